Context: an optimization exercise on an open-source flow, tuned for small area, a short achievable clock period and few clock cycles. The choices shown serve that exercise and are no tape-out recipe. In this exercise RTL edits were held to simulation tests only and were not proved equivalent to the original. Order is by start time. A run may have started before the one above it ended, and the first run may already hold edits. Not every run is shown, and edits may drop behaviour that the tests do not exercise.

==> flow/design.v <==
module owc #(
    parameter [7:0] FAMILY_A = 8'h10,
    parameter [7:0] FAMILY_B = 8'h28
) (
    input             clk,
    input             rst,         
    input             cmd_valid,
    input      [15:0] cmd,
    output reg        rsp_valid,
    output reg [15:0] rsp,
    output reg        bus_req,
    output reg [1:0]  bus_op,      
    output reg        bus_wbit,
    input             bus_ack,
    input             bus_rbit
);
    localparam [2:0] C_OK = 3'd0, C_BUSEMPTY = 3'd1, C_ADDRCRC = 3'd2,
                     C_UNSUPPORTED = 3'd3, C_SPADCRC = 3'd4, C_NOMORE = 3'd5,
                     C_NODATA = 3'd6, C_ILLEGAL = 3'd7;
    localparam [1:0] PH_IDLE = 2'd0, PH_SEARCHING = 2'd1, PH_EXHAUSTED = 2'd2;
    localparam [1:0] OP_RESET = 2'd0, OP_READ = 2'd1, OP_WRITE = 2'd2;
    localparam [2:0] ST_RESET = 3'd0, ST_CMD = 3'd1, ST_ID = 3'd2,
                     ST_CMP = 3'd3, ST_DIR = 3'd4;
    localparam [7:0] SEARCH_CMD = 8'hF0;
    reg  [7:0]  crc_r;
    reg         ck, fd, ng;
    reg  [1:0]  phase;
    reg  [6:0]  lastd;
    reg  [63:0] rom;       
    reg  [71:0] bufr;      
    reg  [11:0] whole;
    reg  [6:0]  frac;
    reg  [3:0]  tlen;
    reg  [63:0] tstr;      
    reg         busy;
    reg  [2:0]  step;
    reg  [2:0]  cmd_bit;
    reg  [6:0]  k;
    reg  [6:0]  last_zero;
    reg  [63:0] work;
    reg         id_bit;
    function [7:0] crc8_byte;
        input [7:0] c_in;
        input [7:0] b;
        reg   [7:0] c;
        integer n;
        begin
            c = c_in ^ b;
            for (n = 0; n < 8; n = n + 1)
                c = c[0] ? ((c >> 1) ^ 8'h8C) : (c >> 1);
            crc8_byte = c;
        end
    endfunction
    reg [7:0] crc_rom;     
    reg [7:0] crc_buf;     
    integer j;
    always @* begin
        crc_rom = 8'h00;
        for (j = 0; j < 7; j = j + 1)
            crc_rom = crc8_byte(crc_rom, rom[8*j +: 8]);
        crc_buf = 8'h00;
        for (j = 0; j < 8; j = j + 1)
            crc_buf = crc8_byte(crc_buf, bufr[8*j +: 8]);
    end
    wire [15:0] raw    = bufr[15:0];
    wire        neg    = raw[15];
    wire [16:0] mag    = neg ? (17'h10000 - {1'b0, raw}) : {1'b0, raw};
    wire [17:0] scaled = mag * 6 + mag / 4;
    wire [17:0] whole_full = scaled / 100;
    wire [17:0] frac_full  = scaled % 100;
    wire [11:0] dec_whole  = whole_full[11:0];
    wire [6:0]  dec_frac   = frac_full[6:0];
    reg  [63:0] dec_str;
    reg  [3:0]  dec_len;
    reg  [3:0]  dig [0:3];         
    integer nd, p, q;
    always @* begin
        dig[0] = (dec_whole / 1000) % 10;
        dig[1] = (dec_whole / 100) % 10;
        dig[2] = (dec_whole / 10) % 10;
        dig[3] = dec_whole % 10;
        if (dec_whole >= 1000)     nd = 4;
        else if (dec_whole >= 100) nd = 3;
        else if (dec_whole >= 10)  nd = 2;
        else                       nd = 1;
        dec_str = 64'd0;
        p = 0;
        if (neg) begin
            dec_str[8*p +: 8] = 8'h2D;
            p = p + 1;
        end
        for (q = 0; q < 4; q = q + 1) begin
            if (q >= 4 - nd) begin
                dec_str[8*p +: 8] = 8'h30 + {4'd0, dig[q]};
                p = p + 1;
            end
        end
        dec_str[8*p +: 8] = 8'h2E;
        p = p + 1;
        dec_str[8*p +: 8] = 8'h30 + {1'b0, dec_frac / 10};
        p = p + 1;
        dec_str[8*p +: 8] = 8'h30 + {1'b0, dec_frac % 10};
        p = p + 1;
        dec_len = p[3:0];
    end
    wire [3:0] opc = cmd[15:12];
    wire [3:0] fa  = cmd[11:8];
    wire [7:0] fd8 = cmd[7:0];
    reg addr_mapped;
    always @* begin
        addr_mapped = (fd8 <= 8'h07) ||
                      (fd8 >= 8'h10 && fd8 <= 8'h17) ||
                      (fd8 >= 8'h20 && fd8 <= 8'h28) ||
                      (fd8 >= 8'h30 && fd8 <= 8'h37);
    end
    reg legal;
    always @* begin
        case (opc)
            4'h0, 4'h1, 4'h3, 4'h4, 4'h5, 4'h6: legal = (fa == 4'd0) && (fd8 == 8'd0);
            4'h2, 4'h7:                         legal = (fa == 4'd0);
            4'h8:                               legal = (fa <= 4'd8);
            4'h9:                               legal = (fa == 4'd0) && addr_mapped;
            default:                            legal = 1'b0;
        endcase
    end
    reg [7:0] rd_data;
    always @* begin
        rd_data = 8'h00;
        if (fd8 == 8'h00)                    rd_data = crc_r;
        else if (fd8 == 8'h01)               rd_data = {5'd0, ng, fd, ck};
        else if (fd8 == 8'h02)               rd_data = {6'd0, phase};
        else if (fd8 == 8'h03)               rd_data = {1'b0, lastd};
        else if (fd8 == 8'h04)               rd_data = whole[7:0];
        else if (fd8 == 8'h05)               rd_data = {4'd0, whole[11:8]};
        else if (fd8 == 8'h06)               rd_data = {1'b0, frac};
        else if (fd8 == 8'h07)               rd_data = {4'd0, tlen};
        else if (fd8[7:4] == 4'h1 && !fd8[3]) rd_data = rom[8*fd8[2:0] +: 8];
        else if (fd8[7:4] == 4'h2)           rd_data = bufr[8*fd8[3:0] +: 8];
        else if (fd8[7:4] == 4'h3 && !fd8[3]) rd_data = tstr[8*fd8[2:0] +: 8];
    end
    reg       dir;
    reg       disc;
    always @* begin
        disc = !id_bit && !bus_rbit;
        if (!disc)
            dir = id_bit;
        else if (k < lastd)
            dir = rom[k - 7'd1];
        else if (k == lastd)
            dir = 1'b1;
        else
            dir = 1'b0;
    end
    always @(posedge clk) begin
        if (rst) begin
            crc_r     <= 8'h00;
            ck        <= 1'b0;
            fd        <= 1'b0;
            ng        <= 1'b0;
            phase     <= PH_IDLE;
            lastd     <= 7'd0;
            rom       <= 64'd0;
            bufr      <= 72'd0;
            whole     <= 12'd0;
            frac      <= 7'd0;
            tlen      <= 4'd0;
            tstr      <= 64'd0;
            busy      <= 1'b0;
            step      <= ST_RESET;
            cmd_bit   <= 3'd0;
            k         <= 7'd0;
            last_zero <= 7'd0;
            work      <= 64'd0;
            id_bit    <= 1'b0;
            rsp_valid <= 1'b0;
            rsp       <= 16'h0000;
            bus_req   <= 1'b0;
            bus_op    <= OP_RESET;
            bus_wbit  <= 1'b0;
        end else begin
            rsp_valid <= 1'b0;
            if (busy) begin
                if (bus_req && bus_ack) begin
                    case (step)
                        ST_RESET: begin
                            if (!bus_rbit) begin
                                phase     <= PH_EXHAUSTED;
                                lastd     <= 7'd0;
                                fd        <= 1'b0;
                                busy      <= 1'b0;
                                bus_req   <= 1'b0;
                                rsp_valid <= 1'b1;
                                rsp       <= {5'd0, C_BUSEMPTY, 8'h00};
                            end else begin
                                step     <= ST_CMD;
                                cmd_bit  <= 3'd0;
                                bus_op   <= OP_WRITE;
                                bus_wbit <= SEARCH_CMD[0];
                            end
                        end
                        ST_CMD: begin
                            if (cmd_bit == 3'd7) begin
                                step      <= ST_ID;
                                k         <= 7'd1;
                                last_zero <= 7'd0;
                                work      <= 64'd0;
                                bus_op    <= OP_READ;
                            end else begin
                                cmd_bit  <= cmd_bit + 3'd1;
                                bus_wbit <= SEARCH_CMD[cmd_bit + 3'd1];
                            end
                        end
                        ST_ID: begin
                            id_bit <= bus_rbit;
                            step   <= ST_CMP;
                        end
                        ST_CMP: begin
                            if (id_bit && bus_rbit) begin
                                phase     <= PH_EXHAUSTED;
                                lastd     <= 7'd0;
                                fd        <= 1'b0;
                                busy      <= 1'b0;
                                bus_req   <= 1'b0;
                                rsp_valid <= 1'b1;
                                rsp       <= {5'd0, C_BUSEMPTY, 8'h00};
                            end else begin
                                work[k - 7'd1] <= dir;
                                if (disc && !dir)
                                    last_zero <= k;
                                step     <= ST_DIR;
                                bus_op   <= OP_WRITE;
                                bus_wbit <= dir;
                            end
                        end
                        ST_DIR: begin
                            if (k == 7'd64) begin
                                rom       <= work;
                                lastd     <= last_zero;
                                phase     <= (last_zero == 7'd0) ? PH_EXHAUSTED : PH_SEARCHING;
                                fd        <= 1'b1;
                                busy      <= 1'b0;
                                bus_req   <= 1'b0;
                                rsp_valid <= 1'b1;
                                rsp       <= {5'd0, C_OK, work[7:0]};
                            end else begin
                                k      <= k + 7'd1;
                                step   <= ST_ID;
                                bus_op <= OP_READ;
                            end
                        end
                        default: ;
                    endcase
                end
            end else if (cmd_valid) begin
                rsp_valid <= 1'b1;
                if (!legal) begin
                    rsp <= {5'd0, C_ILLEGAL, 8'h00};
                end else begin
                    case (opc)
                        4'h0: rsp <= {5'd0, C_OK, 8'h00};                    
                        4'h1: begin                                          
                            crc_r <= 8'h00;
                            rsp   <= {5'd0, C_OK, 8'h00};
                        end
                        4'h2: begin                                          
                            crc_r <= crc8_byte(crc_r, fd8);
                            rsp   <= {5'd0, C_OK, crc8_byte(crc_r, fd8)};
                        end
                        4'h3: begin                                          
                            if (!fd) begin
                                ck  <= 1'b0;
                                rsp <= {5'd0, C_NODATA, 8'h00};
                            end else if (crc_rom == rom[63:56]) begin
                                ck  <= 1'b1;
                                rsp <= {5'd0, C_OK, crc_rom};
                            end else begin
                                ck  <= 1'b0;
                                rsp <= {5'd0, C_ADDRCRC, crc_rom};
                            end
                        end
                        4'h4: begin                                          
                            if (crc_buf == bufr[71:64]) begin
                                ck  <= 1'b1;
                                rsp <= {5'd0, C_OK, crc_buf};
                            end else begin
                                ck  <= 1'b0;
                                rsp <= {5'd0, C_SPADCRC, crc_buf};
                            end
                        end
                        4'h5: begin                                          
                            phase <= PH_IDLE;
                            lastd <= 7'd0;
                            fd    <= 1'b0;
                            rsp   <= {5'd0, C_OK, 8'h00};
                        end
                        4'h6: begin                                          
                            if (phase == PH_EXHAUSTED) begin
                                fd  <= 1'b0;
                                rsp <= {5'd0, C_NOMORE, 8'h00};
                            end else begin
                                rsp_valid <= 1'b0;
                                busy      <= 1'b1;
                                step      <= ST_RESET;
                                bus_req   <= 1'b1;
                                bus_op    <= OP_RESET;
                                bus_wbit  <= 1'b0;
                            end
                        end
                        4'h7: begin                                          
                            if (fd8 != FAMILY_A && fd8 != FAMILY_B) begin
                                ck    <= 1'b0;
                                ng    <= 1'b0;
                                whole <= 12'd0;
                                frac  <= 7'd0;
                                tlen  <= 4'd0;
                                tstr  <= 64'd0;
                                rsp   <= {5'd0, C_UNSUPPORTED, fd8};
                            end else if (crc_buf != bufr[71:64]) begin
                                ck    <= 1'b0;
                                ng    <= 1'b0;
                                whole <= 12'd0;
                                frac  <= 7'd0;
                                tlen  <= 4'd0;
                                tstr  <= 64'd0;
                                rsp   <= {5'd0, C_SPADCRC, crc_buf};
                            end else begin
                                ck    <= 1'b1;
                                ng    <= neg;
                                whole <= dec_whole;
                                frac  <= dec_frac;
                                tlen  <= dec_len;
                                tstr  <= dec_str;
                                rsp   <= {5'd0, C_OK, 4'd0, dec_len};
                            end
                        end
                        4'h8: begin                                          
                            bufr[8*fa +: 8] <= fd8;
                            rsp <= {5'd0, C_OK, fd8};
                        end
                        4'h9: rsp <= {5'd0, C_OK, rd_data};                  
                        default: rsp <= {5'd0, C_ILLEGAL, 8'h00};
                    endcase
                end
            end
        end
    end
endmodule
==> flow/run.sh <==
#!/bin/bash
# synth_recipe.tcl (not shown) runs the flow's synth.tcl, then flattens the netlist and writes it again
# the make line also repeats each setting of config.mk as NAME=value (left out here)
make -C /OpenROAD-flow-scripts/flow DESIGN_CONFIG=/design/flow/config.mk WORK_HOME=/design/flow/orfs CLKGATE_MAP_FILE= SYNTH_SCRIPT=/design/flow/synth_recipe.tcl finish
==> flow/config.mk <==
export PLATFORM = sky130hd
export DESIGN_NAME = owc
export DESIGN_NICKNAME = owc
export VERILOG_FILES = /design/flow/design.v
export SDC_FILE = /design/flow/constraint.sdc
export NUM_CORES = 4
export LEC_CHECK = 0
export CAP_MARGIN = 20
export CORE_MARGIN = 2
export CORE_UTILIZATION = 40
export PLACE_DENSITY = 0.6
export SLEW_MARGIN = 20
==> flow/constraint.sdc <==
create_clock -name core_clock -period 18.0 [get_ports {clk}]
set_input_delay 3.6000 -clock core_clock [delete_from_list [all_inputs] [get_ports {clk}]]
set_output_delay 3.6000 -clock core_clock [all_outputs]
set_load 0.01 [all_outputs]
==> results of run 1 <==
[cells in the mapped netlist, drive strengths merged, types with 22 or more instances]
| cell | number | area share, % |
|---|---|---|
| buf | 52 | 0.94 |
| nor2 | 453 | 5.6 |
| mux2 | 22 | 0.83 |
| ha | 77 | 3.1 |
| and3 | 41 | 0.86 |
| a21o | 32 | 0.78 |
| clkbuf | 177 | 2.2 |
| nand3 | 96 | 1.6 |
| xnor2 | 342 | 9.9 |
| a221oi | 29 | 0.85 |
| mux2i | 84 | 2.8 |
| nand2 | 505 | 6.2 |
| o22ai | 33 | 0.67 |
| o21ai | 231 | 3.9 |
| a211oi | 36 | 1.0 |
| o211ai | 38 | 1.1 |
| inv | 79 | 0.97 |
| nor2b | 34 | 0.69 |
| nand2b | 36 | 0.76 |
| a21oi | 263 | 4.5 |
| xor2 | 96 | 2.8 |
| and2 | 36 | 0.74 |
| or2 | 26 | 0.53 |
| a31oi | 43 | 0.97 |
| a22oi | 175 | 4.3 |
| nor3 | 80 | 1.4 |
| mux4 | 72 | 5.3 |
| nor4 | 31 | 0.72 |
| dfxtp | 345 | 23 |
[logic make-up after synthesis]
family	Yosys count	synth area share [%]
AOI/OAI and AO/OA	1153	26.5
xor gates and xnor gates	438	12.7
adders and majority gates	94	3.81
buffers and inverters	311	4.13
DFF	345	22.6
muxes	178	8.92
other	2	0.0245
and+or+nand+nor	1430	21.4
[metrics by stage]
stage,instance area [sq um],hold WS [ns],utilization (%)
after global routing,33400,0.467,44.1
after CTS,33200,0.443,43.8
after floorplan,30600,0.410,-
after global placement,31900,0.427,42.0
final,33400,0.442,44.1
after detailed placement,31900,0.435,42.0
[how the worst min path moves through the flow]
stage / startpoint / end / slack [ns] / cells after the start
2_1_floorplan: tstr[50] / tstr[50] / 0.41 / 2
3_3_place_gp: tstr[0] / tstr[0] / 0.43 / 2
3_5_place_dp: tstr[0] / tstr[0] / 0.43 / 2
4_1_cts: tstr[0] / tstr[0] / 0.44 / 2
5_1_grt: work[37] / rom[37] / 0.47 / 2
6_report: tstr[0] / tstr[0] / 0.44 / 2
[state kept, by name, indices dropped and copies added, names as in the netlist, 8 cells and up]
register and count:
bufr 72, crc_r 8, rom 64, rsp 11, tstr 64, whole 12, work 64
[what timing repair did]
action / 4_1_cts / 5_1_grt
setup buffers: 0 / 2
hold buffers: 0 / 0
endpoints found under the hold margin: 0 / 0
endpoints found under the setup margin: 0 / 63
resized for setup: 0 / 34
[worst max-delay path: cells and delay by family, from the launching register on]
kind | cells | cell delay, ns
AOI/OAI and AO/OA | 24 | 5.84
xor gates and xnor gates | 1 | 0.11
adders and majority gates | 8 | 2.77
buffers and inverters | 5 | 0.87
DFF | 1 | 0.44
muxes | 3 | 1.18
and+or+nand+nor | 23 | 5.55
[metal layers]
| layer | up-vias | track usage, % |
|---|---|---|
| li1 | 14300 | - |
| met1 | 14500 | 36.3 |
| met3 | 176 | 3.01 |
| met4 | 0 | 8.49 |
| met2 | 1208 | 41.1 |
| met5 | - | 0 |
[placed cells by master, fill, tap and decap left out, types with 32 or more instances in the layout]
| cell type | Yosys | final |
|---|---|---|
| and3_1 | 39 | 38 |
| nand2b_1 | 35 | 35 |
| nor2b_1 | 34 | 34 |
| a31oi_1 | 40 | 40 |
| o21ai_0 | 198 | 197 |
| a22oi_1 | 175 | 175 |
| clkdlybuf4s50_1 | 0 | 32 |
| and2_1 | 35 | 35 |
| buf_4 | 13 | 80 |
| clkbuf_16 | 0 | 39 |
| nor3_1 | 75 | 73 |
| xnor2_1 | 338 | 334 |
| mux4_2 | 72 | 72 |
| a21oi_1 | 253 | 253 |
| mux2i_1 | 80 | 76 |
| a21o_1 | 32 | 32 |
| inv_1 | 75 | 75 |
| nor2_1 | 450 | 445 |
| ha_1 | 77 | 77 |
| xor2_1 | 94 | 93 |
| nand2_1 | 505 | 504 |
| nand3_1 | 95 | 94 |
| dfxtp_1 | 345 | 342 |
[area by class of cell]
cell class | count | area, sq um | area share (%)
Clock buffer | 55 | 1100 | 3.28
Inverter | 82 | 313 | 0.936
Timing Repair Buffer | 114 | 941 | 2.82
Clock inverter | 16 | 225 | 0.674
Tap cell | 978 | 1220 | 3.66
Sequential cell | 345 | 6910 | 20.7
Multi-Input combinational cell | 3300 | 22700 | 67.9
==> out/qor.yml, run 1 <==
status:
  status: "finished clean"
timing:
  setup_ws_ns: 1.11
  worst_pin_slew_ns: 1.07
  report.final.slew_viol_count: 0
  layout_min_cycle_time_ns: 16.89
  skew_ns: 0.0266
  final_hold_viol_count: 0
  fin_tns_setup_ns: 0
  period_share_pct: 93.8
  setup_viol: 0
  maxSlewHeadroom_pct: 28.6
  fmax_mhz: 59.2
route:
  dr_wl_met2_um: 47400
  dr_total_vias: 30200
  drtIter0Drc: 3051
  wirelength_um: 105000
  via_per_inst: 6.18
  met3_length_um: 6960
  wl_per_cell_um: 21.6
  route.detailed.drc: 0
  highest_layer: "met4"
  drt_pass1_iterations: 7
  wl_met1_um: 47700
  antenna_left: 0
critical_path:
  cp_data_required_time_ns: 18.47
  critPathLaunchType: "flip-flop"
  criticalPathCategory: "flip-flop to flip-flop"
  crit_fanout: 12
  startpoint: "bufr[1]"
  r2r_slack_ns: 1.11
  crit_end: "tstr[59]"
  cp_common_cell: "ha_1"
  max_stage_delay_ns: 0.62
  critPathSlowestCell: "a221oi_1"
  worstReg2RegStart: "bufr[1]"
  crit_arrival_ns: 17.36
  worstReg2RegEnd: "tstr[59]"
  rr_worst_depth: 64
  worstSetupEndpointType: "flip-flop"
clock_tree:
  clockBufferDepth: 3
  cts_tree: "done"
  cts_htree_levels: 2
  cts.clk_slew.worst_paths_ns: 0.06
  cts_buffers: 39
  cts_sinks: 345
  clk_latency_ns: 0.58
  root_buffer: "clkbuf_16"
min_path:
  holdCritPathClass: "flip-flop to flip-flop"
finish:
  layout-drive-gt1-share_pct: 10.3
  num_antenna_cells: 0
  area_growth_pct: 9.10
  layout.nets: 3983
  fillCellCount: 7641
  finalNonFillerCells: 4890
synth:
  synth.avg_cell_area_sq_um: 7.75
  ys_seq_elements: 345
  syn-cell-area_sq_um: 30600
  synth_edf_count: 0
  synth.distinct_cells: 133
  ys.flop_type: "dfxtp_1"
  ys_warn_count: 2
  synthArstFlopShare_pct: 0
  syn_inst: 3951
  ys_seq_area_share_pct: 22.6
grt:
  grt_max_degree: 97
  grt_pass1_wl_um: 164000
  antenna_found_initial: 0
  grt_overflow: 0
  grtUsageTotal_pct: 25.9
  grt_pass1_vias: 27600
placed_design:
  dp_slack_ns: 0.684
  dp_hpwl_um: 77400
  placed_cells: 4817
  io_buffers: 36
  place_congestion: 0.977
job:
  drv_cap: 0
floorplanning:
  io_pins: 42
  die_w_um: 281
  die_h_um: 281
  coreArea_sq_um: 75800
  die-area_sq_um: 78800
  fp-row-count: 101
  start_util_pct: 40.4
Testbench counts, summed over its fixed seeds: cycles 38,774.
Power of run 1 is not shown: the default activity estimate is doubtful for this run.
==> inputs of run 2 (changes only) <==
==> flow/design.v (replaced) <==
module owc #(
    parameter [7:0] FAMILY_A = 8'h10,
    parameter [7:0] FAMILY_B = 8'h28
) (
    input             clk,
    input             rst,         
    input             cmd_valid,
    input      [15:0] cmd,
    output reg        rsp_valid,
    output     [15:0] rsp,
    output            bus_req,
    output     [1:0]  bus_op,      
    output            bus_wbit,
    input             bus_ack,
    input             bus_rbit
);
    localparam [2:0] C_OK = 3'd0, C_BUSEMPTY = 3'd1, C_ADDRCRC = 3'd2,
                     C_UNSUPPORTED = 3'd3, C_SPADCRC = 3'd4, C_NOMORE = 3'd5,
                     C_NODATA = 3'd6, C_ILLEGAL = 3'd7;
    localparam [1:0] PH_IDLE = 2'd0, PH_SEARCHING = 2'd1, PH_EXHAUSTED = 2'd2;
    localparam [2:0] ST_RESET = 3'b000, ST_ID = 3'b001, ST_CMP = 3'b101,
                     ST_CMD = 3'b010, ST_DIR = 3'b110;
    reg  [7:0]  crc_r;
    reg         ck, fd;
    reg  [1:0]  phase;
    reg  [6:0]  lastd;
    reg  [63:0] rom;       
    reg         romz;      
    reg  [71:0] bufr;      
    reg         ng;        
    reg  [15:0] mag;       
    reg         dv;        
    reg         busy;
    reg  [2:0]  st;
    reg  [6:0]  k;
    reg  [6:0]  last_zero;
    reg  [63:0] work;
    reg         id_bit;
    reg  [7:0]  crc_w;     
    reg  [7:0]  cacc;      
    reg  [3:0]  cp;
    reg         pend_s, pend_d;
    reg  [2:0]  rcode;
    reg  [7:0]  rdata;
    assign rsp      = {5'd0, rcode, rdata};
    assign bus_req  = busy;
    assign bus_op   = st[1:0];
    assign bus_wbit = st[2] ? work[63] : k[2];
    function [7:0] crc8_byte;
        input [7:0] c_in;
        input [7:0] b;
        reg   [7:0] c;
        integer n;
        begin
            c = c_in ^ b;
            for (n = 0; n < 8; n = n + 1)
                c = c[0] ? ((c >> 1) ^ 8'h8C) : (c >> 1);
            crc8_byte = c;
        end
    endfunction
    wire [3:0] opc = cmd[15:12];
    wire [3:0] fa  = cmd[11:8];
    wire [7:0] fd8 = cmd[7:0];
    wire a0 = (fa == 4'd0);
    wire d0 = (fd8 == 8'd0);
    wire addr_mapped = (fd8[7:3] == 5'b00000) ||
                       (fd8[7:3] == 5'b00010) ||
                       (fd8[7:4] == 4'h2 && (fd8[3:0] <= 4'd8)) ||
                       (fd8[7:3] == 5'b00110);
    reg legal;
    always @* begin
        case (opc)
            4'h0, 4'h1, 4'h3, 4'h4, 4'h5, 4'h6: legal = a0 && d0;
            4'h2, 4'h7:                         legal = a0;
            4'h8:                               legal = (fa <= 4'd8);
            4'h9:                               legal = a0 && addr_mapped;
            default:                            legal = 1'b0;
        endcase
    end
    wire take = cmd_valid && !busy && !pend_s && !pend_d;
    wire go   = take && legal;
    wire wrb  = go && (opc == 4'h8);
    wire       rd_cmd  = cmd_valid && (opc == 4'h9);
    wire [3:0] bsel    = rd_cmd ? fd8[3:0] : {1'b0, cp[2:0]};
    wire [7:0] buf_sel = bsel[3] ? bufr[71:64] : bufr[8*bsel[2:0] +: 8];
    wire       restart = wrb && !fa[3] && (fa <= cp);
    wire       sp_rdy  = cp[3];
    wire       sp_ok   = (cacc == bufr[71:64]);
    wire [11:0] whole = mag[15:4];
    wire [3:0]  fq    = mag[3:0];
    reg [3:0] f1, f0;
    always @* begin
        case (fq)
            4'd0:  begin f1 = 4'd0; f0 = 4'd0; end
            4'd1:  begin f1 = 4'd0; f0 = 4'd6; end
            4'd2:  begin f1 = 4'd1; f0 = 4'd2; end
            4'd3:  begin f1 = 4'd1; f0 = 4'd8; end
            4'd4:  begin f1 = 4'd2; f0 = 4'd5; end
            4'd5:  begin f1 = 4'd3; f0 = 4'd1; end
            4'd6:  begin f1 = 4'd3; f0 = 4'd7; end
            4'd7:  begin f1 = 4'd4; f0 = 4'd3; end
            4'd8:  begin f1 = 4'd5; f0 = 4'd0; end
            4'd9:  begin f1 = 4'd5; f0 = 4'd6; end
            4'd10: begin f1 = 4'd6; f0 = 4'd2; end
            4'd11: begin f1 = 4'd6; f0 = 4'd8; end
            4'd12: begin f1 = 4'd7; f0 = 4'd5; end
            4'd13: begin f1 = 4'd8; f0 = 4'd1; end
            4'd14: begin f1 = 4'd8; f0 = 4'd7; end
            default: begin f1 = 4'd9; f0 = 4'd3; end
        endcase
    end
    wire [6:0] frac = {3'd0, f1} * 7'd10 + {3'd0, f0};
    function [3:0] add3;
        input [3:0] x;
        case (x)
            4'd5: add3 = 4'd8;  4'd6: add3 = 4'd9;  4'd7: add3 = 4'd10;
            4'd8: add3 = 4'd11; 4'd9: add3 = 4'd12; 4'd10: add3 = 4'd13;
            4'd11: add3 = 4'd14; 4'd12: add3 = 4'd15; 4'd13: add3 = 4'd0;
            4'd14: add3 = 4'd1; 4'd15: add3 = 4'd2;
            default: add3 = x;
        endcase
    endfunction
    reg [15:0] bcd;
    integer b, q;
    always @* begin
        bcd = 16'd0;
        for (b = 11; b >= 0; b = b - 1) begin
            for (q = 0; q < 4; q = q + 1)
                bcd[4*q +: 4] = add3(bcd[4*q +: 4]);
            bcd = {bcd[14:0], whole[b]};
        end
    end
    wire [3:0] w0 = bcd[3:0], w1 = bcd[7:4], w2 = bcd[11:8], w3 = bcd[15:12];
    wire [2:0] nd1  = (w3 != 4'd0) ? 3'd3 : (w2 != 4'd0) ? 3'd2 :
                      (w1 != 4'd0) ? 3'd1 : 3'd0;               
    wire [3:0] tlen = dv ? ({1'b0, nd1} + 4'd4 + {3'd0, ng}) : 4'd0;
    wire [2:0] tj = fd8[2:0];
    wire [3:0] rpos = tlen - 4'd1 - {1'b0, tj};                 
    reg  [7:0] tch;
    always @* begin
        if ({1'b0, tj} >= tlen)       tch = 8'h00;
        else if (ng && tj == 3'd0)    tch = 8'h2D;
        else begin
            case (rpos[2:0])
                3'd0: tch = {4'h3, f0};
                3'd1: tch = {4'h3, f1};
                3'd2: tch = 8'h2E;
                3'd3: tch = {4'h3, w0};
                3'd4: tch = {4'h3, w1};
                3'd5: tch = {4'h3, w2};
                default: tch = {4'h3, w3};
            endcase
        end
    end
    wire [15:0] nraw = bufr[15:0];
    wire        nneg = nraw[15];
    wire [15:0] nmag = nneg ? (16'd0 - nraw) : nraw;
    wire signed [16:0] sraw = {nneg, nraw};
    wire ge1000 = nneg ? (sraw <= -17'sd16000) : (sraw >= 17'sd16000);
    wire ge100  = nneg ? (sraw <= -17'sd1600)  : (sraw >= 17'sd1600);
    wire ge10   = nneg ? (sraw <= -17'sd160)   : (sraw >= 17'sd160);
    wire [3:0] ntlen = 4'd4 + {3'd0, ge10} + {3'd0, ge100} + {3'd0, ge1000} + {3'd0, nneg};
    reg [7:0] rd_data;
    always @* begin
        rd_data = 8'h00;
        case (fd8[5:4])
            2'd0: case (fd8[2:0])
                3'd0: rd_data = crc_r;
                3'd1: rd_data = {5'd0, ng, fd, ck};
                3'd2: rd_data = {6'd0, phase};
                3'd3: rd_data = {1'b0, lastd};
                3'd4: rd_data = whole[7:0];
                3'd5: rd_data = {4'd0, whole[11:8]};
                3'd6: rd_data = {1'b0, frac};
                default: rd_data = {4'd0, tlen};
            endcase
            2'd1: rd_data = romz ? 8'h00 : rom[8*fd8[2:0] +: 8];
            2'd2: rd_data = buf_sel;
            default: rd_data = tch;
        endcase
    end
    wire disc = !id_bit && !bus_rbit;
    wire dir  = !disc ? id_bit :
                (k < lastd) ? work[0] :
                (k == lastd);
    wire step = busy && bus_ack;
    always @(posedge clk) begin
        if (rst) begin
            crc_r     <= 8'h00;
            ck        <= 1'b0;
            fd        <= 1'b0;
            phase     <= PH_IDLE;
            lastd     <= 7'd0;
            romz      <= 1'b1;
            bufr      <= 72'd0;
            ng        <= 1'b0;
            mag       <= 16'd0;
            dv        <= 1'b0;
            busy      <= 1'b0;
            st        <= ST_RESET;
            cacc      <= 8'h00;
            cp        <= 4'd8;
            pend_s    <= 1'b0;
            pend_d    <= 1'b0;
            rsp_valid <= 1'b0;
        end else begin
            rsp_valid <= 1'b0;
            if (restart) begin
                cacc <= 8'h00;
                cp   <= 4'd0;
            end else if (!sp_rdy && !rd_cmd) begin
                cacc <= crc8_byte(cacc, buf_sel);
                cp   <= cp + 4'd1;
            end
            if (busy) begin
                if (step) begin
                    case (st)
                        ST_RESET: begin
                            if (!bus_rbit) begin
                                phase     <= PH_EXHAUSTED;
                                lastd     <= 7'd0;
                                fd        <= 1'b0;
                                busy      <= 1'b0;
                                rsp_valid <= 1'b1;
                                rcode     <= C_BUSEMPTY;
                                rdata     <= 8'h00;
                            end else begin
                                st <= ST_CMD;
                                k  <= 7'd0;
                            end
                        end
                        ST_CMD: begin
                            if (k[2:0] == 3'd7) begin
                                st        <= ST_ID;
                                k         <= 7'd1;
                                last_zero <= 7'd0;
                                crc_w     <= 8'h00;
                            end else begin
                                k <= k + 7'd1;
                            end
                        end
                        ST_ID: begin
                            id_bit <= bus_rbit;
                            st     <= ST_CMP;
                        end
                        ST_CMP: begin
                            work <= {dir, work[63:1]};
                            if (id_bit && bus_rbit) begin
                                phase     <= PH_EXHAUSTED;
                                lastd     <= 7'd0;
                                fd        <= 1'b0;
                                busy      <= 1'b0;
                                rsp_valid <= 1'b1;
                                rcode     <= C_BUSEMPTY;
                                rdata     <= 8'h00;
                            end else begin
                                if (disc && !dir)
                                    last_zero <= k;
                                if (k <= 7'd56)
                                    crc_w <= {1'b0, crc_w[7:1]} ^ ((crc_w[0] ^ dir) ? 8'h8C : 8'h00);
                                st <= ST_DIR;
                            end
                        end
                        default: begin  
                            if (k[6]) begin
                                rom       <= work;
                                romz      <= 1'b0;
                                lastd     <= last_zero;
                                phase     <= (last_zero == 7'd0) ? PH_EXHAUSTED : PH_SEARCHING;
                                fd        <= 1'b1;
                                busy      <= 1'b0;
                                rsp_valid <= 1'b1;
                                rcode     <= C_OK;
                                rdata     <= work[7:0];
                            end else begin
                                k  <= k + 7'd1;
                                st <= ST_ID;
                            end
                        end
                    endcase
                end
            end else if (pend_s || pend_d) begin
                if (sp_rdy) begin
                    pend_s    <= 1'b0;
                    pend_d    <= 1'b0;
                    rsp_valid <= 1'b1;
                    ck        <= sp_ok;
                    if (pend_d) begin
                        dv    <= sp_ok;
                        ng    <= sp_ok & nneg;
                        mag   <= sp_ok ? nmag : 16'd0;
                        rcode <= sp_ok ? C_OK : C_SPADCRC;
                        rdata <= sp_ok ? {4'd0, ntlen} : cacc;
                    end else begin
                        rcode <= sp_ok ? C_OK : C_SPADCRC;
                        rdata <= cacc;
                    end
                end
            end else if (cmd_valid) begin
                rsp_valid <= 1'b1;
                rcode     <= C_OK;
                rdata     <= 8'h00;
                if (!legal) begin
                    rcode <= C_ILLEGAL;
                end else begin
                    case (opc)
                        4'h1: crc_r <= 8'h00;                                
                        4'h2: begin                                          
                            crc_r <= crc8_byte(crc_r, fd8);
                            rdata <= crc8_byte(crc_r, fd8);
                        end
                        4'h3: begin                                          
                            if (!fd) begin
                                ck    <= 1'b0;
                                rcode <= C_NODATA;
                            end else begin
                                ck    <= (crc_w == rom[63:56]);
                                rcode <= (crc_w == rom[63:56]) ? C_OK : C_ADDRCRC;
                                rdata <= crc_w;
                            end
                        end
                        4'h4: begin                                          
                            if (sp_rdy) begin
                                ck    <= sp_ok;
                                rcode <= sp_ok ? C_OK : C_SPADCRC;
                                rdata <= cacc;
                            end else begin
                                rsp_valid <= 1'b0;
                                pend_s    <= 1'b1;
                            end
                        end
                        4'h5: begin                                          
                            phase <= PH_IDLE;
                            lastd <= 7'd0;
                            fd    <= 1'b0;
                        end
                        4'h6: begin                                          
                            if (phase == PH_EXHAUSTED) begin
                                fd    <= 1'b0;
                                rcode <= C_NOMORE;
                            end else begin
                                rsp_valid <= 1'b0;
                                busy      <= 1'b1;
                                st        <= ST_RESET;
                            end
                        end
                        4'h7: begin                                          
                            if (fd8 != FAMILY_A && fd8 != FAMILY_B) begin
                                ck    <= 1'b0;
                                dv    <= 1'b0;
                                ng    <= 1'b0;
                                mag   <= 16'd0;
                                rcode <= C_UNSUPPORTED;
                                rdata <= fd8;
                            end else if (sp_rdy) begin
                                ck    <= sp_ok;
                                dv    <= sp_ok;
                                ng    <= sp_ok & nneg;
                                mag   <= sp_ok ? nmag : 16'd0;
                                rcode <= sp_ok ? C_OK : C_SPADCRC;
                                rdata <= sp_ok ? {4'd0, ntlen} : cacc;
                            end else begin
                                rsp_valid <= 1'b0;
                                pend_d    <= 1'b1;
                            end
                        end
                        4'h8: begin                                          
                            bufr[8*fa +: 8] <= fd8;
                            rdata <= fd8;
                        end
                        4'h9: rdata <= rd_data;                              
                        default: ;
                    endcase
                end
            end
        end
    end
endmodule
--- a/flow/config.mk
+++ b/flow/config.mk
@@ -5,6 +5,7 @@
 export SDC_FILE = /design/flow/constraint.sdc
 export NUM_CORES = 4
 export LEC_CHECK = 0
+export ABC_AREA = 1
 export CAP_MARGIN = 20
 export CORE_MARGIN = 2
 export CORE_UTILIZATION = 40
==> run 2 against run 1 <==
Wire length fell by 51%. Global-route usage fell by 2.0 points. Via count fell by 51%. Synthesized area fell by 46%. Cell count fell by 46%. Still clean. Critical path depth fell by 40. Non-clock buffer count fell by 61. Critical endpoint is now f1[0]. Design area fell by 45%. Setup slack improved by 7.4 ns. Utilization rose by 1.1 points. Maximum frequency rose by 79%. Largest cell class unchanged.
==> out/qor.yml, run 2 <==
clock_tree:
  clk_latency_ns: 0.55  # -0.03 ns
  cts_tree: "done"
  postCtsSetupBuffers: 0  # unchanged
  cts_hold_buffers: 0  # unchanged
  clockBufferDepth: 3  # unchanged
  cts_htree_levels: 2  # unchanged
  cts_sinks: 299  # -13%
  postCtsResizedCells: 0  # unchanged
  cts.clk_slew.worst_paths_ns: 0.06  # about the same
  root_buffer: "clkbuf_16"
  cts_buffers: 34  # -13%
synth:
  synth_top_area_share_pct: 29.5  # +6.9 points
  ys.flop_type: "edfxtp_1"
  ys_seq_area_share_pct: 46.1  # +24 points
  synth.avg_cell_area_sq_um: 7.95  # +2.6%
  synth_edf_count: 162  # +162
  syn-cell-area_sq_um: 16500  # -46%
  ys_seq_elements: 299  # -13%
  synthArstFlopShare_pct: 0  # unchanged
  yosys.area.top_type: "edfxtp_1"
  synth_area_leaders: "edfxtp_1, dfxtp_1, nand2_1"
  synth.distinct_cells: 59  # -56%
  syn_inst: 2077  # -47%
  synth_common_cells: "nand2_1, inv_1, nor2_1"
  ys_warn_count: 1  # -1
  synth_most_common_cell: "nand2_1"
floorplanning:
  io_pins: 42  # unchanged
  die_w_um: 207  # -26%
  die-area_sq_um: 42900  # -46%
  fp-row-count: 74  # -27%
  coreArea_sq_um: 40800  # -46%
  die_h_um: 207  # -26%
  start_util_pct: 40.4  # +0.066 points
route:
  wirelength_um: 51900  # -51%
  wl_per_cell_um: 19.6  # -9.1%
  drtIter0Drc: 1184  # -61%
  via_per_inst: 5.54  # -10%
  route.detailed.drc: 0  # unchanged
  drt_pass1_iterations: 5  # -2
  antenna_left: 0  # unchanged
  dr_total_vias: 14700  # -51%
placed_design:
  placed_cells: 2595  # -46%
  dp_hpwl_um: 38500  # -50%
  place_area_sq_um: 17400  # -45%
  place_congestion: 0.967  # -1.0%
  io_buffers: 36  # unchanged
timing:
  final_hold_viol_count: 0  # unchanged
  skew_ns: 0.0198  # -0.00682 ns
  report.final.slew_viol_count: 0  # unchanged
  worst_pin_slew_ns: 1.02  # -0.0506 ns
  maxSlewHeadroom_pct: 31.8  # +3.1 points
  period_share_pct: 52.5  # -41 points
  fmax_mhz: 106  # +79%
  setup_viol: 0  # unchanged
  layout_min_cycle_time_ns: 9.46  # -7.43 ns
  rsz0062_at_grt: "no"
  fin_tns_setup_ns: 0  # unchanged
finish:
  area_growth_pct: 11.6
  largest_reg_flops: 72  # unchanged
  stdcell_area_sq_um: 18400  # -45%
  finalNonFillerCells: 2651  # -46%
  num_antenna_cells: 0  # unchanged
  layout.nets: 2164  # -46%
  fillCellCount: 4083  # -47%
  final_cell_mix: "nand2_1, inv_1, edfxtp_1"
  layout-drive-gt1-share_pct: 7.08  # -3.2 points
  top_regs: "bufr: 72 flops, rom: 64 flops, work: 64 flops"
  regArea_sq_um: 7610  # +10%
  multi_input_area_sq_um: 7760  # -66%
  utilization_pct: 45.2  # +1.1 points
  layout_commonest_cell: "nand2_1"
  largest_register: "bufr"
grt:
  grt_pass1_wl_um: 80400  # -51%
  grt_pass1_vias: 14000  # -49%
  antenna_found_initial: 1  # +1
  grt_max_degree: 85  # -12%
  grtUsageTotal_pct: 23.9  # -2.0 points
  grt_overflow: 0  # unchanged
critical_path:
  critPathLaunchType: "primary input"
  crit_chain: "clkdlybuf4s50_1 -> nor2_2 -> inv_1 -> nor2_2 -> inv_1 -> o21ai_0 -> nand3_1 -> nand3_1 -> nand2_1 -> nand2_1 -> inv_1 -> nand2_1 -> nand2_1 -> nor2_1 -> clkinv_1 -> nor3_2 -> o21ai_0 -> a21oi_1 -> a21oi_1 -> nor2_1 -> inv_1 -> ha_1 -> o21ai_0 -> xnor2_1"
  cp_data_required_time_ns: 18.42  # -0.05 ns
  critPathSlowestCell: "clkdlybuf4s50_1"
  max_stage_delay_ns: 0.74  # +0.12 ns
  criticalPathCategory: "primary input to flip-flop"
  crit_fanout: 19  # +7
  crit_arrival_ns: 9.87  # -7.49 ns
  cp.buffers_inverters: 6  # +1
  worstSetupEndpointType: "flip-flop"
  crit_family: "simple AND/OR/NAND/NOR gates"
status:
  status: "finished clean"
job:
  drv_cap: 0  # unchanged
min_path:
  holdCritPathClass: "flip-flop to flip-flop"
-- run 2: cell types whose count changed after synthesis, moves of 80 or more --
cell	before	now
a21oi_1	253	158
edfxtp_1	0	162
xnor2_1	338	21
dfxtp_1	345	137
inv_1	75	225
clkbuf_1	177	55
o21ai_0	198	90
nor2_1	450	163
a22oi_1	175	34
mux2i_1	80	0
-- run 2: cells by family after synthesis --
family	after synthesis	synth area share, %
other	1	0.0227
XOR/XNOR	60	3.18
flip-flops	299	46.1
AO/OA/AOI/OAI	402	14.7
buffers and inverters	312	7.30
AND/OR/NAND/NOR	960	25.3
adder cells (fa/ha/maj)	43	3.44
-- run 2: stage by stage --
step / setup slack (ns) / hold slack [ns]
6_report: 8.54 / 0.443
5_1_grt: 7.92 / 0.448
4_1_cts: 8.27 / 0.444
3_5_place_dp: 7.73 / 0.429
3_3_place_gp: 7.88 / 0.424
2_1_floorplan: 10.93 / 0.421
-- run 2: cell type report --
| cell class | instances | area share, % |
|---|---|---|
| clock buffers | 44 | 4.93 |
| clock inverters | 11 | 0.543 |
| inverters | 242 | 4.93 |
| multi-input cells | 1470 | 42.1 |
| flip-flops and latches | 299 | 41.3 |
| well taps | 532 | 3.61 |
| repair buffers | 53 | 2.63 |
-- run 2: metal layers --
metal | part of all wire, % | global-route usage [%] | vias up
met1 | 44 | 31.7 | 7002
met3 | 6.3 | 4.40 | 112
met2 | 46 | 38.4 | 484
met4 | 3.9 | 9.85 | 2
met5 | 0.021 | 0 | -
li1 | - | - | 7084
-- run 2: path summary, 6_finish.rpt --
kind / depth (start not counted) / slack (ns) / end / startpoint
worst min-delay path: 0 / 0.44 / rom[33] / work[33]
worst max register to register: 49 / 11.47 / rdata[0] / mag[15]
worst max-delay path: 24 / 8.54 / f1[0] / cmd[1]
worst min register to register: 0 / 0.44 / rom[33] / work[33]
-- run 2: worst register-to-register path: cells and delay by family (launching register included) --
family          cells  cell delay, ns
flops               1            0.56
fa+ha+maj           3            0.96
simple gates       40            3.99
buf+inv             4            0.35
compound gates      2            0.50
Testbench counts for the RTL of run 2, summed over its fixed seeds: cycles 38,774.
Power of run 2 is not shown: the default activity estimate is doubtful for this run.
==> inputs of run 3 (changes only) <==
==> flow/design.v (replaced) <==
module owc #(
    parameter [7:0] FAMILY_A = 8'h10,
    parameter [7:0] FAMILY_B = 8'h28
) (
    input             clk,
    input             rst,         
    input             cmd_valid,
    input      [15:0] cmd,
    output reg        rsp_valid,
    output     [15:0] rsp,
    output            bus_req,
    output     [1:0]  bus_op,      
    output            bus_wbit,
    input             bus_ack,
    input             bus_rbit
);
    localparam [2:0] C_OK = 3'd0, C_BUSEMPTY = 3'd1, C_ADDRCRC = 3'd2,
                     C_UNSUPPORTED = 3'd3, C_SPADCRC = 3'd4, C_NOMORE = 3'd5,
                     C_NODATA = 3'd6, C_ILLEGAL = 3'd7;
    localparam [1:0] PH_IDLE = 2'd0, PH_SEARCHING = 2'd1, PH_EXHAUSTED = 2'd2;
    localparam [2:0] ST_RESET = 3'b000, ST_ID = 3'b001, ST_CMP = 3'b101,
                     ST_CMD = 3'b010, ST_DIR = 3'b110;
    localparam [2:0] AX_IDLE = 3'b000, AX_PEND_S = 3'b001, AX_PEND_D = 3'b010,
                     AX_DEC1 = 3'b011, AX_DEC3 = 3'b101,
                     AX_RDB = 3'b110;
    reg  [7:0]  crc_r;
    reg         ck, fd;
    reg  [1:0]  phase;
    reg  [6:0]  lastd;
    reg  [63:0] rom;       
    reg         romz;      
    reg  [71:0] bufr;      
    reg         ng;        
    reg  [15:0] mag;       
    reg         dv;        
    reg  [13:0] bcd_r;     
    reg         busy;
    reg  [2:0]  st;
    reg  [6:0]  k;
    reg  [6:0]  last_zero;
    reg  [63:0] work;
    reg         id_bit;
    reg  [7:0]  crc_w;     
    reg  [7:0]  cacc;      
    reg  [3:0]  cp;
    reg  [2:0]  rcode;
    reg  [7:0]  rdata;
    assign rsp      = {5'd0, rcode, rdata};
    assign bus_req  = busy;
    assign bus_op   = st[1:0];
    assign bus_wbit = st[2] ? work[63] : k[2];
    function [7:0] crc8_byte;
        input [7:0] c_in;
        input [7:0] b;
        reg   [7:0] c;
        integer n;
        begin
            c = c_in ^ b;
            for (n = 0; n < 8; n = n + 1)
                c = c[0] ? ((c >> 1) ^ 8'h8C) : (c >> 1);
            crc8_byte = c;
        end
    endfunction
    function [6:0] inc7;
        input [6:0] a;
        integer n;
        begin
            for (n = 0; n < 7; n = n + 1)
                inc7[n] = a[n] ^ ((a & ((7'd1 << n) - 7'd1)) == ((7'd1 << n) - 7'd1));
        end
    endfunction
    function lt7;
        input [6:0] a, b;
        integer n;
        reg lt, eq;
        begin
            lt = 1'b0; eq = 1'b1;
            for (n = 6; n >= 0; n = n - 1) begin
                lt = lt | (eq & !a[n] & b[n]);
                eq = eq & (a[n] == b[n]);
            end
            lt7 = lt;
        end
    endfunction
    wire [3:0] opc = cmd[15:12];
    wire [3:0] fa  = cmd[11:8];
    wire [7:0] fd8 = cmd[7:0];
    wire a0  = (fa == 4'd0);
    wire ad0 = a0 && (fd8 == 8'd0);
    wire addr_mapped = (fd8[7:6] == 2'b00) && (fd8[3] == 1'b0 || (fd8[5:4] == 2'b10 && fd8[2:0] == 3'd0));
    wire idle = !busy && (st == AX_IDLE);
    wire take = cmd_valid && idle;
    wire op_nop  = (opc == 4'h0) && ad0;
    wire op_clr  = (opc == 4'h1) && ad0;
    wire op_upd  = (opc == 4'h2) && a0;
    wire op_chka = (opc == 4'h3) && ad0;
    wire op_chks = (opc == 4'h4) && ad0;
    wire op_srst = (opc == 4'h5) && ad0;
    wire op_next = (opc == 4'h6) && ad0;
    wire op_dec  = (opc == 4'h7) && a0;
    wire op_wrb  = (opc == 4'h8) && (!fa[3] || fa[2:0] == 3'd0);
    wire op_rd   = (opc == 4'h9) && a0 && addr_mapped;
    wire legal   = op_nop | op_clr | op_upd | op_chka | op_chks | op_srst |
                   op_next | op_dec | op_wrb | op_rd;
    wire rd_buf  = (fd8[5:4] == 2'd2);
    wire fam_ok  = (fd8 == FAMILY_A) || (fd8 == FAMILY_B);
    wire exh     = (phase == PH_EXHAUSTED);
    wire       rdb     = !busy && (st == AX_RDB);
    wire [3:0] bsel    = rdb ? k[3:0] : cp;
    wire [7:0] buf_sel = bsel[3] ? bufr[71:64] : bufr[8*bsel[2:0] +: 8];
    wire       restart = take && op_wrb && !fa[3] && (fa[2:0] <= cp[2:0] || cp[3]);
    wire       sp_rdy  = cp[3];
    wire       sp_ok   = (cacc == bufr[71:64]);
    wire [11:0] whole = mag[15:4];
    wire [3:0]  fq    = mag[3:0];
    wire [127:0] FTAB = {8'h93, 8'h87, 8'h81, 8'h75, 8'h68, 8'h62, 8'h56, 8'h50,
                         8'h43, 8'h37, 8'h31, 8'h25, 8'h18, 8'h12, 8'h06, 8'h00};
    wire [7:0] fbcd = FTAB[8*fq +: 8];
    wire [127:0] FRTAB = 128'h5d57514b443e38322b251f19120c0600;
    wire [6:0] frac = FRTAB[8*fq +: 7];
    wire [3:0] w0 = bcd_r[3:0], w1 = bcd_r[7:4], w2 = bcd_r[11:8];
    wire [1:0] w3 = bcd_r[13:12];
    wire sig3 = (w3 != 2'd0);
    wire sig2 = sig3 || (w2 != 4'd0);
    wire sig1 = sig2 || (w1 != 4'd0);
    wire [1:0] nsig = {sig2, (sig1 && !sig2) || sig3};
    reg  [3:0] tlen;
    always @* begin
        case ({dv, nsig, ng})
            4'b1000: tlen = 4'd4;
            4'b1001: tlen = 4'd5;
            4'b1010: tlen = 4'd5;
            4'b1011: tlen = 4'd6;
            4'b1100: tlen = 4'd6;
            4'b1101: tlen = 4'd7;
            4'b1110: tlen = 4'd7;
            4'b1111: tlen = 4'd8;
            default: tlen = 4'd0;
        endcase
    end
    wire [7:0] sym [0:7];
    assign sym[0] = {4'h3, fbcd[3:0]};
    assign sym[1] = {4'h3, fbcd[7:4]};
    assign sym[2] = 8'h2E;
    assign sym[3] = {4'h3, w0};
    assign sym[4] = sig1 ? {4'h3, w1} : 8'h2D;
    assign sym[5] = sig2 ? {4'h3, w2} : 8'h2D;
    assign sym[6] = sig3 ? {6'b001100, w3} : 8'h2D;
    assign sym[7] = 8'h2D;
    reg  [7:0] tmask;      
    always @* begin
        case (tlen)
            4'd4: tmask = 8'h0F;
            4'd5: tmask = 8'h1F;
            4'd6: tmask = 8'h3F;
            4'd7: tmask = 8'h7F;
            4'd8: tmask = 8'hFF;
            default: tmask = 8'h00;
        endcase
    end
    reg  [31:0] rsel;
    integer pj;
    always @* begin
        for (pj = 0; pj < 8; pj = pj + 1)
            rsel[4*pj +: 4] = {!tmask[pj], tlen[2:0] - 3'd1 - pj[2:0]};
    end
    wire [2:0] tj   = fd8[2:0];
    wire [3:0] rp   = rsel[4*tj +: 4];
    wire [7:0] tch  = rp[3] ? 8'h00 : sym[rp[2:0]];
    wire [15:0] nraw = bufr[15:0];
    wire        nneg = nraw[15];
    reg  [15:0] nmag;
    integer i;
    always @* begin
        for (i = 0; i < 16; i = i + 1)
            nmag[i] = nraw[i] ^ (nneg && (i > 0) && ((nraw & ((16'd1 << i) - 16'd1)) != 16'd0));
    end
    reg [7:0] rd_data;
    always @* begin
        case (fd8[5:4])
            2'd0: case (fd8[2:0])
                3'd0: rd_data = crc_r;
                3'd1: rd_data = {5'd0, ng, fd, ck};
                3'd2: rd_data = {6'd0, phase};
                3'd3: rd_data = {1'b0, lastd};
                3'd4: rd_data = whole[7:0];
                3'd5: rd_data = {4'd0, whole[11:8]};
                3'd6: rd_data = {1'b0, frac};
                default: rd_data = {4'd0, tlen};
            endcase
            2'd1: rd_data = romz ? 8'h00 : rom[8*fd8[2:0] +: 8];
            default: rd_data = tch;
        endcase
    end
    wire disc = !id_bit && !bus_rbit;
    wire dir  = !disc ? id_bit :
                lt7(k, lastd) ? work[0] :            
                (k == lastd);
    wire step     = busy && bus_ack;
    wire ev_abort = step && ((st == ST_RESET && !bus_rbit) || (st == ST_CMP && id_bit && bus_rbit));
    wire ev_done  = step && (st == ST_DIR) && k[6];
    wire ps_fire  = !busy && (st == AX_PEND_S) && sp_rdy;
    wire pd_fire  = !busy && (st == AX_PEND_D) && sp_rdy;
    wire dec3     = !busy && (st == AX_DEC3);
    wire crcn_ok  = (crc_w == rom[63:56]);
    wire [7:0] crcn = crc8_byte(crc_r, fd8);
    wire c_next_go = op_next && !exh;
    wire c_chks_w  = op_chks && !sp_rdy;
    wire c_dec_now = op_dec && (!fam_ok || sp_rdy);         
    wire c_dec_w   = op_dec && fam_ok && !sp_rdy;
    wire c_rdb     = op_rd && rd_buf;
    wire dec_set   = (take && c_dec_now) || pd_fire;        
    wire dec_good  = (take ? fam_ok : 1'b1) && sp_ok;       
    wire c_defer   = c_next_go || c_chks_w || c_dec_w || c_rdb ||
                     (c_dec_now && fam_ok && sp_ok);
    wire rv_d = ev_abort || ev_done || ps_fire || (pd_fire && !sp_ok) || dec3 || rdb ||
                (take && !c_defer);
    wire [7:0] rdata_d =
          ({8{ev_done}}                       & work[7:0])
        | ({8{ps_fire || pd_fire}}            & cacc)
        | ({8{dec3}}                          & {4'd0, tlen})
        | ({8{rdb}}                           & buf_sel)
        | ({8{idle && op_upd}}                & crcn)
        | ({8{idle && op_chka && fd}}         & crc_w)
        | ({8{idle && (op_chks || (op_dec && fam_ok))}} & cacc)
        | ({8{idle && (op_wrb || (op_dec && !fam_ok))}} & fd8)
        | ({8{idle && op_rd}}                 & rd_data);
    wire [2:0] rcode_d =
          ({3{ev_abort}}                                   & C_BUSEMPTY)
        | ({3{(ps_fire || pd_fire) && !sp_ok}}             & C_SPADCRC)
        | ({3{idle && !legal}}                             & C_ILLEGAL)
        | ({3{idle && op_chka && !fd}}                     & C_NODATA)
        | ({3{idle && op_chka && fd && !crcn_ok}}          & C_ADDRCRC)
        | ({3{idle && op_chks && !sp_ok}}                  & C_SPADCRC)
        | ({3{idle && op_next && exh}}                     & C_NOMORE)
        | ({3{idle && op_dec && !fam_ok}}                  & C_UNSUPPORTED)
        | ({3{idle && op_dec && fam_ok && !sp_ok}}         & C_SPADCRC);
    always @(posedge clk) begin
        rdata     <= rdata_d;
        rcode     <= rcode_d;
        rsp_valid <= !rst && rv_d;
    end
    always @(posedge clk) begin
        if (rst)
            crc_r <= 8'h00;
        else if (take && (op_clr || op_upd))
            crc_r <= op_upd ? crcn : 8'h00;
    end
    always @(posedge clk) begin
        if (rst)
            ck <= 1'b0;
        else if (take && op_chka)
            ck <= fd && crcn_ok;
        else if ((take && ((op_chks && sp_rdy) || c_dec_now)) || ps_fire || pd_fire)
            ck <= (take && op_dec) ? (fam_ok && sp_ok) : sp_ok;
    end
    always @(posedge clk) begin
        if (rst) begin
            fd    <= 1'b0;
            phase <= PH_IDLE;
            lastd <= 7'd0;
        end else if (ev_abort) begin
            fd    <= 1'b0;
            phase <= PH_EXHAUSTED;
            lastd <= 7'd0;
        end else if (ev_done) begin
            fd    <= 1'b1;
            phase <= (last_zero == 7'd0) ? PH_EXHAUSTED : PH_SEARCHING;
            lastd <= last_zero;
        end else if (take && op_srst) begin
            fd    <= 1'b0;
            phase <= PH_IDLE;
            lastd <= 7'd0;
        end else if (take && op_next && exh) begin
            fd    <= 1'b0;
        end
    end
    always @(posedge clk) begin
        if (ev_done)
            rom <= work;
    end
    always @(posedge clk) begin
        if (rst)
            romz <= 1'b1;
        else if (ev_done)
            romz <= 1'b0;
    end
    wire [7:0] bwd = fd8 & {8{!rst}};
    genvar gb;
    generate
        for (gb = 0; gb < 9; gb = gb + 1) begin : g_buf
            always @(posedge clk) begin
                if (rst || (take && op_wrb && fa == gb))
                    bufr[8*gb +: 8] <= bwd;
            end
        end
    endgenerate
    always @(posedge clk) begin
        if (rst) begin
            ng  <= 1'b0;
            dv  <= 1'b0;
            mag <= 16'd0;
        end else if (dec_set) begin
            ng  <= dec_good && nneg;
            dv  <= dec_good;
            mag <= dec_good ? nmag : 16'd0;
        end
    end
    wire [5:0] wh = whole[11:6];
    wire [5:0] wl = whole[5:0];
    reg  [13:0] hb;
    always @* begin
        case (wh)
            6'd0:  hb = 14'h0000; 6'd1:  hb = 14'h0064; 6'd2:  hb = 14'h0128; 6'd3:  hb = 14'h0192;
            6'd4:  hb = 14'h0256; 6'd5:  hb = 14'h0320; 6'd6:  hb = 14'h0384; 6'd7:  hb = 14'h0448;
            6'd8:  hb = 14'h0512; 6'd9:  hb = 14'h0576; 6'd10: hb = 14'h0640; 6'd11: hb = 14'h0704;
            6'd12: hb = 14'h0768; 6'd13: hb = 14'h0832; 6'd14: hb = 14'h0896; 6'd15: hb = 14'h0960;
            6'd16: hb = 14'h1024; 6'd17: hb = 14'h1088; 6'd18: hb = 14'h1152; 6'd19: hb = 14'h1216;
            6'd20: hb = 14'h1280; 6'd21: hb = 14'h1344; 6'd22: hb = 14'h1408; 6'd23: hb = 14'h1472;
            6'd24: hb = 14'h1536; 6'd25: hb = 14'h1600; 6'd26: hb = 14'h1664; 6'd27: hb = 14'h1728;
            6'd28: hb = 14'h1792; 6'd29: hb = 14'h1856; 6'd30: hb = 14'h1920; 6'd31: hb = 14'h1984;
            default: hb = 14'h2048;
        endcase
    end
    wire [3:0] l1 = wl / 6'd10;
    wire [3:0] l0 = wl - l1 * 6'd10;
    wire [4:0] s0 = hb[3:0] + l0;
    wire       c0 = (s0 > 5'd9);
    wire [3:0] d0 = c0 ? s0[3:0] - 4'd10 : s0[3:0];
    wire [4:0] s1 = hb[7:4] + l1 + c0;
    wire       c1 = (s1 > 5'd9);
    wire [3:0] d1 = c1 ? s1[3:0] - 4'd10 : s1[3:0];
    wire [4:0] s2 = hb[11:8] + c1;
    wire       c2 = (s2 > 5'd9);
    wire [3:0] d2 = c2 ? s2[3:0] - 4'd10 : s2[3:0];
    wire [1:0] d3 = hb[13:12] + c2;
    always @(posedge clk)
        bcd_r <= {d3, d2, d1, d0};
    always @(posedge clk) begin
        if (rst) begin
            busy <= 1'b0;
            st   <= AX_IDLE;
        end else if (busy) begin
            if (ev_abort || ev_done) begin
                busy <= 1'b0;
                st   <= AX_IDLE;
            end else if (step) begin
                case (st)
                    ST_RESET: st <= ST_CMD;
                    ST_CMD:   if (k[2:0] == 3'd7) st <= ST_ID;
                    ST_ID:    st <= ST_CMP;
                    ST_CMP:   st <= ST_DIR;
                    default:  st <= ST_ID;
                endcase
            end
        end else begin
            case (st)
                AX_IDLE: if (take) begin
                    if (c_next_go) begin
                        busy <= 1'b1;
                        st   <= ST_RESET;
                    end else if (c_chks_w)
                        st <= AX_PEND_S;
                    else if (c_dec_w)
                        st <= AX_PEND_D;
                    else if (c_dec_now && fam_ok && sp_ok)
                        st <= AX_DEC1;
                    else if (c_rdb)
                        st <= AX_RDB;
                end
                AX_PEND_S: if (sp_rdy) st <= AX_IDLE;
                AX_PEND_D: if (sp_rdy) st <= sp_ok ? AX_DEC1 : AX_IDLE;
                AX_DEC1:   st <= AX_DEC3;
                default:   st <= AX_IDLE;
            endcase
        end
    end
    always @(posedge clk) begin
        if (step) begin
            case (st)
                ST_RESET: k <= 7'd0;
                ST_CMD:   k <= (k[2:0] == 3'd7) ? 7'd1 : inc7(k);
                ST_DIR:   k <= inc7(k);
                default:  ;
            endcase
        end else if (take && c_rdb) begin
            k[3:0] <= fd8[3:0];
        end
    end
    always @(posedge clk) begin
        if (step && st == ST_ID)
            id_bit <= bus_rbit;
    end
    always @(posedge clk) begin
        if (step && st == ST_CMP)
            work <= {dir, work[63:1]};
    end
    always @(posedge clk) begin
        if (step && st == ST_CMD)
            last_zero <= 7'd0;
        else if (step && st == ST_CMP && disc && !dir)
            last_zero <= k;
    end
    always @(posedge clk) begin
        if (step && st == ST_CMD)
            crc_w <= 8'h00;
        else if (step && st == ST_CMP && !(k[6] || (k[5:3] == 3'd7 && k[2:0] != 3'd0)))
            crc_w <= {1'b0, crc_w[7:1]} ^ ((crc_w[0] ^ dir) ? 8'h8C : 8'h00);
    end
    always @(posedge clk) begin
        if (rst) begin
            cacc <= 8'h00;
            cp   <= 4'd8;
        end else if (restart) begin
            cacc <= 8'h00;
            cp   <= 4'd0;
        end else if (!sp_rdy && !rdb) begin
            cacc <= crc8_byte(cacc, buf_sel);
            cp   <= {cp[3] | (&cp[2:0]), cp[2] ^ (&cp[1:0]), cp[1] ^ cp[0], !cp[0]};
        end
    end
endmodule
==> flow/config.mk (replaced) <==
export PLATFORM = sky130hd
export DESIGN_NAME = owc
export DESIGN_NICKNAME = owc
export VERILOG_FILES = /design/flow/design.v
export SDC_FILE = /design/flow/constraint.sdc
export NUM_CORES = 4
export LEC_CHECK = 0
export CAP_MARGIN = 20
export CORE_MARGIN = 2
export CORE_UTILIZATION = 60
export CTS_BUF_LIST = sky130_fd_sc_hd__clkbuf_2
export PLACE_DENSITY = 0.75
export SLEW_MARGIN = 20
==> run 3 against run 2 <==
Flip-flop and latch count rose by 15. Global-route usage increased by 5.2 points. Sequential share of layout area up 6.8 points. Register-to-register slack worse by 1.5 ns. Hold slack worse by 0.061 ns. Critical path depth is 12 higher. Die area shrank 34%. Maximum frequency increased by 18%. Count of clock-buffer cells in the layout increased by 69. Synthesized area is 1.7% lower. Via count decreased by 17%. Wire length shrank 21%. Highest routed layer is now met4.
==> out/qor.yml, run 3 <==
timing:
  rsz0062_at_grt: "no"
  fmax_mhz: 125  # +18%
  layout_min_cycle_time_ns: 8.03  # -1.43 ns
  final_hold_viol_count: 0  # unchanged
  report.final.slew_viol_count: 0  # unchanged
  skew_ns: 0.0967  # +0.0769 ns
  fin_tns_setup_ns: 0  # unchanged
  period_share_pct: 44.6  # -7.9 points
  worst_pin_slew_ns: 1.06  # +0.0412 ns
  setup_viol: 0  # unchanged
  maxSlewHeadroom_pct: 29.3  # -2.5 points
route:
  wirelength_um: 41200  # -21%
  via_per_inst: 6.26  # +13%
  drtIter0Drc: 1327  # +12%
  drt_pass1_iterations: 8  # +3
  antenna_left: 0  # unchanged
  wl_per_cell_um: 21.2  # +8.3%
  dr_total_vias: 12200  # -17%
  route.detailed.drc: 0  # unchanged
finish:
  layout.nets: 1611  # -26%
  final_cell_mix: "edfxtp_1, nor2_1, clkbuf_2"
  largest_reg_flops: 72  # unchanged
  top_regs: "bufr: 72 flops, rom: 64 flops, work: 64 flops"
  layout_commonest_cell: "edfxtp_1"
  fillCellCount: 2145  # -47%
  area_growth_pct: 7.27
  largest_register: "bufr"
  layout-drive-gt1-share_pct: 12.1  # +5.0 points
grt:
  grt_pass1_vias: 11800  # -16%
  grtUsageTotal_pct: 29.1  # +5.2 points
  grt_overflow: 0  # unchanged
  grt_max_degree: 71  # -16%
  grt_pass1_wl_um: 64000  # -20%
  antenna_found_initial: 1  # unchanged
critical_path:
  criticalPathCategory: "flip-flop to flip-flop"
  critPathLaunchType: "flip-flop"
  cp_common_cell: "ha_1"
  r2r_slack_ns: 9.97  # -1.50 ns
  crit_arrival_ns: 8.87  # -1.00 ns
  crit_fanout: 5  # -14
  worstSetupEndpointType: "flip-flop"
  worstReg2RegStart: "mag[7]"
  cp_data_required_time_ns: 18.84  # +0.42 ns
  max_stage_delay_ns: 0.55  # -0.19 ns
  critPathSlowestCell: "fa_1"
  startpoint: "mag[7]"
min_path:
  holdCritPathClass: "flip-flop to flip-flop"
  hold_start: "mag[4]"
synth:
  synthSimpleGateAreaFrac_pct: 13.0  # -12 points
  synth_compound_area_share_pct: 14.8  # +0.13 points
  synthXorXnorAreaFrac_pct: 5.49  # +2.3 points
  synth_area_leaders: "edfxtp_1, dfxtp_1, mux2i_1"
  ys_seq_area_share_pct: 51.5  # +5.5 points
  synth_mux_area_share_pct: 7.26  # +7.3 points
  ys.flop_type: "edfxtp_1"
  synth_edf_count: 208  # +28%
  synth.distinct_cells: 87  # +47%
  yosys.area.top_type: "edfxtp_1"
  ys_warn_count: 1  # unchanged
  synth_comb_area_leader: "compound AO/OA/AOI/OAI gates"
  synth_common_cells: "edfxtp_1, nor2_1, nand2_1"
  syn-cell-area_sq_um: 16200  # -1.7%
  synth_top_area_share_pct: 38.5  # +9.0 points
  synth_most_common_cell: "edfxtp_1"
  syn_inst: 1503  # -28%
  ys_seq_elements: 314  # +5.0%
  synth_fa_ha_area_share_pct: 4.07  # +0.63 points
  synth.avg_cell_area_sq_um: 10.8  # +36%
  synthArstFlopShare_pct: 0  # unchanged
placed_design:
  place_congestion: 0.928  # -4.1%
  io_buffers: 36  # unchanged
  dp_hpwl_um: 28400  # -26%
floorplanning:
  coreArea_sq_um: 26700  # -35%
  fp-row-count: 60  # -19%
  die_w_um: 168  # -19%
  die-area_sq_um: 28400  # -34%
  start_util_pct: 60.7  # +20 points
  die_h_um: 168  # -19%
  io_pins: 42  # unchanged
clock_tree:
  cts.clk_slew.worst_paths_ns: 0.10  # +0.04 ns
  cts_buffers: 79  # +130%
  root_buffer: "clkbuf_2"
  clk_latency_ns: 0.93  # +0.38 ns
  cts_htree_levels: 3  # +1
  cts_tree: "done"
  postCtsResizedCells: 0  # unchanged
  cts_sinks: 314  # +5.0%
  cts_hold_buffers: 0  # unchanged
  clockBufferDepth: 3  # unchanged
  postCtsSetupBuffers: 0  # unchanged
job:
  drv_cap: 0  # unchanged
status:
  status: "finished clean"
## run 3: cell count changes in the layout (fill, tap and decap cells not counted), sizes merged, moves of 19 or more
cell	delta
clkbuf	+69
nor2	-40
nor3	-19
edfxtp	+46
nand3	-121
inv	-187
mux2i	+68
xnor2	+49
dfxtp	-31
nor2b	+28
nand2	-410
a21oi	-81
## run 3: final cells by class
type | instances | area [sq um] | share of cell area [%]
flip-flops and latches | 314 | 8370 | 48.0
multi-input cells | 1048 | 7290 | 41.9
clock buffers | 113 | 566 | 3.25
repair buffers | 49 | 443 | 2.54
well taps | 341 | 427 | 2.45
inverters | 50 | 188 | 1.08
clock inverters | 26 | 129 | 0.740
diodes | 2 | 5.00 | 0.0287
## run 3: stage by stage
stage	util, %	setup WS [ns]	instance area (sq um)	hold slack [ns]	instances
global route	65.2	9.34	17400	0.405	1943
finish	65.2	9.97	17400	0.382	1943
global placement	62.6	10.21	16700	0.425	1802
detailed placement	62.6	9.96	16700	0.431	1802
floorplan	-	9.85	16300	0.374	1507
CTS	65.1	9.99	17400	0.392	1941
## run 3: worst max-delay path, delay by kind of cell (launching register included)
family	cells	cell delay, ns
simple gates	9	1.17
xor+xnor	2	0.46
flops	1	0.41
buf+inv	3	0.22
compound gates	11	2.32
fa+ha+maj	11	3.42
## run 3: metal layers
metal	part of all wire, %	up-vias	wire length, um	GRT usage (%)
li1	-	5684	-	-
met1	42	5878	17400	38.6
met2	47	515	19300	46.9
met3	7.9	95	3240	6.59
met4	3.0	0	1260	11.2
met5	0	-	0	0
## run 3: final timing paths
path / cells past startpoint / to
max: 36 / bcd_r[10]
max reg2reg: 36 / bcd_r[10]
min: 0 / bcd_r[0]
min reg2reg: 0 / bcd_r[0]
## run 3: kinds of logic after synthesis
group,after synthesis
compound gates,359
buf+inv,145
other cells,1
mux,93
simple gates,439
fa+ha+maj,51
xor+xnor,101
flops,314
Testbench counts for the RTL of run 3, summed over its fixed seeds: cycles 39,032.
Power of run 3 is not shown: the default activity estimate is doubtful for this run.
==> inputs of run 4 (changes only) <==
--- a/flow/design.v
+++ b/flow/design.v
@@ -21,7 +21,7 @@
     localparam [2:0] ST_RESET = 3'b000, ST_ID = 3'b001, ST_CMP = 3'b101,
                      ST_CMD = 3'b010, ST_DIR = 3'b110;
     localparam [2:0] AX_IDLE = 3'b000, AX_PEND_S = 3'b001, AX_PEND_D = 3'b010,
-                     AX_DEC1 = 3'b011, AX_DEC3 = 3'b101,
+                     AX_DEC1 = 3'b011, AX_DEC2 = 3'b100, AX_DEC3 = 3'b101,
                      AX_RDB = 3'b110;
     reg  [7:0]  crc_r;
     reg         ck, fd;
@@ -306,36 +306,24 @@
             mag <= dec_good ? nmag : 16'd0;
         end
     end
-    wire [5:0] wh = whole[11:6];
-    wire [5:0] wl = whole[5:0];
-    reg  [13:0] hb;
+    localparam [63:0] ADD3TAB = 64'h210fedcba9843210;    
+    wire        dstep1 = !busy && (st == AX_DEC1);
+    wire        dstep2 = !busy && (st == AX_DEC2);
+    wire [13:0] dd_in  = dstep1 ? {10'd0, whole[11:8]} : bcd_r;
+    wire [3:0]  dd_bit = dstep1 ? whole[7:4] : whole[3:0];
+    reg  [13:0] dd_out;
+    integer bi, bq;
     always @* begin
-        case (wh)
-            6'd0:  hb = 14'h0000; 6'd1:  hb = 14'h0064; 6'd2:  hb = 14'h0128; 6'd3:  hb = 14'h0192;
-            6'd4:  hb = 14'h0256; 6'd5:  hb = 14'h0320; 6'd6:  hb = 14'h0384; 6'd7:  hb = 14'h0448;
-            6'd8:  hb = 14'h0512; 6'd9:  hb = 14'h0576; 6'd10: hb = 14'h0640; 6'd11: hb = 14'h0704;
-            6'd12: hb = 14'h0768; 6'd13: hb = 14'h0832; 6'd14: hb = 14'h0896; 6'd15: hb = 14'h0960;
-            6'd16: hb = 14'h1024; 6'd17: hb = 14'h1088; 6'd18: hb = 14'h1152; 6'd19: hb = 14'h1216;
-            6'd20: hb = 14'h1280; 6'd21: hb = 14'h1344; 6'd22: hb = 14'h1408; 6'd23: hb = 14'h1472;
-            6'd24: hb = 14'h1536; 6'd25: hb = 14'h1600; 6'd26: hb = 14'h1664; 6'd27: hb = 14'h1728;
-            6'd28: hb = 14'h1792; 6'd29: hb = 14'h1856; 6'd30: hb = 14'h1920; 6'd31: hb = 14'h1984;
-            default: hb = 14'h2048;
-        endcase
+        dd_out = dd_in;
+        for (bi = 3; bi >= 0; bi = bi - 1) begin
+            for (bq = 0; bq < 3; bq = bq + 1)
+                dd_out[4*bq +: 4] = ADD3TAB[4*dd_out[4*bq +: 4] +: 4];
+            dd_out = {dd_out[12:0], dd_bit[bi]};
+        end
     end
-    wire [3:0] l1 = wl / 6'd10;
-    wire [3:0] l0 = wl - l1 * 6'd10;
-    wire [4:0] s0 = hb[3:0] + l0;
-    wire       c0 = (s0 > 5'd9);
-    wire [3:0] d0 = c0 ? s0[3:0] - 4'd10 : s0[3:0];
-    wire [4:0] s1 = hb[7:4] + l1 + c0;
-    wire       c1 = (s1 > 5'd9);
-    wire [3:0] d1 = c1 ? s1[3:0] - 4'd10 : s1[3:0];
-    wire [4:0] s2 = hb[11:8] + c1;
-    wire       c2 = (s2 > 5'd9);
-    wire [3:0] d2 = c2 ? s2[3:0] - 4'd10 : s2[3:0];
-    wire [1:0] d3 = hb[13:12] + c2;
     always @(posedge clk)
-        bcd_r <= {d3, d2, d1, d0};
+        if (dstep1 || dstep2)
+            bcd_r <= dd_out;
     always @(posedge clk) begin
         if (rst) begin
             busy <= 1'b0;
@@ -370,7 +358,8 @@
                 end
                 AX_PEND_S: if (sp_rdy) st <= AX_IDLE;
                 AX_PEND_D: if (sp_rdy) st <= sp_ok ? AX_DEC1 : AX_IDLE;
-                AX_DEC1:   st <= AX_DEC3;
+                AX_DEC1:   st <= AX_DEC2;
+                AX_DEC2:   st <= AX_DEC3;
                 default:   st <= AX_IDLE;
             endcase
         end
--- a/flow/config.mk
+++ b/flow/config.mk
@@ -8,6 +8,6 @@
 export CAP_MARGIN = 20
 export CORE_MARGIN = 2
 export CORE_UTILIZATION = 60
-export CTS_BUF_LIST = sky130_fd_sc_hd__clkbuf_2
+export CTS_BUF_LIST = sky130_fd_sc_hd__clkbuf_4
 export PLACE_DENSITY = 0.75
 export SLEW_MARGIN = 20
==> run 4 against run 3 <==
Register-to-register slack improved by 3.1 ns. Critical endpoint is now st[1]. Via count rose by 2.0%. Wire length increased by 2.3%.
==> out/qor.yml, run 4 <==
status:
  status: "finished clean"
synth:
  synth.distinct_cells: 77  # -11%
  synth_common_cells: "edfxtp_1, nand2_1, nor2_1"
  ys_seq_elements: 303  # -3.5%
  syn-cell-area_sq_um: 16500  # +1.5%
  synth.avg_cell_area_sq_um: 10.8  # about the same
  synth_top_area_share_pct: 40.5  # +2.0 points
  synth_area_leaders: "edfxtp_1, dfxtp_1, ha_1"
  synth_edf_count: 222  # +6.7%
  ys_warn_count: 1  # unchanged
  ys.flop_type: "edfxtp_1"
  yosys.area.top_type: "edfxtp_1"
  syn_inst: 1526  # +1.5%
  synth_most_common_cell: "edfxtp_1"
  ys_seq_area_share_pct: 50.3  # -1.2 points
  synthArstFlopShare_pct: 0  # unchanged
route:
  wirelength_um: 42200  # +2.3%
  route.detailed.drc: 0  # unchanged
  drt_pass1_iterations: 8  # unchanged
  wl_per_cell_um: 21.3  # +0.54%
  antenna_left: 0  # unchanged
  drtIter0Drc: 1361  # +2.6%
  dr_total_vias: 12400  # +2.0%
  via_per_inst: 6.28  # +0.23%
clock_tree:
  clockBufferDepth: 3  # unchanged
  clk_latency_ns: 0.73  # -0.20 ns
  root_buffer: "clkbuf_4"
  postCtsResizedCells: 0  # unchanged
  cts_buffers: 76  # -3.8%
  cts_hold_buffers: 0  # unchanged
  cts_htree_levels: 3  # unchanged
  cts.clk_slew.worst_paths_ns: 0.07  # -0.03 ns
  postCtsSetupBuffers: 0  # unchanged
  cts_tree: "done"
  cts_sinks: 303  # -3.5%
timing:
  worst_pin_slew_ns: 1.15  # +0.0897 ns
  maxSlewHeadroom_pct: 22.7  # -6.6 points
  skew_ns: 0.0511  # -0.0456 ns
  layout_min_cycle_time_ns: 6.56  # -1.47 ns
  setup_ws_ns: 11.44  # +1.47 ns
  timing.hold.ws_ns: 0.444  # +0.0621 ns
  report.final.slew_viol_count: 0  # unchanged
  fmax_mhz: 153  # +22%
  period_share_pct: 36.4  # -8.2 points
  setup_viol: 0  # unchanged
  rsz0062_at_grt: "no"
  final_hold_viol_count: 0  # unchanged
  fin_tns_setup_ns: 0  # unchanged
min_path:
  holdCritPathClass: "flip-flop to flip-flop"
  hold_start: "work[45]"
floorplanning:
  die_h_um: 170  # +0.72%
  start_util_pct: 61.1  # +0.39 points
  die-area_sq_um: 28800  # +1.5%
  die_w_um: 170  # +0.72%
  coreArea_sq_um: 27000  # +0.84%
  io_pins: 42  # unchanged
  fp-row-count: 60  # unchanged
critical_path:
  startpoint: "cmd[9]"
  r2r_slack_ns: 13.11  # +3.14 ns
  cp.buffers_inverters: 1  # -2
  worstSetupEndpointType: "flip-flop"
  critPathLaunchType: "primary input"
  cp_data_required_time_ns: 18.64  # -0.20 ns
  worstReg2RegEnd: "rdata[3]"
  crit_arrival_ns: 7.20  # -1.67 ns
  path_depth: 11  # -69%
  rr_worst_depth: 15  # -58%
  criticalPathCategory: "primary input to flip-flop"
  crit_fanout: 8  # +3
  crit_end: "st[1]"
  crit_chain: "clkdlybuf4s50_1 -> nor4_2 -> and4_1 -> nand3_1 -> o21ai_0 -> a21oi_1 -> o211a_1 -> a221oi_1 -> a32oi_1 -> o221ai_1 -> and2_1"
  max_stage_delay_ns: 0.76  # +0.21 ns
  crit_family: "simple AND/OR/NAND/NOR gates"
  critPathSlowestCell: "nor4_2"
  worstReg2RegStart: "bcd_r[13]"
grt:
  antenna_found_initial: 1  # unchanged
  grt_pass1_vias: 11700  # -0.42%
  grt_overflow: 0  # unchanged
  grtUsageTotal_pct: 29.6  # +0.50 points
  grt_pass1_wl_um: 65300  # +2.0%
  grt_max_degree: 78  # +9.9%
placed_design:
  io_buffers: 36  # unchanged
  dp_slack_ns: 10.51  # +0.555 ns
  dp_hpwl_um: 30000  # +5.5%
  place_congestion: 0.965  # +4.0%
finish:
  layout.nets: 1666  # +3.4%
  largest_register: "bufr"
  layout_commonest_cell: "edfxtp_1"
  fillCellCount: 2044  # -4.7%
  regArea_sq_um: 8290  # -0.96%
  final_cell_mix: "edfxtp_1, nand2_1, nor2_1"
  top_regs: "bufr: 72 flops, rom: 64 flops, work: 64 flops"
  largest_reg_flops: 72  # unchanged
  multi_input_area_sq_um: 7680  # +5.3%
  utilization_pct: 67.3  # +2.1 points
  layout-drive-gt1-share_pct: 12.7  # +0.54 points
  area_growth_pct: 10.0
job:
  drv_cap: 0  # unchanged
run 4: cell types whose count changed after synthesis, moves of 15 or more:
cell and delta:
nand2_1 +32, dfxtp_1 -25, ha_1 +21, o21ai_0 -20, inv_1 +16, o21ai_1 -15
run 4: worst min-delay path by stage:
| stage | endpoint | slack (ns) | cells after the start |
|---|---|---|---|
| after detailed placement | rom[47] | 0.43 | 0 |
| after global routing | work[42] | 0.45 | 0 |
| after CTS | rom[55] | 0.44 | 0 |
| after floorplan | rom[10] | 0.42 | 0 |
| final | rom[45] | 0.44 | 0 |
| after global placement | rom[18] | 0.42 | 0 |
run 4: cells by family (layout without fill, tap and decap cells):
logic type / Yosys count / in the layout / share of synthesized area, %
fa+ha+maj: 71 / 71 / 5.34
other cells: 1 / 6 / 0.0228
mux: 109 / 109 / 8.69
buf+inv: 150 / 255 / 3.71
xor+xnor: 105 / 105 / 5.67
flops: 303 / 303 / 50.3
compound gates: 318 / 318 / 12.8
simple gates: 469 / 469 / 13.4
run 4: layer usage:
metal	share of wire, %	up-vias	GRT usage [%]	wire length, um
met1	43	5965	40.7	18000
met5	0	-	0	0
met3	8.0	104	6.62	3360
met2	46	578	46.3	19600
met4	3.0	0	10.9	1270
li1	-	5767	-	-
run 4: worst register-to-register path, cell delays in order (launching register included):
cell and delay (ns):
edfxtp_1 0.42, nor2_1 0.44, nand2_1 0.30, o21ai_0 0.31, ha_1 0.20, o211a_1 0.29
inv_1 0.15, ha_1 0.39, xor2_1 0.75, nor2_1 0.12, a22o_1 0.26, a22o_1 0.24
nor3_1 0.21, o21ai_0 0.18, o2111ai_1 0.37, nand4_1 0.13
run 4: through the flow:
| step | std cells | cell area (sq um) |
|---|---|---|
| 2_1_floorplan | 1530 | 16500 |
| 3_3_place_gp | 1842 | 17100 |
| 3_5_place_dp | 1842 | 17100 |
| 4_1_cts | 1975 | 18100 |
| 5_1_grt | 1977 | 18100 |
| 6_report | 1977 | 18100 |
run 4: cell type report:
cell class / count / share of cell area, %
Sequential cell: 303 / 45.7
Clock inverter: 33 / 1.23
Inverter: 64 / 1.33
Clock buffer: 100 / 4.14
Timing Repair Buffer: 58 / 2.84
Antenna cell: 1 / 0.0138
Multi-Input combinational cell: 1077 / 42.4
Tap cell: 341 / 2.35
Testbench counts for the RTL of run 4, summed over its fixed seeds: cycles 39,161.
Power of run 4 is not shown: the default activity estimate is doubtful for this run.
==> inputs of run 5 (changes only) <==
==> flow/flow/run.sh (new file) <==
#!/bin/bash
set -euo pipefail
bash standard.sh \
    SETUP_SLACK_MARGIN=13 \
    "BUFFER_PORTS_ARGS=-buffer_cell sky130_fd_sc_hd__buf_2" \
    finish > flow_make.log 2>&1
==> flow/standard.sh (new file) <==
#!/bin/bash
# synth_recipe.tcl (not shown) runs the flow's synth.tcl, then flattens the netlist and writes it again
# the make line also repeats each setting of config.mk as NAME=value (left out here)
make -C /OpenROAD-flow-scripts/flow DESIGN_CONFIG=/design/flow/config.mk WORK_HOME=/design/flow/orfs CLKGATE_MAP_FILE= SYNTH_SCRIPT=/design/flow/synth_recipe.tcl "${@:-finish}"
removed: flow/run.sh
==> run 5 against run 4 <==
First-iteration DRC count is 3.5% higher. Critical path type unchanged. Critical path depth up 2. Maximum frequency is 26% higher. Largest cell class unchanged. Synthesized cell count unchanged. Register-to-register slack improved by 0.09 ns. Global-route usage rose by 1.1 points. Non-clock buffer count is 66 higher. Utilization grew 4.6 points. Design area grew 6.9%. Count of clock-buffer cells in the layout is 11 higher.
==> out/qor.yml, run 5 <==
synth:
  syn-cell-area_sq_um: 16500  # unchanged
  synth_compound_area_share_pct: 12.8  # unchanged
  syn_inst: 1526  # unchanged
  synth_mux_area_share_pct: 8.69  # unchanged
  synth_comb_area_leader: "simple AND/OR/NAND/NOR gates"
  synth_most_common_cell: "edfxtp_1"
  synth_top_area_share_pct: 40.5  # unchanged
  synthSimpleGateAreaFrac_pct: 13.4  # unchanged
  synth_common_cells: "edfxtp_1, nand2_1, nor2_1"
  ys_warn_count: 1  # unchanged
  synth_area_leaders: "edfxtp_1, dfxtp_1, ha_1"
  synth.distinct_cells: 77  # unchanged
  synthXorXnorAreaFrac_pct: 5.67  # unchanged
  yosys.area.top_type: "edfxtp_1"
  ys_seq_elements: 303  # unchanged
  synth_edf_count: 222  # unchanged
  ys.flop_type: "edfxtp_1"
  ys_seq_area_share_pct: 50.3  # unchanged
  synthArstFlopShare_pct: 0  # unchanged
  synth.avg_cell_area_sq_um: 10.8  # unchanged
  synth_fa_ha_area_share_pct: 5.34  # unchanged
clock_tree:
  cts_hold_buffers: 0  # unchanged
  cts_sinks: 303  # unchanged
  cts_buffers: 78  # +2.6%
  cts_tree: "done"
  cts_htree_levels: 3  # unchanged
  clockBufferDepth: 3  # unchanged
  cts.clk_slew.worst_paths_ns: 0.07  # about the same
  root_buffer: "clkbuf_4"
  clk_latency_ns: 0.72  # about the same
critical_path:
  crit_arrival_ns: 5.79  # -1.41 ns
  worstSetupEndpointType: "flip-flop"
  criticalPathCategory: "primary input to flip-flop"
  critPathLaunchType: "primary input"
  crit_fanout: 4  # -4
  cp_data_required_time_ns: 18.60  # -0.04 ns
  rr_worst_depth: 16  # +1
route:
  antenna_left: 0  # unchanged
  wl_per_cell_um: 21.8  # +2.5%
  dr_total_vias: 12900  # +4.0%
  via_per_inst: 6.28  # about the same
  met3_length_um: 3990  # +19%
  route.detailed.drc: 0  # unchanged
  drtIter0Drc: 1409  # +3.5%
  highest_layer: "met4"
  dr_wl_met2_um: 20900  # +7.1%
  wirelength_um: 44900  # +6.5%
  drt_pass1_iterations: 6  # -2
  wl_met1_um: 18700  # +3.8%
timing:
  final_hold_viol_count: 0  # unchanged
  maxSlewHeadroom_pct: 27.8  # +5.1 points
  skew_ns: 0.0700  # +0.0189 ns
  layout_min_cycle_time_ns: 5.20  # -1.36 ns
  setup_ws_ns: 12.80  # +1.36 ns
  worst_pin_slew_ns: 1.08  # -0.0672 ns
  fin_tns_setup_ns: 0  # unchanged
  rsz0062_at_grt: "yes"
  setup_viol: 0  # unchanged
  report.final.slew_viol_count: 0  # unchanged
  fmax_mhz: 192  # +26%
  period_share_pct: 28.9  # -7.6 points
grt:
  grt_pass1_wl_um: 68100  # +4.3%
  grtUsageTotal_pct: 30.7  # +1.1 points
  grt_max_degree: 83  # +6.4%
  antenna_found_initial: 1  # unchanged
  grt_overflow: 0  # unchanged
  grt_pass1_vias: 12100  # +3.5%
finish:
  final_cell_mix: "edfxtp_1, nand2_1, nor2_1"
  finalNonFillerCells: 2056  # +4.0%
  top_regs: "bufr: 72 flops, rom: 64 flops, work: 64 flops"
  largest_reg_flops: 72  # unchanged
  layout.nets: 1734  # +4.1%
  layout_commonest_cell: "edfxtp_1"
  largest_register: "bufr"
  layout-drive-gt1-share_pct: 22.8  # +10 points
  area_growth_pct: 17.6
job:
  drv_cap: 0  # unchanged
placed_design:
  io_buffers: 36  # unchanged
  dp_slack_ns: 11.23  # +0.719 ns
  dp_hpwl_um: 30100  # +0.35%
  place_congestion: 0.972  # +0.78%
  placed_cells: 1837  # -0.27%
floorplanning:
  io_pins: 42  # unchanged
  fp-row-count: 60  # unchanged
  start_util_pct: 61.1  # unchanged
  coreArea_sq_um: 27000  # unchanged
  die_w_um: 170  # unchanged
  die_h_um: 170  # unchanged
  die-area_sq_um: 28800  # unchanged
status:
  status: "finished clean"
min_path:
  holdCritPathClass: "flip-flop to flip-flop"
  hold_depth: 0  # unchanged
run 5: area by class of cell:
| class | instances | area, sq um |
|---|---|---|
| inverter | 64 | 246 |
| timing repair buffer | 124 | 1180 |
| clock buffer | 111 | 833 |
| sequential | 303 | 8300 |
| antenna | 1 | 2.50 |
| multi-input combinational | 1077 | 8220 |
| tap | 341 | 427 |
| clock inverter | 35 | 169 |
| fill | 1899 | 7570 |
run 5: repair_timing:
item / in CTS / in global routing
setup buffers: 25 / 40
pin swaps: 8 / 24
gates resized for setup: 49 / 55
gates cloned: 3 / 4
endpoints found under the setup margin: 98 / 36
run 5: logic make-up (layout without fill, tap and decap cells):
kind of cell | after synthesis | after routing
flip-flops | 303 | 303
other | 1 | 6
XOR/XNOR | 105 | 105
buffers and inverters | 150 | 334
AND/OR/NAND/NOR | 469 | 469
AO/OA/AOI/OAI | 318 | 318
adder cells (fa/ha/maj) | 71 | 71
multiplexers | 109 | 109
run 5: routing by layer:
| metal | up-vias | global-route usage, % |
|---|---|---|
| li1 | 5934 | - |
| met1 | 6184 | 43.0 |
| met2 | 680 | 48.6 |
| met3 | 118 | 6.30 |
| met4 | 0 | 9.40 |
| met5 | - | 0 |
run 5: worst paths after layout:
path                               start  endpoint  slack (ns)
worst min register to register  work[36]  work[35]        0.39
worst max-delay path             cmd[11]     st[0]       12.80
worst min-delay path            work[36]  work[35]        0.39
worst max register to register  bcd_r[6]  rdata[3]       13.20
run 5: per-stage QoR:
stage               cell area (sq um)  utilization (%)  hold slack, ns
floorplan                       17100                -           0.421
finish                          19400             71.9           0.389
global placement                17200             64.0           0.422
detailed placement              17200             64.0           0.429
global route                    19400             71.9           0.423
CTS                             18800             69.6           0.407
run 5: worst max-delay path, cell delays in order:
cell and delay (ns):
buf_8 0.10, nor4_4 0.25, buf_4 0.18, nand4_1 0.11
buf_6 0.14, buf_6 0.12, o31ai_4 0.24, a21oi_2 0.10
o211a_1 0.19, a221oi_4 0.29, buf_4 0.18, o21ai_2 0.05
o221a_2 0.24
Power of run 5 is not shown: the default activity estimate is doubtful for this run.
==> inputs of run 6 (changes only) <==
--- a/flow/design.v
+++ b/flow/design.v
@@ -21,7 +21,7 @@
     localparam [2:0] ST_RESET = 3'b000, ST_ID = 3'b001, ST_CMP = 3'b101,
                      ST_CMD = 3'b010, ST_DIR = 3'b110;
     localparam [2:0] AX_IDLE = 3'b000, AX_PEND_S = 3'b001, AX_PEND_D = 3'b010,
-                     AX_DEC1 = 3'b011, AX_DEC2 = 3'b100, AX_DEC3 = 3'b101,
+                     AX_DEC3 = 3'b101,
                      AX_RDB = 3'b110;
     reg  [7:0]  crc_r;
     reg         ck, fd;
@@ -33,7 +33,7 @@
     reg         ng;        
     reg  [15:0] mag;       
     reg         dv;        
-    reg  [13:0] bcd_r;     
+    wire [13:0] bcd_r;     
     reg         busy;
     reg  [2:0]  st;
     reg  [6:0]  k;
@@ -180,12 +180,12 @@
         case (fd8[5:4])
             2'd0: case (fd8[2:0])
                 3'd0: rd_data = crc_r;
-                3'd1: rd_data = {5'd0, ng, fd, ck};
+                3'd1: rd_data = {5'd0, ng && dv, fd, ck};
                 3'd2: rd_data = {6'd0, phase};
                 3'd3: rd_data = {1'b0, lastd};
-                3'd4: rd_data = whole[7:0];
-                3'd5: rd_data = {4'd0, whole[11:8]};
-                3'd6: rd_data = {1'b0, frac};
+                3'd4: rd_data = dv ? whole[7:0] : 8'h00;
+                3'd5: rd_data = {4'd0, dv ? whole[11:8] : 4'h0};
+                3'd6: rd_data = {1'b0, dv ? frac : 7'h00};
                 default: rd_data = {4'd0, tlen};
             endcase
             2'd1: rd_data = romz ? 8'h00 : rom[8*fd8[2:0] +: 8];
@@ -296,34 +296,38 @@
         end
     endgenerate
     always @(posedge clk) begin
-        if (rst) begin
-            ng  <= 1'b0;
-            dv  <= 1'b0;
-            mag <= 16'd0;
-        end else if (dec_set) begin
-            ng  <= dec_good && nneg;
-            dv  <= dec_good;
-            mag <= dec_good ? nmag : 16'd0;
+        if (take && op_dec) begin
+            ng  <= nneg;
+            mag <= nmag;
         end
     end
-    localparam [63:0] ADD3TAB = 64'h210fedcba9843210;    
-    wire        dstep1 = !busy && (st == AX_DEC1);
-    wire        dstep2 = !busy && (st == AX_DEC2);
-    wire [13:0] dd_in  = dstep1 ? {10'd0, whole[11:8]} : bcd_r;
-    wire [3:0]  dd_bit = dstep1 ? whole[7:4] : whole[3:0];
+    always @(posedge clk) begin
+        if (rst)
+            dv <= 1'b0;
+        else if (dec_set)
+            dv <= dec_good;
+    end
     reg  [13:0] dd_out;
+    reg  [3:0]  dg;
+    reg         cy, ge5;
     integer bi, bq;
     always @* begin
-        dd_out = dd_in;
-        for (bi = 3; bi >= 0; bi = bi - 1) begin
-            for (bq = 0; bq < 3; bq = bq + 1)
-                dd_out[4*bq +: 4] = ADD3TAB[4*dd_out[4*bq +: 4] +: 4];
-            dd_out = {dd_out[12:0], dd_bit[bi]};
+        dd_out = {10'd0, whole[11:8]};
+        for (bi = 7; bi >= 0; bi = bi - 1) begin
+            cy = whole[bi];
+            for (bq = 0; bq < 3; bq = bq + 1) begin
+                dg  = dd_out[4*bq +: 4];
+                ge5 = dg[3] | (dg[2] & (dg[1] | dg[0]));
+                dd_out[4*bq +: 4] = {(dg[2] & !dg[1] & !dg[0]) | (dg[3] & dg[0]),
+                                     (!dg[2] & dg[1]) | (dg[2] & dg[1] & dg[0]) | (dg[3] & !dg[0]),
+                                     (!dg[3] & !dg[2] & dg[0]) | (dg[2] & dg[1] & !dg[0]) | (dg[3] & !dg[0]),
+                                     cy};
+                cy = ge5;
+            end
+            dd_out[13:12] = {dd_out[12], cy};
         end
     end
-    always @(posedge clk)
-        if (dstep1 || dstep2)
-            bcd_r <= dd_out;
+    assign bcd_r = dd_out;
     always @(posedge clk) begin
         if (rst) begin
             busy <= 1'b0;
@@ -352,14 +356,12 @@
                     else if (c_dec_w)
                         st <= AX_PEND_D;
                     else if (c_dec_now && fam_ok && sp_ok)
-                        st <= AX_DEC1;
+                        st <= AX_DEC3;
                     else if (c_rdb)
                         st <= AX_RDB;
                 end
                 AX_PEND_S: if (sp_rdy) st <= AX_IDLE;
-                AX_PEND_D: if (sp_rdy) st <= sp_ok ? AX_DEC1 : AX_IDLE;
-                AX_DEC1:   st <= AX_DEC2;
-                AX_DEC2:   st <= AX_DEC3;
+                AX_PEND_D: if (sp_rdy) st <= sp_ok ? AX_DEC3 : AX_IDLE;
                 default:   st <= AX_IDLE;
             endcase
         end
--- a/flow/config.mk
+++ b/flow/config.mk
@@ -5,9 +5,13 @@
 export SDC_FILE = /design/flow/constraint.sdc
 export NUM_CORES = 4
 export LEC_CHECK = 0
+export ABC_AREA = 1
 export CAP_MARGIN = 20
 export CORE_MARGIN = 2
 export CORE_UTILIZATION = 60
-export CTS_BUF_LIST = sky130_fd_sc_hd__clkbuf_4
+export CTS_BUF_LIST = sky130_fd_sc_hd__clkbuf_8
+export CTS_CLUSTER_DIAMETER = 70
+export CTS_CLUSTER_SIZE = 20
 export PLACE_DENSITY = 0.75
 export SLEW_MARGIN = 20
+export TNS_END_PERCENT = 0
==> run 6 against run 5 <==
Non-clock buffer count shrank 16. Design area shrank 11%. Via count shrank 2.6%. Clock skew shrank 0.049 ns. Synthesized area shrank 8.6%. Sequential share of layout area grew 3.5 points. Wire length shrank 7.2%. Synthesized cell count grew 9.8%. Setup slack lost 0.18 ns.
==> out/qor.yml, run 6 <==
critical_path:
  crit_family: "simple AND/OR/NAND/NOR gates"
  critPathLaunchType: "flip-flop"
  critPathSlowestCell: "edfxtp_1"
  cp_data_required_time_ns: 18.50  # -0.10 ns
  max_stage_delay_ns: 0.50  # +0.21 ns
  crit_arrival_ns: 5.88  # +0.09 ns
  worstSetupEndpointType: "flip-flop"
  cp_common_cell: "nand2_1"
  crit_fanout: 7  # +3
  cp.buffers_inverters: 8  # +3
  criticalPathCategory: "flip-flop to flip-flop"
placed_design:
  place_area_sq_um: 15600  # -9.4%
  place_congestion: 0.965  # -0.72%
  dp_hpwl_um: 29300  # -2.6%
  io_buffers: 36  # unchanged
  placed_cells: 2009  # +9.4%
clock_tree:
  cts.clk_slew.worst_paths_ns: 0.12  # +0.05 ns
  clockBufferDepth: 3  # unchanged
  cts_tree: "done"
  cts_htree_levels: 1  # -2
  cts_buffers: 19  # -76%
  cts_sinks: 289  # -4.6%
  root_buffer: "clkbuf_8"
  clk_latency_ns: 0.55  # -0.17 ns
  cts_hold_buffers: 0  # unchanged
synth:
  ys_warn_count: 1  # unchanged
  syn-cell-area_sq_um: 15100  # -8.6%
  synth_edf_count: 225  # +1.4%
  synth_area_leaders: "edfxtp_1, dfxtp_1, nand2_1"
  synth.distinct_cells: 61  # -21%
  synth.avg_cell_area_sq_um: 8.99  # -17%
  ys_seq_area_share_pct: 53.4  # +3.1 points
  synthArstFlopShare_pct: 0  # unchanged
  synth_common_cells: "nand2_1, edfxtp_1, inv_1"
  synth_most_common_cell: "nand2_1"
  yosys.area.top_type: "edfxtp_1"
  ys_seq_elements: 289  # -4.6%
  ys.flop_type: "edfxtp_1"
  synth_top_area_share_pct: 44.9  # +4.4 points
  syn_inst: 1676  # +9.8%
floorplanning:
  die_h_um: 162  # -4.3%
  die_w_um: 162  # -4.3%
  fp-row-count: 57  # -5.0%
  start_util_pct: 61.6  # +0.45 points
  die-area_sq_um: 26400  # -8.4%
  io_pins: 42  # unchanged
  coreArea_sq_um: 24500  # -9.2%
finish:
  fillCellCount: 1839  # -3.2%
  finalNonFillerCells: 2102  # +2.2%
  stdcell_area_sq_um: 17300  # -11%
  largest_reg_flops: 72  # unchanged
  num_antenna_cells: 0  # -1
  layout.nets: 1811  # +4.4%
  area_growth_pct: 15.0
  multi_input_area_sq_um: 6880  # -16%
  layout-drive-gt1-share_pct: 20.2  # -2.6 points
  top_regs: "bufr: 72 flops, rom: 64 flops, work: 64 flops"
  largest_register: "bufr"
  final_cell_mix: "nand2_1, edfxtp_1, inv_1"
  regArea_sq_um: 8040  # -3.2%
  layout_commonest_cell: "nand2_1"
route:
  dr_total_vias: 12600  # -2.6%
  route.detailed.drc: 0  # unchanged
  wl_per_cell_um: 19.8  # -9.2%
  wirelength_um: 41700  # -7.2%
  drtIter0Drc: 1429  # +1.4%
  antenna_left: 0  # unchanged
  drt_pass1_iterations: 6  # unchanged
  via_per_inst: 5.99  # -4.7%
timing:
  fmax_mhz: 186  # -3.3%
  maxSlewHeadroom_pct: 34.4  # +6.7 points
  fin_tns_setup_ns: 0  # unchanged
  rsz0062_at_grt: "yes"
  report.final.slew_viol_count: 0  # unchanged
  skew_ns: 0.0208  # -0.0492 ns
  layout_min_cycle_time_ns: 5.37  # +0.177 ns
  worst_pin_slew_ns: 0.977  # -0.103 ns
  period_share_pct: 29.8  # +0.98 points
  final_hold_viol_count: 0  # unchanged
  setup_viol: 0  # unchanged
job:
  drv_cap: 0  # unchanged
grt:
  grt_overflow: 0  # unchanged
  met2_usage_pct: 48.7  # +0.12 points
  grt_pass1_vias: 11700  # -3.9%
  met3_usage_pct: 4.23  # -2.1 points
  gr-usage-met1_pct: 44.7  # +1.6 points
  grt_max_degree: 67  # -19%
  grtUsageTotal_pct: 30.9  # +0.16 points
  antenna_found_initial: 1  # unchanged
  grt_pass1_wl_um: 63000  # -7.6%
  busiest_layer: "met2"
status:
  status: "finished clean"
min_path:
  holdCritPathClass: "flip-flop to flip-flop"
==> run 6: metrics by stage <==
stage | setup WS, ns | hold slack [ns] | util (%)
finish | 12.63 | 0.452 | 70.9
global route | 12.31 | 0.454 | 70.9
CTS | 12.86 | 0.456 | 69.4
detailed placement | 11.54 | 0.431 | 63.9
global placement | 11.60 | 0.425 | 63.9
floorplan | 12.28 | 0.421 | -
==> run 6: repair_timing <==
item / CTS / global route
resized for setup: 153 / 68
endpoints found under the setup margin: 121 / 133
gates cloned: 1 / 0
pin swaps: 61 / 49
setup buffers: 46 / 13
==> run 6: final timing paths <==
check,from,end,slack (ns),depth (start not counted)
worst min register to register,work[9],work[8],0.45,0
worst max-delay path,mag[12],rdata[2],12.63,39
worst min-delay path,work[9],work[8],0.45,0
worst max register to register,mag[12],rdata[2],12.63,39
==> run 6: final cells by class <==
class / count / area share, %
sequential: 289 / 46.4
multi-input combinational: 1140 / 39.7
timing repair buffer: 108 / 4.75
inverter: 208 / 4.61
tap: 324 / 2.34
clock buffer: 19 / 1.51
clock inverter: 14 / 0.700
==> run 6: logic make-up (layout without fill, tap and decap cells) <==
family	after synthesis	in the layout	share of synthesized area, %
AOI/OAI and AO/OA	309	309	12.8
xor gates and xnor gates	67	67	3.90
adders and majority gates	24	24	1.99
buffers and inverters	251	349	6.50
DFF	289	289	53.4
other	1	5	0.0249
and+or+nand+nor	735	735	21.4
==> run 6: worst register-to-register path: cells and delay by family, from the launching register on <==
kind / cells / cell delay, ns
AOI/OAI and AO/OA: 5 / 0.92
xor gates and xnor gates: 1 / 0.20
adders and majority gates: 2 / 0.55
buffers and inverters: 8 / 0.92
DFF: 1 / 0.50
and+or+nand+nor: 23 / 2.26
==> run 6: per-layer routing <==
layer | part of all wire (%) | vias up
met5 | 0.031 | -
met4 | 3.4 | 2
met3 | 8.7 | 97
met2 | 46 | 587
met1 | 42 | 5977
li1 | - | 5919
Testbench counts for the RTL of run 6, summed over its fixed seeds: cycles 38,903.
Power of run 6 is not shown: the default activity estimate is doubtful for this run.
==> inputs of run 7 (changes only) <==
--- a/flow/design.v
+++ b/flow/design.v
@@ -120,9 +120,9 @@
     wire [6:0] frac = FRTAB[8*fq +: 7];
     wire [3:0] w0 = bcd_r[3:0], w1 = bcd_r[7:4], w2 = bcd_r[11:8];
     wire [1:0] w3 = bcd_r[13:12];
-    wire sig3 = (w3 != 2'd0);
-    wire sig2 = sig3 || (w2 != 4'd0);
-    wire sig1 = sig2 || (w1 != 4'd0);
+    wire sig3 = (whole[11:10] != 2'd0) || (&whole[9:5] && (whole[4] || whole[3]));
+    wire sig2 = (whole[11:7] != 5'd0) || (whole[6] && whole[5] && (whole[4] || whole[3] || whole[2]));
+    wire sig1 = (whole[11:4] != 8'd0) || (whole[3] && (whole[2] || whole[1]));
     wire [1:0] nsig = {sig2, (sig1 && !sig2) || sig3};
     reg  [3:0] tlen;
     always @* begin
--- a/flow/config.mk
+++ b/flow/config.mk
@@ -10,8 +10,8 @@
 export CORE_MARGIN = 2
 export CORE_UTILIZATION = 60
 export CTS_BUF_LIST = sky130_fd_sc_hd__clkbuf_8
-export CTS_CLUSTER_DIAMETER = 70
-export CTS_CLUSTER_SIZE = 20
+export CTS_CLUSTER_DIAMETER = 50
+export CTS_CLUSTER_SIZE = 14
 export PLACE_DENSITY = 0.75
 export SLEW_MARGIN = 20
 export TNS_END_PERCENT = 0
==> run 7 against run 6 <==
Critical endpoint is now crc_r[2]. Sequential share of layout area increased by 0.80 points. First-iteration DRC count grew 6.4%. Synthesized area grew 0.33%. Register-to-register slack improved by 0.49 ns. Wire length is 0.16% higher. Largest cell class unchanged. Synthesized cell count is 2.0% lower. Hold slack worse by 0.0036 ns. Count of clock-buffer cells in the layout is 13 higher. Critical path type is now primary input to flip-flop.
==> out/qor.yml, run 7 <==
floorplanning:
  die_h_um: 163  # +0.16%
  start_util_pct: 60.5  # -1.0 points
  coreArea_sq_um: 25000  # +2.1%
  die_w_um: 163  # +0.16%
  die-area_sq_um: 26500  # +0.32%
  io_pins: 42  # unchanged
  fp-row-count: 58  # +1.8%
synth:
  synth_edf_count: 225  # unchanged
  ys_seq_elements: 289  # unchanged
  synth.distinct_cells: 55  # -9.8%
  ys_seq_area_share_pct: 53.2  # -0.18 points
  synth_common_cells: "nand2_1, edfxtp_1, inv_1"
  synth_most_common_cell: "nand2_1"
  yosys.area.top_type: "edfxtp_1"
  synthArstFlopShare_pct: 0  # unchanged
  ys_warn_count: 1  # unchanged
  synth.avg_cell_area_sq_um: 9.20  # +2.4%
  synth_area_leaders: "edfxtp_1, dfxtp_1, nand2_1"
  syn_inst: 1642  # -2.0%
  ys.flop_type: "edfxtp_1"
  synth_top_area_share_pct: 44.7  # -0.15 points
  syn-cell-area_sq_um: 15100  # +0.33%
route:
  dr_wl_met2_um: 18900  # -0.55%
  antenna_left: 0  # unchanged
  dr_total_vias: 12400  # -1.5%
  wl_per_cell_um: 20.2  # +1.7%
  met3_length_um: 3550  # -2.7%
  highest_layer: "met4"
  drtIter0Drc: 1520  # +6.4%
  via_per_inst: 5.99  # about the same
  wl_met1_um: 17900  # +2.0%
  drt_pass1_iterations: 6  # unchanged
  route.detailed.drc: 0  # unchanged
  wirelength_um: 41800  # +0.16%
critical_path:
  critPathLaunchType: "primary input"
  crit_arrival_ns: 5.60  # -0.28 ns
  worstSetupEndpointType: "flip-flop"
  criticalPathCategory: "primary input to flip-flop"
  crit_fanout: 8  # +1
  cp_data_required_time_ns: 18.45  # -0.05 ns
clock_tree:
  cts_tree: "done"
  root_buffer: "clkbuf_8"
  clockBufferDepth: 3  # unchanged
  cts_sinks: 289  # unchanged
  cts_htree_levels: 1  # unchanged
  cts.clk_slew.worst_paths_ns: 0.09  # -0.03 ns
  clk_latency_ns: 0.61  # +0.06 ns
  cts_hold_buffers: 0  # unchanged
  cts_buffers: 31  # +12
grt:
  grtUsageTotal_pct: 31.6  # +0.77 points
  grt_overflow: 0  # unchanged
  grt_pass1_wl_um: 63900  # +1.5%
  grt_max_degree: 43  # -36%
  antenna_found_initial: 0  # -1
  grt_pass1_vias: 11600  # -0.97%
finish:
  utilization_pct: 68.3  # -2.6 points
  fillCellCount: 1987  # +8.0%
  layout_commonest_cell: "nand2_1"
  largest_register: "bufr"
  top_regs: "bufr: 72 flops, rom: 64 flops, work: 64 flops"
  final_cell_mix: "nand2_1, edfxtp_1, inv_1"
  layout.nets: 1761  # -2.8%
  largest_reg_flops: 72  # unchanged
  multi_input_area_sq_um: 6540  # -5.0%
  area_growth_pct: 12.7
  num_antenna_cells: 0  # unchanged
  layout-drive-gt1-share_pct: 16.7  # -3.6 points
  regArea_sq_um: 8040  # about the same
placed_design:
  io_buffers: 36  # unchanged
  dp_hpwl_um: 30100  # +2.7%
  place_congestion: 0.975  # +0.99%
timing:
  timing.hold.ws_ns: 0.449  # -0.00357 ns
  worst_pin_slew_ns: 0.867  # -0.109 ns
  fin_tns_setup_ns: 0  # unchanged
  report.final.slew_viol_count: 0  # unchanged
  skew_ns: 0.0433  # +0.0225 ns
  maxSlewHeadroom_pct: 42.0  # +7.5 points
  fmax_mhz: 194  # +4.2%
  period_share_pct: 28.6  # -1.2 points
  final_hold_viol_count: 0  # unchanged
  rsz0062_at_grt: "yes"
  setup_viol: 0  # unchanged
  layout_min_cycle_time_ns: 5.16  # -0.215 ns
status:
  status: "finished clean"
job:
  drv_cap: 0  # unchanged
min_path:
  holdCritPathClass: "flip-flop to flip-flop"
run 7: worst paths after layout:
check | from | end | slack, ns | depth (start not counted)
min reg2reg | work[34] | rom[34] | 0.45 | 0
max reg2reg | mag[14] | rdata[4] | 13.12 | 22
max | cmd[1] | crc_r[2] | 12.84 | 14
min | work[34] | rom[34] | 0.45 | 0
run 7: cells by family (layout without fill, tap and decap cells):
logic type | Yosys count | in the layout | synth area share (%)
buf+inv | 244 | 337 | 6.54
fa+ha+maj | 24 | 24 | 1.99
flops | 289 | 289 | 53.2
compound gates | 318 | 318 | 13.6
simple gates | 700 | 701 | 20.4
other cells | 1 | 5 | 0.0248
xor+xnor | 66 | 66 | 4.30
run 7: timing repair:
| item | in CTS | in global routing |
|---|---|---|
| pin swaps | 17 | 14 |
| setup buffers | 23 | 7 |
| hold endpoints to repair | 0 | 0 |
| resized for setup | 72 | 29 |
| endpoints found under the setup margin | 89 | 117 |
| cloned | 3 | 0 |
run 7: layout make-up:
type	count	area share [%]
sequential	289	47.2
multi-input combinational	1114	38.4
inverter	201	4.51
timing repair buffer	79	3.63
clock buffer	32	2.58
tap	330	2.42
clock inverter	25	1.29
run 7: stage by stage:
step	area, sq um	cells	worst slack, ns
5_1_grt	17000	2070	12.76
3_3_place_gp	15700	1980	11.50
3_5_place_dp	15700	1980	11.36
6_report	17000	2070	12.84
2_1_floorplan	15200	1646	12.29
4_1_cts	16900	2063	12.96
run 7: critical path, cell delays in order:
cell	delay [ns]
buf_12	0.12
nor2_4	0.13
inv_2	0.07
nor2_4	0.12
inv_2	0.07
nor2_4	0.10
inv_2	0.07
nor3_4	0.26
inv_2	0.12
buf_4	0.15
nor4_1	0.23
o21ai_1	0.34
nand2_1	0.15
a21oi_1	0.07
run 7: metal layers:
layer | up-vias | global-route usage (%)
met5 | - | 0
met4 | 0 | 10.3
met3 | 94 | 4.41
met2 | 582 | 49.1
met1 | 5865 | 46.3
li1 | 5858 | -
Testbench counts for the RTL of run 7, summed over its fixed seeds: cycles 38,903.
Power of run 7 is not shown: the default activity estimate is doubtful for this run.
==> inputs of run 8 (changes only) <==
--- a/flow/config.mk
+++ b/flow/config.mk
@@ -5,7 +5,6 @@
 export SDC_FILE = /design/flow/constraint.sdc
 export NUM_CORES = 4
 export LEC_CHECK = 0
-export ABC_AREA = 1
 export CAP_MARGIN = 20
 export CORE_MARGIN = 2
 export CORE_UTILIZATION = 60
==> run 8 against run 7 <==
Die area up 7.8%. Non-clock buffer count up 9. Hold slack lost 0.00078 ns. Sequential share of layout area is 2.3 points lower. Still clean on timing, DRC and antenna. First-iteration DRC count grew 25%.
==> out/qor.yml, run 8 <==
status:
  status: "finished clean"
finish:
  layout.nets: 1594  # -9.5%
  num_antenna_cells: 0  # unchanged
  fillCellCount: 2033  # +2.3%
  layout_commonest_cell: "edfxtp_1"
  final_cell_mix: "edfxtp_1, nand2_1, nor2_1"
  largest_register: "bufr"
  largest_reg_flops: 72  # unchanged
  layout-drive-gt1-share_pct: 15.8  # -0.90 points
  top_regs: "bufr: 72 flops, rom: 64 flops, work: 64 flops"
  area_growth_pct: 9.65
synth:
  synth_most_common_cell: "edfxtp_1"
  synth_edf_count: 225  # unchanged
  synth_common_cells: "edfxtp_1, nand2_1, nor2_1"
  ys_seq_area_share_pct: 49.3  # -3.9 points
  ys_warn_count: 1  # unchanged
  ys_seq_elements: 289  # unchanged
  synth.avg_cell_area_sq_um: 10.7  # +16%
  synth_area_leaders: "edfxtp_1, dfxtp_1, mux4_2"
  synth_top_area_share_pct: 41.4  # -3.3 points
  synthArstFlopShare_pct: 0  # unchanged
  syn_inst: 1526  # -7.1%
  syn-cell-area_sq_um: 16300  # +8.0%
  ys.flop_type: "edfxtp_1"
  yosys.area.top_type: "edfxtp_1"
  synth.distinct_cells: 99  # +80%
floorplanning:
  start_util_pct: 60.9  # +0.35 points
  io_pins: 42  # unchanged
  die-area_sq_um: 28500  # +7.8%
  die_w_um: 169  # +3.8%
  fp-row-count: 60  # +3.4%
  coreArea_sq_um: 26800  # +7.4%
  die_h_um: 169  # +3.8%
grt:
  grt_pass1_vias: 12000  # +4.2%
  grt_overflow: 0  # unchanged
  grt_max_degree: 65  # +51%
  antenna_found_initial: 0  # unchanged
  grt_pass1_wl_um: 68700  # +7.5%
  grtUsageTotal_pct: 31.2  # -0.43 points
timing:
  rsz0062_at_grt: "yes"
  final_hold_viol_count: 0  # unchanged
  fmax_mhz: 178  # -8.0%
  report.final.slew_viol_count: 0  # unchanged
  maxSlewHeadroom_pct: 35.0  # -6.9 points
  fin_tns_setup_ns: 0  # unchanged
  skew_ns: 0.0609  # +0.0176 ns
  layout_min_cycle_time_ns: 5.60  # +0.447 ns
  period_share_pct: 31.1  # +2.5 points
  worst_pin_slew_ns: 0.975  # +0.107 ns
  setup_viol: 0  # unchanged
placed_design:
  dp_hpwl_um: 30600  # +1.4%
  io_buffers: 36  # unchanged
  place_congestion: 0.937  # -3.9%
clock_tree:
  clk_latency_ns: 0.63  # +0.02 ns
  cts_hold_buffers: 0  # unchanged
  clockBufferDepth: 3  # unchanged
  cts.clk_slew.worst_paths_ns: 0.09  # about the same
  root_buffer: "clkbuf_8"
  cts_sinks: 289  # unchanged
  cts_buffers: 30  # -3.2%
  cts_htree_levels: 1  # unchanged
  cts_tree: "done"
route:
  antenna_left: 0  # unchanged
  via_per_inst: 6.69  # +12%
  route.detailed.drc: 0  # unchanged
  wl_per_cell_um: 23.3  # +16%
  wirelength_um: 44700  # +7.0%
  drtIter0Drc: 1902  # +25%
  dr_total_vias: 12800  # +3.3%
  drt_pass1_iterations: 6  # unchanged
critical_path:
  worstReg2RegStart: "mag[7]"
  rr_worst_depth: 19  # -14%
  crit_arrival_ns: 6.07  # +0.47 ns
  crit_fanout: 9  # +1
  cp_data_required_time_ns: 18.47  # +0.02 ns
  worstSetupEndpointType: "flip-flop"
  critPathLaunchType: "primary input"
  r2r_slack_ns: 12.57  # -0.55 ns
  criticalPathCategory: "primary input to flip-flop"
  worstReg2RegEnd: "rdata[1]"
min_path:
  hold_depth: 0  # unchanged
  min_to: "rom[27]"
  holdCritPathClass: "flip-flop to flip-flop"
  hold_start: "work[27]"
job:
  drv_cap: 0  # unchanged
## run 8: cell types whose count changed after synthesis, moves of 22 or more
cell / before / now
mux4_2: 0 / 34
xnor2_1: 19 / 70
xor2_1: 39 / 17
nand2_1: 330 / 133
nand3_1: 133 / 55
mux2i_1: 0 / 31
clkbuf_1: 19 / 56
inv_1: 180 / 40
nor3_1: 18 / 41
## run 8: layout make-up
type	instances	area, sq um	share of cell area (%)
repair buffers	88	788	4.40
clock inverters	24	211	1.18
well taps	341	427	2.38
clock buffers	32	440	2.46
inverters	41	160	0.895
multi-input cells	1099	7830	43.8
flip-flops and latches	289	8040	44.9
## run 8: timing repair
item | 4_1_cts | 5_1_grt
cloned | 5 | 0
resized for setup | 41 | 9
setup endpoints to repair | 204 | 141
setup buffers | 19 | 1
pin swaps | 14 | 4
## run 8: metal layers
layer	GRT usage (%)	up-vias	wire [um]	share of wire, %
met5	0	-	0	0
met4	9.30	0	1270	2.8
met3	4.72	85	3520	7.9
met2	49.7	632	20900	47
met1	44.7	6205	19000	43
li1	-	5880	-	-
## run 8: cell families after synthesis
family          after synthesis  synth area share, %
compound gates              390                 16.6
flops                       289                 49.3
mux                          69                 6.95
xor+xnor                     92                 5.24
other cells                   1               0.0230
simple gates                512                 15.6
buf+inv                     142                 4.04
fa+ha+maj                    31                 2.31
## run 8: how the worst max path moves through the flow
stage	cells after the start	to	slack [ns]	startpoint
detailed placement	15	rdata[1]	11.08	bus_ack
global placement	14	rdata[1]	11.21	cmd[0]
floorplan	8	dv	11.95	cmd[9]
global route	14	rdata[1]	12.28	cmd[0]
CTS	14	st[0]	12.40	cmd[0]
finish	8	cacc[2]	12.40	cmd[9]
## run 8: worst max-delay path, stage by stage
cell      delay (ns)
buf_2           0.14
or3_1           0.46
a2111o_1        0.52
or3_1           0.51
o21ai_0         0.36
buf_4           0.24
nor3_1          0.06
and3_1          0.18
## run 8: through the flow
step,std cells,cell area (sq um),hold WS (ns),worst slack [ns],utilization (%)
after detailed placement,1833,16700,0.430,11.08,62.3
after global placement,1833,16700,0.423,11.21,62.3
final,1914,17900,0.448,12.40,66.8
after global routing,1914,17900,0.457,12.28,66.8
after CTS,1913,17800,0.448,12.40,66.6
after floorplan,1530,16400,0.421,11.95,-
Power of run 8 is not shown: the default activity estimate is doubtful for this run.
==> inputs of run 9 (changes only) <==
--- a/flow/config.mk
+++ b/flow/config.mk
@@ -5,6 +5,7 @@
 export SDC_FILE = /design/flow/constraint.sdc
 export NUM_CORES = 4
 export LEC_CHECK = 0
+export ABC_AREA = 1
 export CAP_MARGIN = 20
 export CORE_MARGIN = 2
 export CORE_UTILIZATION = 60
@@ -13,4 +14,4 @@
 export CTS_CLUSTER_SIZE = 14
 export PLACE_DENSITY = 0.75
 export SLEW_MARGIN = 20
-export TNS_END_PERCENT = 0
+export TNS_END_PERCENT = 10
==> run 9 against run 8 <==
Still clean on timing, DRC and antenna. Flip-flop and latch count unchanged. Maximum frequency up 10%. Synthesized cell count rose by 7.6%. Global-route usage increased by 0.37 points. Utilization grew 1.9 points. Via count down 2.2%. Critical path type unchanged. Critical endpoint is now st[0].
==> out/qor.yml, run 9 <==
status:
  status: "finished clean"
finish:
  largest_register: "bufr"
  layout_commonest_cell: "nand2_1"
  layout.nets: 1770  # +11%
  fillCellCount: 1952  # -4.0%
  area_growth_pct: 13.4
  multi_input_area_sq_um: 6570  # -16%
  layout-drive-gt1-share_pct: 17.4  # +1.7 points
  regArea_sq_um: 8040  # about the same
  utilization_pct: 68.6  # +1.9 points
  largest_reg_flops: 72  # unchanged
  final_cell_mix: "nand2_1, edfxtp_1, inv_1"
  top_regs: "bufr: 72 flops, rom: 64 flops, work: 64 flops"
clock_tree:
  cts_buffers: 31  # +3.3%
  cts_sinks: 289  # unchanged
  clockBufferDepth: 3  # unchanged
  clk_latency_ns: 0.62  # about the same
  cts_htree_levels: 1  # unchanged
  cts_tree: "done"
  cts_hold_buffers: 0  # unchanged
  root_buffer: "clkbuf_8"
  cts.clk_slew.worst_paths_ns: 0.09  # about the same
grt:
  grt_max_degree: 67  # +3.1%
  grt_overflow: 0  # unchanged
  grtUsageTotal_pct: 31.6  # +0.37 points
  met2_usage_pct: 50.0  # +0.31 points
  busiest_layer: "met2"
  grt_pass1_vias: 11700  # -2.9%
  met3_usage_pct: 4.00  # -0.72 points
  antenna_found_initial: 1  # +1
  grt_pass1_wl_um: 64300  # -6.5%
  gr-usage-met1_pct: 45.4  # +0.71 points
min_path:
  holdCritPathClass: "flip-flop to flip-flop"
  hold_depth: 0  # unchanged
  hold_start: "work[50]"
timing:
  setup_ws_ns: 12.92  # +0.527 ns
  layout_min_cycle_time_ns: 5.08  # -0.527 ns
  maxSlewHeadroom_pct: 45.0  # +10 points
  timing.hold.ws_ns: 0.443  # -0.00517 ns
  final_hold_viol_count: 0  # unchanged
  rsz0062_at_grt: "yes"
  worst_pin_slew_ns: 0.822  # -0.153 ns
  fmax_mhz: 197  # +10%
  fin_tns_setup_ns: 0  # unchanged
  period_share_pct: 28.2  # -2.9 points
  report.final.slew_viol_count: 0  # unchanged
  setup_viol: 0  # unchanged
  skew_ns: 0.0427  # -0.0183 ns
floorplanning:
  fp-row-count: 58  # -3.3%
  start_util_pct: 60.5  # -0.35 points
  die_w_um: 163  # -3.7%
  die_h_um: 163  # -3.7%
  io_pins: 42  # unchanged
  coreArea_sq_um: 25000  # -6.9%
  die-area_sq_um: 26500  # -7.2%
critical_path:
  crit_arrival_ns: 5.55  # -0.52 ns
  crit_family: "compound AO/OA/AOI/OAI gates"
  crit_chain: "buf_12 -> nor2_4 -> inv_2 -> buf_4 -> buf_4 -> o41ai_2 -> nand3_1 -> nand3_2 -> inv_2 -> nand3_2 -> o2111ai_4 -> a31oi_2 -> a221oi_2"
  cp_data_required_time_ns: 18.47  # about the same
  rr_worst_depth: 24  # +5
  worstReg2RegStart: "mag[14]"
  criticalPathCategory: "primary input to flip-flop"
  cp.buffers_inverters: 5  # +3
  startpoint: "cmd[1]"
  max_stage_delay_ns: 0.46  # -0.06 ns
  path_depth: 13  # +5
  worstSetupEndpointType: "flip-flop"
  critPathSlowestCell: "o41ai_2"
  crit_fanout: 6  # -3
  r2r_slack_ns: 13.24  # +0.67 ns
  critPathLaunchType: "primary input"
route:
  drt_pass1_iterations: 5  # -1
  wl_per_cell_um: 20.2  # -13%
  route.detailed.drc: 0  # unchanged
  via_per_inst: 6.02  # -10%
  dr_total_vias: 12500  # -2.2%
  wirelength_um: 42100  # -5.8%
  drtIter0Drc: 1531  # -20%
  antenna_left: 0  # unchanged
synth:
  synth.avg_cell_area_sq_um: 9.20  # -14%
  synth_edf_count: 225  # unchanged
  synthArstFlopShare_pct: 0  # unchanged
  syn-cell-area_sq_um: 15100  # -7.4%
  ys.flop_type: "edfxtp_1"
  synth.distinct_cells: 55  # -44%
  synth_common_cells: "nand2_1, edfxtp_1, inv_1"
  yosys.area.top_type: "edfxtp_1"
  synth_area_leaders: "edfxtp_1, dfxtp_1, nand2_1"
  ys_seq_area_share_pct: 53.2  # +3.9 points
  syn_inst: 1642  # +7.6%
  synth_top_area_share_pct: 44.7  # +3.3 points
  ys_seq_elements: 289  # unchanged
  ys_warn_count: 1  # unchanged
  synth_most_common_cell: "nand2_1"
placed_design:
  io_buffers: 36  # unchanged
  place_congestion: 0.990  # +5.7%
  dp_slack_ns: 11.47  # +0.394 ns
  dp_hpwl_um: 30300  # -0.79%
job:
  drv_cap: 0  # unchanged
## run 9: path summary, 6_finish.rpt
path / to
worst max-delay path: st[0]
worst max register to register: rdata[4]
worst min register to register: work[49]
worst min-delay path: work[49]
## run 9: cell families (layout without fill, tap and decap cells)
family,after synthesis,count (layout),share of synthesized area [%]
adders and majority gates,24,24,1.99
other,1,6,0.0248
AOI/OAI and AO/OA,318,318,13.6
DFF,289,289,53.2
and+or+nand+nor,700,700,20.4
xor gates and xnor gates,66,66,4.30
buffers and inverters,244,348,6.54
## run 9: stage by stage
stage,instance area [sq um],instances
global route,17100,2080
CTS,16900,2068
floorplan,15200,1646
detailed placement,15700,1981
global placement,15700,1981
finish,17100,2081
## run 9: layer usage
metal | wire, um | share of wire (%)
met2 | 19400 | 46
met1 | 17600 | 42
met4 | 1470 | 3.5
met3 | 3620 | 8.6
met5 | 0 | 0
## run 9: what timing repair did
action,4_1_cts,5_1_grt
resized for setup,69,30
pin swaps,17,14
setup buffers,27,12
hold endpoints to repair,0,0
setup endpoints to repair,99,92
gates cloned,2,0
## run 9: cell type report
| cell class | count | share of cell area (%) |
|---|---|---|
| inverters | 201 | 4.49 |
| repair buffers | 89 | 4.10 |
| well taps | 330 | 2.41 |
| clock inverters | 24 | 1.04 |
| flip-flops and latches | 289 | 46.9 |
| clock buffers | 34 | 2.73 |
| diodes | 1 | 0.0146 |
| multi-input cells | 1113 | 38.3 |
Power of run 9 is not shown: the default activity estimate is doubtful for this run.
==> inputs of run 10 (changes only) <==
--- a/flow/config.mk
+++ b/flow/config.mk
@@ -14,4 +14,4 @@
 export CTS_CLUSTER_SIZE = 14
 export PLACE_DENSITY = 0.75
 export SLEW_MARGIN = 20
-export TNS_END_PERCENT = 10
+export TNS_END_PERCENT = 30
==> run 10 against run 9 <==
Still clean on timing, DRC and antenna. Critical path depth up 1. First-iteration DRC count about the same. Register-to-register slack better by 0.19 ns. Cell count unchanged. Critical path type unchanged. Largest cell class unchanged.
==> out/qor.yml, run 10 <==
clock_tree:
  cts_buffers: 31  # unchanged
  root_buffer: "clkbuf_8"
  clk_latency_ns: 0.62  # about the same
  cts_sinks: 289  # unchanged
  cts_tree: "done"
  cts.clk_slew.worst_paths_ns: 0.09  # about the same
  clockBufferDepth: 3  # unchanged
  cts_htree_levels: 1  # unchanged
  cts_hold_buffers: 0  # unchanged
finish:
  layout_commonest_cell: "nand2_1"
  largest_register: "bufr"
  largest_reg_flops: 72  # unchanged
  num_antenna_cells: 0  # -1
  top_regs: "bufr: 72 flops, rom: 64 flops, work: 64 flops"
  area_growth_pct: 13.7
  layout-drive-gt1-share_pct: 17.9  # +0.45 points
  fillCellCount: 1937  # -0.77%
  final_cell_mix: "nand2_1, edfxtp_1, inv_1"
  layout.nets: 1771  # +0.056%
timing:
  worst_pin_slew_ns: 0.833  # +0.0115 ns
  fin_tns_setup_ns: 0  # unchanged
  skew_ns: 0.0418  # -0.000885 ns
  report.final.slew_viol_count: 0  # unchanged
  period_share_pct: 28.3  # +0.085 points
  setup_viol: 0  # unchanged
  final_hold_viol_count: 0  # unchanged
  rsz0062_at_grt: "yes"
  maxSlewHeadroom_pct: 44.1  # -0.94 points
  layout_min_cycle_time_ns: 5.09  # +0.0153 ns
  fmax_mhz: 196  # -0.30%
placed_design:
  place_congestion: 0.990  # unchanged
  dp_hpwl_um: 30300  # unchanged
  io_buffers: 36  # unchanged
synth:
  ys_seq_area_share_pct: 53.2  # unchanged
  syn_inst: 1642  # unchanged
  yosys.area.top_type: "edfxtp_1"
  synth.distinct_cells: 55  # unchanged
  synth_most_common_cell: "nand2_1"
  synth_edf_count: 225  # unchanged
  synth_area_leaders: "edfxtp_1, dfxtp_1, nand2_1"
  ys.flop_type: "edfxtp_1"
  synth_top_area_share_pct: 44.7  # unchanged
  synth.avg_cell_area_sq_um: 9.20  # unchanged
  syn-cell-area_sq_um: 15100  # unchanged
  synthArstFlopShare_pct: 0  # unchanged
  ys_warn_count: 1  # unchanged
  synth_common_cells: "nand2_1, edfxtp_1, inv_1"
  ys_seq_elements: 289  # unchanged
route:
  via_per_inst: 5.99  # -0.55%
  dr_total_vias: 12500  # -0.55%
  antenna_left: 0  # unchanged
  wirelength_um: 41900  # -0.38%
  drt_pass1_iterations: 5  # unchanged
  route.detailed.drc: 0  # unchanged
  wl_per_cell_um: 20.2  # -0.38%
  drtIter0Drc: 1532  # +0.065%
critical_path:
  worstReg2RegEnd: "rdata[4]"
  crit_end: "rdata[0]"
  critPathLaunchType: "primary input"
  cp_data_required_time_ns: 18.52  # +0.05 ns
  crit_arrival_ns: 5.62  # +0.07 ns
  worstReg2RegStart: "mag[14]"
  worstSetupEndpointType: "flip-flop"
  startpoint: "cmd[10]"
  r2r_slack_ns: 13.43  # +0.19 ns
  criticalPathCategory: "primary input to flip-flop"
  rr_worst_depth: 24  # unchanged
  crit_fanout: 7  # +1
job:
  drv_cap: 0  # unchanged
grt:
  grt_overflow: 0  # unchanged
  met2_usage_pct: 50.1  # about the same
  grtUsageTotal_pct: 31.6  # about the same
  met3_usage_pct: 4.00  # unchanged
  antenna_found_initial: 1  # unchanged
  grt_max_degree: 67  # unchanged
  busiest_layer: "met2"
  grt_pass1_wl_um: 64300  # about the same
  grt_pass1_vias: 11700  # +0.017%
  gr-usage-met1_pct: 45.5  # about the same
floorplanning:
  io_pins: 42  # unchanged
  die_h_um: 163  # unchanged
  fp-row-count: 58  # unchanged
  die-area_sq_um: 26500  # unchanged
  coreArea_sq_um: 25000  # unchanged
  start_util_pct: 60.5  # unchanged
  die_w_um: 163  # unchanged
status:
  status: "finished clean"
min_path:
  holdCritPathClass: "flip-flop to flip-flop"
-- run 10: what timing repair did --
item                       4_1_cts  5_1_grt
setup endpoints to repair       99       75
pin swaps                       17       15
setup buffers                   27       13
cloned                           2        0
resized for setup               71       38
-- run 10: how the worst min path moves through the flow --
stage	startpoint	to	slack [ns]	cells after the start
detailed placement	work[62]	rom[62]	0.43	0
CTS	work[62]	work[61]	0.45	0
global route	work[44]	rom[44]	0.46	0
finish	work[50]	work[49]	0.44	0
floorplan	work[10]	rom[10]	0.42	0
global placement	work[58]	rom[58]	0.42	0
-- run 10: layer usage --
metal / part of all wire, % / up-vias
li1: - / 5894
met1: 42 / 5926
met2: 46 / 535
met3: 8.0 / 100
met4: 3.7 / 0
met5: 0 / -
-- run 10: logic make-up (layout without fill, tap and decap cells) --
kind of cell             Yosys count  in the layout  synth area share, %
XOR/XNOR                          66             66                 4.30
AND/OR/NAND/NOR                  700            700                 20.4
buffers and inverters            244            349                 6.54
AO/OA/AOI/OAI                    318            318                 13.6
adder cells (fa/ha/maj)           24             24                 1.99
flip-flops                       289            289                 53.2
other                              1              5               0.0248
-- run 10: through the flow --
step	utilization (%)	std cells	setup slack [ns]	cell area, sq um	hold slack (ns)
3_5_place_dp	62.9	1981	11.47	15700	0.431
5_1_grt	68.8	2081	12.80	17200	0.459
6_report	68.8	2081	12.91	17200	0.442
2_1_floorplan	-	1646	12.29	15200	0.421
4_1_cts	67.8	2068	12.95	16900	0.448
3_3_place_gp	62.9	1981	11.60	15700	0.424
-- run 10: worst max-delay path, cell delays in order --
cell and delay [ns]:
buf_2 0.22, nor2_2 0.10, nand2_1 0.21, nor3_2 0.08, inv_1 0.14, nor2_4 0.07
inv_1 0.18, a21oi_1 0.09, a221oi_1 0.36, o221ai_1 0.21, a21oi_1 0.14, o21ai_0 0.09
inv_1 0.07, nand2_1 0.04
-- run 10: final cells by class --
| class | count | area [sq um] | area share (%) |
|---|---|---|---|
| sequential | 289 | 8040 | 46.8 |
| multi-input combinational | 1113 | 6600 | 38.4 |
| inverter | 201 | 769 | 4.48 |
| timing repair buffer | 90 | 718 | 4.18 |
| clock buffer | 34 | 468 | 2.72 |
| tap | 330 | 413 | 2.40 |
| clock inverter | 24 | 179 | 1.04 |
Power of run 10 is not shown: the default activity estimate is doubtful for this run.
==> inputs of run 11 (changes only) <==
--- a/flow/design.v
+++ b/flow/design.v
@@ -85,8 +85,8 @@
     wire [3:0] opc = cmd[15:12];
     wire [3:0] fa  = cmd[11:8];
     wire [7:0] fd8 = cmd[7:0];
-    wire a0  = (fa == 4'd0);
-    wire ad0 = a0 && (fd8 == 8'd0);
+    wire a0, ad0;
+    owc_zero u_zero (.x(cmd[11:0]), .hi_zero(a0), .all_zero(ad0));
     wire addr_mapped = (fd8[7:6] == 2'b00) && (fd8[3] == 1'b0 || (fd8[5:4] == 2'b10 && fd8[2:0] == 3'd0));
     wire idle = !busy && (st == AX_IDLE);
     wire take = cmd_valid && idle;
@@ -411,3 +411,11 @@
         end
     end
 endmodule
+module owc_zero (
+    input  [11:0] x,
+    output        hi_zero,     
+    output        all_zero     
+);
+    assign hi_zero  = (x[11:8] == 4'd0);
+    assign all_zero = (x == 12'd0);
+endmodule
--- a/flow/config.mk
+++ b/flow/config.mk
@@ -14,4 +14,5 @@
 export CTS_CLUSTER_SIZE = 14
 export PLACE_DENSITY = 0.75
 export SLEW_MARGIN = 20
-export TNS_END_PERCENT = 30
+export SYNTH_HIERARCHICAL = 1
+export TNS_END_PERCENT = 10
==> run 11 against run 10 <==
Highest routed layer unchanged. Setup slack worse by 0.025 ns. Design area up 1.3%. First-iteration DRC count down 4.5%. Still clean.
==> out/qor.yml, run 11 <==
timing:
  skew_ns: 0.0249  # -0.0169 ns
  worst_pin_slew_ns: 1.04  # +0.211 ns
  setup_ws_ns: 12.88  # -0.0251 ns
  report.final.slew_viol_count: 0  # unchanged
  final_hold_viol_count: 0  # unchanged
  fin_tns_setup_ns: 0  # unchanged
  rsz0062_at_grt: "yes"
  setup_viol: 0  # unchanged
  period_share_pct: 28.4  # +0.14 points
  fmax_mhz: 195  # -0.49%
  maxSlewHeadroom_pct: 30.1  # -14 points
  layout_min_cycle_time_ns: 5.12  # +0.0251 ns
grt:
  grt_pass1_wl_um: 64000  # -0.44%
  grt_pass1_vias: 11600  # -0.43%
  grt_overflow: 0  # unchanged
  grt_max_degree: 73  # +9.0%
  antenna_found_initial: 0  # -1
  grtUsageTotal_pct: 31.5  # -0.13 points
critical_path:
  criticalPathCategory: "primary input to flip-flop"
  cp_data_required_time_ns: 18.56  # +0.04 ns
  crit_arrival_ns: 5.67  # +0.05 ns
  critPathLaunchType: "primary input"
  startpoint: "cmd[1]"
  crit_fanout: 4  # -3
  worstSetupEndpointType: "flip-flop"
  worstReg2RegStart: "mag[13]"
  rr_worst_depth: 27  # +13%
floorplanning:
  io_pins: 42  # unchanged
  die-area_sq_um: 26600  # +0.39%
  start_util_pct: 60.6  # +0.069 points
  die_w_um: 163  # +0.20%
  fp-row-count: 58  # unchanged
  die_h_um: 163  # +0.20%
  coreArea_sq_um: 25000  # +0.29%
finish:
  layout.nets: 1799  # +1.6%
  finalNonFillerCells: 2107  # +1.2%
  layout_commonest_cell: "nand2_1"
  fillCellCount: 1976  # +2.0%
  num_antenna_cells: 0  # unchanged
  top_regs: "bufr: 72 flops, rom: 64 flops, work: 64 flops"
  layout-drive-gt1-share_pct: 17.5  # -0.37 points
  utilization_pct: 69.5  # +0.67 points
  regArea_sq_um: 8040  # about the same
  final_cell_mix: "nand2_1, edfxtp_1, inv_1"
  largest_register: "bufr"
  largest_reg_flops: 72  # unchanged
  area_growth_pct: 14.7
  multi_input_area_sq_um: 6680  # +1.3%
synth:
  ys_warn_count: 7  # +6
  synthArstFlopShare_pct: 0  # unchanged
  synth.avg_cell_area_sq_um: 9.14  # -0.68%
  syn_inst: 1660  # +1.1%
  syn-cell-area_sq_um: 15200  # +0.41%
  synth_most_common_cell: "nand2_1"
  yosys.area.top_type: "edfxtp_1"
  synth_common_cells: "nand2_1, edfxtp_1, inv_1"
  ys_seq_elements: 289  # unchanged
  synth.distinct_cells: 64  # +16%
  synth_top_area_share_pct: 44.5  # -0.18 points
  synth_area_leaders: "edfxtp_1, dfxtp_1, nand2_1"
  synth_edf_count: 225  # unchanged
  ys_seq_area_share_pct: 53.0  # -0.21 points
  ys.flop_type: "edfxtp_1"
placed_design:
  io_buffers: 36  # unchanged
  place_congestion: 0.994  # +0.44%
  dp_slack_ns: 11.43  # -0.0468 ns
  dp_hpwl_um: 30800  # +1.5%
  placed_cells: 1998  # +0.86%
route:
  dr_wl_met2_um: 19500  # +1.1%
  drtIter0Drc: 1463  # -4.5%
  wl_met1_um: 17500  # -1.4%
  route.detailed.drc: 0  # unchanged
  antenna_left: 0  # unchanged
  via_per_inst: 5.97  # -0.24%
  wirelength_um: 42500  # +1.4%
  dr_total_vias: 12600  # +1.0%
  wl_per_cell_um: 20.2  # +0.13%
  met3_length_um: 3960  # +19%
  drt_pass1_iterations: 6  # +1
  highest_layer: "met4"
clock_tree:
  cts_hold_buffers: 0  # unchanged
  cts_htree_levels: 1  # unchanged
  cts.clk_slew.worst_paths_ns: 0.09  # about the same
  clk_latency_ns: 0.61  # about the same
  root_buffer: "clkbuf_8"
  cts_tree: "done"
  clockBufferDepth: 3  # unchanged
  cts_sinks: 289  # unchanged
  cts_buffers: 29  # -6.5%
job:
  drv_cap: 0  # unchanged
min_path:
  holdCritPathClass: "flip-flop to flip-flop"
  hold_depth: 0  # unchanged
  hold_start: "work[49]"
status:
  status: "finished clean"
## run 11: metal layers
metal	vias to the layer above	GRT usage (%)
met2	605	49.1
met3	107	5.79
met5	-	0
li1	5925	-
met1	5943	44.2
met4	0	12.1
## run 11: per-module statistics from Yosys, one instance, submodules excluded
module,copies in the design,area [sq um],cells
owc_zero,1,82.6,21
owc,1,15100,1639
## run 11: per-stage QoR
step                      cell area (sq um)  hold slack [ns]
final                                 17400            0.445
after detailed placement              15700            0.430
after floorplan                       15300            0.421
after global routing                  17400            0.459
after global placement                15700            0.423
after CTS                             16600            0.448
## run 11: cell families after synthesis
kind of cell	Yosys count	synth area share, %
xor+xnor	69	4.53
simple gates	729	21.2
other cells	1	0.0247
compound gates	299	12.7
flops	289	53.0
fa+ha+maj	24	1.98
buf+inv	249	6.63
## run 11: final cells by class
| class | instances | area share (%) |
|---|---|---|
| Sequential cell | 289 | 46.2 |
| Timing Repair Buffer | 98 | 4.76 |
| Clock buffer | 30 | 2.37 |
| Multi-Input combinational cell | 1126 | 38.4 |
| Tap cell | 330 | 2.37 |
| Inverter | 210 | 4.67 |
| Clock inverter | 24 | 1.22 |
## run 11: worst paths after layout
path	endpoint	slack, ns
setup / recovery	rdata[1]	12.88
hold / removal	rom[49]	0.44
setup reg to reg	rdata[2]	13.36
hold reg to reg	rom[49]	0.44
## run 11: timing repair
action,4_1_cts,5_1_grt
resized for setup,59,88
endpoints found under the setup margin,173,89
pin swaps,8,27
cloned,0,2
endpoints found under the hold margin,0,0
setup buffers,16,37
## run 11: worst max-delay path: stages
cell      delay [ns]
buf_12          0.12
nor2_4          0.12
inv_2           0.06
nor2_4          0.12
nand2_1         0.06
nand2_1         0.07
nand3_2         0.11
buf_6           0.15
nor4_4          0.32
inv_2           0.09
nor2_4          0.18
inv_2           0.09
a221o_1         0.28
a211oi_2        0.15
nand2_1         0.09
nand2_1         0.06
Testbench counts for the RTL of run 11, summed over its fixed seeds: cycles 38,903.
Power of run 11 is not shown: the default activity estimate is doubtful for this run.
==> inputs of run 12 (changes only) <==
--- a/flow/design.v
+++ b/flow/design.v
@@ -85,8 +85,8 @@
     wire [3:0] opc = cmd[15:12];
     wire [3:0] fa  = cmd[11:8];
     wire [7:0] fd8 = cmd[7:0];
-    wire a0, ad0;
-    owc_zero u_zero (.x(cmd[11:0]), .hi_zero(a0), .all_zero(ad0));
+    wire a0  = (fa == 4'd0);
+    wire ad0 = a0 && (fd8 == 8'd0);
     wire addr_mapped = (fd8[7:6] == 2'b00) && (fd8[3] == 1'b0 || (fd8[5:4] == 2'b10 && fd8[2:0] == 3'd0));
     wire idle = !busy && (st == AX_IDLE);
     wire take = cmd_valid && idle;
@@ -158,14 +158,8 @@
             default: tmask = 8'h00;
         endcase
     end
-    reg  [31:0] rsel;
-    integer pj;
-    always @* begin
-        for (pj = 0; pj < 8; pj = pj + 1)
-            rsel[4*pj +: 4] = {!tmask[pj], tlen[2:0] - 3'd1 - pj[2:0]};
-    end
     wire [2:0] tj   = fd8[2:0];
-    wire [3:0] rp   = rsel[4*tj +: 4];
+    wire [3:0] rp   = tlen - 4'd1 - {1'b0, tj};
     wire [7:0] tch  = rp[3] ? 8'h00 : sym[rp[2:0]];
     wire [15:0] nraw = bufr[15:0];
     wire        nneg = nraw[15];
@@ -411,11 +405,3 @@
         end
     end
 endmodule
-module owc_zero (
-    input  [11:0] x,
-    output        hi_zero,     
-    output        all_zero     
-);
-    assign hi_zero  = (x[11:8] == 4'd0);
-    assign all_zero = (x == 12'd0);
-endmodule
--- a/flow/config.mk
+++ b/flow/config.mk
@@ -14,5 +14,4 @@
 export CTS_CLUSTER_SIZE = 14
 export PLACE_DENSITY = 0.75
 export SLEW_MARGIN = 20
-export SYNTH_HIERARCHICAL = 1
 export TNS_END_PERCENT = 10
==> run 12 against run 11 <==
First-iteration DRC count shrank 5.9%. Synthesized area is 1.4% lower. Count of clock-buffer cells in the layout rose by 3. Maximum frequency is 1.2% lower. Wire length increased by 0.12%. Non-clock buffer count grew 5. Setup slack got worse by 0.063 ns. Clock skew up 0.014 ns. Register-to-register slack worse by 0.08 ns.
==> out/qor.yml, run 12 <==
grt:
  met2_usage_pct: 50.7  # +1.6 points
  grtUsageTotal_pct: 32.1  # +0.64 points
  grt_pass1_wl_um: 64100  # +0.13%
  met3_usage_pct: 5.34  # -0.45 points
  grt_overflow: 0  # unchanged
  gr-usage-met1_pct: 45.4  # +1.3 points
  busiest_layer: "met2"
  grt_max_degree: 69  # -5.5%
  grt_pass1_vias: 11600  # -0.73%
  antenna_found_initial: 0  # unchanged
timing:
  rsz0062_at_grt: "yes"
  fin_tns_setup_ns: 0  # unchanged
  setup_ws_ns: 12.82  # -0.0631 ns
  layout_min_cycle_time_ns: 5.18  # +0.0631 ns
  report.final.slew_viol_count: 0  # unchanged
  setup_viol: 0  # unchanged
  fmax_mhz: 193  # -1.2%
  skew_ns: 0.0389  # +0.0140 ns
  maxSlewHeadroom_pct: 30.1  # -0.088 points
  final_hold_viol_count: 0  # unchanged
  period_share_pct: 28.8  # +0.35 points
  worst_pin_slew_ns: 1.05  # +0.00402 ns
floorplanning:
  io_pins: 42  # unchanged
  fp-row-count: 57  # -1.7%
  die-area_sq_um: 26200  # -1.3%
  coreArea_sq_um: 24400  # -2.6%
  die_w_um: 162  # -0.66%
  die_h_um: 162  # -0.66%
  start_util_pct: 61.4  # +0.76 points
clock_tree:
  cts_htree_levels: 1  # unchanged
  cts_hold_buffers: 0  # unchanged
  root_buffer: "clkbuf_8"
  clk_latency_ns: 0.61  # about the same
  cts_sinks: 289  # unchanged
  cts_tree: "done"
  cts.clk_slew.worst_paths_ns: 0.09  # about the same
  cts_buffers: 31  # +6.9%
  clockBufferDepth: 3  # unchanged
placed_design:
  place_congestion: 0.987  # -0.75%
  dp_slack_ns: 11.38  # -0.0503 ns
  io_buffers: 36  # unchanged
  dp_hpwl_um: 30000  # -2.5%
finish:
  multi_input_area_sq_um: 6580  # -1.5%
  num_antenna_cells: 0  # unchanged
  utilization_pct: 70.8  # +1.3 points
  area_growth_pct: 15.4
  layout.nets: 1767  # -1.8%
  largest_reg_flops: 72  # unchanged
  layout-drive-gt1-share_pct: 19.7  # +2.2 points
  final_cell_mix: "nand2_1, edfxtp_1, inv_1"
  fillCellCount: 1857  # -6.0%
  layout_commonest_cell: "nand2_1"
  top_regs: "bufr: 72 flops, rom: 64 flops, work: 64 flops"
  regArea_sq_um: 8040  # about the same
  largest_register: "bufr"
critical_path:
  cp.buffers_inverters: 2  # -3
  cp_data_required_time_ns: 18.48  # -0.08 ns
  max_stage_delay_ns: 0.29  # -0.03 ns
  crit_arrival_ns: 5.66  # about the same
  worstSetupEndpointType: "flip-flop"
  critPathSlowestCell: "xor2_2"
  critPathLaunchType: "primary input"
  criticalPathCategory: "primary input to flip-flop"
  crit_fanout: 7  # +3
  crit_family: "compound AO/OA/AOI/OAI gates"
  crit_chain: "buf_2 -> xor2_1 -> xor2_2 -> xor2_2 -> buf_4 -> nand2_1 -> a21oi_1 -> a211oi_1 -> o221ai_1 -> a21oi_1 -> nand2_1"
route:
  via_per_inst: 6.00  # +0.42%
  wl_per_cell_um: 20.6  # +2.0%
  antenna_left: 0  # unchanged
  drtIter0Drc: 1377  # -5.9%
  drt_pass1_iterations: 6  # unchanged
  wirelength_um: 42600  # +0.12%
  dr_total_vias: 12400  # -1.4%
  route.detailed.drc: 0  # unchanged
synth:
  syn_inst: 1626  # -2.0%
  ys_seq_area_share_pct: 53.7  # +0.73 points
  synth_most_common_cell: "nand2_1"
  ys.flop_type: "edfxtp_1"
  synth_area_leaders: "edfxtp_1, dfxtp_1, nand2_1"
  ys_warn_count: 1  # -6
  synthArstFlopShare_pct: 0  # unchanged
  yosys.area.top_type: "edfxtp_1"
  synth_common_cells: "nand2_1, edfxtp_1, inv_1"
  synth_edf_count: 225  # unchanged
  synth.distinct_cells: 57  # -11%
  ys_seq_elements: 289  # unchanged
  synth.avg_cell_area_sq_um: 9.21  # +0.71%
  syn-cell-area_sq_um: 15000  # -1.4%
  synth_top_area_share_pct: 45.1  # +0.61 points
min_path:
  holdCritPathClass: "flip-flop to flip-flop"
status:
  status: "finished clean"
job:
  drv_cap: 0  # unchanged
==> run 12: cell types whose count changed after synthesis, sizes merged, moves of 4 or more <==
cell,previous run,this run
nand3,139,128
nor2,146,135
nand4,30,22
clkbuf,17,23
nand2,359,353
a221oi,12,17
nor3,29,24
a2111oi,6,2
a21oi,80,84
inv,204,200
==> run 12: layer usage <==
layer / vias up / wire (um)
met5: - / 0
met4: 0 / 1540
met3: 104 / 3740
met2: 576 / 19500
met1: 5902 / 17800
li1: 5823 / -
==> run 12: logic make-up after synthesis <==
logic type / after synthesis / synth area share (%)
AOI/OAI and AO/OA: 310 / 13.3
xor gates and xnor gates: 68 / 4.28
adders and majority gates: 22 / 1.89
buffers and inverters: 247 / 6.67
DFF: 289 / 53.7
other: 1 / 0.0250
and+or+nand+nor: 689 / 20.1
==> run 12: per-stage QoR <==
stage          std cells  hold WS, ns  cell area [sq um]
2_1_floorplan       1630        0.421              15300
3_3_place_gp        1953        0.425              15600
3_5_place_dp        1953        0.429              15600
4_1_cts             2047        0.449              16900
5_1_grt             2069        0.464              17300
6_report            2069        0.448              17300
==> run 12: worst paths after layout <==
kind                 start        to  slack (ns)  depth (start not counted)
setup / recovery    cmd[3]  rdata[1]       12.82                         11
hold / removal    work[10]   rom[10]        0.45                          0
setup reg to reg    mag[8]  rdata[0]       13.28                         18
hold reg to reg   work[10]   rom[10]        0.45                          0
==> run 12: cell type report <==
cell class	instances	area share (%)
Sequential cell	289	46.5
Multi-Input combinational cell	1096	38.1
Timing Repair Buffer	103	4.69
Inverter	203	4.67
Clock buffer	33	2.63
Tap cell	324	2.35
Clock inverter	21	0.993
==> run 12: what timing repair did <==
action	CTS	global route
endpoints found under the setup margin	151	109
pin swaps	18	20
gates resized for setup	75	53
setup buffers	37	21
cloned	3	1
Testbench counts for the RTL of run 12, summed over its fixed seeds: cycles 38,903.
Power of run 12 is not shown: the default activity estimate is doubtful for this run.
==> inputs of run 13 (changes only) <==
--- a/flow/design.v
+++ b/flow/design.v
@@ -158,8 +158,14 @@
             default: tmask = 8'h00;
         endcase
     end
+    reg  [31:0] rsel;
+    integer pj;
+    always @* begin
+        for (pj = 0; pj < 8; pj = pj + 1)
+            rsel[4*pj +: 4] = {!tmask[pj], tlen[2:0] - 3'd1 - pj[2:0]};
+    end
     wire [2:0] tj   = fd8[2:0];
-    wire [3:0] rp   = tlen - 4'd1 - {1'b0, tj};
+    wire [3:0] rp   = rsel[4*tj +: 4];
     wire [7:0] tch  = rp[3] ? 8'h00 : sym[rp[2:0]];
     wire [15:0] nraw = bufr[15:0];
     wire        nneg = nraw[15];
--- a/flow/config.mk
+++ b/flow/config.mk
@@ -8,10 +8,11 @@
 export ABC_AREA = 1
 export CAP_MARGIN = 20
 export CORE_MARGIN = 2
-export CORE_UTILIZATION = 60
+export CORE_UTILIZATION = 65
 export CTS_BUF_LIST = sky130_fd_sc_hd__clkbuf_8
 export CTS_CLUSTER_DIAMETER = 50
 export CTS_CLUSTER_SIZE = 14
-export PLACE_DENSITY = 0.75
+export GPL_TIMING_DRIVEN = 1
+export PLACE_DENSITY = 0.8
 export SLEW_MARGIN = 20
 export TNS_END_PERCENT = 10
==> run 13 against run 12 <==
Count of clock-buffer cells in the layout is 2 lower. Cell count fell by 2.3%. Die area down 6.6%. Flip-flop and latch count stayed put. Synthesized area grew 0.96%. Critical endpoint is now st[1]. Design area shrank 1.7%. Via count rose by 1.2%. Setup slack better by 0.074 ns. Wire length fell by 2.3%. Clock skew is 0.010 ns higher. Utilization rose by 4.0 points.
==> out/qor.yml, run 13 <==
status:
  status: "finished clean"
critical_path:
  crit_fanout: 7  # unchanged
  rr_worst_depth: 26  # +8
  crit_chain: "buf_12 -> nor2_4 -> inv_2 -> nor2_4 -> buf_6 -> nand2_2 -> o22ai_1 -> nand2_1 -> buf_6 -> nor2_4 -> a21oi_2 -> nand3_2 -> o2111ai_4 -> a211oi_2 -> a211oi_2"
  criticalPathCategory: "primary input to flip-flop"
  cp_common_cell: "nor2_4"
  critPathSlowestCell: "a211oi_2"
  worstReg2RegEnd: "rdata[2]"
  worstReg2RegStart: "mag[14]"
  r2r_slack_ns: 13.18  # -0.10 ns
  crit_arrival_ns: 5.59  # -0.07 ns
  worstSetupEndpointType: "flip-flop"
  max_stage_delay_ns: 0.28  # about the same
  cp_data_required_time_ns: 18.49  # about the same
  startpoint: "cmd[1]"
  critPathLaunchType: "primary input"
timing:
  final_hold_viol_count: 0  # unchanged
  layout_min_cycle_time_ns: 5.11  # -0.0743 ns
  setup_viol: 0  # unchanged
  maxSlewHeadroom_pct: 39.9  # +9.9 points
  fin_tns_setup_ns: 0  # unchanged
  skew_ns: 0.0489  # +0.0100 ns
  period_share_pct: 28.4  # -0.41 points
  report.final.slew_viol_count: 0  # unchanged
  fmax_mhz: 196  # +1.5%
  timing.hold.ws_ns: 0.430  # -0.0186 ns
  rsz0062_at_grt: "yes"
  worst_pin_slew_ns: 0.898  # -0.150 ns
clock_tree:
  cts.clk_slew.worst_paths_ns: 0.09  # about the same
  cts_htree_levels: 1  # unchanged
  cts_hold_buffers: 0  # unchanged
  root_buffer: "clkbuf_8"
  clockBufferDepth: 3  # unchanged
  clk_latency_ns: 0.61  # about the same
  cts_buffers: 29  # -6.5%
  cts_sinks: 289  # unchanged
  cts_tree: "done"
grt:
  grt_pass1_vias: 11600  # +0.48%
  antenna_found_initial: 2  # +2
  grt_pass1_wl_um: 63100  # -1.5%
  grtUsageTotal_pct: 33.8  # +1.7 points
  grt_overflow: 0  # unchanged
  grt_max_degree: 66  # -4.3%
finish:
  area_growth_pct: 12.4
  layout_commonest_cell: "nand2_1"
  layout.nets: 1758  # -0.51%
  largest_register: "bufr"
  final_cell_mix: "nand2_1, edfxtp_1, inv_1"
  top_regs: "bufr: 72 flops, rom: 64 flops, work: 64 flops"
  layout-drive-gt1-share_pct: 17.5  # -2.1 points
  largest_reg_flops: 72  # unchanged
  stdcell_area_sq_um: 17000  # -1.7%
route:
  route.detailed.drc: 0  # unchanged
  wl_per_cell_um: 20.6  # about the same
  wirelength_um: 41600  # -2.3%
  antenna_left: 0  # unchanged
  drt_pass1_iterations: 5  # -1
  drtIter0Drc: 1306  # -5.2%
  dr_total_vias: 12600  # +1.2%
  via_per_inst: 6.21  # +3.6%
synth:
  synthArstFlopShare_pct: 0  # unchanged
  synth_edf_count: 225  # unchanged
  ys_seq_area_share_pct: 53.2  # -0.51 points
  synth_top_area_share_pct: 44.7  # -0.43 points
  synth_mux_area_share_pct: 0  # unchanged
  synthXorXnorAreaFrac_pct: 4.30  # +0.017 points
  syn_inst: 1642  # +0.98%
  yosys.area.top_type: "edfxtp_1"
  ys_seq_elements: 289  # unchanged
  synth.avg_cell_area_sq_um: 9.20  # about the same
  ys_warn_count: 1  # unchanged
  synth_area_leaders: "edfxtp_1, dfxtp_1, nand2_1"
  synth_fa_ha_area_share_pct: 1.99  # +0.098 points
  synthSimpleGateAreaFrac_pct: 20.4  # +0.26 points
  synth_compound_area_share_pct: 13.6  # +0.27 points
  synth_most_common_cell: "nand2_1"
  synth_comb_area_leader: "simple AND/OR/NAND/NOR gates"
  synth.distinct_cells: 55  # -3.5%
  syn-cell-area_sq_um: 15100  # +0.96%
  synth_common_cells: "nand2_1, edfxtp_1, inv_1"
  ys.flop_type: "edfxtp_1"
min_path:
  hold_start: "work[60]"
  holdCritPathClass: "flip-flop to flip-flop"
  hold_depth: 0  # unchanged
  min_to: "work[59]"
floorplanning:
  coreArea_sq_um: 22700  # -6.9%
  die-area_sq_um: 24500  # -6.6%
  io_pins: 42  # unchanged
  start_util_pct: 66.6  # +5.2 points
  die_h_um: 156  # -3.4%
  die_w_um: 156  # -3.4%
  fp-row-count: 55  # -3.5%
placed_design:
  place_area_sq_um: 15600  # about the same
  io_buffers: 36  # unchanged
  place_congestion: 1.01  # +1.8%
  dp_hpwl_um: 30000  # about the same
job:
  drv_cap: 0  # unchanged
==> run 13: kinds of logic (layout without fill, tap and decap cells) <==
group | after synthesis | count (layout)
AO/OA/AOI/OAI | 318 | 318
XOR/XNOR | 66 | 66
adder cells (fa/ha/maj) | 24 | 24
buffers and inverters | 244 | 333
flip-flops | 289 | 289
other | 1 | 7
AND/OR/NAND/NOR | 700 | 700
==> run 13: how the worst max path moves through the flow <==
| stage | to | slack [ns] | cells past startpoint |
|---|---|---|---|
| 2_1_floorplan | rdata[0] | 12.29 | 18 |
| 4_1_cts | st[0] | 12.95 | 17 |
| 5_1_grt | st[1] | 12.80 | 17 |
| 3_5_place_dp | rdata[0] | 11.39 | 18 |
| 6_report | st[1] | 12.89 | 15 |
| 3_3_place_gp | rdata[0] | 11.49 | 18 |
==> run 13: metal layers <==
metal  GRT usage [%]  routed length [um]  part of all wire [%]  vias to the layer above
li1                -                   -                     -                     5860
met1            47.0               16500                    40                     5874
met2            53.0               19000                    46                      702
met3            6.65                4360                    10                      121
met4            13.1                1740                   4.2                        0
met5               0                   0                     0                        -
==> run 13: what timing repair did <==
action / CTS / global route
pin swaps: 19 / 19
gates cloned: 2 / 0
gates resized for setup: 88 / 29
setup buffers: 23 / 7
endpoints found under the setup margin: 110 / 107
==> run 13: critical path: cells and delay by family <==
family	cells	cell delay [ns]
compound gates	5	0.77
simple gates	6	0.75
buf+inv	4	0.47
==> run 13: stage by stage <==
step | util (%) | cells | worst slack, ns
detailed placement | 68.9 | 1935 | 11.39
floorplan | - | 1646 | 12.29
global placement | 68.9 | 1935 | 11.49
global route | 74.8 | 2022 | 12.80
finish | 74.8 | 2022 | 12.89
CTS | 74.0 | 2013 | 12.95
==> run 13: final cells by class <==
cell class | instances | area (sq um)
clock inverters | 22 | 131
repair buffers | 79 | 639
clock buffers | 31 | 427
diodes | 2 | 5.00
flip-flops and latches | 289 | 8040
well taps | 285 | 357
multi-input cells | 1113 | 6620
inverters | 201 | 768
fillers | 1608 | 5720
Testbench counts for the RTL of run 13, summed over its fixed seeds: cycles 38,903.
Power of run 13 is not shown: the default activity estimate is doubtful for this run.
==> inputs of run 14 (changes only) <==
==> flow/flow/run.sh (replaced) <==
#!/bin/bash
set -euo pipefail
bash standard.sh \
    SETUP_SLACK_MARGIN=14 \
    "BUFFER_PORTS_ARGS=-buffer_cell sky130_fd_sc_hd__buf_2" \
    finish > flow_make.log 2>&1
==> run 14 against run 13 <==
Maximum frequency decreased by 0.28%. Design area is 3.5% higher. Non-clock buffer count rose by 32. Count of clock-buffer cells in the layout stayed put. Critical path depth rose by 1. Clock skew is 0.0016 ns higher. Register-to-register slack better by 0.23 ns. Wire length is 3.9% higher. First-iteration DRC count is 16% higher. Critical path type unchanged. Critical endpoint is now st[0]. Highest routed layer is now met5.
==> out/qor.yml, run 14 <==
synth:
  synth_top_area_share_pct: 44.7  # unchanged
  ys_seq_area_share_pct: 53.2  # unchanged
  synth_most_common_cell: "nand2_1"
  ys_seq_elements: 289  # unchanged
  synth_common_cells: "nand2_1, edfxtp_1, inv_1"
  syn_inst: 1642  # unchanged
  synth.avg_cell_area_sq_um: 9.20  # unchanged
  synth.distinct_cells: 55  # unchanged
  syn-cell-area_sq_um: 15100  # unchanged
  ys_warn_count: 1  # unchanged
  synth_area_leaders: "edfxtp_1, dfxtp_1, nand2_1"
  synthArstFlopShare_pct: 0  # unchanged
  ys.flop_type: "edfxtp_1"
  yosys.area.top_type: "edfxtp_1"
  synth_edf_count: 225  # unchanged
floorplanning:
  start_util_pct: 66.6  # unchanged
  io_pins: 42  # unchanged
  fp-row-count: 55  # unchanged
  die_w_um: 156  # unchanged
  coreArea_sq_um: 22700  # unchanged
  die_h_um: 156  # unchanged
  die-area_sq_um: 24500  # unchanged
finish:
  area_growth_pct: 16.3
  layout_commonest_cell: "nand2_1"
  fillCellCount: 1497  # -6.9%
  largest_reg_flops: 72  # unchanged
  layout-drive-gt1-share_pct: 20.9  # +3.4 points
  final_cell_mix: "nand2_1, edfxtp_1, inv_1"
  largest_register: "bufr"
  top_regs: "bufr: 72 flops, rom: 64 flops, work: 64 flops"
  layout.nets: 1790  # +1.8%
status:
  status: "finished clean"
route:
  antenna_left: 0  # unchanged
  drt_pass1_iterations: 6  # +1
  route.detailed.drc: 0  # unchanged
  dr_total_vias: 12900  # +2.6%
  wirelength_um: 43200  # +3.9%
  via_per_inst: 6.27  # +1.0%
  drtIter0Drc: 1513  # +16%
  wl_per_cell_um: 21.0  # +2.3%
grt:
  grtUsageTotal_pct: 34.0  # +0.16 points
  grt_pass1_wl_um: 63500  # +0.61%
  grt_pass1_vias: 11700  # +0.55%
  grt_max_degree: 66  # unchanged
  grt_overflow: 0  # unchanged
  antenna_found_initial: 3  # +1
timing:
  fmax_mhz: 195  # -0.28%
  fin_tns_setup_ns: 0  # unchanged
  skew_ns: 0.0505  # +0.00157 ns
  maxSlewHeadroom_pct: 42.0  # +2.1 points
  worst_pin_slew_ns: 0.867  # -0.0310 ns
  report.final.slew_viol_count: 0  # unchanged
  layout_min_cycle_time_ns: 5.12  # +0.0142 ns
  period_share_pct: 28.4  # +0.079 points
  setup_viol: 0  # unchanged
  final_hold_viol_count: 0  # unchanged
  rsz0062_at_grt: "yes"
clock_tree:
  clockBufferDepth: 3  # unchanged
  cts_htree_levels: 1  # unchanged
  cts_tree: "done"
  cts_hold_buffers: 0  # unchanged
  cts_buffers: 29  # unchanged
  clk_latency_ns: 0.62  # about the same
  root_buffer: "clkbuf_8"
  cts_sinks: 289  # unchanged
  cts.clk_slew.worst_paths_ns: 0.09  # about the same
placed_design:
  dp_hpwl_um: 30000  # unchanged
  io_buffers: 36  # unchanged
  place_congestion: 1.01  # unchanged
min_path:
  holdCritPathClass: "flip-flop to flip-flop"
  hold_depth: 0  # unchanged
critical_path:
  criticalPathCategory: "primary input to flip-flop"
  crit_arrival_ns: 5.66  # +0.07 ns
  critPathLaunchType: "primary input"
  worstSetupEndpointType: "flip-flop"
  cp_data_required_time_ns: 18.54  # +0.05 ns
  rr_worst_depth: 27  # +3.8%
  crit_fanout: 7  # unchanged
job:
  drv_cap: 0  # unchanged
[run 14: cell types whose count changed in the layout (fill, tap and decap cells not counted), sizes merged]
cell      delta
buf         +30
clkinvlp     +1
clkbuf       +2
inv          -1
[run 14: timing repair]
action,in CTS,in global routing
pin swaps,20,30
setup buffers,26,34
resized for setup,115,90
setup endpoints to repair,378,378
gates cloned,2,2
[run 14: per-stage QoR]
stage | setup WS, ns | instances | util, % | cell area (sq um) | hold slack, ns
4_1_cts | 12.95 | 2016 | 74.5 | 16900 | 0.448
5_1_grt | 12.79 | 2054 | 77.4 | 17600 | 0.463
3_3_place_gp | 11.49 | 1935 | 68.9 | 15600 | 0.424
6_report | 12.88 | 2054 | 77.4 | 17600 | 0.438
3_5_place_dp | 11.39 | 1935 | 68.9 | 15600 | 0.430
2_1_floorplan | 12.29 | 1646 | - | 15200 | 0.421
[run 14: cells by family (layout without fill, tap and decap cells)]
kind of cell,count (synthesis),count (layout),share of synthesized area (%)
adder cells (fa/ha/maj),24,24,1.99
AND/OR/NAND/NOR,700,700,20.4
buffers and inverters,244,365,6.54
other,1,7,0.0248
AO/OA/AOI/OAI,318,318,13.6
XOR/XNOR,66,66,4.30
flip-flops,289,289,53.2
[run 14: final cells by class]
| type | count | area, sq um | area share [%] |
|---|---|---|---|
| Tap cell | 285 | 357 | 2.03 |
| Inverter | 201 | 782 | 4.45 |
| Clock buffer | 31 | 427 | 2.43 |
| Timing Repair Buffer | 111 | 981 | 5.58 |
| Antenna cell | 2 | 5.00 | 0.0285 |
| Sequential cell | 289 | 8050 | 45.8 |
| Clock inverter | 22 | 131 | 0.748 |
| Multi-Input combinational cell | 1113 | 6850 | 39.0 |
[run 14: path summary, 6_finish.rpt]
check,end,slack (ns),startpoint
max reg2reg,rdata[2],13.41,mag[14]
max,st[0],12.88,cmd[1]
min reg2reg,work[59],0.44,work[60]
min,work[59],0.44,work[60]
[run 14: critical path, cell delays in order]
cell      delay [ns]
buf_12          0.12
nor2_4          0.13
inv_2           0.06
nor2_4          0.12
inv_2           0.06
nor2_4          0.10
inv_2           0.06
nor3_4          0.24
inv_4           0.11
nor2_4          0.15
inv_4           0.07
nor2_4          0.12
a22oi_2         0.12
o22ai_1         0.22
nand3_1         0.13
a221oi_2        0.24
[run 14: routing by layer]
metal	wire length, um	track usage, %	vias to the layer above
met5	13	0	-
met4	1990	13.6	2
met3	4350	5.98	141
met2	19700	53.4	785
met1	17100	47.3	6042
li1	-	-	5915
Power of run 14 is not shown: the default activity estimate is doubtful for this run.
==> inputs of run 15 (changes only) <==
==> flow/flow/run.sh (replaced) <==
#!/bin/bash
set -euo pipefail
bash standard.sh \
    SETUP_SLACK_MARGIN=13 \
    "BUFFER_PORTS_ARGS=-buffer_cell sky130_fd_sc_hd__buf_2" \
    finish > flow_make.log 2>&1
--- a/flow/config.mk
+++ b/flow/config.mk
@@ -8,11 +8,11 @@
 export ABC_AREA = 1
 export CAP_MARGIN = 20
 export CORE_MARGIN = 2
-export CORE_UTILIZATION = 65
+export CORE_UTILIZATION = 70
 export CTS_BUF_LIST = sky130_fd_sc_hd__clkbuf_8
 export CTS_CLUSTER_DIAMETER = 50
 export CTS_CLUSTER_SIZE = 14
 export GPL_TIMING_DRIVEN = 1
-export PLACE_DENSITY = 0.8
+export PLACE_DENSITY = 0.85
 export SLEW_MARGIN = 20
-export TNS_END_PERCENT = 10
+export TNS_END_PERCENT = 25
==> run 15 against run 14 <==
Die area shrank 7.0%. Still clean on timing, DRC and antenna. Largest cell class unchanged. Design area shrank 2.5%. Synthesized area is the same. Synthesized cell count is the same. Critical path depth shrank 1. First-iteration DRC count grew 4.2%.
==> out/qor.yml, run 15 <==
status:
  status: "finished clean"
synth:
  ys.flop_type: "edfxtp_1"
  synth_area_leaders: "edfxtp_1, dfxtp_1, nand2_1"
  synth_top_area_share_pct: 44.7  # unchanged
  synth.avg_cell_area_sq_um: 9.20  # unchanged
  synth.distinct_cells: 55  # unchanged
  yosys.area.top_type: "edfxtp_1"
  syn_inst: 1642  # unchanged
  ys_seq_elements: 289  # unchanged
  synth_edf_count: 225  # unchanged
  synth_most_common_cell: "nand2_1"
  ys_seq_area_share_pct: 53.2  # unchanged
  synth_common_cells: "nand2_1, edfxtp_1, inv_1"
  ys_warn_count: 1  # unchanged
  syn-cell-area_sq_um: 15100  # unchanged
  synthArstFlopShare_pct: 0  # unchanged
timing:
  rsz0062_at_grt: "yes"
  maxSlewHeadroom_pct: 38.7  # -3.3 points
  setup_viol: 0  # unchanged
  skew_ns: 0.0352  # -0.0153 ns
  final_hold_viol_count: 0  # unchanged
  period_share_pct: 28.7  # +0.28 points
  setup_ws_ns: 12.83  # -0.0504 ns
  fmax_mhz: 193  # -0.97%
  worst_pin_slew_ns: 0.916  # +0.0493 ns
  layout_min_cycle_time_ns: 5.17  # +0.0504 ns
  fin_tns_setup_ns: 0  # unchanged
  report.final.slew_viol_count: 0  # unchanged
critical_path:
  crit_family: "compound AO/OA/AOI/OAI gates"
  criticalPathCategory: "primary input to flip-flop"
  worstSetupEndpointType: "flip-flop"
  crit_fanout: 7  # unchanged
  critPathLaunchType: "primary input"
  critPathSlowestCell: "a21oi_4"
  crit_arrival_ns: 5.62  # -0.04 ns
  crit_chain: "buf_12 -> nor2_4 -> inv_2 -> nor2_4 -> inv_2 -> nor2_4 -> inv_2 -> o22ai_2 -> nand2_2 -> a21oi_4 -> nor2_1 -> a221oi_1 -> o21ai_0 -> a211oi_1 -> o21ai_1"
  cp.buffers_inverters: 4  # -2
  cp_data_required_time_ns: 18.45  # -0.09 ns
  max_stage_delay_ns: 0.27  # +0.03 ns
finish:
  largest_register: "bufr"
  top_regs: "bufr: 72 flops, rom: 64 flops, work: 64 flops"
  fillCellCount: 1310  # -12%
  multi_input_area_sq_um: 6720  # -1.8%
  final_cell_mix: "nand2_1, edfxtp_1, inv_1"
  area_growth_pct: 13.4
  regArea_sq_um: 8040  # about the same
  finalNonFillerCells: 2020  # -1.7%
  utilization_pct: 81.3  # +3.9 points
  layout_commonest_cell: "nand2_1"
  largest_reg_flops: 72  # unchanged
  layout-drive-gt1-share_pct: 18.5  # -2.4 points
  layout.nets: 1765  # -1.4%
floorplanning:
  io_pins: 42  # unchanged
  fp-row-count: 53  # -3.6%
  start_util_pct: 71.7  # +5.1 points
  die-area_sq_um: 22800  # -7.0%
  die_w_um: 151  # -3.5%
  die_h_um: 151  # -3.5%
  coreArea_sq_um: 21100  # -7.1%
placed_design:
  place_congestion: 1.02  # +1.4%
  dp_hpwl_um: 30800  # +2.7%
  io_buffers: 36  # unchanged
  dp_slack_ns: 11.37  # -0.0199 ns
  placed_cells: 1926  # -0.47%
clock_tree:
  root_buffer: "clkbuf_8"
  cts_sinks: 289  # unchanged
  clk_latency_ns: 0.61  # about the same
  clockBufferDepth: 3  # unchanged
  cts_buffers: 29  # unchanged
  cts_htree_levels: 1  # unchanged
  cts_tree: "done"
  cts_hold_buffers: 0  # unchanged
  cts.clk_slew.worst_paths_ns: 0.09  # about the same
grt:
  grtUsageTotal_pct: 37.8  # +3.8 points
  grt_pass1_wl_um: 65300  # +2.9%
  antenna_found_initial: 3  # unchanged
  grt_overflow: 0  # unchanged
  grt_max_degree: 67  # +1.5%
  grt_pass1_vias: 12100  # +4.0%
route:
  wirelength_um: 43700  # +1.1%
  drt_pass1_iterations: 6  # unchanged
  wl_per_cell_um: 21.6  # +2.9%
  route.detailed.drc: 0  # unchanged
  dr_total_vias: 13100  # +1.5%
  drtIter0Drc: 1576  # +4.2%
  via_per_inst: 6.47  # +3.2%
  antenna_left: 0  # unchanged
min_path:
  holdCritPathClass: "flip-flop to flip-flop"
job:
  drv_cap: 0  # unchanged
-- run 15: changes by cell type in the layout (fill, tap and decap cells not counted), moves of 4 or more --
cell,previous run,this run
nor2_2,10,14
buf_2,26,30
a21oi_1,63,67
a21oi_2,11,7
buf_4,59,44
inv_1,171,178
buf_6,14,3
-- run 15: cells by family (layout without fill, tap and decap cells) --
group | after synthesis | in the layout | synth area share [%]
flops | 289 | 289 | 53.2
compound gates | 318 | 318 | 13.6
buf+inv | 244 | 341 | 6.54
other cells | 1 | 7 | 0.0248
simple gates | 700 | 700 | 20.4
xor+xnor | 66 | 66 | 4.30
fa+ha+maj | 24 | 24 | 1.99
-- run 15: layer usage --
metal | global-route usage, % | vias to the layer above | part of all wire, %
li1 | - | 5875 | -
met1 | 50.0 | 6061 | 37
met2 | 60.2 | 939 | 46
met3 | 9.01 | 197 | 12
met4 | 16.2 | 0 | 4.8
met5 | 0 | - | 0
-- run 15: layout make-up --
cell class | instances | area share (%)
diodes | 2 | 0.0292
clock buffers | 30 | 2.41
clock inverters | 24 | 0.876
inverters | 201 | 4.51
multi-input cells | 1113 | 39.2
flip-flops and latches | 289 | 46.9
well taps | 275 | 2.01
repair buffers | 86 | 4.04
-- run 15: per-stage QoR --
stage	hold WS [ns]	cell area, sq um
after CTS	0.454	16700
after floorplan	0.421	15200
after global placement	0.425	15600
after global routing	0.463	17100
final	0.452	17100
after detailed placement	0.430	15600
-- run 15: path summary, 6_finish.rpt --
check | slack, ns | cells past startpoint | to | start
setup / recovery | 12.83 | 15 | rdata[5] | cmd[1]
hold / removal | 0.45 | 0 | rom[36] | work[36]
setup reg to reg | 13.27 | 22 | rdata[4] | mag[14]
hold reg to reg | 0.45 | 0 | rom[36] | work[36]
-- run 15: repair_timing --
item                       CTS  global route
gates cloned                 1             1
resized for setup           62            84
pin swaps                   12            29
setup endpoints to repair   68           104
setup buffers               21            15
Power of run 15 is not shown: the default activity estimate is doubtful for this run.
==> inputs of run 16 (changes only) <==
--- a/flow/design.v
+++ b/flow/design.v
@@ -158,14 +158,8 @@
             default: tmask = 8'h00;
         endcase
     end
-    reg  [31:0] rsel;
-    integer pj;
-    always @* begin
-        for (pj = 0; pj < 8; pj = pj + 1)
-            rsel[4*pj +: 4] = {!tmask[pj], tlen[2:0] - 3'd1 - pj[2:0]};
-    end
     wire [2:0] tj   = fd8[2:0];
-    wire [3:0] rp   = rsel[4*tj +: 4];
+    wire [3:0] rp   = tlen - 4'd1 - {1'b0, tj};
     wire [7:0] tch  = rp[3] ? 8'h00 : sym[rp[2:0]];
     wire [15:0] nraw = bufr[15:0];
     wire        nneg = nraw[15];
--- a/flow/config.mk
+++ b/flow/config.mk
@@ -8,11 +8,11 @@
 export ABC_AREA = 1
 export CAP_MARGIN = 20
 export CORE_MARGIN = 2
-export CORE_UTILIZATION = 70
+export CORE_UTILIZATION = 65
 export CTS_BUF_LIST = sky130_fd_sc_hd__clkbuf_8
 export CTS_CLUSTER_DIAMETER = 50
 export CTS_CLUSTER_SIZE = 14
 export GPL_TIMING_DRIVEN = 1
-export PLACE_DENSITY = 0.85
+export PLACE_DENSITY = 0.8
 export SLEW_MARGIN = 20
-export TNS_END_PERCENT = 25
+export TNS_END_PERCENT = 10
==> run 16 against run 15 <==
Register-to-register slack better by 0.08 ns. Still clean. Hold slack hardly changed. Sequential share of layout area is 0.45 points lower. Utilization is 4.8 points lower. Synthesized area is 0.95% lower. Via count is 3.6% lower. Highest routed layer unchanged. Setup slack worse by 0.0076 ns. Critical path type unchanged. Count of clock-buffer cells in the layout is 1 higher.
==> out/qor.yml, run 16 <==
status:
  status: "finished clean"
route:
  drtIter0Drc: 1427  # -9.5%
  route.detailed.drc: 0  # unchanged
  antenna_left: 0  # unchanged
  drt_pass1_iterations: 5  # -1
  wl_per_cell_um: 21.2  # -2.0%
  wirelength_um: 43000  # -1.6%
  dr_total_vias: 12600  # -3.6%
  via_per_inst: 6.21  # -4.0%
clock_tree:
  cts_htree_levels: 1  # unchanged
  root_buffer: "clkbuf_8"
  cts_tree: "done"
  cts_sinks: 289  # unchanged
  clockBufferDepth: 3  # unchanged
  cts.clk_slew.worst_paths_ns: 0.09  # about the same
  clk_latency_ns: 0.62  # about the same
  cts_hold_buffers: 0  # unchanged
  cts_buffers: 29  # unchanged
finish:
  largest_register: "bufr"
  area_growth_pct: 15.6
  top_regs: "bufr: 72 flops, rom: 64 flops, work: 64 flops"
  final_cell_mix: "nand2_1, edfxtp_1, inv_1"
  layout-drive-gt1-share_pct: 19.7  # +1.2 points
  fillCellCount: 1549  # +18%
  largest_reg_flops: 72  # unchanged
  layout_commonest_cell: "nand2_1"
  num_antenna_cells: 0  # -2
  layout.nets: 1763  # -0.11%
timing:
  rsz0062_at_grt: "yes"
  worst_pin_slew_ns: 0.958  # +0.0423 ns
  maxSlewHeadroom_pct: 35.9  # -2.8 points
  layout_min_cycle_time_ns: 5.18  # +0.00760 ns
  skew_ns: 0.0576  # +0.0224 ns
  setup_viol: 0  # unchanged
  period_share_pct: 28.8  # +0.042 points
  report.final.slew_viol_count: 0  # unchanged
  final_hold_viol_count: 0  # unchanged
  fin_tns_setup_ns: 0  # unchanged
  fmax_mhz: 193  # -0.15%
floorplanning:
  start_util_pct: 66.1  # -5.6 points
  die_w_um: 156  # +3.2%
  fp-row-count: 55  # +3.8%
  die_h_um: 156  # +3.2%
  coreArea_sq_um: 22600  # +7.4%
  die-area_sq_um: 24300  # +6.5%
  io_pins: 42  # unchanged
critical_path:
  criticalPathCategory: "primary input to flip-flop"
  cp.buffers_inverters: 4  # unchanged
  worstSetupEndpointType: "flip-flop"
  crit_fanout: 6  # -1
  crit_arrival_ns: 5.68  # +0.06 ns
  crit_chain: "buf_12 -> clkinv_8 -> ha_4 -> inv_2 -> fa_2 -> nor3_2 -> inv_1 -> o21ai_1 -> a221oi_2 -> a221oi_1 -> nand2_1 -> o221ai_1"
  crit_family: "compound AO/OA/AOI/OAI gates"
  cp_data_required_time_ns: 18.51  # +0.06 ns
  critPathSlowestCell: "fa_2"
  max_stage_delay_ns: 0.51  # +0.24 ns
  critPathLaunchType: "primary input"
placed_design:
  place_congestion: 0.956  # -6.2%
  io_buffers: 36  # unchanged
  dp_hpwl_um: 29800  # -3.1%
synth:
  yosys.area.top_type: "edfxtp_1"
  synth_top_area_share_pct: 45.1  # +0.43 points
  ys_seq_area_share_pct: 53.7  # +0.51 points
  syn-cell-area_sq_um: 15000  # -0.95%
  syn_inst: 1626  # -0.97%
  ys.flop_type: "edfxtp_1"
  synth.avg_cell_area_sq_um: 9.21  # about the same
  synth_comb_area_leader: "simple AND/OR/NAND/NOR gates"
  ys_seq_elements: 289  # unchanged
  synthSimpleGateAreaFrac_pct: 20.1  # -0.26 points
  synth_common_cells: "nand2_1, edfxtp_1, inv_1"
  synth_compound_area_share_pct: 13.3  # -0.27 points
  synth_area_leaders: "edfxtp_1, dfxtp_1, nand2_1"
  synth_most_common_cell: "nand2_1"
  synth_edf_count: 225  # unchanged
  synth_fa_ha_area_share_pct: 1.89  # -0.098 points
  synth_mux_area_share_pct: 0  # unchanged
  synthXorXnorAreaFrac_pct: 4.28  # -0.017 points
  synthArstFlopShare_pct: 0  # unchanged
  synth.distinct_cells: 57  # +3.6%
  ys_warn_count: 1  # unchanged
grt:
  grt_pass1_vias: 11700  # -3.6%
  grtUsageTotal_pct: 34.9  # -2.9 points
  grt_pass1_wl_um: 64400  # -1.5%
  grt_overflow: 0  # unchanged
  antenna_found_initial: 0  # -3
  grt_max_degree: 67  # unchanged
min_path:
  holdCritPathClass: "flip-flop to flip-flop"
job:
  drv_cap: 0  # unchanged
## run 16: area by class of cell
| class | instances | area [sq um] | share of cell area, % |
|---|---|---|---|
| Sequential cell | 289 | 8040 | 46.5 |
| Multi-Input combinational cell | 1094 | 6660 | 38.5 |
| Timing Repair Buffer | 103 | 870 | 5.03 |
| Inverter | 203 | 806 | 4.66 |
| Clock buffer | 31 | 427 | 2.47 |
| Tap cell | 285 | 357 | 2.06 |
| Clock inverter | 23 | 144 | 0.832 |
## run 16: timing repair
action                     CTS  global route
setup endpoints to repair  119           111
pin swaps                   28            23
gates resized for setup     84            53
cloned                       2             0
setup buffers               38            21
## run 16: cell families (layout without fill, tap and decap cells)
kind of cell             after synthesis  in the layout
AND/OR/NAND/NOR                      689            689
AO/OA/AOI/OAI                        310            310
flip-flops                           289            289
buffers and inverters                247            360
XOR/XNOR                              68             68
adder cells (fa/ha/maj)               22             22
other                                  1              5
## run 16: layer usage
metal,up-vias,wire length [um],track usage [%]
met5,-,0,0
li1,5808,-,-
met1,5910,16900,47.6
met4,0,1560,10.7
met2,745,19900,57.1
met3,132,4600,6.78
## run 16: final timing paths
kind,end,startpoint,slack (ns),depth (start not counted)
hold reg to reg,rom[33],work[33],0.45,0
setup reg to reg,rdata[3],mag[8],13.35,20
hold / removal,rom[33],work[33],0.45,0
setup / recovery,rdata[4],cmd[0],12.82,12
## run 16: per-stage QoR
stage	setup WS (ns)	cell area, sq um	util, %	hold WS, ns	cells
after floorplan	12.46	15300	-	0.421	1630
after global placement	11.68	15600	68.8	0.423	1912
after detailed placement	11.57	15600	68.8	0.431	1913
after CTS	12.90	16900	74.6	0.452	2007
after global routing	12.70	17300	76.4	0.462	2028
final	12.82	17300	76.4	0.451	2028
## run 16: worst reg2reg max path, stage by stage (launching register included)
cell,delay [ns]
edfxtp_1,0.46
inv_1,0.25
a21oi_1,0.13
a31oi_1,0.37
o21ai_0,0.27
ha_1,0.25
a21oi_1,0.50
o21ai_0,0.47
fa_2,0.53
xor2_4,0.25
inv_2,0.10
buf_4,0.16
nor3_4,0.14
inv_1,0.08
nor2_1,0.12
nand2_1,0.08
nand2_1,0.08
inv_1,0.05
nand4_1,0.17
nand2_1,0.10
nand2_1,0.07
Testbench counts for the RTL of run 16, summed over its fixed seeds: cycles 38,903.
Power of run 16 is not shown: the default activity estimate is doubtful for this run.
==> inputs of run 17 (changes only) <==
--- a/flow/design.v
+++ b/flow/design.v
@@ -158,8 +158,14 @@
             default: tmask = 8'h00;
         endcase
     end
+    reg  [31:0] rsel;
+    integer pj;
+    always @* begin
+        for (pj = 0; pj < 8; pj = pj + 1)
+            rsel[4*pj +: 4] = {!tmask[pj], tlen[2:0] - 3'd1 - pj[2:0]};
+    end
     wire [2:0] tj   = fd8[2:0];
-    wire [3:0] rp   = tlen - 4'd1 - {1'b0, tj};
+    wire [3:0] rp   = rsel[4*tj +: 4];
     wire [7:0] tch  = rp[3] ? 8'h00 : sym[rp[2:0]];
     wire [15:0] nraw = bufr[15:0];
     wire        nneg = nraw[15];
==> flow/flow/run.sh (replaced) <==
#!/bin/bash
set -euo pipefail
bash standard.sh \
    SETUP_SLACK_MARGIN=12.5 \
    "BUFFER_PORTS_ARGS=-buffer_cell sky130_fd_sc_hd__buf_2" \
    finish > flow_make.log 2>&1
==> run 17 against run 16 <==
Still clean. Non-clock buffer count is 48 lower. Critical path depth did not move. Global-route usage shrank 2.6 points. Synthesized area grew 0.96%. Wire length fell by 6.9%. Register-to-register slack got worse by 0.10 ns. Via count down 2.0%. Maximum frequency is 7.8% lower.
==> out/qor.yml, run 17 <==
timing:
  fmax_mhz: 178  # -7.8%
  maxSlewHeadroom_pct: 30.6  # -5.2 points
  skew_ns: 0.0255  # -0.0321 ns
  setup_viol: 0  # unchanged
  fin_tns_setup_ns: 0  # unchanged
  worst_pin_slew_ns: 1.03  # +0.0707 ns
  rsz0062_at_grt: "yes"
  layout_min_cycle_time_ns: 5.62  # +0.440 ns
  report.final.slew_viol_count: 0  # unchanged
  period_share_pct: 31.2  # +2.4 points
  final_hold_viol_count: 0  # unchanged
synth:
  syn-cell-area_sq_um: 15100  # +0.96%
  yosys.area.top_type: "edfxtp_1"
  synth.distinct_cells: 55  # -3.5%
  synth_mux_area_share_pct: 0  # unchanged
  ys_seq_elements: 289  # unchanged
  synth.avg_cell_area_sq_um: 9.20  # about the same
  synth_comb_area_leader: "simple AND/OR/NAND/NOR gates"
  synth_area_leaders: "edfxtp_1, dfxtp_1, nand2_1"
  synth_edf_count: 225  # unchanged
  synthArstFlopShare_pct: 0  # unchanged
  ys.flop_type: "edfxtp_1"
  synth_common_cells: "nand2_1, edfxtp_1, inv_1"
  synth_most_common_cell: "nand2_1"
  ys_seq_area_share_pct: 53.2  # -0.51 points
  ys_warn_count: 1  # unchanged
  synth_compound_area_share_pct: 13.6  # +0.27 points
  synth_fa_ha_area_share_pct: 1.99  # +0.098 points
  synthSimpleGateAreaFrac_pct: 20.4  # +0.26 points
  synthXorXnorAreaFrac_pct: 4.30  # +0.017 points
  syn_inst: 1642  # +0.98%
  synth_top_area_share_pct: 44.7  # -0.43 points
floorplanning:
  coreArea_sq_um: 22700  # +0.30%
  io_pins: 42  # unchanged
  die-area_sq_um: 24500  # +0.94%
  die_h_um: 156  # +0.47%
  fp-row-count: 55  # unchanged
  die_w_um: 156  # +0.47%
  start_util_pct: 66.6  # +0.43 points
critical_path:
  worstSetupEndpointType: "flip-flop"
  crit_arrival_ns: 6.09  # +0.41 ns
  cp_data_required_time_ns: 18.47  # -0.04 ns
  max_stage_delay_ns: 0.49  # -0.02 ns
  critPathLaunchType: "primary input"
  critPathSlowestCell: "nor2_1"
  crit_fanout: 8  # +2
  crit_chain: "buf_2 -> inv_1 -> nor2_1 -> inv_1 -> o22ai_1 -> nand2_1 -> a21oi_2 -> o221ai_1 -> a2111oi_0 -> o21ai_0 -> inv_1 -> nand2_1"
  cp_common_cell: "inv_1"
  startpoint: "cmd[4]"
  worstReg2RegStart: "mag[14]"
  criticalPathCategory: "primary input to flip-flop"
grt:
  antenna_found_initial: 3  # +3
  met3_usage_pct: 3.54  # -3.2 points
  grt_pass1_wl_um: 60700  # -5.7%
  met2_usage_pct: 50.3  # -6.8 points
  grt_overflow: 0  # unchanged
  grt_pass1_vias: 11000  # -5.6%
  gr-usage-met1_pct: 47.8  # +0.18 points
  grt_max_degree: 85  # +27%
  busiest_layer: "met2"
  grtUsageTotal_pct: 32.3  # -2.6 points
finish:
  largest_reg_flops: 72  # unchanged
  layout_commonest_cell: "nand2_1"
  largest_register: "bufr"
  stdcell_area_sq_um: 16300  # -5.6%
  top_regs: "bufr: 72 flops, rom: 64 flops, work: 64 flops"
  layout.nets: 1734  # -1.6%
  final_cell_mix: "nand2_1, edfxtp_1, inv_1"
  area_growth_pct: 8.02
  layout-drive-gt1-share_pct: 11.9  # -7.9 points
clock_tree:
  cts_sinks: 289  # unchanged
  cts_buffers: 29  # unchanged
  cts_hold_buffers: 0  # unchanged
  cts_tree: "done"
  clk_latency_ns: 0.60  # -0.02 ns
  cts_htree_levels: 1  # unchanged
  cts.clk_slew.worst_paths_ns: 0.09  # about the same
  root_buffer: "clkbuf_8"
  clockBufferDepth: 3  # unchanged
placed_design:
  io_buffers: 36  # unchanged
  place_congestion: 1.00  # +4.7%
  place_area_sq_um: 15600  # +0.11%
  dp_hpwl_um: 29500  # -1.0%
route:
  drt_pass1_iterations: 7  # +2
  via_per_inst: 6.17  # -0.63%
  dr_total_vias: 12300  # -2.0%
  wl_per_cell_um: 20.0  # -5.6%
  wirelength_um: 40100  # -6.9%
  drtIter0Drc: 1473  # +3.2%
  route.detailed.drc: 0  # unchanged
  antenna_left: 0  # unchanged
min_path:
  holdCritPathClass: "flip-flop to flip-flop"
  hold_start: "work[55]"
status:
  status: "finished clean"
job:
  drv_cap: 0  # unchanged
==> run 17: repair_timing <==
item | 4_1_cts | 5_1_grt
pin swaps | 1 | 1
resized for setup | 6 | 8
endpoints found under the setup margin | 49 | 35
setup buffers | 1 | 7
==> run 17: critical path, delay by kind of cell <==
kind | cells | cell delay, ns
AO/OA/AOI/OAI | 5 | 1.26
AND/OR/NAND/NOR | 3 | 0.65
buffers and inverters | 4 | 0.57
==> run 17: kinds of logic (layout without fill, tap and decap cells) <==
logic type | after synthesis | in the layout
AO/OA/AOI/OAI | 318 | 318
XOR/XNOR | 66 | 66
adder cells (fa/ha/maj) | 24 | 24
buffers and inverters | 244 | 309
flip-flops | 289 | 289
other | 1 | 8
AND/OR/NAND/NOR | 700 | 700
==> run 17: per-layer routing <==
layer / vias up / part of all wire (%)
met1: 5814 / 43
met3: 96 / 9.0
met5: - / 0
met4: 0 / 3.5
li1: 5803 / -
met2: 624 / 45
==> run 17: path summary, 6_finish.rpt <==
check              to  slack, ns  depth (start not counted)
max          rdata[2]      12.38                         12
min          work[54]       0.45                          0
max reg2reg  rdata[2]      13.25                         25
min reg2reg  work[54]       0.45                          0
==> run 17: layout make-up <==
class | instances | area (sq um)
inverter | 201 | 759
tap | 285 | 357
timing repair buffer | 55 | 330
antenna | 3 | 7.51
sequential | 289 | 8040
clock inverter | 21 | 158
fill | 1654 | 6380
multi-input combinational | 1113 | 6240
clock buffer | 32 | 440
==> run 17: through the flow <==
stage	util [%]	setup slack, ns	hold WS (ns)	cells
floorplan	-	12.26	0.421	1646
global placement	68.7	11.44	0.424	1935
detailed placement	68.7	11.35	0.431	1935
CTS	71.5	12.46	0.449	1989
global route	71.9	12.30	0.461	1998
finish	71.9	12.38	0.449	1999
Testbench counts for the RTL of run 17, summed over its fixed seeds: cycles 38,903.
Power of run 17 is not shown: the default activity estimate is doubtful for this run.
==> inputs of run 18 (changes only) <==
--- a/flow/design.v
+++ b/flow/design.v
@@ -215,26 +215,36 @@
                      (c_dec_now && fam_ok && sp_ok);
     wire rv_d = ev_abort || ev_done || ps_fire || (pd_fire && !sp_ok) || dec3 || rdb ||
                 (take && !c_defer);
+    wire o_upd  = (opc == 4'h2);
+    wire o_chka = (opc == 4'h3);
+    wire o_chks = (opc == 4'h4);
+    wire o_next = (opc == 4'h6);
+    wire o_dec  = (opc == 4'h7);
+    wire o_wrb  = (opc == 4'h8);
+    wire o_rd   = (opc == 4'h9);
+    wire [7:0] cmd_data =
+          ({8{o_upd}}                         & crcn)
+        | ({8{o_chka && fd}}                  & crc_w)
+        | ({8{o_chks || (o_dec && fam_ok)}}   & cacc)
+        | ({8{o_wrb || (o_dec && !fam_ok)}}   & fd8)
+        | ({8{o_rd}}                          & rd_data);
+    wire [2:0] cmd_code =
+          ({3{o_chka && !fd}}                 & C_NODATA)
+        | ({3{o_chka && fd && !crcn_ok}}      & C_ADDRCRC)
+        | ({3{o_chks && !sp_ok}}              & C_SPADCRC)
+        | ({3{o_next && exh}}                 & C_NOMORE)
+        | ({3{o_dec && !fam_ok}}              & C_UNSUPPORTED)
+        | ({3{o_dec && fam_ok && !sp_ok}}     & C_SPADCRC);
     wire [7:0] rdata_d =
           ({8{ev_done}}                       & work[7:0])
         | ({8{ps_fire || pd_fire}}            & cacc)
         | ({8{dec3}}                          & {4'd0, tlen})
         | ({8{rdb}}                           & buf_sel)
-        | ({8{idle && op_upd}}                & crcn)
-        | ({8{idle && op_chka && fd}}         & crc_w)
-        | ({8{idle && (op_chks || (op_dec && fam_ok))}} & cacc)
-        | ({8{idle && (op_wrb || (op_dec && !fam_ok))}} & fd8)
-        | ({8{idle && op_rd}}                 & rd_data);
+        | ({8{idle && legal}}                 & cmd_data);
     wire [2:0] rcode_d =
           ({3{ev_abort}}                                   & C_BUSEMPTY)
         | ({3{(ps_fire || pd_fire) && !sp_ok}}             & C_SPADCRC)
-        | ({3{idle && !legal}}                             & C_ILLEGAL)
-        | ({3{idle && op_chka && !fd}}                     & C_NODATA)
-        | ({3{idle && op_chka && fd && !crcn_ok}}          & C_ADDRCRC)
-        | ({3{idle && op_chks && !sp_ok}}                  & C_SPADCRC)
-        | ({3{idle && op_next && exh}}                     & C_NOMORE)
-        | ({3{idle && op_dec && !fam_ok}}                  & C_UNSUPPORTED)
-        | ({3{idle && op_dec && fam_ok && !sp_ok}}         & C_SPADCRC);
+        | ({3{idle}} & (legal ? cmd_code : C_ILLEGAL));
     always @(posedge clk) begin
         rdata     <= rdata_d;
         rcode     <= rcode_d;
==> flow/flow/run.sh (replaced) <==
#!/bin/bash
set -euo pipefail
bash standard.sh \
    SETUP_SLACK_MARGIN=13 \
    "BUFFER_PORTS_ARGS=-buffer_cell sky130_fd_sc_hd__buf_2" \
    finish > flow_make.log 2>&1
==> run 18 against run 17 <==
Wire length up 3.2%. Via count grew 1.7%. Sequential share of layout area is 0.97 points lower. Die area down 0.93%. Largest cell class unchanged.
==> out/qor.yml, run 18 <==
critical_path:
  criticalPathCategory: "flip-flop to output port"
  crit_arrival_ns: 1.55  # -4.54 ns
  cp.buffers_inverters: 2  # -2
  worstReg2RegEnd: "rdata[4]"
  critPathLaunchType: "flip-flop"
  rr_worst_depth: 23  # -8.0%
  r2r_slack_ns: 13.31  # +0.06 ns
  startpoint: "k[2]"
  worstReg2RegStart: "mag[14]"
  crit_family: "flip-flops"
  max_stage_delay_ns: 0.51  # +0.02 ns
  worstSetupEndpointType: "output port"
  cp_data_required_time_ns: 14.40  # -4.07 ns
  crit_chain: "inv_2 -> o21ai_0 -> buf_2"
  critPathSlowestCell: "edfxtp_1"
  crit_fanout: 5  # -3
clock_tree:
  cts_hold_buffers: 0  # unchanged
  cts_buffers: 29  # unchanged
  cts_sinks: 289  # unchanged
  clockBufferDepth: 3  # unchanged
  cts_htree_levels: 1  # unchanged
  cts_tree: "done"
  cts.clk_slew.worst_paths_ns: 0.09  # about the same
  clk_latency_ns: 0.62  # +0.02 ns
  root_buffer: "clkbuf_8"
placed_design:
  placed_cells: 1951  # +0.83%
  dp_hpwl_um: 30200  # +2.2%
  io_buffers: 36  # unchanged
  place_congestion: 1.03  # +3.2%
job:
  drv_cap: 0  # unchanged
finish:
  layout.nets: 1767  # +1.9%
  finalNonFillerCells: 2030  # +1.6%
  utilization_pct: 73.6  # +1.7 points
  layout_commonest_cell: "nand2_1"
  largest_register: "bufr"
  largest_reg_flops: 72  # unchanged
  num_antenna_cells: 0  # -3
  layout-drive-gt1-share_pct: 12.8  # +0.91 points
  final_cell_mix: "nand2_1, edfxtp_1, inv_1"
  fillCellCount: 1697  # +2.6%
  area_growth_pct: 11.2
  top_regs: "bufr: 72 flops, rom: 64 flops, work: 64 flops"
grt:
  grt_max_degree: 63  # -26%
  grt_overflow: 0  # unchanged
  grt_pass1_vias: 11700  # +6.3%
  antenna_found_initial: 1  # -2
  grt_pass1_wl_um: 63500  # +4.7%
  grtUsageTotal_pct: 34.0  # +1.7 points
floorplanning:
  die-area_sq_um: 24300  # -0.93%
  fp-row-count: 55  # unchanged
  coreArea_sq_um: 22600  # -0.30%
  start_util_pct: 66.1  # -0.43 points
  die_w_um: 156  # -0.47%
  io_pins: 42  # unchanged
  die_h_um: 156  # -0.47%
synth:
  synth_area_leaders: "edfxtp_1, nand2_1, dfxtp_1"
  ys_seq_area_share_pct: 53.7  # +0.51 points
  synthArstFlopShare_pct: 0  # unchanged
  syn-cell-area_sq_um: 15000  # -0.95%
  synth.distinct_cells: 53  # -3.6%
  synth_common_cells: "nand2_1, edfxtp_1, inv_1"
  ys_seq_elements: 289  # unchanged
  synth.avg_cell_area_sq_um: 9.04  # -1.8%
  synth_edf_count: 225  # unchanged
  synth_top_area_share_pct: 45.1  # +0.43 points
  syn_inst: 1656  # +0.85%
  yosys.area.top_type: "edfxtp_1"
  ys.flop_type: "edfxtp_1"
  synth_most_common_cell: "nand2_1"
  ys_warn_count: 1  # unchanged
timing:
  final_hold_viol_count: 0  # unchanged
  report.final.slew_viol_count: 0  # unchanged
  rsz0062_at_grt: "yes"
  period_share_pct: 28.6  # -2.6 points
  layout_min_cycle_time_ns: 5.15  # -0.472 ns
  worst_pin_slew_ns: 0.946  # -0.0829 ns
  skew_ns: 0.0555  # +0.0300 ns
  setup_viol: 0  # unchanged
  fmax_mhz: 194  # +9.2%
  timing.hold.ws_ns: 0.446  # -0.00289 ns
  maxSlewHeadroom_pct: 36.7  # +6.0 points
  fin_tns_setup_ns: 0  # unchanged
route:
  wl_per_cell_um: 20.4  # +1.7%
  via_per_inst: 6.18  # +0.10%
  dr_total_vias: 12500  # +1.7%
  wirelength_um: 41400  # +3.2%
  antenna_left: 0  # unchanged
  route.detailed.drc: 0  # unchanged
  drt_pass1_iterations: 5  # -2
  drtIter0Drc: 1294  # -12%
min_path:
  holdCritPathClass: "flip-flop to flip-flop"
  hold_depth: 0  # unchanged
  min_to: "rom[52]"
  hold_start: "work[52]"
status:
  status: "finished clean"
## run 18: changes by cell type after synthesis, sizes merged, moves of 6 or more
cell	delta
a22oi	-10
or2	-8
nor3	+6
nor2	-7
o31ai	+6
o21ai	-6
nand2	+34
xnor2	+7
a211oi	-11
nand3	-9
## run 18: worst max path at each step
stage	to	depth (start not counted)
2_1_floorplan	rdata[6]	15
3_3_place_gp	rdata[4]	12
3_5_place_dp	rdata[4]	10
4_1_cts	bufr[39]	7
5_1_grt	rdata[4]	11
6_report	bus_wbit	3
## run 18: what timing repair did
action,CTS,global route
setup buffers,13,10
cloned,2,0
pin swaps,8,16
hold endpoints to repair,0,0
resized for setup,32,40
setup endpoints to repair,137,144
## run 18: cell type report
type,instances,area [sq um],share of cell area (%)
multi-input combinational,1130,6420,38.5
sequential,289,8040,48.3
clock buffer,31,427,2.56
tap,285,357,2.14
timing repair buffer,68,483,2.90
inverter,204,781,4.69
clock inverter,23,150,0.902
## run 18: cells by family after synthesis
family                     Yosys count  share of synthesized area (%)
AOI/OAI and AO/OA                  309                           13.2
xor gates and xnor gates            70                           4.40
adders and majority gates           24                           2.01
buffers and inverters              243                           6.47
DFF                                289                           53.7
muxes                                1                         0.0669
other                                1                         0.0250
and+or+nand+nor                    719                           20.2
## run 18: metrics by stage
stage / setup slack [ns] / cell area [sq um]
final: 12.85 / 16700
after global routing: 12.78 / 16700
after CTS: 12.70 / 16400
after detailed placement: 11.72 / 15600
after global placement: 11.70 / 15600
after floorplan: 12.67 / 15200
## run 18: metal layers
layer	up-vias	routed length, um	share of wire [%]	global-route usage [%]
li1	5875	-	-	-
met1	5888	16900	41	48.0
met2	671	18900	46	53.9
met3	105	4000	9.7	6.14
met4	2	1520	3.7	10.9
met5	-	10	0.024	0
Testbench counts for the RTL of run 18, summed over its fixed seeds: cycles 38,903.
Power of run 18 is not shown: the default activity estimate is doubtful for this run.
==> inputs of run 19 (changes only) <==
==> flow/design.v: back to that of run 7 <==
--- a/flow/config.mk
+++ b/flow/config.mk
@@ -12,6 +12,7 @@
 export CTS_BUF_LIST = sky130_fd_sc_hd__clkbuf_8
 export CTS_CLUSTER_DIAMETER = 50
 export CTS_CLUSTER_SIZE = 14
+export GPL_ROUTABILITY_DRIVEN = 0
 export GPL_TIMING_DRIVEN = 1
 export PLACE_DENSITY = 0.8
 export SLEW_MARGIN = 20
==> run 19 against run 18 <==
Count of clock-buffer cells in the layout grew 1. Synthesized area grew 0.96%. Critical path depth grew 5. First-iteration DRC count grew 37%. Wire length shrank 1.8%. Utilization grew 1.1 points. Design area grew 1.8%. Critical endpoint is now bufr[23]. Synthesized cell count shrank 0.85%. Register-to-register slack lost 0.04 ns. Cell count shrank 0.69%. Flip-flop and latch count is the same. Setup slack gained 0.031 ns.
==> out/qor.yml, run 19 <==
floorplanning:
  fp-row-count: 55  # unchanged
  start_util_pct: 66.6  # +0.43 points
  die-area_sq_um: 24500  # +0.94%
  coreArea_sq_um: 22700  # +0.30%
  io_pins: 42  # unchanged
  die_h_um: 156  # +0.47%
  die_w_um: 156  # +0.47%
finish:
  layout.nets: 1753  # -0.79%
  final_cell_mix: "nand2_1, edfxtp_1, inv_1"
  largest_register: "bufr"
  largest_reg_flops: 72  # unchanged
  layout_commonest_cell: "nand2_1"
  area_growth_pct: 12.1
  top_regs: "bufr: 72 flops, rom: 64 flops, work: 64 flops"
  utilization_pct: 74.6  # +1.1 points
  layout-drive-gt1-share_pct: 16.8  # +4.0 points
  fillCellCount: 1593  # -6.1%
critical_path:
  criticalPathCategory: "primary input to flip-flop"
  critPathLaunchType: "primary input"
  worstReg2RegStart: "mag[14]"
  r2r_slack_ns: 13.27  # -0.04 ns
  crit_fanout: 8  # +3
  worstSetupEndpointType: "flip-flop"
  cp_data_required_time_ns: 18.30  # +3.90 ns
  worstReg2RegEnd: "rdata[0]"
  rr_worst_depth: 26  # +13%
  crit_arrival_ns: 5.41  # +3.86 ns
synth:
  synth.avg_cell_area_sq_um: 9.20  # +1.8%
  synth_area_leaders: "edfxtp_1, dfxtp_1, nand2_1"
  syn-cell-area_sq_um: 15100  # +0.96%
  synth_top_area_share_pct: 44.7  # -0.43 points
  syn_inst: 1642  # -0.85%
  ys_warn_count: 1  # unchanged
  synth_edf_count: 225  # unchanged
  ys_seq_area_share_pct: 53.2  # -0.51 points
  ys_seq_elements: 289  # unchanged
  synthArstFlopShare_pct: 0  # unchanged
  synth_most_common_cell: "nand2_1"
  synth.distinct_cells: 55  # +3.8%
  synth_common_cells: "nand2_1, edfxtp_1, inv_1"
  ys.flop_type: "edfxtp_1"
  yosys.area.top_type: "edfxtp_1"
clock_tree:
  cts_buffers: 28  # -3.4%
  clk_latency_ns: 0.59  # -0.03 ns
  clockBufferDepth: 3  # unchanged
  root_buffer: "clkbuf_8"
  cts_hold_buffers: 0  # unchanged
  cts_sinks: 289  # unchanged
  cts_htree_levels: 1  # unchanged
  cts_tree: "done"
  cts.clk_slew.worst_paths_ns: 0.09  # about the same
timing:
  report.final.slew_viol_count: 0  # unchanged
  maxSlewHeadroom_pct: 27.6  # -9.1 points
  final_hold_viol_count: 0  # unchanged
  layout_min_cycle_time_ns: 5.12  # -0.0313 ns
  worst_pin_slew_ns: 1.06  # +0.113 ns
  rsz0062_at_grt: "yes"
  setup_viol: 0  # unchanged
  fin_tns_setup_ns: 0  # unchanged
  fmax_mhz: 195  # +0.61%
  skew_ns: 0.0185  # -0.0369 ns
  period_share_pct: 28.4  # -0.17 points
job:
  drv_cap: 0  # unchanged
placed_design:
  dp_hpwl_um: 28400  # -5.9%
  io_buffers: 36  # unchanged
min_path:
  min_to: "work[23]"
  hold_start: "work[24]"
  hold_depth: 0  # unchanged
  holdCritPathClass: "flip-flop to flip-flop"
route:
  wl_met1_um: 16000  # -5.4%
  highest_layer: "met5"
  dr_wl_met2_um: 18100  # -4.4%
  antenna_left: 0  # unchanged
  wl_per_cell_um: 20.1  # -1.1%
  dr_total_vias: 12600  # +0.86%
  wirelength_um: 40600  # -1.8%
  route.detailed.drc: 0  # unchanged
  drt_pass1_iterations: 12  # +7
  met3_length_um: 4330  # +8.3%
  drtIter0Drc: 1771  # +37%
  via_per_inst: 6.27  # +1.6%
grt:
  grt_overflow: 0  # unchanged
  antenna_found_initial: 1  # unchanged
  grtUsageTotal_pct: 32.7  # -1.3 points
  grt_pass1_vias: 11700  # -0.32%
  grt_pass1_wl_um: 61800  # -2.6%
  grt_max_degree: 67  # +6.3%
status:
  status: "finished clean"
run 19: cell count changes in the layout (fill, tap and decap cells not counted), sizes merged, moves of 7 or more:
cell and change:
a211oi +11, a22oi +10, nand2 -34, nand3 +9, or2 +8, xnor2 -7
run 19: metrics by stage:
step,instances,worst slack [ns],hold slack [ns],cell area (sq um)
6_report,2016,12.88,0.452,16900
5_1_grt,2015,12.84,0.464,16900
4_1_cts,2003,12.92,0.452,16700
3_5_place_dp,1934,11.52,0.429,15600
3_3_place_gp,1934,11.68,0.425,15600
2_1_floorplan,1646,12.29,0.421,15200
run 19: cell families (layout without fill, tap and decap cells):
logic type | after synthesis | in the layout | synth area share (%)
and+or+nand+nor | 700 | 700 | 20.4
AOI/OAI and AO/OA | 318 | 318 | 13.6
DFF | 289 | 289 | 53.2
buffers and inverters | 244 | 328 | 6.54
xor gates and xnor gates | 66 | 66 | 4.30
adders and majority gates | 24 | 24 | 1.99
other | 1 | 6 | 0.0248
run 19: worst max path at each step:
stage,from,end,depth (start not counted)
after global routing,cmd_valid,bufr[23],8
after floorplan,cmd[1],rdata[0],18
after CTS,cmd[9],rdata[0],14
final,cmd_valid,bufr[23],8
after global placement,cmd[0],rdata[0],18
after detailed placement,cmd[1],rdata[0],18
run 19: what timing repair did:
action	CTS	global route
setup endpoints to repair	62	99
resized for setup	67	48
pin swaps	17	22
gates cloned	2	0
setup buffers	15	12
hold endpoints to repair	0	0
run 19: metal layers:
metal	vias to the layer above	global-route usage [%]
li1	5839	-
met1	5872	44.6
met2	745	50.2
met3	191	7.75
met4	2	14.8
met5	-	0
run 19: area by class of cell:
class / instances / area, sq um / share of cell area [%]
antenna: 1 / 2.50 / 0.0148
clock buffer: 32 / 440 / 2.60
timing repair buffer: 75 / 611 / 3.60
tap: 285 / 357 / 2.10
clock inverter: 20 / 113 / 0.664
sequential: 289 / 8040 / 47.4
multi-input combinational: 1113 / 6620 / 39.0
inverter: 201 / 769 / 4.54
run 19: critical path: stages:
cell and delay, ns:
buf_2 0.22, inv_1 0.21, nor2_2 0.31, inv_1 0.18
nor2_1 0.21, inv_1 0.15, o41ai_4 0.29, buf_4 0.23
Testbench counts for the RTL of run 19, summed over its fixed seeds: cycles 38,903.
Power of run 19 is not shown: the default activity estimate is doubtful for this run.
==> inputs of run 20 (changes only) <==
==> flow/design.v: back to that of run 18 <==
--- a/flow/config.mk
+++ b/flow/config.mk
@@ -12,8 +12,7 @@
 export CTS_BUF_LIST = sky130_fd_sc_hd__clkbuf_8
 export CTS_CLUSTER_DIAMETER = 50
 export CTS_CLUSTER_SIZE = 14
-export GPL_ROUTABILITY_DRIVEN = 0
 export GPL_TIMING_DRIVEN = 1
 export PLACE_DENSITY = 0.8
 export SLEW_MARGIN = 20
-export TNS_END_PERCENT = 10
+export TNS_END_PERCENT = 20
==> run 20 against run 19 <==
Still clean on timing, DRC and antenna. Critical path depth is 3 higher. Cell count is 0.74% higher. Critical path type unchanged. Synthesized area is 0.95% lower. Count of clock-buffer cells in the layout is 1 lower. Synthesized cell count is 0.85% higher. Sequential share of layout area is 0.75 points higher. Register-to-register slack worse by 0.03 ns. Die area is 0.93% lower. Wire length is 2.1% higher. Hold slack worse by 0.014 ns. Non-clock buffer count is 6 lower.
==> out/qor.yml, run 20 <==
route:
  dr_total_vias: 12600  # -0.39%
  drt_pass1_iterations: 5  # -7
  antenna_left: 0  # unchanged
  route.detailed.drc: 0  # unchanged
  wl_per_cell_um: 20.4  # +1.4%
  via_per_inst: 6.20  # -1.1%
  wirelength_um: 41500  # +2.1%
  drtIter0Drc: 1449  # -18%
critical_path:
  r2r_slack_ns: 13.24  # -0.03 ns
  worstSetupEndpointType: "flip-flop"
  criticalPathCategory: "primary input to flip-flop"
  crit_arrival_ns: 5.74  # +0.33 ns
  startpoint: "cmd[1]"
  worstReg2RegEnd: "rdata[4]"
  rr_worst_depth: 23  # -12%
  worstReg2RegStart: "mag[14]"
  critPathLaunchType: "primary input"
  crit_fanout: 8  # unchanged
  cp_data_required_time_ns: 18.55  # +0.25 ns
  crit_end: "rdata[4]"
floorplanning:
  io_pins: 42  # unchanged
  coreArea_sq_um: 22600  # -0.30%
  die-area_sq_um: 24300  # -0.93%
  die_h_um: 156  # -0.47%
  fp-row-count: 55  # unchanged
  die_w_um: 156  # -0.47%
  start_util_pct: 66.1  # -0.43 points
synth:
  synth_top_area_share_pct: 45.1  # +0.43 points
  synthArstFlopShare_pct: 0  # unchanged
  synth_most_common_cell: "nand2_1"
  yosys.area.top_type: "edfxtp_1"
  synth.distinct_cells: 53  # -3.6%
  syn_inst: 1656  # +0.85%
  ys_seq_area_share_pct: 53.7  # +0.51 points
  ys.flop_type: "edfxtp_1"
  ys_warn_count: 1  # unchanged
  synth_common_cells: "nand2_1, edfxtp_1, inv_1"
  synth_edf_count: 225  # unchanged
  ys_seq_elements: 289  # unchanged
  synth.avg_cell_area_sq_um: 9.04  # -1.8%
  synth_area_leaders: "edfxtp_1, nand2_1, dfxtp_1"
  syn-cell-area_sq_um: 15000  # -0.95%
timing:
  fin_tns_setup_ns: 0  # unchanged
  layout_min_cycle_time_ns: 5.18  # +0.0676 ns
  worst_pin_slew_ns: 0.933  # -0.126 ns
  fmax_mhz: 193  # -1.3%
  rsz0062_at_grt: "yes"
  maxSlewHeadroom_pct: 37.5  # +10 points
  skew_ns: 0.0592  # +0.0407 ns
  setup_viol: 0  # unchanged
  final_hold_viol_count: 0  # unchanged
  report.final.slew_viol_count: 0  # unchanged
  period_share_pct: 28.8  # +0.38 points
clock_tree:
  root_buffer: "clkbuf_8"
  cts_buffers: 29  # +3.6%
  cts.clk_slew.worst_paths_ns: 0.09  # about the same
  cts_htree_levels: 1  # unchanged
  cts_sinks: 289  # unchanged
  cts_hold_buffers: 0  # unchanged
  clk_latency_ns: 0.62  # +0.03 ns
  clockBufferDepth: 3  # unchanged
  cts_tree: "done"
finish:
  area_growth_pct: 11.4
  largest_register: "bufr"
  top_regs: "bufr: 72 flops, rom: 64 flops, work: 64 flops"
  largest_reg_flops: 72  # unchanged
  stdcell_area_sq_um: 16700  # -1.6%
  num_antenna_cells: 0  # -1
  final_cell_mix: "nand2_1, edfxtp_1, inv_1"
  layout_commonest_cell: "nand2_1"
  layout-drive-gt1-share_pct: 12.8  # -3.9 points
  layout.nets: 1768  # +0.86%
grt:
  grt_overflow: 0  # unchanged
  grt_pass1_vias: 11700  # +0.32%
  grt_max_degree: 63  # -6.0%
  grtUsageTotal_pct: 34.0  # +1.3 points
  antenna_found_initial: 1  # unchanged
  grt_pass1_wl_um: 63500  # +2.7%
placed_design:
  place_area_sq_um: 15600  # -0.26%
  dp_hpwl_um: 30200  # +6.3%
  io_buffers: 36  # unchanged
  place_congestion: 1.03
min_path:
  holdCritPathClass: "flip-flop to flip-flop"
status:
  status: "finished clean"
job:
  drv_cap: 0  # unchanged
==> run 20: cell type report <==
cell class	count	area, sq um
clock inverter	23	150
timing repair buffer	69	503
multi-input combinational	1130	6430
sequential	289	8040
tap	285	357
fill	1696	5960
clock buffer	31	427
inverter	204	781
==> run 20: metal layers <==
metal	part of all wire [%]	vias to the layer above	global-route usage (%)
li1	-	5881	-
met1	41	5945	48.0
met2	46	673	53.9
met3	10	99	6.14
met4	3.5	2	10.9
met5	0.024	-	0
==> run 20: how the worst min path moves through the flow <==
| stage | start | endpoint | slack [ns] | depth (start not counted) |
|---|---|---|---|---|
| after floorplan | work[10] | rom[10] | 0.42 | 0 |
| after detailed placement | work[31] | work[30] | 0.43 | 0 |
| after global routing | work[32] | work[31] | 0.46 | 0 |
| after global placement | work[32] | rom[32] | 0.42 | 0 |
| final | work[52] | rom[52] | 0.44 | 0 |
| after CTS | work[54] | work[53] | 0.44 | 0 |
==> run 20: cells by family (layout without fill, tap and decap cells) <==
logic type	after synthesis	count (layout)	share of synthesized area (%)
AO/OA/AOI/OAI	309	309	13.2
XOR/XNOR	70	71	4.40
adder cells (fa/ha/maj)	24	24	2.01
buffers and inverters	243	327	6.47
flip-flops	289	289	53.7
multiplexers	1	1	0.0669
other	1	5	0.0250
AND/OR/NAND/NOR	719	720	20.2
==> run 20: per-stage QoR <==
step	setup WS, ns	utilization, %	hold WS [ns]	instances
floorplan	12.67	-	0.421	1660
global placement	11.70	68.8	0.423	1951
detailed placement	11.72	68.9	0.431	1951
CTS	12.70	72.4	0.440	2020
global route	12.78	73.7	0.461	2031
finish	12.82	73.7	0.438	2031
==> run 20: what timing repair did <==
action | CTS | global route
gates cloned | 2 | 0
endpoints found under the setup margin | 137 | 144
pin swaps | 8 | 17
setup buffers | 13 | 11
resized for setup | 32 | 41
==> run 20: worst max-delay path, stage by stage <==
cell and delay (ns):
buf_12 0.13, clkinvlp_4 0.14, nor2_4 0.14, buf_4 0.15
a22oi_1 0.11, a31oi_1 0.20, o21ai_0 0.18, a2111oi_1 0.53
o31ai_1 0.26, o211ai_1 0.16, a21o_1 0.13
Testbench counts for the RTL of run 20, summed over its fixed seeds: cycles 38,903.
Power of run 20 is not shown: the default activity estimate is doubtful for this run.
==> inputs of run 21 (changes only) <==
--- a/flow/config.mk
+++ b/flow/config.mk
@@ -10,9 +10,9 @@
 export CORE_MARGIN = 2
 export CORE_UTILIZATION = 65
 export CTS_BUF_LIST = sky130_fd_sc_hd__clkbuf_8
-export CTS_CLUSTER_DIAMETER = 50
-export CTS_CLUSTER_SIZE = 14
+export CTS_CLUSTER_DIAMETER = 60
+export CTS_CLUSTER_SIZE = 16
 export GPL_TIMING_DRIVEN = 1
 export PLACE_DENSITY = 0.8
 export SLEW_MARGIN = 20
-export TNS_END_PERCENT = 20
+export TNS_END_PERCENT = 10
==> run 21 against run 20 <==
Flip-flop and latch count unchanged. Critical path depth decreased by 1. Highest routed layer is now met4. Non-clock buffer count up 14. Count of clock-buffer cells in the layout shrank 3. Critical endpoint is now crc_r[6]. Critical path type unchanged.
==> out/qor.yml, run 21 <==
clock_tree:
  cts.clk_slew.worst_paths_ns: 0.10  # about the same
  root_buffer: "clkbuf_8"
  clk_latency_ns: 0.58  # -0.04 ns
  clockBufferDepth: 3  # unchanged
  cts_buffers: 24  # -17%
  cts_tree: "done"
  cts_sinks: 289  # unchanged
  cts_hold_buffers: 0  # unchanged
  cts_htree_levels: 1  # unchanged
route:
  route.detailed.drc: 0  # unchanged
  antenna_left: 0  # unchanged
  dr_total_vias: 12700  # +0.83%
  wirelength_um: 41900  # +0.95%
  drt_pass1_iterations: 7  # +2
  via_per_inst: 6.24  # +0.64%
  wl_per_cell_um: 20.6  # +0.76%
  drtIter0Drc: 1447  # -0.14%
finish:
  layout_commonest_cell: "nand2_1"
  finalNonFillerCells: 2035  # +0.20%
  num_antenna_cells: 0  # unchanged
  area_growth_pct: 12.0
  layout-drive-gt1-share_pct: 13.5  # +0.66 points
  final_cell_mix: "nand2_1, edfxtp_1, inv_1"
  top_regs: "bufr: 72 flops, rom: 64 flops, work: 64 flops"
  largest_reg_flops: 72  # unchanged
  largest_register: "bufr"
  fillCellCount: 1668  # -1.7%
  stdcell_area_sq_um: 16800  # +0.48%
  layout.nets: 1777  # +0.51%
status:
  status: "finished clean"
timing:
  fmax_mhz: 193  # -0.15%
  setup_viol: 0  # unchanged
  rsz0062_at_grt: "yes"
  maxSlewHeadroom_pct: 39.1  # +1.5 points
  skew_ns: 0.0381  # -0.0212 ns
  worst_pin_slew_ns: 0.910  # -0.0230 ns
  fin_tns_setup_ns: 0  # unchanged
  layout_min_cycle_time_ns: 5.19  # +0.00770 ns
  final_hold_viol_count: 0  # unchanged
  timing.hold.ws_ns: 0.457  # +0.0190 ns
  report.final.slew_viol_count: 0  # unchanged
  period_share_pct: 28.8  # +0.043 points
placed_design:
  io_buffers: 36  # unchanged
  placed_cells: 1951  # unchanged
  place_area_sq_um: 15600  # unchanged
  dp_hpwl_um: 30200  # unchanged
  place_congestion: 1.03  # unchanged
floorplanning:
  die-area_sq_um: 24300  # unchanged
  coreArea_sq_um: 22600  # unchanged
  fp-row-count: 55  # unchanged
  io_pins: 42  # unchanged
  die_h_um: 156  # unchanged
  die_w_um: 156  # unchanged
  start_util_pct: 66.1  # unchanged
grt:
  grt_pass1_wl_um: 63600  # +0.23%
  grt_overflow: 0  # unchanged
  grt_pass1_vias: 11800  # +0.63%
  grt_max_degree: 63  # unchanged
  antenna_found_initial: 0  # -1
  grtUsageTotal_pct: 34.0  # +0.085 points
critical_path:
  crit_fanout: 8  # unchanged
  criticalPathCategory: "primary input to flip-flop"
  crit_arrival_ns: 5.67  # -0.07 ns
  worstSetupEndpointType: "flip-flop"
  critPathLaunchType: "primary input"
  cp_data_required_time_ns: 18.48  # -0.07 ns
  startpoint: "cmd[14]"
  worstReg2RegStart: "mag[6]"
synth:
  synth_top_area_share_pct: 45.1  # unchanged
  yosys.area.top_type: "edfxtp_1"
  ys_warn_count: 1  # unchanged
  synth_area_leaders: "edfxtp_1, nand2_1, dfxtp_1"
  synth_most_common_cell: "nand2_1"
  synthArstFlopShare_pct: 0  # unchanged
  synth.avg_cell_area_sq_um: 9.04  # unchanged
  synth_edf_count: 225  # unchanged
  ys_seq_elements: 289  # unchanged
  ys_seq_area_share_pct: 53.7  # unchanged
  ys.flop_type: "edfxtp_1"
  synth_common_cells: "nand2_1, edfxtp_1, inv_1"
  syn_inst: 1656  # unchanged
  synth.distinct_cells: 53  # unchanged
  syn-cell-area_sq_um: 15000  # unchanged
min_path:
  hold_start: "work[57]"
  holdCritPathClass: "flip-flop to flip-flop"
job:
  drv_cap: 0  # unchanged
## run 21: path summary, 6_finish.rpt
path              end  slack, ns  depth (start not counted)
min          work[56]       0.46                          0
min reg2reg  work[56]       0.46                          0
max          crc_r[6]      12.81                         10
max reg2reg  rdata[2]      13.43                         28
## run 21: kinds of logic after synthesis
kind of cell / after synthesis / share of synthesized area [%]
mux: 1 / 0.0669
flops: 289 / 53.7
compound gates: 309 / 13.2
fa+ha+maj: 24 / 2.01
xor+xnor: 70 / 4.40
other cells: 1 / 0.0250
simple gates: 719 / 20.2
buf+inv: 243 / 6.47
## run 21: cell type report
| type | instances | area, sq um | area share [%] |
|---|---|---|---|
| repair buffers | 83 | 647 | 3.86 |
| inverters | 204 | 781 | 4.66 |
| clock buffers | 28 | 385 | 2.30 |
| clock inverters | 16 | 93.8 | 0.560 |
| flip-flops and latches | 289 | 8040 | 48.0 |
| multi-input cells | 1130 | 6460 | 38.5 |
| well taps | 285 | 357 | 2.13 |
## run 21: per-stage QoR
step / worst slack [ns] / utilization, %
2_1_floorplan: 12.67 / -
3_3_place_gp: 11.70 / 68.8
3_5_place_dp: 11.72 / 68.9
4_1_cts: 12.79 / 72.4
5_1_grt: 12.77 / 74.0
6_report: 12.81 / 74.0
## run 21: critical path: stages
cell and delay, ns:
buf_2 0.13, nor2_1 0.08, inv_1 0.09, nor3_2 0.42, inv_1 0.21, nor2_1 0.16
inv_1 0.08, nor2_1 0.53, nand3_1 0.15, a21oi_1 0.19
## run 21: layer usage
metal | global-route usage [%] | wire (um) | share of wire (%)
met1 | 48.0 | 16800 | 40
met2 | 53.2 | 18900 | 45
met3 | 6.67 | 4640 | 11
met4 | 12.0 | 1600 | 3.8
met5 | 0 | 0 | 0
## run 21: timing repair
action | CTS | global route
resized for setup | 49 | 42
setup endpoints to repair | 140 | 137
setup buffers | 13 | 24
hold endpoints to repair | 0 | 0
pin swaps | 8 | 25
cloned | 2 | 1
Power of run 21 is not shown: the default activity estimate is doubtful for this run.

==> port drivers added, routing unchanged <==
No port has a modelled driver above. Below, the same layouts with a new extraction and two added sets of constraints. Step 1: set_driving_cell puts a clkbuf_16 on clk and a buf_2 on each other input, an assumption about the parent block. Step 2, shift: input delay + t, output delay - t, t = (earliest + latest rising clock arrival at the registers) / 2. This alone moves slack from input paths to output paths. a / b / c = ideal ports / drivers / drivers and shift; a / b = the first two.
run | shift t [ns] | setup WS [ns] | hold WS [ns] | worst setup path after step 2
run 1 | 0.631 | 1.110 / 1.110 / 1.110 | 0.442 / 0.442 / 0.442 | register to register
run 2 | 0.596 | 8.544 / 8.552 / 7.956 | 0.443 / 0.443 / 0.443 | input to register
run 3 | 0.924 | 9.971 / 9.971 / 9.971 | 0.382 / 0.382 / 0.382 | register to register
run 4 | 0.750 | 11.445 / 11.469 / 10.720 | 0.444 / 0.444 / 0.444 | input to register
run 5 | 0.732 | 12.805 / 12.811 / 12.078 | 0.389 / 0.389 / 0.389 | input to register
run 6 | 0.591 | 12.628 / 12.628 / 12.133 | 0.452 / 0.452 / 0.452 | input to register
run 7 | 0.639 | 12.843 / 12.841 / 12.201 | 0.449 / 0.449 / 0.449 | input to register
run 8 | 0.649 | 12.396 / 12.400 / 11.751 | 0.448 / 0.448 / 0.448 | input to register
run 9 | 0.654 | 12.923 / 12.910 / 12.264 | 0.443 / 0.443 / 0.443 | input to register
run 10 | 0.651 | 12.908 / 12.902 / 12.251 | 0.442 / 0.442 / 0.442 | input to register
run 11 | 0.649 | 12.882 / 12.838 / 12.190 | 0.445 / 0.445 / 0.445 | input to register
run 12 | 0.632 | 12.819 / 12.844 / 12.212 | 0.448 / 0.448 / 0.448 | input to register
run 13 | 0.634 | 12.894 / 12.888 / 12.254 | 0.430 / 0.430 / 0.430 | input to register
run 14 | 0.637 | 12.879 / 12.875 / 12.237 | 0.438 / 0.438 / 0.438 | input to register
run 15 | 0.638 | 12.829 / 12.823 / 12.185 | 0.452 / 0.452 / 0.452 | input to register
run 16 | 0.640 | 12.821 / 12.761 / 12.121 | 0.451 / 0.451 / 0.451 | input to register
run 17 | 0.631 | 12.382 / 12.403 / 11.772 | 0.449 / 0.449 / 0.449 | input to register
run 18 | 0.635 | 12.854 / 12.807 / 12.212 | 0.446 / 0.446 / 0.446 | input to register
run 19 | 0.623 | 12.885 / 12.883 / 12.260 | 0.452 / 0.452 / 0.452 | input to register
run 20 | 0.635 | 12.817 / 12.794 / 12.159 | 0.438 / 0.438 / 0.438 | input to register
run 21 | 0.604 | 12.810 / 12.833 / 12.229 | 0.457 / 0.457 / 0.457 | input to register
After both steps setup and hold are still met in every run listed. For run 5, which loses most, drivers alone change the setup slack by +0.006 ns; drivers and shift together by -0.727 ns.
